This design comes from an exercise in tuning for small area on the open sky130 flow, not from production work. Function was checked by simulation only, so behaviour that the tests miss may differ from the original. Order is by start time. A run may have started before the one above it ended, and the first run may already hold edits. The series may have gaps, and a smaller design here may also do less where the tests do not look. Power and IR drop assume default switching activity.

==> design/flow/run.sh <==
#!/bin/bash
# synth_recipe.tcl (not shown) runs the flow's synth.tcl, then flattens the netlist and writes it again
# the make line also repeats each setting of config.mk as NAME=value (left out here)
make -C /OpenROAD-flow-scripts/flow DESIGN_CONFIG=/design/flow/config.mk WORK_HOME=/design/flow/orfs CLKGATE_MAP_FILE= SYNTH_SCRIPT=/design/flow/synth_recipe.tcl finish
==> design/flow/config.mk <==
export PLATFORM = sky130hd
export DESIGN_NAME = flash_cfi_ctrl
export DESIGN_NICKNAME = flash_cfi_ctrl
export VERILOG_FILES = /design/flow/design.v
export SDC_FILE = /design/flow/constraint.sdc
export NUM_CORES = 4
export LEC_CHECK = 0
export CAP_MARGIN = 20
export CORE_MARGIN = 2
export CORE_UTILIZATION = 40
export SLEW_MARGIN = 20
==> design/flow/constraint.sdc <==
create_clock -name core_clock -period 20.0 [get_ports {clk}]
set_input_delay 4.0000 -clock core_clock [delete_from_list [all_inputs] [get_ports {clk}]]
set_output_delay 4.0000 -clock core_clock [all_outputs]
set_load 0.01 [all_outputs]
==> design/flow/design.v <==
module flash_cfi_ctrl (
    input  wire        clk,
    input  wire        rst,
    input  wire        start,
    input  wire [1:0]  op,
    input  wire [31:0] arg_first,
    input  wire [31:0] arg_last,
    input  wire [31:0] arg_addr,
    input  wire [31:0] arg_len,
    output wire        idle,
    output reg         done,
    output reg  [3:0]  status,
    output reg  [31:0] ret_size,
    output reg  [31:0] warn_skipped,
    output reg  [31:0] warn_recovered,
    output reg         initialized,
    input  wire        prot_we,
    input  wire [4:0]  prot_idx,
    input  wire        prot_val,
    output wire        ev_valid,
    output reg  [1:0]  ev_kind,
    output reg  [31:0] ev_addr,
    output reg  [7:0]  ev_wdata,
    input  wire        ev_ready,
    input  wire [7:0]  fb_rdata,
    input  wire [31:0] time_ms,
    output reg         irq_inhibit,
    output reg  [31:0] buf_index,
    input  wire [7:0]  buf_data
);
    localparam [31:0] P_BASE      = 32'hFFC0_0000;
    localparam integer MAX_SECTORS = 32;
    localparam [1:0] EV_WRITE = 2'd0, EV_READ = 2'd1, EV_TIME = 2'd2, EV_DELAY = 2'd3;
    localparam [3:0] ST_OK = 4'd0, ST_NOT_CFI = 4'd1, ST_NO_REGIONS = 4'd2,
                     ST_TOO_MANY_REGIONS = 4'd3, ST_TOO_MANY_SECTORS = 4'd4,
                     ST_UNSUPPORTED = 4'd5, ST_INVALID_RANGE = 4'd6,
                     ST_ALL_PROTECTED = 4'd7, ST_ERASE_TIMEOUT = 4'd8,
                     ST_WRITE_TIMEOUT = 4'd9, ST_MISMATCH = 4'd10;
    localparam [1:0] STRAT_BYTE = 2'd0, STRAT_BYPASS = 2'd1, STRAT_BUFFER = 2'd2;
    localparam [2:0] PC_ERASE = 3'd0, PC_BYTE = 3'd1, PC_BYPASS = 3'd2,
                     PC_BUFFER = 3'd3, PC_VERIFY = 3'd4;
    localparam [6:0]
        S_IDLE = 7'd0,  S_DONE = 7'd1,
        PR_RESET = 7'd2, PR_QENTRY = 7'd3, PR_Q = 7'd4, PR_R = 7'd5, PR_Y = 7'd6,
        PR_NREG = 7'd7, PR_BLOCK = 7'd8, PR_SUM = 7'd9, PR_EXIT = 7'd10,
        SU_SELECT = 7'd11, SU_AS1 = 7'd12, SU_AS2 = 7'd13, SU_AS3 = 7'd14,
        SU_MFR = 7'd15, SU_ID0 = 7'd16, SU_ID1 = 7'd17, SU_ID2 = 7'd18,
        SU_RESET = 7'd19, SU_QENTRY = 7'd20, SU_VMAJ = 7'd21, SU_VMIN = 7'd22,
        SU_BOOT = 7'd23, SU_EXIT = 7'd24, SU_COMPUTE = 7'd25, SU_BUDGET = 7'd26,
        SU_BUILD = 7'd27, SU_FINISH = 7'd28,
        PL_T0 = 7'd29, PL_READ = 7'd30, PL_REREAD = 7'd31, PL_TIME = 7'd32,
        PL_RET = 7'd33,
        ER_CHECK = 7'd34, ER_COUNT = 7'd35, ER_CNTCHK = 7'd36, ER_RESET = 7'd37,
        ER_IRQOFF = 7'd38, ER_S1 = 7'd39, ER_S2 = 7'd40, ER_S3 = 7'd41,
        ER_S4 = 7'd42, ER_S5 = 7'd43, ER_CONFIRM = 7'd44, ER_SETTLE = 7'd45,
        ER_IRQON = 7'd46, ER_ABORT = 7'd47,
        BP_CHK = 7'd48, BP_U1 = 7'd49, BP_U2 = 7'd50, BP_CMD = 7'd51,
        BP_DATA = 7'd52, BP_ABORT = 7'd53,
        UB_E1 = 7'd54, UB_E2 = 7'd55, UB_E3 = 7'd56, UB_CHK = 7'd57,
        UB_CMD = 7'd58, UB_DATA = 7'd59, UB_X1 = 7'd60, UB_X2 = 7'd61,
        BF_CHK = 7'd62, BF_FIND = 7'd63, BF_CHUNK = 7'd64, BF_U1 = 7'd65,
        BF_U2 = 7'd66, BF_CMD = 7'd67, BF_CNT = 7'd68, BF_DATA = 7'd69,
        BF_CONFIRM = 7'd70, BF_ABORT = 7'd71,
        VF_CHK = 7'd72, VF_READ = 7'd73, VF_U1 = 7'd74, VF_U2 = 7'd75,
        VF_CMD = 7'd76, VF_DATA = 7'd77, VF_ABORT = 7'd78;
    reg [6:0] fsm;
    reg [31:0] a_first, a_last, a_addr, a_len;
    reg [7:0]  q0, q1, q2;
    reg [7:0]  nreg;
    reg [15:0] cfi_p_id, cfi_p_adr, cfi_a_id, cfi_a_adr;
    reg [7:0]  cfi_word_typ, cfi_buf_typ, cfi_erase_typ;
    reg [7:0]  cfi_word_max, cfi_buf_max, cfi_erase_max;
    reg [7:0]  cfi_dev_size;
    reg [15:0] cfi_max_buf_write;
    reg [15:0] reg_count [0:3];
    reg [15:0] reg_size  [0:3];
    reg [1:0]  dev_w;
    reg [5:0]  sector_count;
    reg [31:0] sector_start [0:MAX_SECTORS-1];
    reg [MAX_SECTORS-1:0] sector_prot;
    reg [7:0]  mfr_id, dev_id0, dev_id1, dev_id2;
    reg [1:0]  strategy;
    reg [31:0] t_word_ms, t_buf_ms, t_erase_ms;
    reg [31:0] buf_size;
    reg [1:0]  w_try;
    reg        probe_ok;
    reg [3:0]  fail_code;
    reg [5:0]  k;
    reg [15:0] tbl;
    reg [7:0]  vmaj, vmin, boot_field;
    reg [1:0]  bud_sel;
    reg [1:0]  r_idx;
    reg [15:0] c_idx;
    reg [5:0]  s_idx;
    reg [31:0] run_off;
    reg [5:0]  n_prot, n_erased;
    reg [31:0] last_addr;
    reg [31:0] i_cnt;
    reg [31:0] cur, rem, src_i, chunk, chunk_k, sa;
    reg        ub_fail;
    reg [31:0] t0;
    reg [31:0] poll_addr;
    reg [7:0]  poll_target;
    reg [37:0] poll_budget;
    reg [2:0]  poll_caller;
    reg        poll_ok;
    wire [31:0] base_addr = P_BASE;
    wire [1:0]  w_cur     = (fsm >= PR_RESET && fsm <= PR_EXIT) ? w_try : dev_w;
    wire [31:0] u1_addr   = base_addr + ((w_cur == 2'd2) ? 32'h0AAA : 32'h0555);
    wire [31:0] u2_addr   = base_addr + ((w_cur == 2'd2) ? 32'h0555 : 32'h02AA);
    function [31:0] scaled;
        input [17:0] off;
        input [1:0]  w;
        begin
            scaled = P_BASE + ((w == 2'd2) ? {13'd0, off, 1'b0} : {14'd0, off});
        end
    endfunction
    wire [5:0] blk_off = 6'h10 + k;
    wire [5:0] blk_rel = blk_off - 6'h2D;
    wire [1:0] blk_rgn = blk_rel[3:2];
    wire [18:0] total_sectors =
          ((nreg > 8'd0) ? {3'd0, reg_count[0]} + 19'd1 : 19'd0)
        + ((nreg > 8'd1) ? {3'd0, reg_count[1]} + 19'd1 : 19'd0)
        + ((nreg > 8'd2) ? {3'd0, reg_count[2]} + 19'd1 : 19'd0)
        + ((nreg > 8'd3) ? {3'd0, reg_count[3]} + 19'd1 : 19'd0);
    reg  [7:0]  bud_t, bud_m;
    always @(*) begin
        case (bud_sel)
            2'd0:    begin bud_t = cfi_word_typ;  bud_m = cfi_word_max;  end
            2'd1:    begin bud_t = cfi_buf_typ;   bud_m = cfi_buf_max;   end
            default: begin bud_t = cfi_erase_typ; bud_m = cfi_erase_max; end
        endcase
    end
    wire [8:0]  bud_exp = {1'b0, bud_t} + {1'b0, bud_m};
    wire [31:0] bud_us  = 32'd1 << bud_exp;
    wire [31:0] bud_raw = bud_us / 32'd1000 + 32'd1;
    wire [31:0] bud_ms  = (bud_raw == 32'd1) ? 32'd2 : bud_raw;
    reg        dt_hit;
    reg [1:0]  dt_strategy;
    always @(*) begin
        dt_hit = 1'b1;
        dt_strategy = STRAT_BYTE;
        case ({mfr_id, dev_id0, dev_id1, dev_id2})
            32'h01_7E_1A_00: dt_strategy = STRAT_BYPASS;
            32'h01_7E_10_00: dt_strategy = STRAT_BYTE;
            32'h04_49_00_00: dt_strategy = STRAT_BYPASS;
            32'hC2_A8_00_00: dt_strategy = STRAT_BUFFER;
            default:         dt_hit = 1'b0;
        endcase
    end
    wire [5:0]  bf_next   = s_idx + 6'd1;
    wire [31:0] bf_room   = sector_start[bf_next[4:0]] - cur;
    wire [31:0] bf_n0     = (rem < buf_size) ? rem : buf_size;
    wire [31:0] bf_n      = (bf_next < sector_count && bf_room < bf_n0) ? bf_room : bf_n0;
    wire [31:0] elapsed   = time_ms - t0;
    wire [32:0] range_len = {1'b0, a_last} - {1'b0, a_first} + 33'd1;
    reg ev_on;
    assign ev_valid = ev_on;
    assign idle = (fsm == S_IDLE);
    always @(*) begin
        ev_on    = 1'b0;
        ev_kind  = EV_WRITE;
        ev_addr  = 32'd0;
        ev_wdata = 8'd0;
        case (fsm)
            PR_RESET, PR_EXIT, SU_RESET, SU_EXIT, ER_RESET, BP_ABORT,
            BF_ABORT, VF_ABORT, ER_ABORT: begin
                ev_on = 1'b1; ev_addr = base_addr; ev_wdata = 8'hF0;
            end
            PR_QENTRY, SU_QENTRY: begin
                ev_on = 1'b1; ev_addr = scaled(18'h55, w_cur); ev_wdata = 8'h98;
            end
            PR_Q:    begin ev_on = 1'b1; ev_kind = EV_READ; ev_addr = scaled(18'h10, w_cur); end
            PR_R:    begin ev_on = 1'b1; ev_kind = EV_READ; ev_addr = scaled(18'h11, w_cur); end
            PR_Y:    begin ev_on = 1'b1; ev_kind = EV_READ; ev_addr = scaled(18'h12, w_cur); end
            PR_NREG: begin ev_on = 1'b1; ev_kind = EV_READ; ev_addr = scaled(18'h2C, w_cur); end
            PR_BLOCK: begin
                ev_on = 1'b1; ev_kind = EV_READ; ev_addr = scaled({12'd0, blk_off}, w_cur);
            end
            SU_AS1, ER_S1, ER_S4, BP_U1, UB_E1, BF_U1, VF_U1: begin
                ev_on = 1'b1; ev_addr = u1_addr; ev_wdata = 8'hAA;
            end
            SU_AS2, ER_S2, ER_S5, BP_U2, UB_E2, BF_U2, VF_U2: begin
                ev_on = 1'b1; ev_addr = u2_addr; ev_wdata = 8'h55;
            end
            SU_AS3:  begin ev_on = 1'b1; ev_addr = u1_addr; ev_wdata = 8'h90; end
            ER_S3:   begin ev_on = 1'b1; ev_addr = u1_addr; ev_wdata = 8'h80; end
            BP_CMD, VF_CMD: begin ev_on = 1'b1; ev_addr = u1_addr; ev_wdata = 8'hA0; end
            UB_E3:   begin ev_on = 1'b1; ev_addr = u1_addr; ev_wdata = 8'h20; end
            SU_MFR:  begin ev_on = 1'b1; ev_kind = EV_READ; ev_addr = scaled(18'h00, w_cur); end
            SU_ID0:  begin ev_on = 1'b1; ev_kind = EV_READ; ev_addr = scaled(18'h01, w_cur); end
            SU_ID1:  begin ev_on = 1'b1; ev_kind = EV_READ; ev_addr = scaled(18'h0E, w_cur); end
            SU_ID2:  begin ev_on = 1'b1; ev_kind = EV_READ; ev_addr = scaled(18'h0F, w_cur); end
            SU_VMAJ: begin ev_on = 1'b1; ev_kind = EV_READ; ev_addr = scaled({2'd0, tbl} + 18'h3, w_cur); end
            SU_VMIN: begin ev_on = 1'b1; ev_kind = EV_READ; ev_addr = scaled({2'd0, tbl} + 18'h4, w_cur); end
            SU_BOOT: begin ev_on = 1'b1; ev_kind = EV_READ; ev_addr = scaled({2'd0, tbl} + 18'hF, w_cur); end
            PL_T0, PL_TIME: begin ev_on = 1'b1; ev_kind = EV_TIME; end
            PL_READ, PL_REREAD: begin ev_on = 1'b1; ev_kind = EV_READ; ev_addr = poll_addr; end
            ER_CONFIRM: begin
                ev_on = ~sector_prot[s_idx[4:0]];
                ev_addr = sector_start[s_idx[4:0]]; ev_wdata = 8'h30;
            end
            ER_SETTLE: begin ev_on = 1'b1; ev_kind = EV_DELAY; end
            BP_DATA, VF_DATA, UB_DATA: begin
                ev_on = 1'b1; ev_addr = a_addr + i_cnt; ev_wdata = buf_data;
            end
            UB_CMD:  begin ev_on = 1'b1; ev_addr = base_addr; ev_wdata = 8'hA0; end
            UB_X1:   begin ev_on = 1'b1; ev_addr = base_addr; ev_wdata = 8'h90; end
            UB_X2:   begin ev_on = 1'b1; ev_addr = base_addr; ev_wdata = 8'h00; end
            BF_CMD:  begin ev_on = 1'b1; ev_addr = sa; ev_wdata = 8'h25; end
            BF_CNT:  begin ev_on = 1'b1; ev_addr = sa; ev_wdata = chunk[7:0] - 8'd1; end
            BF_DATA: begin ev_on = 1'b1; ev_addr = cur + chunk_k; ev_wdata = buf_data; end
            BF_CONFIRM: begin ev_on = 1'b1; ev_addr = sa; ev_wdata = 8'h29; end
            VF_READ: begin ev_on = 1'b1; ev_kind = EV_READ; ev_addr = a_addr + i_cnt; end
            default: ;
        endcase
    end
    always @(*) begin
        if (fsm == BF_DATA)
            buf_index = src_i + chunk_k;
        else
            buf_index = i_cnt;
    end
    wire fire = ev_on & ev_ready;
    task start_poll;
        input [31:0] addr;
        input [7:0]  target;
        input [37:0] budget;
        input [2:0]  caller;
        begin
            poll_addr   <= addr;
            poll_target <= target;
            poll_budget <= budget;
            poll_caller <= caller;
            fsm         <= PL_T0;
        end
    endtask
    task finish;
        input [3:0] st;
        begin
            status <= st;
            fsm    <= S_DONE;
        end
    endtask
    always @(posedge clk) begin
        if (rst) begin
            fsm            <= S_IDLE;
            done           <= 1'b0;
            status         <= ST_OK;
            ret_size       <= 32'd0;
            warn_skipped   <= 32'd0;
            warn_recovered <= 32'd0;
            initialized    <= 1'b0;
            irq_inhibit    <= 1'b0;
            probe_ok       <= 1'b0;
        end else begin
            done <= 1'b0;
            case (fsm)
            S_IDLE: begin
                if (prot_we && initialized && {1'b0, prot_idx} < sector_count)
                    sector_prot[prot_idx] <= prot_val;
                if (start) begin
                    a_first <= arg_first;
                    a_last  <= arg_last;
                    a_addr  <= arg_addr;
                    a_len   <= arg_len;
                    case (op)
                        2'd0: begin
                            probe_ok <= 1'b0;
                            w_try    <= 2'd1;
                            fsm      <= PR_RESET;
                        end
                        2'd1: fsm <= ER_CHECK;
                        2'd2: begin
                            warn_recovered <= 32'd0;
                            i_cnt <= 32'd0;
                            cur   <= arg_addr;
                            rem   <= arg_len;
                            src_i <= 32'd0;
                            case (strategy)
                                STRAT_BYPASS: fsm <= UB_E1;
                                STRAT_BUFFER: fsm <= BF_CHK;
                                default:      fsm <= BP_CHK;
                            endcase
                        end
                        default: finish(ST_OK);
                    endcase
                end
            end
            S_DONE: begin
                done <= 1'b1;
                fsm  <= S_IDLE;
            end
            PR_RESET:  if (fire) fsm <= PR_QENTRY;
            PR_QENTRY: if (fire) fsm <= PR_Q;
            PR_Q: if (fire) begin q0 <= fb_rdata; fsm <= PR_R; end
            PR_R: if (fire) begin q1 <= fb_rdata; fsm <= PR_Y; end
            PR_Y: if (fire) begin
                q2 <= fb_rdata;
                if (q0 != 8'h51 || q1 != 8'h52 || fb_rdata != 8'h59) begin
                    fail_code <= ST_NOT_CFI;
                    fsm <= PR_EXIT;
                end else
                    fsm <= PR_NREG;
            end
            PR_NREG: if (fire) begin
                nreg <= fb_rdata;
                k    <= 6'd0;
                if (fb_rdata == 8'd0) begin
                    fail_code <= ST_NO_REGIONS;
                    fsm <= PR_EXIT;
                end else if (fb_rdata > 8'd4) begin
                    fail_code <= ST_TOO_MANY_REGIONS;
                    fsm <= PR_EXIT;
                end else
                    fsm <= PR_BLOCK;
            end
            PR_BLOCK: if (fire) begin
                case (blk_off)
                    6'h13: cfi_p_id[7:0]   <= fb_rdata;
                    6'h14: cfi_p_id[15:8]  <= fb_rdata;
                    6'h15: cfi_p_adr[7:0]  <= fb_rdata;
                    6'h16: cfi_p_adr[15:8] <= fb_rdata;
                    6'h17: cfi_a_id[7:0]   <= fb_rdata;
                    6'h18: cfi_a_id[15:8]  <= fb_rdata;
                    6'h19: cfi_a_adr[7:0]  <= fb_rdata;
                    6'h1A: cfi_a_adr[15:8] <= fb_rdata;
                    6'h1F: cfi_word_typ    <= fb_rdata;
                    6'h20: cfi_buf_typ     <= fb_rdata;
                    6'h21: cfi_erase_typ   <= fb_rdata;
                    6'h23: cfi_word_max    <= fb_rdata;
                    6'h24: cfi_buf_max     <= fb_rdata;
                    6'h25: cfi_erase_max   <= fb_rdata;
                    6'h27: cfi_dev_size    <= fb_rdata;
                    6'h2A: cfi_max_buf_write[7:0]  <= fb_rdata;
                    6'h2B: cfi_max_buf_write[15:8] <= fb_rdata;
                    default: begin
                        if (blk_off >= 6'h2D) begin
                            case (blk_off[1:0])
                                2'd1: reg_count[blk_rgn][7:0]  <= fb_rdata;
                                2'd2: reg_count[blk_rgn][15:8] <= fb_rdata;
                                2'd3: reg_size[blk_rgn][7:0]   <= fb_rdata;
                                2'd0: reg_size[blk_rgn][15:8]  <= fb_rdata;
                            endcase
                        end
                    end
                endcase
                if ({2'd0, k} == 8'd28 + {nreg[5:0], 2'b00})
                    fsm <= PR_SUM;
                else
                    k <= k + 6'd1;
            end
            PR_SUM: begin
                if (total_sectors > 19'd32) begin
                    fail_code <= ST_TOO_MANY_SECTORS;
                end else begin
                    fail_code    <= ST_OK;
                    sector_count <= total_sectors[5:0];
                end
                fsm <= PR_EXIT;
            end
            PR_EXIT: if (fire) begin
                if (fail_code == ST_OK) begin
                    probe_ok <= 1'b1;
                    dev_w    <= w_try;
                    fsm      <= SU_SELECT;
                end else if (fail_code == ST_NOT_CFI && w_try == 2'd1) begin
                    w_try <= 2'd2;
                    fsm   <= PR_RESET;
                end else begin
                    ret_size <= 32'd0;
                    finish(fail_code);
                end
            end
            SU_SELECT: begin
                if (cfi_p_id == 16'h0002) begin
                    tbl <= cfi_p_adr;
                    fsm <= SU_AS1;
                end else if (cfi_a_id == 16'h0002) begin
                    tbl <= cfi_a_adr;
                    fsm <= SU_AS1;
                end else begin
                    ret_size <= 32'd0;
                    finish(ST_UNSUPPORTED);
                end
            end
            SU_AS1: if (fire) fsm <= SU_AS2;
            SU_AS2: if (fire) fsm <= SU_AS3;
            SU_AS3: if (fire) fsm <= SU_MFR;
            SU_MFR: if (fire) begin mfr_id <= fb_rdata; fsm <= SU_ID0; end
            SU_ID0: if (fire) begin
                dev_id0 <= fb_rdata;
                if (fb_rdata == 8'h7E)
                    fsm <= SU_ID1;
                else begin
                    dev_id1 <= 8'd0;
                    dev_id2 <= 8'd0;
                    fsm <= SU_RESET;
                end
            end
            SU_ID1: if (fire) begin dev_id1 <= fb_rdata; fsm <= SU_ID2; end
            SU_ID2: if (fire) begin dev_id2 <= fb_rdata; fsm <= SU_RESET; end
            SU_RESET:  if (fire) fsm <= SU_QENTRY;
            SU_QENTRY: if (fire) fsm <= SU_VMAJ;
            SU_VMAJ: if (fire) begin vmaj <= fb_rdata; fsm <= SU_VMIN; end
            SU_VMIN: if (fire) begin vmin <= fb_rdata; fsm <= SU_BOOT; end
            SU_BOOT: if (fire) begin boot_field <= fb_rdata; fsm <= SU_EXIT; end
            SU_EXIT: if (fire) fsm <= SU_COMPUTE;
            SU_COMPUTE: begin
                if ((({vmaj, vmin} < 16'h3131) ? dev_id0[7] : (boot_field == 8'h03))
                    && nreg > 8'd1) begin
                    case (nreg)
                        8'd2: begin
                            reg_count[0] <= reg_count[1]; reg_size[0] <= reg_size[1];
                            reg_count[1] <= reg_count[0]; reg_size[1] <= reg_size[0];
                        end
                        8'd3: begin
                            reg_count[0] <= reg_count[2]; reg_size[0] <= reg_size[2];
                            reg_count[2] <= reg_count[0]; reg_size[2] <= reg_size[0];
                        end
                        default: begin
                            reg_count[0] <= reg_count[3]; reg_size[0] <= reg_size[3];
                            reg_count[1] <= reg_count[2]; reg_size[1] <= reg_size[2];
                            reg_count[2] <= reg_count[1]; reg_size[2] <= reg_size[1];
                            reg_count[3] <= reg_count[0]; reg_size[3] <= reg_size[0];
                        end
                    endcase
                end
                if (dt_hit)
                    strategy <= dt_strategy;
                else
                    strategy <= (cfi_max_buf_write != 16'd0) ? STRAT_BUFFER : STRAT_BYTE;
                buf_size <= 32'd1 << cfi_max_buf_write;
                bud_sel  <= 2'd0;
                fsm      <= SU_BUDGET;
            end
            SU_BUDGET: begin
                case (bud_sel)
                    2'd0:    t_word_ms  <= bud_ms;
                    2'd1:    t_buf_ms   <= bud_ms;
                    default: t_erase_ms <= bud_ms;
                endcase
                if (bud_sel == 2'd2) begin
                    r_idx   <= 2'd0;
                    c_idx   <= 16'd0;
                    s_idx   <= 6'd0;
                    run_off <= P_BASE;
                    fsm     <= SU_BUILD;
                end else
                    bud_sel <= bud_sel + 2'd1;
            end
            SU_BUILD: begin
                sector_start[s_idx[4:0]] <= run_off;
                sector_prot[s_idx[4:0]]  <= 1'b0;
                run_off <= run_off + {8'd0, reg_size[r_idx], 8'd0};
                s_idx   <= s_idx + 6'd1;
                if (c_idx == reg_count[r_idx]) begin
                    c_idx <= 16'd0;
                    if ({6'd0, r_idx} == nreg - 8'd1)
                        fsm <= SU_FINISH;
                    else
                        r_idx <= r_idx + 2'd1;
                end else
                    c_idx <= c_idx + 16'd1;
            end
            SU_FINISH: begin
                initialized <= 1'b1;
                ret_size    <= 32'd1 << cfi_dev_size;
                finish(ST_OK);
            end
            PL_T0: if (fire) begin t0 <= time_ms; fsm <= PL_READ; end
            PL_READ: if (fire) begin
                if (fb_rdata[7] == poll_target[7]) begin
                    poll_ok <= 1'b1;
                    fsm <= PL_RET;
                end else if (fb_rdata[5])
                    fsm <= PL_REREAD;
                else
                    fsm <= PL_TIME;
            end
            PL_REREAD: if (fire) begin
                poll_ok <= (fb_rdata[7] == poll_target[7]);
                fsm <= PL_RET;
            end
            PL_TIME: if (fire) begin
                if ({6'd0, elapsed} > poll_budget) begin
                    poll_ok <= 1'b0;
                    fsm <= PL_RET;
                end else
                    fsm <= PL_READ;
            end
            PL_RET: begin
                case (poll_caller)
                    PC_ERASE:
                        if (poll_ok) finish(ST_OK); else fsm <= ER_ABORT;
                    PC_BYTE:
                        if (poll_ok) begin i_cnt <= i_cnt + 32'd1; fsm <= BP_CHK; end
                        else fsm <= BP_ABORT;
                    PC_BYPASS:
                        if (poll_ok) begin i_cnt <= i_cnt + 32'd1; fsm <= UB_CHK; end
                        else begin ub_fail <= 1'b1; fsm <= UB_X1; end
                    PC_BUFFER:
                        if (poll_ok) begin
                            cur   <= cur + chunk;
                            src_i <= src_i + chunk;
                            rem   <= rem - chunk;
                            fsm   <= BF_CHK;
                        end else fsm <= BF_ABORT;
                    default:
                        if (poll_ok) begin
                            warn_recovered <= warn_recovered + 32'd1;
                            i_cnt <= i_cnt + 32'd1;
                            fsm <= VF_CHK;
                        end else fsm <= VF_ABORT;
                endcase
            end
            ER_CHECK: begin
                warn_skipped <= 32'd0;
                if (a_first > a_last || a_first > {26'd0, sector_count}
                    || a_last > {26'd0, sector_count})
                    finish(ST_INVALID_RANGE);
                else begin
                    s_idx  <= a_first[5:0];
                    n_prot <= 6'd0;
                    fsm    <= ER_COUNT;
                end
            end
            ER_COUNT: begin
                if (sector_prot[s_idx[4:0]])
                    n_prot <= n_prot + 6'd1;
                if (s_idx == a_last[5:0])
                    fsm <= ER_CNTCHK;
                else
                    s_idx <= s_idx + 6'd1;
            end
            ER_CNTCHK: begin
                warn_skipped <= {26'd0, n_prot};
                if ({27'd0, n_prot} == range_len)
                    finish(ST_ALL_PROTECTED);
                else begin
                    n_erased <= 6'd0;
                    fsm <= ER_RESET;
                end
            end
            ER_RESET: if (fire) fsm <= ER_IRQOFF;
            ER_IRQOFF: begin irq_inhibit <= 1'b1; fsm <= ER_S1; end
            ER_S1: if (fire) fsm <= ER_S2;
            ER_S2: if (fire) fsm <= ER_S3;
            ER_S3: if (fire) fsm <= ER_S4;
            ER_S4: if (fire) fsm <= ER_S5;
            ER_S5: if (fire) begin s_idx <= a_first[5:0]; fsm <= ER_CONFIRM; end
            ER_CONFIRM: begin
                if (sector_prot[s_idx[4:0]] || fire) begin
                    if (fire) begin
                        last_addr <= sector_start[s_idx[4:0]];
                        n_erased  <= n_erased + 6'd1;
                    end
                    if (s_idx == a_last[5:0])
                        fsm <= ER_SETTLE;
                    else
                        s_idx <= s_idx + 6'd1;
                end
            end
            ER_SETTLE: if (fire) fsm <= ER_IRQON;
            ER_IRQON: begin
                irq_inhibit <= 1'b0;
                start_poll(last_addr, 8'hFF, {6'd0, t_erase_ms} * {32'd0, n_erased}, PC_ERASE);
            end
            ER_ABORT: if (fire) finish(ST_ERASE_TIMEOUT);
            BP_CHK: begin
                if (i_cnt == a_len) begin
                    i_cnt <= 32'd0;
                    fsm   <= VF_CHK;
                end else
                    fsm <= BP_U1;
            end
            BP_U1:  if (fire) fsm <= BP_U2;
            BP_U2:  if (fire) fsm <= BP_CMD;
            BP_CMD: if (fire) fsm <= BP_DATA;
            BP_DATA: if (fire)
                start_poll(a_addr + i_cnt, buf_data, {6'd0, t_word_ms}, PC_BYTE);
            BP_ABORT: if (fire) finish(ST_WRITE_TIMEOUT);
            UB_E1: if (fire) fsm <= UB_E2;
            UB_E2: if (fire) fsm <= UB_E3;
            UB_E3: if (fire) begin ub_fail <= 1'b0; fsm <= UB_CHK; end
            UB_CHK: fsm <= (i_cnt == a_len) ? UB_X1 : UB_CMD;
            UB_CMD: if (fire) fsm <= UB_DATA;
            UB_DATA: if (fire)
                start_poll(a_addr + i_cnt, buf_data, {6'd0, t_word_ms}, PC_BYPASS);
            UB_X1: if (fire) fsm <= UB_X2;
            UB_X2: if (fire) begin
                if (ub_fail)
                    finish(ST_WRITE_TIMEOUT);
                else begin
                    i_cnt <= 32'd0;
                    fsm   <= VF_CHK;
                end
            end
            BF_CHK: begin
                if (rem == 32'd0) begin
                    i_cnt <= 32'd0;
                    fsm   <= VF_CHK;
                end else begin
                    s_idx <= 6'd0;
                    fsm   <= BF_FIND;
                end
            end
            BF_FIND: begin
                if (bf_next < sector_count && sector_start[bf_next[4:0]] <= cur)
                    s_idx <= bf_next;
                else
                    fsm <= BF_CHUNK;
            end
            BF_CHUNK: begin
                chunk   <= bf_n;
                chunk_k <= 32'd0;
                sa      <= sector_start[s_idx[4:0]];
                fsm     <= BF_U1;
            end
            BF_U1:  if (fire) fsm <= BF_U2;
            BF_U2:  if (fire) fsm <= BF_CMD;
            BF_CMD: if (fire) fsm <= BF_CNT;
            BF_CNT: if (fire) fsm <= BF_DATA;
            BF_DATA: if (fire) begin
                poll_target <= buf_data;
                if (chunk_k == chunk - 32'd1)
                    fsm <= BF_CONFIRM;
                else
                    chunk_k <= chunk_k + 32'd1;
            end
            BF_CONFIRM: if (fire)
                start_poll(cur + chunk - 32'd1, poll_target, {6'd0, t_buf_ms}, PC_BUFFER);
            BF_ABORT: if (fire) finish(ST_WRITE_TIMEOUT);
            VF_CHK: begin
                if (i_cnt == a_len)
                    finish(ST_OK);
                else
                    fsm <= VF_READ;
            end
            VF_READ: if (fire) begin
                if (fb_rdata != buf_data)
                    fsm <= VF_U1;
                else begin
                    i_cnt <= i_cnt + 32'd1;
                    fsm <= VF_CHK;
                end
            end
            VF_U1:  if (fire) fsm <= VF_U2;
            VF_U2:  if (fire) fsm <= VF_CMD;
            VF_CMD: if (fire) fsm <= VF_DATA;
            VF_DATA: if (fire)
                start_poll(a_addr + i_cnt, buf_data, {6'd0, t_word_ms}, PC_VERIFY);
            VF_ABORT: if (fire) finish(ST_MISMATCH);
            default: fsm <= S_IDLE;
            endcase
        end
    end
endmodule
==> metrics.yaml, run 1 <==
synth-seq-cells: 1907
ir_worst_vdd_mv: 0.0672
hpwl_um: 274000
relSlewSlack_pct: 21.5
synthCells: 9653
layout.cells.most_common_list: "edfxtp_1, nand2_1, nor2_1"
routed-via-count: 84400
die_y_um: 538
clockPowerShare_pct: 38.2
ys.flop_type: "edfxtp_1"
finalCriticalPeriod_ns: 10.93
crit_buf_inv: 4
crit_path_top_delay_cell: "buf_4"
drive_gt1_share_pct: 12.2
post-place-ws_ns: 9.54
p_leak_nw: 47.5
final_cells: 14000
placed_area_sq_um: 122000
crit_type: "register to output port"
initial_utilization_pct: 40.1
core_sq_um: 284000
synth_top_area_share_pct: 47.8
worstSetupStartpointType: "register"
hold_class: "register to register"
min_period_over_period_pct: 54.7
grt_pass1_vias: 81900
max_stage_delay_ns: 0.85
crit_fanout: 47
synthArstFlopShare_pct: 0
clk_pin_slew_ns: 0.07
syn_avg_cell_area_sq_um: 11.8
critPathTopFamily: "buffers and inverters"
area_delta_synth_final_pct: 14.0
ant_nets: 0
final_util_pct: 45.7
drt_iter0_markers: 9613
hold_viol_final: 0
mostFrequentLayoutCell: "edfxtp_1"
synth_area_sq_um: 114000
cts_tree: "built"
fill_cells: 25500
cts_root_buf: "clkbuf_16"
hold_ws_ns: 0.491
worstSkewPairLatency_ns: 0.93
seqPwrFrac_pct: 42.2
critPathMostFrequentCell: "buf_4"
p_int_mw: 7.62
vias_per_cell: 6.04
tightest_slew_ns: 1.17
end_kind: "output port"
rows: 196
place_inst: 13500
synth_cell_types: 93
report.power.total_mw: 10.8
cts-resized-gates: 0
ctsHoldBuffers: 0
grt.overflow.total: 0
cts.sinks: 1907
cts_setup_buffers: 0
ys_seq_area_share_pct: 49.4
ctsHtreeMaxLevel: 4
synth_area_leaders: "edfxtp_1, mux4_2, ha_1"
status: "complete, no violations"
yosysWarnings: 1
ioPinCount: 368
drc: 0
finalSetupViolCount: 0
maxCapViolations: 0
yosys.area.top_type: "edfxtp_1"
fin_skew_ns: 0.102
largest_reg_flops: 768
wirelength_um: 385000
worstPathRequired_ns: 16.00
comb_power_share_pct: 19.6
max_freq_mhz: 91.5
synth_edf_count: 1816
antenna_found_initial: 29
fin_area_sq_um: 130000
arrival_ns: 6.93
r2r_cells: 32
fin_nets: 10900
cts.path.max_buffers: 4
cp_cell_sequence: "buf_4 -> buf_4 -> buf_4 -> mux4_2 -> mux4_2 -> mux2_2 -> a222oi_1 -> nand2_1 -> a221o_1 -> clkdlybuf4s50_1"
cts_buffers: 215
grt.total_usage_pct: 25.9
die_area_sq_um: 290000
maxSlewViolCount: 0
die_w_um: 538
wl_per_cell_um: 27.6
power_switching_mw: 3.13
drt_first_pass_iters: 9
min_path_cells: 2
grt_pass1_wl_um: 558000
gp_congestion: 0.946
tns_ns: 0
swShare_pct: 29.1
grt_max_degree: 126
rsz0062_at_grt: "false"
cp_num_cells: 10
portBuffers: 341
setup_ws_ns: 9.07
power.density_nw_per_um2: 82.7
## worst min-delay path: cells and delay by family, from the launching register on
family,cells,cell delay [ns]
DFF,1,0.32
AOI/OAI and AO/OA,2,0.14
## cells by family (layout without fill, tap and decap cells)
kind of cell	count (synthesis)	in the layout	synth area share, %
and+or+nand+nor	2955	2955	12.0
DFF	1907	1907	49.4
AOI/OAI and AO/OA	1801	1801	10.2
buffers and inverters	994	1482	3.37
adders and majority gates	712	712	8.68
muxes	671	671	11.6
xor gates and xnor gates	612	612	4.70
other	1	54	0.00329
## Yosys cell counts, types with 43 or more instances
library cell,count
edfxtp_1,1816
nand2_1,1109
nor2_1,727
ha_1,579
inv_1,560
mux4_2,520
o21ai_0,440
a21oi_1,437
xnor2_1,344
clkbuf_1,305
xor2_1,268
nand3_1,220
nor3_1,160
a21o_1,142
fa_1,133
a22oi_1,131
and3_1,122
nand4_1,103
mux2i_1,96
nor4_1,93
buf_1,92
dfxtp_1,91
nand2b_1,79
nor2b_1,78
a31oi_1,70
and2_1,68
o21a_1,57
a211oi_1,55
mux2_2,55
or3_1,53
o211ai_1,46
o22ai_1,43
## path summary, 6_finish.rpt
path	startpoint	end	slack [ns]
min reg2reg	last_addr[12]	poll_addr[12]	0.49
max reg2reg	s_idx[1]	chunk[22]	9.63
max	register	ev_addr[29]	9.07
min	last_addr[12]	poll_addr[12]	0.49
## cell type report
class / count / area, sq um / share of cell area [%]
diodes: 22 / 55.1 / 0.0423
clock buffers: 263 / 5690 / 4.38
clock inverters: 130 / 1550 / 1.19
inverters: 565 / 2120 / 1.63
multi-input cells: 6783 / 54600 / 42.0
flip-flops and latches: 1907 / 56400 / 43.3
well taps: 3762 / 4710 / 3.62
repair buffers: 524 / 4920 / 3.78
## metal layers
| layer | track usage, % | vias up | part of all wire, % |
|---|---|---|---|
| li1 | - | 37000 | - |
| met1 | 35.2 | 42500 | 41 |
| met2 | 41.4 | 4166 | 46 |
| met3 | 4.17 | 683 | 8.7 |
| met4 | 10.5 | 6 | 4.5 |
| met5 | 0 | - | 0.010 |
## power groups by stage
| stage | logic [mW] | registers (mW) | clock network (mW) |
|---|---|---|---|
| after floorplan | 1.20 | 4.57 | 0 |
| after global placement | 2.03 | 4.62 | 0 |
| after detailed placement | 2.04 | 4.62 | 0 |
| after CTS | 2.05 | 4.54 | 4.16 |
| after global routing | 2.22 | 4.54 | 4.31 |
| final | 2.11 | 4.54 | 4.11 |
==> inputs of run 2 (changes only) <==
==> design/flow/design.v (replaced) <==
module flash_cfi_ctrl (
    input  wire        clk,
    input  wire        rst,
    input  wire        start,
    input  wire [1:0]  op,
    input  wire [31:0] arg_first,
    input  wire [31:0] arg_last,
    input  wire [31:0] arg_addr,
    input  wire [31:0] arg_len,
    output wire        idle,
    output reg         done,
    output reg  [3:0]  status,
    output wire [31:0] ret_size,
    output wire [31:0] warn_skipped,
    output wire [31:0] warn_recovered,
    output reg         initialized,
    input  wire        prot_we,
    input  wire [4:0]  prot_idx,
    input  wire        prot_val,
    output reg         ev_valid,
    output reg  [1:0]  ev_kind,
    output wire [31:0] ev_addr,
    output reg  [7:0]  ev_wdata,
    input  wire        ev_ready,
    input  wire [7:0]  fb_rdata,
    input  wire [31:0] time_ms,
    output reg         irq_inhibit,
    output wire [31:0] buf_index,
    input  wire [7:0]  buf_data
);
    localparam [1:0] EV_WRITE = 2'd0, EV_READ = 2'd1, EV_TIME = 2'd2, EV_DELAY = 2'd3;
    localparam [1:0] STRAT_BYTE = 2'd0, STRAT_BYPASS = 2'd1, STRAT_BUFFER = 2'd2;
    localparam [5:0]
        IDLE   = 6'd0,
        P_RST  = 6'd1,  P_QE   = 6'd2,  P_QRY  = 6'd3,  P_NREG = 6'd4,
        P_BLK  = 6'd5,  P_EXIT = 6'd6,
        S_AS1  = 6'd7,  S_AS2  = 6'd8,  S_AS3  = 6'd9,  S_MFR  = 6'd10,
        S_ID0  = 6'd11, S_IDX  = 6'd12, S_RST  = 6'd13, S_QE   = 6'd14,
        S_VER  = 6'd15, S_EXIT = 6'd16,
        E_CNT  = 6'd17, E_RST  = 6'd18, E_S1   = 6'd19, E_S2   = 6'd20,
        E_S3   = 6'd21, E_S4   = 6'd22, E_S5   = 6'd23, E_ADV  = 6'd24,
        E_CONF = 6'd25, E_SET  = 6'd26,
        CHK    = 6'd27, W_U1   = 6'd28, W_U2   = 6'd29, W_CMD  = 6'd30,
        W_DATA = 6'd31, V_RD   = 6'd32,
        U_E1   = 6'd33, U_E2   = 6'd34, U_E3   = 6'd35, U_CMD  = 6'd36,
        U_DATA = 6'd37, U_X1   = 6'd38, U_X2   = 6'd39,
        F_FIND = 6'd40, F_U1   = 6'd41, F_U2   = 6'd42, F_CMD  = 6'd43,
        F_CNT  = 6'd44, F_DATA = 6'd45, F_CONF = 6'd46,
        L_T0   = 6'd47, L_RD   = 6'd48, L_RR   = 6'd49, L_TM   = 6'd50,
        L_RET  = 6'd51, A_RST  = 6'd52;
    reg [5:0] st;
    reg        w2;                   
    reg [1:0]  nm1;                  
    reg        rev;                  
    reg [5:0]  scount;               
    reg [4:0]  rc0, rc1, rc2, rc3;   
    reg [13:0] rz0, rz1, rz2, rz3;   
    reg [4:0]  e_word, e_buf, e_erase;
    reg [4:0]  rs_exp;
    reg [3:0]  mbw;                  
    reg [1:0]  strategy;
    reg [31:0] prot;
    reg        qok, pk, ak, big, dpend, vlt, veq, vold, id07;
    reg [1:0]  dmc;
    reg [2:0]  fcode;
    reg        opk;                  
    reg        vf;                   
    reg        ubf;                  
    reg        anyu;                 
    reg        pok;
    reg [21:0] ra;                   
    reg [26:0] rl;                   
    reg [22:0] ri;                   
    reg [7:0]  cnt;                  
    reg [31:0] t0;
    reg [5:0]  ws;
    reg [22:0] wr;
    reg [5:0]  s;
    reg [1:0]  r;
    reg [4:0]  c;
    reg [13:0] ss;                   
    assign idle = (st == IDLE);
    assign ret_size = initialized ? (32'd1 << rs_exp) : 32'd0;
    assign warn_skipped = {26'd0, ws};
    assign warn_recovered = {9'd0, wr};
    assign buf_index = {9'd0, ri};
    function [21:0] budget;
        input [4:0] e;
        begin
            case (e)
                5'd11: budget = 22'd3;
                5'd12: budget = 22'd5;
                5'd13: budget = 22'd9;
                5'd14: budget = 22'd17;
                5'd15: budget = 22'd33;
                5'd16: budget = 22'd66;
                5'd17: budget = 22'd132;
                5'd18: budget = 22'd263;
                5'd19: budget = 22'd525;
                5'd20: budget = 22'd1049;
                5'd21: budget = 22'd2098;
                5'd22: budget = 22'd4195;
                5'd23: budget = 22'd8389;
                5'd24: budget = 22'd16778;
                5'd25: budget = 22'd33555;
                5'd26: budget = 22'd67109;
                5'd27: budget = 22'd134218;
                5'd28: budget = 22'd268436;
                5'd29: budget = 22'd536871;
                5'd30: budget = 22'd1073742;
                5'd31: budget = 22'd2147484;
                default: budget = 22'd2;
            endcase
        end
    endfunction
    wire buf_mode = (strategy == STRAT_BUFFER) & ~vf;
    wire [4:0]  e_sel = opk ? e_erase : (buf_mode ? e_buf : e_word);
    wire [21:0] lut = budget(e_sel);
    wire [26:0] bud = opk ? rl : {5'd0, lut};
    wire [31:0] elapsed = time_ms - t0;
    wire timeout = elapsed > {5'd0, bud};
    reg [4:0]  rc_cur;
    reg [13:0] rz_cur;
    always @(*) begin
        case (r)
            2'd0: begin rc_cur = rc0; rz_cur = rz0; end
            2'd1: begin rc_cur = rc1; rz_cur = rz1; end
            2'd2: begin rc_cur = rc2; rz_cur = rz2; end
            default: begin rc_cur = rc3; rz_cur = rz3; end
        endcase
    end
    wire [13:0] ns = ss + rz_cur;
    wire [5:0]  s_inc = s + 6'd1;
    wire        is_last = (s_inc == scount);
    wire        prot_s = prot[s[4:0]];
    wire        qgate = (st == P_QRY) | (st == P_NREG) | (st == P_BLK) |
                        (st == S_MFR) | (st == S_ID0) | (st == S_IDX);
    wire [21:0] sum = {ra[21:16], ra[15:0] & {16{~qgate}}} + ri[21:0];
    wire [21:0] qaddr = w2 ? {sum[20:0], 1'b0} : sum;
    wire [22:0] room = {1'b0, ns, 8'd0} - {1'b0, sum};
    wire        room_le0 = room[22] | (room[21:0] == 22'd0);
    wire [22:0] rem = rl[22:0] - ri;
    wire [8:0]  remc  = (|rem[22:8]) ? 9'h100 : {1'b0, rem[7:0]};
    wire [8:0]  roomc = (is_last | (|room[21:8])) ? 9'h100 : {1'b0, room[7:0]};
    wire [8:0]  bufc  = 9'd1 << mbw;
    wire [8:0]  n1 = (remc < roomc) ? remc : roomc;
    wire [8:0]  nn = (n1 < bufc) ? n1 : bufc;
    wire [7:0]  nm = nn[7:0] - 8'd1;
    reg [21:0] aoff;
    assign ev_addr = {10'h3FF, aoff};
    always @(*) begin
        ev_valid = 1'b1;
        ev_kind  = EV_WRITE;
        ev_wdata = 8'h00;
        aoff     = 22'd0;
        case (st)
            P_RST, P_EXIT, S_RST, S_EXIT, E_RST, A_RST: ev_wdata = 8'hF0;
            P_QE, S_QE: begin aoff = w2 ? 22'h0AA : 22'h055; ev_wdata = 8'h98; end
            S_AS1, E_S1, E_S4, W_U1, U_E1, F_U1: begin
                aoff = w2 ? 22'hAAA : 22'h555; ev_wdata = 8'hAA;
            end
            S_AS2, E_S2, E_S5, W_U2, U_E2, F_U2: begin
                aoff = w2 ? 22'h555 : 22'h2AA; ev_wdata = 8'h55;
            end
            S_AS3:  begin aoff = w2 ? 22'hAAA : 22'h555; ev_wdata = 8'h90; end
            E_S3:   begin aoff = w2 ? 22'hAAA : 22'h555; ev_wdata = 8'h80; end
            W_CMD:  begin aoff = w2 ? 22'hAAA : 22'h555; ev_wdata = 8'hA0; end
            U_E3:   begin aoff = w2 ? 22'hAAA : 22'h555; ev_wdata = 8'h20; end
            U_CMD:  ev_wdata = 8'hA0;
            U_X1:   ev_wdata = 8'h90;
            U_X2:   ev_wdata = 8'h00;
            P_QRY, P_NREG, P_BLK, S_MFR, S_ID0, S_IDX, S_VER: begin
                ev_kind = EV_READ; aoff = qaddr;
            end
            W_DATA, U_DATA, F_DATA: begin aoff = sum; ev_wdata = buf_data; end
            V_RD, L_RD, L_RR: begin ev_kind = EV_READ; aoff = sum; end
            E_CONF: begin ev_valid = ~prot_s; aoff = {ss, 8'd0}; ev_wdata = 8'h30; end
            F_CMD:  begin aoff = {ss, 8'd0}; ev_wdata = 8'h25; end
            F_CNT:  begin aoff = {ss, 8'd0}; ev_wdata = nm; end
            F_CONF: begin aoff = {ss, 8'd0}; ev_wdata = 8'h29; end
            L_T0, L_TM: ev_kind = EV_TIME;
            E_SET:  ev_kind = EV_DELAY;
            default: ev_valid = 1'b0;
        endcase
    end
    always @(*) begin
        case (st)
            E_S1, E_S2, E_S3, E_S4, E_S5, E_ADV, E_CONF, E_SET: irq_inhibit = 1'b1;
            default: irq_inhibit = 1'b0;
        endcase
    end
    wire fire = ev_valid & ev_ready;
    wire [5:0] boff = ri[5:0];
    wire [5:0] brel = boff - 6'h2D;
    wire [6:0] tsum = {1'b0, scount} + {2'd0, fb_rdata[4:0]} + 7'd1;
    wire       q_exp = (fb_rdata == ((ri[1:0] == 2'd0) ? 8'h51 :
                                     (ri[1:0] == 2'd1) ? 8'h52 : 8'h59));
    wire [1:0] strat_def = (mbw != 4'd0) ? STRAT_BUFFER : STRAT_BYTE;
    task iter_reset;
        begin
            s  <= 6'd0;
            c  <= 5'd0;
            ss <= 14'd0;
            r  <= rev ? nm1 : 2'd0;
        end
    endtask
    task iter_step;
        begin
            ss <= ns;
            s  <= s_inc;
            if (c == rc_cur) begin
                c <= 5'd0;
                r <= rev ? r - 2'd1 : r + 2'd1;
            end else
                c <= c + 5'd1;
        end
    endtask
    task finish;
        input [3:0] code;
        begin
            status <= code;
            done   <= 1'b1;
            st     <= IDLE;
        end
    endtask
    always @(posedge clk) begin
        if (rst) begin
            st          <= IDLE;
            done        <= 1'b0;
            status      <= 4'd0;
            initialized <= 1'b0;
            ws          <= 6'd0;
            wr          <= 23'd0;
        end else begin
            done <= 1'b0;
            case (st)
            IDLE: begin
                if (prot_we && initialized && {1'b0, prot_idx} < scount)
                    prot[prot_idx] <= prot_val;
                if (start) begin
                    case (op)
                        2'd0: begin
                            w2   <= 1'b0;
                            ra   <= 22'd0;
                            prot <= 32'd0;
                            st   <= P_RST;
                        end
                        2'd1: begin
                            ws   <= 6'd0;
                            opk  <= 1'b1;
                            anyu <= 1'b0;
                            if ((|arg_first[31:6]) || (arg_first[5:0] > scount) ||
                                (|arg_last[31:6])  || (arg_last[5:0] > scount) ||
                                (arg_first[5:0] > arg_last[5:0]))
                                finish(4'd6);
                            else begin
                                ri <= {13'd0, arg_last[4:0], arg_first[4:0]};
                                s  <= {1'b0, arg_first[4:0]};
                                st <= E_CNT;
                            end
                        end
                        2'd2: begin
                            opk <= 1'b0;
                            vf  <= 1'b0;
                            ubf <= 1'b0;
                            wr  <= 23'd0;
                            ra  <= arg_addr[21:0];
                            rl  <= {4'd0, arg_len[22:0]};
                            ri  <= 23'd0;
                            iter_reset;
                            st  <= (strategy == STRAT_BYPASS) ? U_E1 : CHK;
                        end
                        default: finish(4'd0);
                    endcase
                end
            end
            P_RST: if (fire) st <= P_QE;
            P_QE: if (fire) begin ri <= 23'h10; st <= P_QRY; end
            P_QRY: if (fire) begin
                qok <= (ri[1:0] == 2'd0 ? 1'b1 : qok) & q_exp;
                if (ri[1:0] == 2'd2) begin
                    if (qok & q_exp) begin
                        ri <= 23'h2C;
                        st <= P_NREG;
                    end else begin
                        fcode <= 3'd1;
                        st <= P_EXIT;
                    end
                end else
                    ri <= ri + 23'd1;
            end
            P_NREG: if (fire) begin
                nm1    <= fb_rdata[1:0] - 2'd1;
                ri     <= 23'h10;
                scount <= 6'd0;
                big    <= 1'b0;
                if (fb_rdata == 8'd0) begin
                    fcode <= 3'd2;
                    st <= P_EXIT;
                end else if (fb_rdata > 8'd4) begin
                    fcode <= 3'd3;
                    st <= P_EXIT;
                end else
                    st <= P_BLK;
            end
            P_BLK: if (fire) begin
                case (boff)
                    6'h13: pk <= (fb_rdata == 8'h02);
                    6'h14: pk <= pk & (fb_rdata == 8'h00);
                    6'h15: if (pk) ra[7:0]  <= fb_rdata;
                    6'h16: if (pk) ra[15:8] <= fb_rdata;
                    6'h17: ak <= (fb_rdata == 8'h02);
                    6'h18: ak <= ak & (fb_rdata == 8'h00);
                    6'h19: if (!pk && ak) ra[7:0]  <= fb_rdata;
                    6'h1A: if (!pk && ak) ra[15:8] <= fb_rdata;
                    6'h1F: e_word  <= fb_rdata[4:0];
                    6'h20: e_buf   <= fb_rdata[4:0];
                    6'h21: e_erase <= fb_rdata[4:0];
                    6'h23: e_word  <= e_word  + fb_rdata[4:0];
                    6'h24: e_buf   <= e_buf   + fb_rdata[4:0];
                    6'h25: e_erase <= e_erase + fb_rdata[4:0];
                    6'h27: rs_exp  <= fb_rdata[4:0];
                    6'h2A: mbw     <= (|fb_rdata[4:3]) ? 4'd8 : {1'b0, fb_rdata[2:0]};
                    default: if (boff >= 6'h2D) begin
                        case (brel[1:0])
                            2'd0: begin
                                case (brel[3:2])
                                    2'd0: rc0 <= fb_rdata[4:0];
                                    2'd1: rc1 <= fb_rdata[4:0];
                                    2'd2: rc2 <= fb_rdata[4:0];
                                    default: rc3 <= fb_rdata[4:0];
                                endcase
                                scount <= tsum[5:0];
                                if ((|fb_rdata[7:5]) || tsum[6] || (tsum[5] && (|tsum[4:0])))
                                    big <= 1'b1;
                            end
                            2'd1: if (fb_rdata != 8'd0) big <= 1'b1;
                            2'd2: begin
                                case (brel[3:2])
                                    2'd0: rz0[7:0] <= fb_rdata;
                                    2'd1: rz1[7:0] <= fb_rdata;
                                    2'd2: rz2[7:0] <= fb_rdata;
                                    default: rz3[7:0] <= fb_rdata;
                                endcase
                            end
                            default: begin
                                case (brel[3:2])
                                    2'd0: rz0[13:8] <= fb_rdata[5:0];
                                    2'd1: rz1[13:8] <= fb_rdata[5:0];
                                    2'd2: rz2[13:8] <= fb_rdata[5:0];
                                    default: rz3[13:8] <= fb_rdata[5:0];
                                endcase
                            end
                        endcase
                    end
                endcase
                if (boff == {2'b11, nm1, 2'b00}) begin
                    fcode <= big ? 3'd4 : 3'd0;
                    st <= P_EXIT;
                end else
                    ri <= ri + 23'd1;
            end
            P_EXIT: if (fire) begin
                if (fcode == 3'd0) begin
                    if (pk | ak)
                        st <= S_AS1;
                    else
                        finish(4'd5);
                end else if (fcode == 3'd1 && !w2) begin
                    w2 <= 1'b1;
                    st <= P_RST;
                end else
                    finish({1'b0, fcode});
            end
            S_AS1: if (fire) st <= S_AS2;
            S_AS2: if (fire) st <= S_AS3;
            S_AS3: if (fire) begin ri <= 23'd0; st <= S_MFR; end
            S_MFR: if (fire) begin
                dmc <= (fb_rdata == 8'h01) ? 2'd1 :
                       (fb_rdata == 8'h04) ? 2'd2 :
                       (fb_rdata == 8'hC2) ? 2'd3 : 2'd0;
                ri <= 23'd1;
                st <= S_ID0;
            end
            S_ID0: if (fire) begin
                id07 <= fb_rdata[7];
                if (fb_rdata == 8'h7E) begin
                    dmc <= (dmc == 2'd1) ? 2'd3 : 2'd0;
                    ri <= 23'h0E;
                    st <= S_IDX;
                end else begin
                    strategy <= (dmc == 2'd2 && fb_rdata == 8'h49) ? STRAT_BYPASS :
                                (dmc == 2'd3 && fb_rdata == 8'hA8) ? STRAT_BUFFER : strat_def;
                    st <= S_RST;
                end
            end
            S_IDX: if (fire) begin
                if (!ri[0]) begin
                    dmc <= (dmc == 2'd3 && fb_rdata == 8'h1A) ? 2'd1 :
                           (dmc == 2'd3 && fb_rdata == 8'h10) ? 2'd2 : 2'd0;
                    ri <= 23'h0F;
                end else begin
                    strategy <= (dmc == 2'd1 && fb_rdata == 8'h00) ? STRAT_BYPASS :
                                (dmc == 2'd2 && fb_rdata == 8'h00) ? STRAT_BYTE : strat_def;
                    st <= S_RST;
                end
            end
            S_RST: if (fire) st <= S_QE;
            S_QE: if (fire) begin ri <= 23'd3; st <= S_VER; end
            S_VER: if (fire) begin
                if (ri[3]) begin
                    rev <= ((vold ? id07 : (fb_rdata == 8'h03)) && nm1 != 2'd0);
                    st <= S_EXIT;
                end else if (ri[2]) begin
                    vold <= vlt | (veq & (fb_rdata < 8'h31));
                    ri <= 23'h0F;
                end else begin
                    vlt <= (fb_rdata < 8'h31);
                    veq <= (fb_rdata == 8'h31);
                    ri <= 23'd4;
                end
            end
            S_EXIT: if (fire) begin
                initialized <= 1'b1;
                finish(4'd0);
            end
            E_CNT: begin
                ws <= ws + {5'd0, prot_s};
                if (s[4:0] == ri[9:5]) begin
                    if (anyu | ~prot_s) begin
                        rl <= 27'd0;
                        iter_reset;
                        st <= E_RST;
                    end else
                        finish(4'd7);
                end else begin
                    anyu <= anyu | ~prot_s;
                    s <= s_inc;
                end
            end
            E_RST: if (fire) st <= E_S1;
            E_S1: if (fire) st <= E_S2;
            E_S2: if (fire) st <= E_S3;
            E_S3: if (fire) st <= E_S4;
            E_S4: if (fire) st <= E_S5;
            E_S5: if (fire) st <= E_ADV;
            E_ADV: begin
                if (s[4:0] == ri[4:0])
                    st <= E_CONF;
                else
                    iter_step;
            end
            E_CONF: begin
                if (prot_s || fire) begin
                    if (fire) begin
                        ra <= {ss, 8'd0};
                        rl <= rl + {5'd0, lut};
                    end
                    if (s[4:0] == ri[9:5]) begin
                        ri <= 23'd0;
                        st <= E_SET;
                    end else
                        iter_step;
                end
            end
            E_SET: if (fire) st <= L_T0;
            CHK: begin
                if (ri == rl[22:0]) begin
                    if (vf)
                        finish(4'd0);
                    else if (strategy == STRAT_BYPASS)
                        st <= U_X1;
                    else begin
                        vf <= 1'b1;
                        ri <= 23'd0;
                    end
                end else if (vf)
                    st <= V_RD;
                else case (strategy)
                    STRAT_BYPASS: st <= U_CMD;
                    STRAT_BUFFER: st <= F_FIND;
                    default:      st <= W_U1;
                endcase
            end
            V_RD: if (fire) begin
                if (fb_rdata != buf_data)
                    st <= W_U1;
                else begin
                    ri <= ri + 23'd1;
                    st <= CHK;
                end
            end
            W_U1:   if (fire) st <= W_U2;
            W_U2:   if (fire) st <= W_CMD;
            W_CMD:  if (fire) st <= W_DATA;
            W_DATA: if (fire) st <= L_T0;
            U_E1:   if (fire) st <= U_E2;
            U_E2:   if (fire) st <= U_E3;
            U_E3:   if (fire) st <= CHK;
            U_CMD:  if (fire) st <= U_DATA;
            U_DATA: if (fire) st <= L_T0;
            U_X1:   if (fire) st <= U_X2;
            U_X2:   if (fire) begin
                if (ubf)
                    finish(4'd9);
                else begin
                    vf <= 1'b1;
                    ri <= 23'd0;
                    st <= CHK;
                end
            end
            F_FIND: begin
                if (!is_last && room_le0)
                    iter_step;
                else
                    st <= F_U1;
            end
            F_U1:   if (fire) st <= F_U2;
            F_U2:   if (fire) st <= F_CMD;
            F_CMD:  if (fire) st <= F_CNT;
            F_CNT:  if (fire) begin cnt <= nm; st <= F_DATA; end
            F_DATA: if (fire) begin
                if (cnt == 8'd0)
                    st <= F_CONF;
                else begin
                    cnt <= cnt - 8'd1;
                    ri  <= ri + 23'd1;
                end
            end
            F_CONF: if (fire) st <= L_T0;
            L_T0: if (fire) begin t0 <= time_ms; st <= L_RD; end
            L_RD: if (fire) begin
                if (fb_rdata[7] == (opk | buf_data[7])) begin
                    pok <= 1'b1;
                    st  <= L_RET;
                end else if (fb_rdata[5])
                    st <= L_RR;
                else
                    st <= L_TM;
            end
            L_RR: if (fire) begin
                pok <= (fb_rdata[7] == (opk | buf_data[7]));
                st  <= L_RET;
            end
            L_TM: if (fire) begin
                if (timeout) begin
                    pok <= 1'b0;
                    st  <= L_RET;
                end else
                    st <= L_RD;
            end
            L_RET: begin
                if (opk) begin
                    if (pok) finish(4'd0); else st <= A_RST;
                end else if (pok) begin
                    ri <= ri + 23'd1;
                    if (vf) wr <= wr + 23'd1;
                    st <= CHK;
                end else if (!vf && strategy == STRAT_BYPASS) begin
                    ubf <= 1'b1;
                    st  <= U_X1;
                end else
                    st <= A_RST;
            end
            A_RST: if (fire) finish(opk ? 4'd8 : vf ? 4'd10 : 4'd9);
            default: st <= IDLE;
            endcase
        end
    end
endmodule
==> run 2 against run 1 <==
Via count is 67% lower. Synthesized cell count is 64% lower. Total power is 57% lower. Cell count is 66% lower. First-iteration DRC count is 71% lower. Area after synthesis is 74% lower. Critical path type unchanged. Critical path depth is 45 higher.
==> metrics.yaml, run 2 <==
status: "complete, no violations"
critPathTopFamily: "compound AO/OA/AOI/OAI gates"
crit_path_top_delay_cell: "clkdlybuf4s50_1"
wl_per_cell_um: 21.7
min_period_over_period_pct: 94.0
cts_root_buf: "clkbuf_16"
min_from: "status[1]"
antenna_cells: 0
die_w_um: 276
cts_setup_buffers: 0
arrival_ns: 14.80
worstPathRequired_ns: 16.00
cts.sinks: 343
tns_ns: 0
synthCells: 3487
critPathMostFrequentCell: "o21ai_0"
wl_met1_um: 43500
synth-seq-cells: 343
end_kind: "output port"
top_layer: "met5"
grt.overflow.total: 0
initial_utilization_pct: 40.6
hold_class: "register to register"
synth.top_cells.by_count: "nor2_1, nand2_1, edfxtp_1, ha_1, a21oi_1"
layout.cells.most_common_list: "nor2_1, nand2_1, edfxtp_1"
cts_tree: "built"
ant_nets: 0
r2r-end: "cnt[6]"
drc: 0
synthArstFlopShare_pct: 0
seqCellArea_sq_um: 9880
crit_buf_inv: 5
ir_worst_vdd_mv: 0.101
worstSkewPairLatency_ns: 0.60
routed-via-count: 27700
min_path_cells: 2
synth_area_sq_um: 29700
ctsHoldBuffers: 0
reg2reg_from: "st[2]"
synth_area_leaders: "edfxtp_1, ha_1, nor2_1"
yosys.area.top_type: "edfxtp_1"
area_delta_synth_final_pct: 17.8
r2r_cells: 54
grt_pass1_vias: 26200
crit_fanout: 17
multi_input_area_sq_um: 18300
vias_per_cell: 5.87
grt_max_degree: 55
synth.most_common_cell: "nor2_1"
synth_edf_count: 301
fin_skew_ns: 0.0202
rsz0062_at_grt: "false"
grt.total_usage_pct: 25.7
die_area_sq_um: 76400
crit_type: "register to output port"
worstSetupStartpointType: "register"
ioPinCount: 368
finalCriticalPeriod_ns: 18.80
whs_endpoint: "status[1]"
antenna_found_initial: 2
wl_met3_um: 8390
drt_first_pass_iters: 8
rows: 99
portBuffers: 294
synth_top_area_share_pct: 30.4
drive_gt1_share_pct: 5.24
r2r_setup_slack_ns: 6.08
synth_cell_types: 100
grt_pass1_wl_um: 155000
ys.flop_type: "edfxtp_1"
max_stage_delay_ns: 0.56
core_sq_um: 73200
finalSetupViolCount: 0
clk_pin_slew_ns: 0.06
gp_congestion: 0.979
mostFrequentLayoutCell: "nor2_1"
maxCapViolations: 0
syn_avg_cell_area_sq_um: 8.51
power.density_nw_per_um2: 132
fill_cells: 7081
cts_buffers: 43
drt_iter0_markers: 2751
max_freq_mhz: 53.2
maxSlewViolCount: 0
cts.path.max_buffers: 3
wirelength_um: 102000
relSlewSlack_pct: 21.3
dr_wl_met2_um: 46500
report.power.total_mw: 4.62
hold_viol_final: 0
final_util_pct: 47.8
fin_nets: 4164
p_leak_nw: 13.7
hpwl_um: 78600
ys_seq_area_share_pct: 33.3
yosysWarnings: 1
die_y_um: 276
tightest_slew_ns: 1.17
ctsHtreeMaxLevel: 2
==> run 2: cell count changes in the layout (fill, tap and decap cells not counted), moves of 124 or more <==
cell / delta
xnor2_1: -235
a21oi_1: -193
nor2_1: -273
ha_1: -333
fa_1: -124
inv_1: -376
mux4_2: -510
clkbuf_16: -173
nand2_1: -764
edfxtp_1: -1515
o21ai_0: -231
xor2_1: -156
==> run 2: cell families after synthesis <==
family / count (synthesis) / share of synthesized area [%]
compound gates: 919 / 20.4
xor+xnor: 219 / 6.51
fa+ha+maj: 254 / 10.9
buf+inv: 398 / 5.78
flops: 343 / 33.3
mux: 71 / 2.86
other cells: 2 / 0.0253
simple gates: 1281 / 20.2
==> run 2: worst max-delay path by stage <==
stage	cells past startpoint	end	startpoint
5_1_grt	55	ev_wdata[6]	st[1]
2_1_floorplan	60	ev_wdata[6]	st[1]
6_report	55	ev_wdata[6]	st[2]
3_3_place_gp	53	ev_wdata[6]	st[3]
4_1_cts	53	ev_wdata[6]	st[3]
3_5_place_dp	53	ev_wdata[6]	st[3]
==> run 2: metal layers <==
metal	vias to the layer above	GRT usage [%]
li1	13100	-
met1	13100	34.3
met2	1263	42.2
met3	224	4.13
met4	2	8.74
met5	-	0
==> run 2: area by class of cell <==
type / instances / share of cell area, %
clock buffers: 55 / 3.47
clock inverters: 25 / 0.769
inverters: 188 / 2.02
multi-input cells: 2798 / 52.4
flip-flops and latches: 343 / 28.3
well taps: 959 / 3.43
repair buffers: 347 / 9.62
==> run 2: report_power, final <==
part | switching (mW) | internal, mW
combinational | 1.75 | 1.04
sequential | 0.107 | 0.895
clock | 0.344 | 0.486
==> run 2: worst reg2reg max path: cells and delay by family (launching register included) <==
family	cells	cell delay (ns)
adders and majority gates	5	1.60
muxes	2	0.45
AOI/OAI and AO/OA	29	6.93
xor gates and xnor gates	2	0.44
buffers and inverters	4	0.38
and+or+nand+nor	12	3.49
DFF	1	0.38
==> run 2: metrics by stage <==
step,cell area (sq um),worst slack [ns],std cells,hold WS [ns]
2_1_floorplan,29900,4.06,3539,0.474
3_3_place_gp,33400,1.87,4632,0.447
3_5_place_dp,33400,1.97,4632,0.452
4_1_cts,34900,1.24,4712,0.459
5_1_grt,35000,0.0892,4715,0.476
6_report,35000,1.20,4715,0.459
==> run 2: what timing repair did <==
item | in CTS | in global routing
hold endpoints to repair | 0 | 0
endpoints found under the setup margin | 0 | 2
gates resized for setup | 0 | 2
==> inputs of run 3 (changes only) <==
--- a/design/flow/design.v
+++ b/design/flow/design.v
@@ -115,2 +115,41 @@
     endfunction
+    function [32:0] radd;
+        input [31:0] a;
+        input [31:0] b;
+        input        ci;
+        integer j;
+        reg cy;
+        begin
+            cy = ci;
+            for (j = 0; j < 32; j = j + 1) begin
+                radd[j] = a[j] ^ b[j] ^ cy;
+                cy = (a[j] & b[j]) | (cy & (a[j] ^ b[j]));
+            end
+            radd[32] = cy;
+        end
+    endfunction
+    function [31:0] rinc;
+        input [31:0] a;
+        integer j;
+        reg cy;
+        begin
+            cy = 1'b1;
+            for (j = 0; j < 32; j = j + 1) begin
+                rinc[j] = a[j] ^ cy;
+                cy = cy & a[j];
+            end
+        end
+    endfunction
+    function [31:0] rdec;
+        input [31:0] a;
+        integer j;
+        reg bw;
+        begin
+            bw = 1'b1;
+            for (j = 0; j < 32; j = j + 1) begin
+                rdec[j] = a[j] ^ bw;
+                bw = bw & ~a[j];
+            end
+        end
+    endfunction
     wire buf_mode = (strategy == STRAT_BUFFER) & ~vf;
@@ -119,4 +158,7 @@
     wire [26:0] bud = opk ? rl : {5'd0, lut};
-    wire [31:0] elapsed = time_ms - t0;
-    wire timeout = elapsed > {5'd0, bud};
+    wire [32:0] acc_sum = radd({5'd0, rl}, {10'd0, lut}, 1'b0);
+    wire [32:0] el_full = radd(time_ms, ~t0, 1'b1);
+    wire [31:0] elapsed = el_full[31:0];
+    wire [32:0] bd_full = radd({5'd0, bud}, ~elapsed, 1'b1);
+    wire timeout = ~bd_full[32];
     reg [4:0]  rc_cur;
@@ -131,4 +173,6 @@
     end
-    wire [13:0] ns = ss + rz_cur;
-    wire [5:0]  s_inc = s + 6'd1;
+    wire [32:0] ns_full = radd({18'd0, ss}, {18'd0, rz_cur}, 1'b0);
+    wire [13:0] ns = ns_full[13:0];
+    wire [31:0] s_inc_full = rinc({26'd0, s});
+    wire [5:0]  s_inc = s_inc_full[5:0];
     wire        is_last = (s_inc == scount);
@@ -137,9 +181,18 @@
                         (st == S_MFR) | (st == S_ID0) | (st == S_IDX);
-    wire [21:0] sum = {ra[21:16], ra[15:0] & {16{~qgate}}} + ri[21:0];
+    wire [32:0] sum_full = radd({10'd0, ra[21:16], ra[15:0] & {16{~qgate}}}, {10'd0, ri[21:0]}, 1'b0);
+    wire [21:0] sum = sum_full[21:0];
+    wire [31:0] ri_inc_full = rinc({9'd0, ri});
+    wire [22:0] ri_inc = ri_inc_full[22:0];
+    wire [31:0] rl_dec_full = rdec({9'd0, rl[22:0]});
+    wire [22:0] rl_dec = rl_dec_full[22:0];
+    wire [31:0] wr_inc_full = rinc({9'd0, wr});
+    wire [22:0] wr_inc = wr_inc_full[22:0];
     wire [21:0] qaddr = w2 ? {sum[20:0], 1'b0} : sum;
-    wire [22:0] room = {1'b0, ns, 8'd0} - {1'b0, sum};
-    wire        room_le0 = room[22] | (room[21:0] == 22'd0);
-    wire [22:0] rem = rl[22:0] - ri;
-    wire [8:0]  remc  = (|rem[22:8]) ? 9'h100 : {1'b0, rem[7:0]};
-    wire [8:0]  roomc = (is_last | (|room[21:8])) ? 9'h100 : {1'b0, room[7:0]};
+    wire [32:0] dd_full = radd({18'd0, ns}, {18'h3FFFF, ~sum[21:8]}, 1'b1);
+    wire [14:0] dd = dd_full[14:0];
+    wire        room_le0 = dd[14] | (dd[13:0] == 14'd0);
+    wire        room_one = (dd == 15'd1);
+    wire [7:0]  sneg = ~sum[7:0] + 8'd1;
+    wire [8:0]  remc  = (|rl[22:8]) ? 9'h100 : {1'b0, rl[7:0]};
+    wire [8:0]  roomc = (is_last | ~room_one) ? 9'h100 : {(sum[7:0] == 8'd0), sneg};
     wire [8:0]  bufc  = 9'd1 << mbw;
@@ -178,3 +231,3 @@
             F_CMD:  begin aoff = {ss, 8'd0}; ev_wdata = 8'h25; end
-            F_CNT:  begin aoff = {ss, 8'd0}; ev_wdata = nm; end
+            F_CNT:  begin aoff = {ss, 8'd0}; ev_wdata = cnt; end
             F_CONF: begin aoff = {ss, 8'd0}; ev_wdata = 8'h29; end
@@ -194,3 +247,7 @@
     wire [5:0] brel = boff - 6'h2D;
-    wire [6:0] tsum = {1'b0, scount} + {2'd0, fb_rdata[4:0]} + 7'd1;
+    wire [32:0] tsum_full = radd({26'd0, scount}, {27'd0, fb_rdata[4:0]}, 1'b1);
+    wire [6:0] tsum = tsum_full[6:0];
+    wire [4:0] e_pick = boff[1] ? e_word : (boff[0] ? e_erase : e_buf);
+    wire [32:0] e_full = radd({27'd0, e_pick}, {27'd0, fb_rdata[4:0]}, 1'b0);
+    wire [4:0] e_add = e_full[4:0];
     wire       q_exp = (fb_rdata == ((ri[1:0] == 2'd0) ? 8'h51 :
@@ -318,5 +375,5 @@
                     6'h21: e_erase <= fb_rdata[4:0];
-                    6'h23: e_word  <= e_word  + fb_rdata[4:0];
-                    6'h24: e_buf   <= e_buf   + fb_rdata[4:0];
-                    6'h25: e_erase <= e_erase + fb_rdata[4:0];
+                    6'h23: e_word  <= e_add;
+                    6'h24: e_buf   <= e_add;
+                    6'h25: e_erase <= e_add;
                     6'h27: rs_exp  <= fb_rdata[4:0];
@@ -456,3 +513,3 @@
                         ra <= {ss, 8'd0};
-                        rl <= rl + {5'd0, lut};
+                        rl <= acc_sum[26:0];
                     end
@@ -467,3 +524,3 @@
             CHK: begin
-                if (ri == rl[22:0]) begin
+                if (rl[22:0] == 23'd0) begin
                     if (vf)
@@ -474,2 +531,3 @@
                         vf <= 1'b1;
+                        rl <= {4'd0, ri};
                         ri <= 23'd0;
@@ -488,3 +546,4 @@
                 else begin
-                    ri <= ri + 23'd1;
+                    ri <= ri_inc;
+                    rl <= {4'd0, rl_dec};
                     st <= CHK;
@@ -507,2 +566,3 @@
                     vf <= 1'b1;
+                    rl <= {4'd0, ri};
                     ri <= 23'd0;
@@ -514,4 +574,6 @@
                     iter_step;
-                else
-                    st <= F_U1;
+                else begin
+                    cnt <= nm;
+                    st  <= F_U1;
+                end
             end
@@ -520,3 +582,3 @@
             F_CMD:  if (fire) st <= F_CNT;
-            F_CNT:  if (fire) begin cnt <= nm; st <= F_DATA; end
+            F_CNT:  if (fire) st <= F_DATA;
             F_DATA: if (fire) begin
@@ -526,3 +588,4 @@
                     cnt <= cnt - 8'd1;
-                    ri  <= ri + 23'd1;
+                    ri  <= ri_inc;
+                    rl  <= {4'd0, rl_dec};
                 end
@@ -555,4 +618,5 @@
                 end else if (pok) begin
-                    ri <= ri + 23'd1;
-                    if (vf) wr <= wr + 23'd1;
+                    ri <= ri_inc;
+                    rl <= {4'd0, rl_dec};
+                    if (vf) wr <= wr_inc;
                     st <= CHK;
--- a/design/flow/config.mk
+++ b/design/flow/config.mk
@@ -7,5 +7,5 @@
 export LEC_CHECK = 0
-export CAP_MARGIN = 20
+export CAP_MARGIN = 0
 export CORE_MARGIN = 2
-export CORE_UTILIZATION = 40
-export SLEW_MARGIN = 20
+export CORE_UTILIZATION = 55
+export SLEW_MARGIN = 0
==> run 3 against run 2 <==
Non-clock buffer count fell by 4. Sequential cell count did not move. Core utilization rose by 18 points. Still clean. Via count fell by 13%. Setup slack improved by 0.84 ns. Die area fell by 34%. Design area fell by 10%. Global-route usage rose by 10 points. Clock power fell by 1%. Sequential power rose by 7%. Combinational power fell by 19%. Largest power group unchanged.
==> metrics.yaml, run 3 <==
status: "complete, no violations"
cts.sinks: 343
cts_buffers: 41
relSlewSlack_pct: 8.34
synth_xor_area_share_pct: 3.60
synth.top_cells.by_count: "nor2_1, edfxtp_1, nand2_1, ha_1, inv_1"
ir_worst_vdd_mv: 0.116
initial_utilization_pct: 55.8
ctsHtreeMaxLevel: 2
synth_compound_area_share_pct: 15.8
fin_nets: 3568
setup_ws_ns: 2.04
wl_met1_um: 35800
report.power.total_mw: 4.14
critPathMostFrequentCell: "fa_1"
cts_setup_buffers: 0
rows: 80
hold_class: "register to register"
max_freq_mhz: 55.7
worstSetupStartpointType: "register"
max_stage_delay_ns: 0.52
fill_cells: 3933
p_leak_nw: 12.3
maxCapViolations: 0
arrival_ns: 18.27
power.density_nw_per_um2: 132
synth_area_sq_um: 26700
crit_path_top_delay_cell: "nand3_1"
synthCells: 2866
maxSlewViolCount: 0
synthArstFlopShare_pct: 0
ys_seq_area_share_pct: 37.0
min_period_over_period_pct: 89.8
routed-via-count: 24000
drive_gt1_share_pct: 5.62
wl_met3_um: 9030
drt_iter0_markers: 2812
top_layer: "met4"
post-place-ws_ns: 2.31
portBuffers: 294
grt_pass1_vias: 23300
core_sq_um: 47800
grt.total_usage_pct: 35.8
yosys.area.top_type: "edfxtp_1"
die_area_sq_um: 50300
layout.cells.most_common_list: "nor2_1, edfxtp_1, clkdlybuf4s50_1"
crit_fanout: 16
cts-resized-gates: 0
synth-seq-cells: 343
ant_nets: 0
syn_avg_cell_area_sq_um: 9.31
worstSkewPairLatency_ns: 0.59
synth_edf_count: 301
grt_pass1_wl_um: 138000
tns_ns: 0
wl_per_cell_um: 24.4
mostFrequentLayoutCell: "nor2_1"
grt_max_degree: 54
synth_area_leaders: "edfxtp_1, ha_1, fa_1"
worstPathRequired_ns: 20.31
ctsHoldBuffers: 0
tightest_slew_ns: 1.37
synthMuxAreaShare_pct: 3.58
clk_pin_slew_ns: 0.06
fin_skew_ns: 0.0184
grt.overflow.total: 0
synth_cell_types: 91
antenna_cells: 0
ioPinCount: 368
synth_top_area_share_pct: 33.9
yosysWarnings: 1
crit_type: "register to register"
final_util_pct: 65.8
hold_viol_final: 0
synth.most_common_cell: "nor2_1"
cts_root_buf: "clkbuf_16"
die_w_um: 224
drt_first_pass_iters: 8
gp_congestion: 0.995
rsz0062_at_grt: "false"
wirelength_um: 91400
ys.flop_type: "edfxtp_1"
antenna_found_initial: 0
end_kind: "register"
drc: 0
synth_fa_ha_area_share_pct: 15.6
cts.path.max_buffers: 3
dr_wl_met2_um: 41800
area_delta_synth_final_pct: 18.0
die_y_um: 224
synth-simple-area-share_pct: 18.0
hpwl_um: 68700
vias_per_cell: 6.41
cts_tree: "built"
finalSetupViolCount: 0
finalCriticalPeriod_ns: 17.96
synth_comb_area_leader: "simple AND/OR/NAND/NOR gates"
run 3: changes by cell type after synthesis, moves of 21 or more:
cell     previous run  this run
a21oi_1           242       151
xnor2_1           109        66
o21ai_0           197       128
nand2_1           343       287
ha_1              245       189
a21o_1             67        31
nor2b_1            44        22
nor3_1             91        70
nand3_1           105        63
fa_1                9        90
nor2_1            411       371
xor2_1            109        38
run 3: worst max-delay path: cells and delay by family, from the launching register on:
family          cells  cell delay [ns]
flops               1             0.31
compound gates     11             3.03
mux                 1             0.33
buf+inv             5             0.74
xor+xnor            4             0.83
fa+ha+maj          25             9.55
simple gates       11             2.87
run 3: per-layer routing:
layer	vias up	GRT usage (%)
met2	1484	57.1
met1	11500	47.4
met3	291	6.31
met4	0	17.4
li1	10800	-
met5	-	0
run 3: final timing paths:
path | slack [ns] | start | depth (start not counted) | endpoint
min | 0.51 | vlt | 1 | vold
max | 2.04 | st[0] | 57 | cnt[6]
min reg2reg | 0.51 | vlt | 1 | vold
max reg2reg | 2.04 | st[0] | 57 | cnt[6]
run 3: power breakdown:
group	leakage (nW)	switching [mW]	internal, mW	total [mW]
clock	0.698	0.324	0.497	0.821
sequential	3.10	0.132	0.939	1.07
combinational	8.50	1.37	0.880	2.25
total	12.3	1.83	2.32	4.14
run 3: stage by stage:
| stage | instance area, sq um | cells | hold slack (ns) |
|---|---|---|---|
| floorplan | 26900 | 2918 | 0.474 |
| global placement | 30000 | 3672 | 0.495 |
| detailed placement | 30000 | 3672 | 0.495 |
| CTS | 31500 | 3748 | 0.513 |
| global route | 31500 | 3748 | 0.528 |
| finish | 31500 | 3748 | 0.514 |
run 3: area by class of cell:
cell class | count | area [sq um] | share of cell area, %
well taps | 615 | 769 | 2.44
clock inverters | 25 | 372 | 1.18
repair buffers | 343 | 3310 | 10.5
multi-input cells | 2186 | 15400 | 48.8
flip-flops and latches | 343 | 9880 | 31.4
inverters | 185 | 694 | 2.21
clock buffers | 51 | 1090 | 3.48
run 3: cells by family after synthesis:
family | after synthesis
XOR/XNOR | 106
buffers and inverters | 389
flip-flops | 343
AO/OA/AOI/OAI | 621
multiplexers | 81
other | 2
AND/OR/NAND/NOR | 1045
adder cells (fa/ha/maj) | 279
==> inputs of run 4 (changes only) <==
==> design/flow/flow/run.sh (new file) <==
#!/bin/bash
# The standard layout (standard.sh: the standard flow's synthesis and ORFS flow, unchanged),
# except that the port buffers placed by buffer_ports use the smallest buffer
# cell (sky130_fd_sc_hd__buf_1) instead of the tool's default pick.
set -euo pipefail
export BUFFER_PORTS_ARGS="-buffer_cell sky130_fd_sc_hd__buf_1"
bash standard.sh "BUFFER_PORTS_ARGS=-buffer_cell sky130_fd_sc_hd__buf_1" finish > standard_flow.log 2>&1
==> design/flow/standard.sh (new file) <==
#!/bin/bash
# synth_recipe.tcl (not shown) runs the flow's synth.tcl, then flattens the netlist and writes it again
# the make line also repeats each setting of config.mk as NAME=value (left out here)
make -C /OpenROAD-flow-scripts/flow DESIGN_CONFIG=/design/flow/config.mk WORK_HOME=/design/flow/orfs CLKGATE_MAP_FILE= SYNTH_SCRIPT=/design/flow/synth_recipe.tcl "${@:-finish}"
--- a/design/flow/config.mk
+++ b/design/flow/config.mk
@@ -7,5 +7,5 @@
 export LEC_CHECK = 0
-export CAP_MARGIN = 0
+export CAP_MARGIN = 20
 export CORE_MARGIN = 2
 export CORE_UTILIZATION = 55
-export SLEW_MARGIN = 0
+export SLEW_MARGIN = 20
removed: design/flow/run.sh
==> run 4 against run 3 <==
Die area unchanged. Highest routed layer unchanged. Register-to-register slack improved by 0.40 ns. Sequential cell count unchanged. Area after synthesis unchanged. Non-clock buffer count decreased by 6. Cell count decreased by 0.19%. Setup slack improved by 0.40 ns. Total power decreased by 4.4%. Via count decreased by 0.10%. Largest cell class unchanged. Combinational power decreased by 6%. First-iteration DRC count increased by 5.1%. Clock power decreased by 6.9%.
==> metrics.yaml, run 4 <==
vias_per_cell: 6.42
r2r-end: "cnt[6]"
tns_ns: 0
grt.total_usage_pct: 35.5
grt_pass1_vias: 23100
synth_top_area_share_pct: 33.9
cts_root_buf: "clkbuf_16"
cp-endpoint: "cnt[6]"
synth_fa_ha_area_share_pct: 15.6
synth-seq-cells: 343
ant_nets: 0
synth_area_leaders: "edfxtp_1, ha_1, fa_1"
portBuffers: 294
initial_utilization_pct: 55.8
rsz0062_at_grt: "false"
antenna_found_initial: 2
p_leak_nw: 11.5
cts.path.max_buffers: 3
die_w_um: 224
end_kind: "register"
relSlewSlack_pct: 23.4
hold_class: "register to register"
fin_skew_ns: 0.0172
yosys.area.top_type: "edfxtp_1"
r2r_cells: 57
syn_avg_cell_area_sq_um: 9.31
synthMuxAreaShare_pct: 3.58
grt_max_degree: 54
drt_iter0_markers: 2956
synth_comb_area_leader: "simple AND/OR/NAND/NOR gates"
routed-via-count: 24000
reg2reg_from: "st[0]"
crit_fanout: 17
grt.overflow.total: 0
startpoint: "st[0]"
cts_tree: "built"
wirelength_um: 90700
fill_cells: 4197
die_y_um: 224
synth.top_cells.by_count: "nor2_1, edfxtp_1, nand2_1, ha_1, inv_1"
yosysWarnings: 1
ctsHtreeMaxLevel: 2
cts_setup_buffers: 0
worstSetupStartpointType: "register"
worstPathRequired_ns: 20.31
status: "complete, no violations"
hold_ws_ns: 0.512
synth.most_common_cell: "nor2_1"
ys_seq_area_share_pct: 37.0
min_period_over_period_pct: 87.8
cts_buffers: 40
synth-simple-area-share_pct: 18.0
finalCriticalPeriod_ns: 17.55
ir_worst_vdd_mv: 0.108
cts-resized-gates: 0
finalSetupViolCount: 0
ioPinCount: 368
core_sq_um: 47800
hpwl_um: 68300
rows: 80
drive_gt1_share_pct: 5.35
synthCells: 2866
ctsHoldBuffers: 0
fin_nets: 3561
cts.sinks: 343
power.density_nw_per_um2: 134
maxSlewViolCount: 0
wl_per_cell_um: 24.3
drc: 0
crit_type: "register to register"
critPathMostFrequentCell: "fa_1"
arrival_ns: 17.86
max_freq_mhz: 57.0
worstSkewPairLatency_ns: 0.58
hold_viol_final: 0
gp_congestion: 0.998
grt_pass1_wl_um: 136000
die_area_sq_um: 50300
max_stage_delay_ns: 0.52
synth_compound_area_share_pct: 15.8
maxCapViolations: 0
r2r_setup_slack_ns: 2.45
area_delta_synth_final_pct: 10.5
tightest_slew_ns: 1.14
crit_path_top_delay_cell: "fa_1"
synthArstFlopShare_pct: 0
synth_area_sq_um: 26700
synth_cell_types: 91
clk_pin_slew_ns: 0.06
drt_first_pass_iters: 8
mostFrequentLayoutCell: "nor2_1"
synth_xor_area_share_pct: 3.60
layout.cells.most_common_list: "nor2_1, edfxtp_1, buf_1"
ys.flop_type: "edfxtp_1"
synth_edf_count: 301
==> run 4: cell type report <==
class | instances | area, sq um | share of cell area [%]
Antenna cell | 2 | 5.00 | 0.0170
Sequential cell | 343 | 9880 | 33.5
Tap cell | 615 | 769 | 2.61
Inverter | 185 | 694 | 2.35
Clock inverter | 20 | 223 | 0.755
Multi-Input combinational cell | 2186 | 15400 | 52.1
Timing Repair Buffer | 337 | 1430 | 4.84
Clock buffer | 53 | 1120 | 3.81
==> run 4: worst min path at each step <==
stage | start | end | slack (ns) | cells past startpoint
6_report | status[1] | status[1] | 0.51 | 2
5_1_grt | status[3] | status[3] | 0.53 | 2
4_1_cts | status[1] | status[1] | 0.52 | 2
3_5_place_dp | wr[22] | wr[22] | 0.50 | 2
3_3_place_gp | wr[22] | wr[22] | 0.50 | 2
2_1_floorplan | vlt | vold | 0.47 | 1
==> run 4: cell families after synthesis <==
| family | count (synthesis) |
|---|---|
| mux | 81 |
| buf+inv | 389 |
| compound gates | 621 |
| fa+ha+maj | 279 |
| xor+xnor | 106 |
| other cells | 2 |
| simple gates | 1045 |
| flops | 343 |
==> run 4: power breakdown <==
part / internal, mW / total, mW / switching (mW) / leakage [nW]
sequential: 0.939 / 1.08 / 0.140 / 3.10
combinational: 0.764 / 2.12 / 1.36 / 7.72
clock: 0.449 / 0.764 / 0.316 / 0.645
total: 2.15 / 3.96 / 1.81 / 11.5
==> run 4: metrics by stage <==
stage	cell area [sq um]	power [mW]	cells	setup slack, ns	utilization (%)
2_1_floorplan	26900	2.47	2918	4.31	-
3_3_place_gp	28100	3.13	3666	2.75	58.8
3_5_place_dp	28100	3.15	3666	2.66	58.8
4_1_cts	29500	3.93	3739	2.58	61.6
5_1_grt	29500	4.20	3739	1.65	61.6
6_report	29500	3.96	3741	2.45	61.6
==> run 4: critical path: cells and delay by family (launching register included) <==
kind | cells | cell delay (ns)
AO/OA/AOI/OAI | 12 | 3.13
XOR/XNOR | 2 | 0.24
adder cells (fa/ha/maj) | 25 | 9.72
buffers and inverters | 6 | 1.09
flip-flops | 1 | 0.31
multiplexers | 1 | 0.35
AND/OR/NAND/NOR | 11 | 2.43
==> run 4: per-layer routing <==
layer | track usage, % | part of all wire [%] | vias to the layer above
li1 | - | - | 10700
met3 | 6.22 | 9.6 | 273
met5 | 0 | 0 | -
met2 | 56.9 | 46 | 1398
met4 | 17.0 | 5.0 | 0
met1 | 46.8 | 39 | 11600
==> inputs of run 5 (changes only) <==
==> design/flow/run.sh (new file) <==
#!/bin/bash
# synth_recipe.tcl (not shown) runs the flow's synth.tcl, then flattens the netlist and writes it again
# the make line also repeats each setting of config.mk as NAME=value (left out here)
make -C /OpenROAD-flow-scripts/flow DESIGN_CONFIG=/design/flow/config.mk WORK_HOME=/design/flow/orfs CLKGATE_MAP_FILE= SYNTH_SCRIPT=/design/flow/synth_recipe.tcl finish
--- a/design/flow/config.mk
+++ b/design/flow/config.mk
@@ -10,2 +10,3 @@
 export CORE_UTILIZATION = 55
+export CTS_BUF_LIST = sky130_fd_sc_hd__clkbuf_4
 export SLEW_MARGIN = 20
removed: design/flow/flow/run.sh
removed: design/flow/standard.sh
==> run 5 against run 4 <==
Cell count up 2.8%. Die area unchanged. Largest power group unchanged. Fmax down 1.9%. Critical path type unchanged. Critical path depth unchanged. Still clean on timing, DRC and antenna.
==> metrics.yaml, run 5 <==
synthCells: 2866
cts.path.max_buffers: 3
cts_root_buf: "clkbuf_4"
rows: 80
maxSlewViolCount: 0
end_kind: "register"
ctsHtreeMaxLevel: 3
maxCapViolations: 0
synth_edf_count: 301
critPathMostFrequentCell: "fa_1"
tightest_slew_ns: 1.19
crit_fanout: 16
grt_max_degree: 54
area_delta_synth_final_pct: 17.3
hold_class: "register to register"
fin_skew_ns: 0.102
crit_path_top_delay_cell: "nand3_1"
grt.overflow.total: 0
arrival_ns: 18.43
ys.flop_type: "edfxtp_1"
post-place-ws_ns: 2.33
drt_iter0_markers: 2967
drc: 0
grt_pass1_vias: 23800
portBuffers: 294
synthArstFlopShare_pct: 0
die_y_um: 224
grt.total_usage_pct: 35.9
wirelength_um: 91600
setup_ws_ns: 2.11
p_leak_nw: 12.3
synth_cell_types: 91
crit_type: "register to register"
gp_congestion: 0.995
max_freq_mhz: 55.9
layout.cells.most_common_list: "nor2_1, edfxtp_1, clkdlybuf4s50_1"
yosys.area.top_type: "edfxtp_1"
worstSkewPairLatency_ns: 0.89
synth-seq-cells: 343
clk_pin_slew_ns: 0.07
power.density_nw_per_um2: 128
finalSetupViolCount: 0
min_period_over_period_pct: 89.4
grt_pass1_wl_um: 138000
worstPathRequired_ns: 20.54
mostFrequentLayoutCell: "nor2_1"
finalCriticalPeriod_ns: 17.89
ir_worst_vdd_mv: 0.110
ys_seq_area_share_pct: 37.0
wl_per_cell_um: 23.8
yosysWarnings: 1
synth_top_area_share_pct: 33.9
routed-via-count: 24500
cts.sinks: 343
core_sq_um: 47800
worstSetupStartpointType: "register"
cts_setup_buffers: 0
max_stage_delay_ns: 0.53
cts_tree: "built"
initial_utilization_pct: 55.8
antenna_found_initial: 2
ant_nets: 0
synth.top_cells.by_count: "nor2_1, edfxtp_1, nand2_1, ha_1, inv_1"
tns_ns: 0
rsz0062_at_grt: "false"
hpwl_um: 68700
vias_per_cell: 6.37
fin_nets: 3623
cts_buffers: 96
synth.most_common_cell: "nor2_1"
drive_gt1_share_pct: 8.09
synth_area_leaders: "edfxtp_1, ha_1, fa_1"
drt_first_pass_iters: 7
hold_viol_final: 0
syn_avg_cell_area_sq_um: 9.31
ctsHoldBuffers: 0
cts-resized-gates: 0
synth_area_sq_um: 26700
die_area_sq_um: 50300
die_w_um: 224
relSlewSlack_pct: 20.3
status: "complete, no violations"
ioPinCount: 368
## run 5: cell types whose count changed in the layout (fill, tap and decap cells not counted), sizes merged, moves of 2 or more
cell           delta
clkdlybuf4s50   +294
clkinv           +10
clkbuf           +84
buf             -286
inv               +2
## run 5: area by class of cell
class	count	area [sq um]
fill	3998	16600
antenna	3	7.51
timing repair buffer	343	3310
sequential	343	9880
clock buffer	139	1040
inverter	185	694
multi-input combinational	2186	15400
clock inverter	30	216
tap	615	769
## run 5: routing by layer
metal	up-vias	share of wire (%)	global-route usage (%)
li1	10900	-	-
met1	11800	40	47.3
met2	1497	46	57.3
met3	277	9.5	6.74
met4	0	5.1	17.5
met5	-	0	0
## run 5: cells by family after synthesis
family | Yosys count | share of synthesized area [%]
multiplexers | 81 | 3.58
flip-flops | 343 | 37.0
AO/OA/AOI/OAI | 621 | 15.8
other | 2 | 0.0281
AND/OR/NAND/NOR | 1045 | 18.0
buffers and inverters | 389 | 6.34
XOR/XNOR | 106 | 3.60
adder cells (fa/ha/maj) | 279 | 15.6
## run 5: where the power goes
| part | switching (mW) | internal [mW] | total, mW |
|---|---|---|---|
| clock | 0.322 | 0.358 | 0.679 |
| combinational | 1.37 | 0.881 | 2.25 |
| sequential | 0.132 | 0.938 | 1.07 |
| total | 1.83 | 2.18 | 4.00 |
## run 5: path summary, 6_finish.rpt
kind | slack, ns | start | endpoint | cells after the start
worst min register to register | 0.52 | vlt | vold | 1
worst max-delay path | 2.11 | st[0] | cnt[7] | 57
worst max register to register | 2.11 | st[0] | cnt[7] | 57
worst min-delay path | 0.52 | vlt | vold | 1
## run 5: stage by stage
step,util [%],instance area (sq um),power (mW),hold WS (ns),instances
after global routing,65.4,31300,4.25,0.539,3844
after CTS,65.4,31300,3.97,0.518,3841
after floorplan,-,26900,2.47,0.474,2918
after detailed placement,62.7,30000,3.28,0.501,3672
final,65.4,31300,4.00,0.516,3844
after global placement,62.7,30000,3.23,0.495,3672
## run 5: worst max-delay path: cells and delay by family (launching register included)
kind,cells,cell delay [ns]
flops,1,0.31
compound gates,13,3.66
fa+ha+maj,24,9.29
xor+xnor,4,0.86
buf+inv,5,0.74
simple gates,11,2.75
==> inputs of run 6 (changes only) <==
--- a/design/flow/design.v
+++ b/design/flow/design.v
@@ -36,13 +36,13 @@
         P_BLK  = 6'd5,  P_EXIT = 6'd6,
-        S_AS1  = 6'd7,  S_AS2  = 6'd8,  S_AS3  = 6'd9,  S_MFR  = 6'd10,
+        UL1    = 6'd7,  UL2    = 6'd8,  S_AS3  = 6'd9,  S_MFR  = 6'd10,
         S_ID0  = 6'd11, S_IDX  = 6'd12, S_RST  = 6'd13, S_QE   = 6'd14,
         S_VER  = 6'd15, S_EXIT = 6'd16,
-        E_CNT  = 6'd17, E_RST  = 6'd18, E_S1   = 6'd19, E_S2   = 6'd20,
-        E_S3   = 6'd21, E_S4   = 6'd22, E_S5   = 6'd23, E_ADV  = 6'd24,
+        E_CNT  = 6'd17, E_RST  = 6'd18,
+        E_S3   = 6'd21, E_ADV  = 6'd24,
         E_CONF = 6'd25, E_SET  = 6'd26,
-        CHK    = 6'd27, W_U1   = 6'd28, W_U2   = 6'd29, W_CMD  = 6'd30,
+        CHK    = 6'd27, W_CMD  = 6'd30,
         W_DATA = 6'd31, V_RD   = 6'd32,
-        U_E1   = 6'd33, U_E2   = 6'd34, U_E3   = 6'd35, U_CMD  = 6'd36,
+        U_E3   = 6'd35, U_CMD  = 6'd36,
         U_DATA = 6'd37, U_X1   = 6'd38, U_X2   = 6'd39,
-        F_FIND = 6'd40, F_U1   = 6'd41, F_U2   = 6'd42, F_CMD  = 6'd43,
+        F_FIND = 6'd40, F_LEN  = 6'd41, F_CMD  = 6'd43,
         F_CNT  = 6'd44, F_DATA = 6'd45, F_CONF = 6'd46,
@@ -62,10 +62,5 @@
     reg [31:0] prot;
-    reg        qok, pk, ak, big, dpend, vlt, veq, vold, id07;
-    reg [1:0]  dmc;
-    reg [2:0]  fcode;
     reg        opk;                  
+    reg        opi;                  
     reg        vf;                   
-    reg        ubf;                  
-    reg        anyu;                 
-    reg        pok;
     reg [21:0] ra;                   
@@ -73,7 +68,21 @@
     reg [22:0] ri;                   
-    reg [7:0]  cnt;                  
     reg [31:0] t0;
+    wire [7:0] cnt   = t0[7:0];      
+    wire       qok   = t0[8];
+    wire       pk    = t0[9];
+    wire       ak    = t0[10];
+    wire       big   = t0[11];
+    wire       vlt   = t0[12];
+    wire       veq   = t0[13];
+    wire       vold  = t0[14];
+    wire       id07  = t0[15];
+    wire [1:0] dmc   = t0[17:16];
+    wire [2:0] fcode = t0[20:18];
+    wire       e2    = t0[21];       
+    wire       anyu  = t0[22];       
+    wire       ubf   = t0[23];       
+    wire       pok   = t0[24];       
     reg [5:0]  ws;
     reg [22:0] wr;
-    reg [5:0]  s;
+    reg [4:0]  s;
     reg [1:0]  r;
@@ -161,4 +170,4 @@
     wire [31:0] elapsed = el_full[31:0];
-    wire [32:0] bd_full = radd({5'd0, bud}, ~elapsed, 1'b1);
-    wire timeout = ~bd_full[32];
+    wire [32:0] bd_full = radd({5'd0, bud}, {5'd0, ~elapsed[26:0]}, 1'b1);
+    wire timeout = (|elapsed[31:27]) | ~bd_full[27];
     reg [4:0]  rc_cur;
@@ -175,3 +184,3 @@
     wire [13:0] ns = ns_full[13:0];
-    wire [31:0] s_inc_full = rinc({26'd0, s});
+    wire [31:0] s_inc_full = rinc({27'd0, s});
     wire [5:0]  s_inc = s_inc_full[5:0];
@@ -194,9 +203,7 @@
     wire        room_one = (dd == 15'd1);
-    wire [7:0]  sneg = ~sum[7:0] + 8'd1;
-    wire [8:0]  remc  = (|rl[22:8]) ? 9'h100 : {1'b0, rl[7:0]};
-    wire [8:0]  roomc = (is_last | ~room_one) ? 9'h100 : {(sum[7:0] == 8'd0), sneg};
-    wire [8:0]  bufc  = 9'd1 << mbw;
-    wire [8:0]  n1 = (remc < roomc) ? remc : roomc;
-    wire [8:0]  nn = (n1 < bufc) ? n1 : bufc;
-    wire [7:0]  nm = nn[7:0] - 8'd1;
+    wire [7:0]  room1 = (is_last | ~room_one) ? 8'hFF : ~sum[7:0];
+    wire [7:0]  rem1  = (|rl[22:8]) ? 8'hFF : rl_dec[7:0];
+    wire [7:0]  bmask = ~(8'hFF << mbw);
+    wire [7:0]  n1 = (rem1 < cnt) ? rem1 : cnt;
+    wire [7:0]  nm = (|(n1 & ~bmask)) ? bmask : n1;
     reg [21:0] aoff;
@@ -211,6 +218,6 @@
             P_QE, S_QE: begin aoff = w2 ? 22'h0AA : 22'h055; ev_wdata = 8'h98; end
-            S_AS1, E_S1, E_S4, W_U1, U_E1, F_U1: begin
+            UL1: begin
                 aoff = w2 ? 22'hAAA : 22'h555; ev_wdata = 8'hAA;
             end
-            S_AS2, E_S2, E_S5, W_U2, U_E2, F_U2: begin
+            UL2: begin
                 aoff = w2 ? 22'h555 : 22'h2AA; ev_wdata = 8'h55;
@@ -240,3 +247,4 @@
         case (st)
-            E_S1, E_S2, E_S3, E_S4, E_S5, E_ADV, E_CONF, E_SET: irq_inhibit = 1'b1;
+            UL1, UL2: irq_inhibit = opk;
+            E_S3, E_ADV, E_CONF, E_SET: irq_inhibit = 1'b1;
             default: irq_inhibit = 1'b0;
@@ -245,2 +253,3 @@
     wire fire = ev_valid & ev_ready;
+    wire [31:0] pdec = 32'd1 << prot_idx;
     wire [5:0] boff = ri[5:0];
@@ -257,3 +266,3 @@
         begin
-            s  <= 6'd0;
+            s  <= 5'd0;
             c  <= 5'd0;
@@ -266,3 +275,3 @@
             ss <= ns;
-            s  <= s_inc;
+            s  <= s_inc[4:0];
             if (c == rc_cur) begin
@@ -295,3 +304,3 @@
                 if (prot_we && initialized && {1'b0, prot_idx} < scount)
-                    prot[prot_idx] <= prot_val;
+                    prot <= (prot & ~pdec) | (pdec & {32{prot_val}});
                 if (start) begin
@@ -299,2 +308,4 @@
                         2'd0: begin
+                            opi  <= 1'b1;
+                            opk  <= 1'b0;
                             w2   <= 1'b0;
@@ -306,4 +317,6 @@
                             ws   <= 6'd0;
+                            opi  <= 1'b0;
                             opk  <= 1'b1;
-                            anyu <= 1'b0;
+                            t0[21]   <= 1'b0;
+                            t0[22] <= 1'b0;
                             if ((|arg_first[31:6]) || (arg_first[5:0] > scount) ||
@@ -314,3 +327,3 @@
                                 ri <= {13'd0, arg_last[4:0], arg_first[4:0]};
-                                s  <= {1'b0, arg_first[4:0]};
+                                s  <= arg_first[4:0];
                                 st <= E_CNT;
@@ -319,5 +332,5 @@
                         2'd2: begin
+                            opi <= 1'b0;
                             opk <= 1'b0;
                             vf  <= 1'b0;
-                            ubf <= 1'b0;
                             wr  <= 23'd0;
@@ -327,3 +340,3 @@
                             iter_reset;
-                            st  <= (strategy == STRAT_BYPASS) ? U_E1 : CHK;
+                            st  <= (strategy == STRAT_BYPASS) ? UL1 : CHK;
                         end
@@ -336,3 +349,3 @@
             P_QRY: if (fire) begin
-                qok <= (ri[1:0] == 2'd0 ? 1'b1 : qok) & q_exp;
+                t0[8] <= (ri[1:0] == 2'd0 ? 1'b1 : qok) & q_exp;
                 if (ri[1:0] == 2'd2) begin
@@ -342,3 +355,3 @@
                     end else begin
-                        fcode <= 3'd1;
+                        t0[20:18] <= 3'd1;
                         st <= P_EXIT;
@@ -352,8 +365,8 @@
                 scount <= 6'd0;
-                big    <= 1'b0;
+                t0[11]    <= 1'b0;
                 if (fb_rdata == 8'd0) begin
-                    fcode <= 3'd2;
+                    t0[20:18] <= 3'd2;
                     st <= P_EXIT;
                 end else if (fb_rdata > 8'd4) begin
-                    fcode <= 3'd3;
+                    t0[20:18] <= 3'd3;
                     st <= P_EXIT;
@@ -364,8 +377,8 @@
                 case (boff)
-                    6'h13: pk <= (fb_rdata == 8'h02);
-                    6'h14: pk <= pk & (fb_rdata == 8'h00);
+                    6'h13: t0[9] <= (fb_rdata == 8'h02);
+                    6'h14: t0[9] <= pk & (fb_rdata == 8'h00);
                     6'h15: if (pk) ra[7:0]  <= fb_rdata;
                     6'h16: if (pk) ra[15:8] <= fb_rdata;
-                    6'h17: ak <= (fb_rdata == 8'h02);
-                    6'h18: ak <= ak & (fb_rdata == 8'h00);
+                    6'h17: t0[10] <= (fb_rdata == 8'h02);
+                    6'h18: t0[10] <= ak & (fb_rdata == 8'h00);
                     6'h19: if (!pk && ak) ra[7:0]  <= fb_rdata;
@@ -391,5 +404,5 @@
                                 if ((|fb_rdata[7:5]) || tsum[6] || (tsum[5] && (|tsum[4:0])))
-                                    big <= 1'b1;
+                                    t0[11] <= 1'b1;
                             end
-                            2'd1: if (fb_rdata != 8'd0) big <= 1'b1;
+                            2'd1: if (fb_rdata != 8'd0) t0[11] <= 1'b1;
                             2'd2: begin
@@ -414,3 +427,3 @@
                 if (boff == {2'b11, nm1, 2'b00}) begin
-                    fcode <= big ? 3'd4 : 3'd0;
+                    t0[20:18] <= big ? 3'd4 : 3'd0;
                     st <= P_EXIT;
@@ -422,3 +435,3 @@
                     if (pk | ak)
-                        st <= S_AS1;
+                        st <= UL1;
                     else
@@ -431,7 +444,19 @@
             end
-            S_AS1: if (fire) st <= S_AS2;
-            S_AS2: if (fire) st <= S_AS3;
+            UL1: if (fire) st <= UL2;
+            UL2: if (fire) begin
+                if (opi)
+                    st <= S_AS3;
+                else if (opk)
+                    st <= e2 ? E_ADV : E_S3;
+                else if (vf)
+                    st <= W_CMD;
+                else case (strategy)
+                    STRAT_BYPASS: st <= U_E3;
+                    STRAT_BUFFER: st <= F_CMD;
+                    default:      st <= W_CMD;
+                endcase
+            end
             S_AS3: if (fire) begin ri <= 23'd0; st <= S_MFR; end
             S_MFR: if (fire) begin
-                dmc <= (fb_rdata == 8'h01) ? 2'd1 :
+                t0[17:16] <= (fb_rdata == 8'h01) ? 2'd1 :
                        (fb_rdata == 8'h04) ? 2'd2 :
@@ -442,5 +467,5 @@
             S_ID0: if (fire) begin
-                id07 <= fb_rdata[7];
+                t0[15] <= fb_rdata[7];
                 if (fb_rdata == 8'h7E) begin
-                    dmc <= (dmc == 2'd1) ? 2'd3 : 2'd0;
+                    t0[17:16] <= (dmc == 2'd1) ? 2'd3 : 2'd0;
                     ri <= 23'h0E;
@@ -455,3 +480,3 @@
                 if (!ri[0]) begin
-                    dmc <= (dmc == 2'd3 && fb_rdata == 8'h1A) ? 2'd1 :
+                    t0[17:16] <= (dmc == 2'd3 && fb_rdata == 8'h1A) ? 2'd1 :
                            (dmc == 2'd3 && fb_rdata == 8'h10) ? 2'd2 : 2'd0;
@@ -471,7 +496,7 @@
                 end else if (ri[2]) begin
-                    vold <= vlt | (veq & (fb_rdata < 8'h31));
+                    t0[14] <= vlt | (veq & (fb_rdata < 8'h31));
                     ri <= 23'h0F;
                 end else begin
-                    vlt <= (fb_rdata < 8'h31);
-                    veq <= (fb_rdata == 8'h31);
+                    t0[12] <= (fb_rdata < 8'h31);
+                    t0[13] <= (fb_rdata == 8'h31);
                     ri <= 23'd4;
@@ -493,12 +518,8 @@
                 end else begin
-                    anyu <= anyu | ~prot_s;
-                    s <= s_inc;
+                    t0[22] <= anyu | ~prot_s;
+                    s <= s_inc[4:0];
                 end
             end
-            E_RST: if (fire) st <= E_S1;
-            E_S1: if (fire) st <= E_S2;
-            E_S2: if (fire) st <= E_S3;
-            E_S3: if (fire) st <= E_S4;
-            E_S4: if (fire) st <= E_S5;
-            E_S5: if (fire) st <= E_ADV;
+            E_RST: if (fire) st <= UL1;
+            E_S3: if (fire) begin t0[21] <= 1'b1; st <= UL1; end
             E_ADV: begin
@@ -527,4 +548,6 @@
                         finish(4'd0);
-                    else if (strategy == STRAT_BYPASS)
+                    else if (strategy == STRAT_BYPASS) begin
+                        t0[23] <= 1'b0;
                         st <= U_X1;
+                    end
                     else begin
@@ -539,3 +562,3 @@
                     STRAT_BUFFER: st <= F_FIND;
-                    default:      st <= W_U1;
+                    default:      st <= UL1;
                 endcase
@@ -544,3 +567,3 @@
                 if (fb_rdata != buf_data)
-                    st <= W_U1;
+                    st <= UL1;
                 else begin
@@ -551,8 +574,4 @@
             end
-            W_U1:   if (fire) st <= W_U2;
-            W_U2:   if (fire) st <= W_CMD;
             W_CMD:  if (fire) st <= W_DATA;
             W_DATA: if (fire) st <= L_T0;
-            U_E1:   if (fire) st <= U_E2;
-            U_E2:   if (fire) st <= U_E3;
             U_E3:   if (fire) st <= CHK;
@@ -575,8 +594,10 @@
                 else begin
-                    cnt <= nm;
-                    st  <= F_U1;
+                    t0[7:0] <= room1;
+                    st  <= F_LEN;
                 end
             end
-            F_U1:   if (fire) st <= F_U2;
-            F_U2:   if (fire) st <= F_CMD;
+            F_LEN: begin
+                t0[7:0] <= nm;
+                st  <= UL1;
+            end
             F_CMD:  if (fire) st <= F_CNT;
@@ -587,3 +608,3 @@
                 else begin
-                    cnt <= cnt - 8'd1;
+                    t0[7:0] <= cnt - 8'd1;
                     ri  <= ri_inc;
@@ -596,3 +617,3 @@
                 if (fb_rdata[7] == (opk | buf_data[7])) begin
-                    pok <= 1'b1;
+                    t0[24] <= 1'b1;
                     st  <= L_RET;
@@ -604,3 +625,3 @@
             L_RR: if (fire) begin
-                pok <= (fb_rdata[7] == (opk | buf_data[7]));
+                t0[24] <= (fb_rdata[7] == (opk | buf_data[7]));
                 st  <= L_RET;
@@ -609,3 +630,3 @@
                 if (timeout) begin
-                    pok <= 1'b0;
+                    t0[24] <= 1'b0;
                     st  <= L_RET;
@@ -623,3 +644,3 @@
                 end else if (!vf && strategy == STRAT_BYPASS) begin
-                    ubf <= 1'b1;
+                    t0[23] <= 1'b1;
                     st  <= U_X1;
==> design/flow/flow/run.sh (new file) <==
#!/bin/bash
# The standard layout (standard.sh: the standard flow's synthesis and ORFS flow, unchanged),
# except that the port buffers placed by buffer_ports use the smallest buffer
# cell (sky130_fd_sc_hd__buf_1) instead of the tool's default pick.
set -euo pipefail
export BUFFER_PORTS_ARGS="-buffer_cell sky130_fd_sc_hd__buf_1"
bash standard.sh "BUFFER_PORTS_ARGS=-buffer_cell sky130_fd_sc_hd__buf_1" finish > standard_flow.log 2>&1
==> design/flow/standard.sh (new file) <==
#!/bin/bash
# synth_recipe.tcl (not shown) runs the flow's synth.tcl, then flattens the netlist and writes it again
# the make line also repeats each setting of config.mk as NAME=value (left out here)
make -C /OpenROAD-flow-scripts/flow DESIGN_CONFIG=/design/flow/config.mk WORK_HOME=/design/flow/orfs CLKGATE_MAP_FILE= SYNTH_SCRIPT=/design/flow/synth_recipe.tcl "${@:-finish}"
--- a/design/flow/config.mk
+++ b/design/flow/config.mk
@@ -10,3 +10,5 @@
 export CORE_UTILIZATION = 55
-export CTS_BUF_LIST = sky130_fd_sc_hd__clkbuf_4
+export CTS_BUF_LIST = sky130_fd_sc_hd__clkbuf_16
+export CTS_CLUSTER_DIAMETER = 60
+export CTS_CLUSTER_SIZE = 20
 export SLEW_MARGIN = 20
removed: design/flow/run.sh
==> run 6 against run 5 <==
Largest cell class unchanged. Sequential share of layout area is 0.39 points higher. Design area down 8.6%. Critical endpoint is now st[1]. Global-route usage grew 3.0 points. Sequential power down 11%.
==> metrics.yaml, run 6 <==
status: "complete, no violations"
routed-via-count: 24000
crit_path_top_delay_cell: "o211ai_1"
drive_gt1_share_pct: 6.32
seqCellArea_sq_um: 9140
ir_worst_vdd_mv: 0.128
synth_edf_count: 277
hold_ws_ns: 0.470
power.density_nw_per_um2: 111
ioPinCount: 368
synth_top_area_share_pct: 32.4
ant_nets: 0
yosysWarnings: 1
tightest_slew_ns: 1.09
synth.most_common_cell: "nor2_1"
finalCriticalPeriod_ns: 17.20
syn_avg_cell_area_sq_um: 9.15
drt_first_pass_iters: 9
drt_iter0_markers: 2911
ctsHoldBuffers: 0
antenna_found_initial: 2
end_kind: "register"
synthMuxAreaShare_pct: 3.84
core_sq_um: 46400
cts-resized-gates: 0
fin_area_sq_um: 28600
die_area_sq_um: 48500
cts.path.max_buffers: 3
synth_area_sq_um: 25700
setup_ws_ns: 2.80
synth-simple-area-share_pct: 18.0
final_cells: 3695
worstSkewPairLatency_ns: 0.58
cts_setup_buffers: 0
relSlewSlack_pct: 27.4
area_delta_synth_final_pct: 11.2
crit_fanout: 2
synthArstFlopShare_pct: 0
finalSetupViolCount: 0
vias_per_cell: 6.50
die_w_um: 220
place_inst: 3627
worstPathRequired_ns: 20.44
grt_pass1_wl_um: 140000
grt.total_usage_pct: 38.9
synth_fa_ha_area_share_pct: 16.1
ys.flop_type: "edfxtp_1"
rsz0062_at_grt: "false"
initial_utilization_pct: 55.5
worstSetupStartpointType: "input port"
fin_nets: 3517
grt_pass1_vias: 22600
min_period_over_period_pct: 86.0
mostFrequentLayoutCell: "nor2_1"
rows: 79
synth_xor_area_share_pct: 2.66
synth_compound_area_share_pct: 16.9
critPathMostFrequentCell: "fa_1"
placed_area_sq_um: 27300
fill_cells: 4046
synth.top_cells.by_count: "nor2_1, nand2_1, edfxtp_1, inv_1, ha_1"
max_stage_delay_ns: 0.55
grt_max_degree: 53
multi_input_area_sq_um: 15100
hold_class: "register to register"
hpwl_um: 72200
portBuffers: 294
hold_viol_final: 0
ctsHtreeMaxLevel: 2
fin_skew_ns: 0.0214
wirelength_um: 95600
cts.sinks: 318
grt.overflow.total: 0
synth_cell_types: 94
maxCapViolations: 0
yosys.area.top_type: "edfxtp_1"
cts_root_buf: "clkbuf_16"
post-place-ws_ns: 2.30
die_y_um: 220
layout.cells.most_common_list: "nor2_1, nand2_1, buf_1"
tns_ns: 0
ys_seq_area_share_pct: 35.5
synth_area_leaders: "edfxtp_1, ha_1, fa_1"
drc: 0
arrival_ns: 17.64
gp_congestion: 1.04
p_leak_nw: 11.3
clk_pin_slew_ns: 0.06
max_freq_mhz: 58.2
synth-seq-cells: 318
wl_per_cell_um: 25.9
cts_tree: "built"
cts_buffers: 37
crit_type: "input port to register"
synthCells: 2811
maxSlewViolCount: 0
synth_comb_area_leader: "simple AND/OR/NAND/NOR gates"
-- run 6: cell types whose count changed after synthesis, sizes merged, moves of 12 or more --
cell / previous run / this run
nor2: 371 / 341
edfxtp: 301 / 277
ha: 189 / 166
o21ai: 136 / 159
inv: 180 / 202
and2: 53 / 32
a22oi: 30 / 12
xnor2: 67 / 49
fa: 90 / 103
clkbuf: 123 / 111
-- run 6: path summary, 6_finish.rpt --
check / depth (start not counted) / end / from / slack, ns
worst max-delay path: 46 / st[1] / time_ms[0] / 2.80
worst min register to register: 1 / status[2] / status[2] / 0.47
worst max register to register: 41 / r[0] / st[0] / 4.61
worst min-delay path: 1 / status[2] / status[2] / 0.47
-- run 6: area by class of cell --
| cell class | instances | share of cell area, % |
|---|---|---|
| antenna | 1 | 0.00875 |
| multi-input combinational | 2139 | 52.7 |
| sequential | 318 | 32.0 |
| clock inverter | 28 | 1.01 |
| clock buffer | 39 | 3.41 |
| timing repair buffer | 360 | 5.60 |
| inverter | 203 | 2.66 |
| tap | 607 | 2.66 |
-- run 6: power breakdown --
part / switching, mW / internal [mW]
sequential: 0.103 / 0.849
combinational: 0.990 / 0.528
clock: 0.330 / 0.385
-- run 6: metrics by stage --
stage | util (%) | power, mW
after global placement | 58.9 | 2.40
after floorplan | - | 1.92
after global routing | 61.7 | 3.36
after CTS | 61.6 | 3.15
after detailed placement | 58.9 | 2.44
final | 61.7 | 3.18
-- run 6: cells by family after synthesis --
logic type / after synthesis
compound gates: 647
xor+xnor: 78
fa+ha+maj: 269
buf+inv: 406
flops: 318
mux: 87
other cells: 2
simple gates: 1004
-- run 6: worst max-delay path, delay by kind of cell --
kind | cells | cell delay (ns)
xor gates and xnor gates | 2 | 0.37
AOI/OAI and AO/OA | 4 | 1.00
adders and majority gates | 31 | 11.21
buffers and inverters | 6 | 0.40
and+or+nand+nor | 3 | 0.64
-- run 6: metal layers --
metal  wire length (um)  GRT usage, %
met5                 13         0.303
met4               5500          19.8
met3              10600          7.45
met2              42600          60.5
met1              36800          52.1
==> inputs of run 7 (changes only) <==
--- a/design/flow/config.mk
+++ b/design/flow/config.mk
@@ -10,5 +10,5 @@
 export CORE_UTILIZATION = 55
-export CTS_BUF_LIST = sky130_fd_sc_hd__clkbuf_16
-export CTS_CLUSTER_DIAMETER = 60
-export CTS_CLUSTER_SIZE = 20
+export CTS_BUF_LIST = sky130_fd_sc_hd__clkbuf_8
+export CTS_CLUSTER_DIAMETER = 50
+export CTS_CLUSTER_SIZE = 12
 export SLEW_MARGIN = 20
==> run 7 against run 6 <==
Global-route usage hardly changed. Count of clock-buffer cells in the layout is 7 higher. Design area is 1.3% lower. Critical path depth stayed put. Combinational power hardly changed. Core utilization is 0.79 points lower. Sequential power hardly changed. Non-clock buffer count stayed put. Synthesized cell count stayed put. Total power is 4.9% lower. Sequential share of layout area is 0.41 points higher. Area after synthesis stayed put. Critical path type unchanged.
==> metrics.yaml, run 7 <==
worstSkewPairLatency_ns: 0.68
maxSlewViolCount: 0
tightest_slew_ns: 0.987
cts.sinks: 318
grt_max_degree: 53
reg2reg_from: "st[0]"
tns_ns: 0
drt_first_pass_iters: 6
die_y_um: 220
gp_congestion: 1.04
crit_buf_inv: 6
report.power.total_mw: 3.03
drive_gt1_share_pct: 6.49
cts_root_buf: "clkbuf_8"
hold_class: "register to register"
synthArstFlopShare_pct: 0
end_kind: "register"
worstSetupStartpointType: "input port"
hpwl_um: 72200
crit_type: "input port to register"
die_area_sq_um: 48500
synth_cell_types: 94
synth.top_cells.by_count: "nor2_1, nand2_1, edfxtp_1, inv_1, ha_1"
status: "complete, no violations"
initial_utilization_pct: 55.5
synth_top_area_share_pct: 32.4
yosys.area.top_type: "edfxtp_1"
drc: 0
fin_skew_ns: 0.0374
grt.overflow.total: 0
antenna_found_initial: 2
grt.total_usage_pct: 38.9
max_stage_delay_ns: 0.58
grt_pass1_vias: 22700
max_freq_mhz: 58.4
crit_path_top_delay_cell: "o211ai_1"
cts-resized-gates: 0
finalSetupViolCount: 0
yosysWarnings: 1
cts_buffers: 45
synth_edf_count: 277
portBuffers: 294
wl_per_cell_um: 25.8
ctsHtreeMaxLevel: 2
arrival_ns: 17.67
relSlewSlack_pct: 33.9
worstPathRequired_ns: 20.56
routed-via-count: 24200
setup_ws_ns: 2.88
vias_per_cell: 6.53
min_from: "status[2]"
ys.flop_type: "edfxtp_1"
cts.path.max_buffers: 3
cts_tree: "built"
power.density_nw_per_um2: 107
crit_fanout: 2
synth_xor_area_share_pct: 2.66
core_sq_um: 46400
p_leak_nw: 11.1
min_period_over_period_pct: 85.6
ant_nets: 0
mostFrequentLayoutCell: "nor2_1"
rows: 79
post-place-ws_ns: 2.30
antenna_cells: 0
finalCriticalPeriod_ns: 17.12
cts_setup_buffers: 0
area_delta_synth_final_pct: 9.79
ir_worst_vdd_mv: 0.131
synth_area_leaders: "edfxtp_1, ha_1, fa_1"
synth-seq-cells: 318
synthCells: 2811
synth.most_common_cell: "nor2_1"
wirelength_um: 95500
clk_pin_slew_ns: 0.09
ctsHoldBuffers: 0
synth_fa_ha_area_share_pct: 16.1
synth_compound_area_share_pct: 16.9
synth_comb_area_leader: "simple AND/OR/NAND/NOR gates"
fin_nets: 3525
rsz0062_at_grt: "false"
critPathTopFamily: "adder cells"
synth-simple-area-share_pct: 18.0
drt_iter0_markers: 3171
startpoint: "time_ms[0]"
ioPinCount: 368
grt_pass1_wl_um: 140000
synth_area_sq_um: 25700
syn_avg_cell_area_sq_um: 9.15
hold_viol_final: 0
critPathMostFrequentCell: "fa_1"
fill_cells: 4079
maxCapViolations: 0
die_w_um: 220
layout.cells.most_common_list: "nor2_1, nand2_1, buf_1"
ys_seq_area_share_pct: 35.5
synthMuxAreaShare_pct: 3.84
==> run 7: cell types whose count changed in the layout (fill, tap and decap cells not counted), sizes merged <==
cell / delta
clkbuf: +7
clkinv: -7
clkinvlp: +4
inv: +3
bufinv: +1
diode: -1
==> run 7: metrics by stage <==
step | cell area [sq um] | utilization (%) | hold slack, ns | cells
3_5_place_dp | 27300 | 58.9 | 0.459 | 3627
5_1_grt | 28200 | 60.9 | 0.505 | 3702
3_3_place_gp | 27300 | 58.9 | 0.463 | 3626
2_1_floorplan | 25900 | - | 0.502 | 2863
4_1_cts | 28200 | 60.8 | 0.476 | 3702
6_report | 28200 | 60.9 | 0.471 | 3702
==> run 7: cells by family (layout without fill, tap and decap cells) <==
kind of cell | count (synthesis) | after routing
AOI/OAI and AO/OA | 647 | 647
muxes | 87 | 87
adders and majority gates | 269 | 269
DFF | 318 | 318
xor gates and xnor gates | 78 | 78
buffers and inverters | 406 | 638
and+or+nand+nor | 1004 | 1004
other | 2 | 54
==> run 7: path summary, 6_finish.rpt <==
path	slack, ns	cells after the start	to
setup / recovery	2.88	46	st[0]
hold reg to reg	0.47	1	status[2]
hold / removal	0.47	1	status[2]
setup reg to reg	4.56	41	r[0]
==> run 7: final cells by class <==
class	count	area, sq um	share of cell area, %
multi-input cells	2139	15100	53.4
flip-flops and latches	318	9140	32.4
repair buffers	360	1600	5.67
inverters	203	762	2.70
well taps	607	759	2.69
clock buffers	46	633	2.24
clock inverters	29	268	0.949
==> run 7: power breakdown <==
| group | switching [mW] | internal, mW |
|---|---|---|
| Combinational | 0.988 | 0.528 |
| Clock | 0.306 | 0.253 |
| Sequential | 0.103 | 0.848 |
==> run 7: routing by layer <==
metal | track usage, % | share of wire, % | routed length, um
met1 | 51.6 | 39 | 37000
met3 | 8.11 | 11 | 10400
met2 | 60.9 | 45 | 42900
met5 | 0 | 0.028 | 27
met4 | 19.2 | 5.5 | 5210
==> inputs of run 8 (changes only) <==
--- a/design/flow/design.v
+++ b/design/flow/design.v
@@ -254,2 +254,5 @@
     wire [31:0] pdec = 32'd1 << prot_idx;
+    wire        p_wen = prot_we & initialized & ({1'b0, prot_idx} < scount);
+    wire        p_clr = start & (op == 2'd0);
+    integer j;
     wire [5:0] boff = ri[5:0];
@@ -303,4 +306,5 @@
             IDLE: begin
-                if (prot_we && initialized && {1'b0, prot_idx} < scount)
-                    prot <= (prot & ~pdec) | (pdec & {32{prot_val}});
+                for (j = 0; j < 32; j = j + 1)
+                    if (p_clr | (p_wen & pdec[j]))
+                        prot[j] <= prot_val & ~p_clr;
                 if (start) begin
@@ -312,3 +316,2 @@
                             ra   <= 22'd0;
-                            prot <= 32'd0;
                             st   <= P_RST;
--- a/design/flow/config.mk
+++ b/design/flow/config.mk
@@ -13,2 +13,3 @@
 export CTS_CLUSTER_SIZE = 12
+export GPL_TIMING_DRIVEN = 0
 export SLEW_MARGIN = 20
==> run 8 against run 7 <==
First-iteration DRC count is 7.4% higher. Non-clock buffer count is 164 higher. Synthesized cell count is 2.6% lower. Worst hold slack better by 0.015 ns. Core utilization is 1.5 points higher. Critical endpoint is now st[1]. Highest routed layer unchanged.
==> metrics.yaml, run 8 <==
end_kind: "register"
ir_worst_vdd_mv: 0.0804
clockPowerShare_pct: 15.7
fin_skew_ns: 0.0405
crit_fanout: 2
grt.overflow.total: 0
grt.total_usage_pct: 42.1
synth_cell_types: 88
grt_busiest_layer: "met2"
rows: 78
yosys.area.top_type: "edfxtp_1"
hold_viol_final: 0
maxCapViolations: 0
power_switching_mw: 1.65
synth.most_common_cell: "nor2_1"
yosysWarnings: 1
ctsHtreeMaxLevel: 2
area_delta_synth_final_pct: 11.9
ant_nets: 0
drt_first_pass_iters: 10
ys.flop_type: "edfxtp_1"
synthCells: 2738
grt_pass1_vias: 24100
worstSetupStartpointType: "input port"
initial_utilization_pct: 55.7
comb_power_share_pct: 56.8
report.power.total_mw: 3.31
hpwl_um: 80900
grt_use_met2_pct: 65.0
synth_area_sq_um: 25300
fin_area_sq_um: 28300
crit_path_top_delay_cell: "a311oi_1"
relSlewSlack_pct: 25.9
core_sq_um: 45400
synth_area_leaders: "edfxtp_1, ha_1, fa_1"
drc: 0
die_w_um: 218
portBuffers: 294
cts.sinks: 318
clk_pin_slew_ns: 0.08
placed_area_sq_um: 27500
cts_root_buf: "clkbuf_8"
cts_buffers: 42
drive_gt1_share_pct: 6.48
cts_tree: "built"
ctsHoldBuffers: 0
drt_iter0_markers: 3405
maxSlewViolCount: 0
hold_class: "register to register"
min_period_over_period_pct: 84.7
cts.path.max_buffers: 3
die_area_sq_um: 47700
worstSkewPairLatency_ns: 0.67
fill_cells: 3893
synth_top_area_share_pct: 32.9
cts_setup_buffers: 0
power.density_nw_per_um2: 117
rsz0062_at_grt: "false"
syn_avg_cell_area_sq_um: 9.24
final_cells: 3765
status: "complete, no violations"
ys_seq_area_share_pct: 36.1
tns_ns: 0
max_freq_mhz: 59.0
arrival_ns: 17.48
wirelength_um: 102000
ioPinCount: 368
vias_per_cell: 6.51
place_inst: 3694
synth-seq-cells: 318
finalCriticalPeriod_ns: 16.95
mostFrequentLayoutCell: "buf_1"
antenna_found_initial: 2
grt_max_degree: 24
routed-via-count: 24500
gp_congestion: 1.06
grt_pass1_wl_um: 148000
synth_edf_count: 277
fin_nets: 3597
cts-resized-gates: 0
crit_type: "input port to register"
synthArstFlopShare_pct: 0
max_stage_delay_ns: 0.51
p_leak_nw: 11.1
grt_use_met3_pct: 10.2
seqPwrFrac_pct: 27.5
die_y_um: 218
finalSetupViolCount: 0
layout.cells.most_common_list: "buf_1, nor2_1, edfxtp_1"
wl_per_cell_um: 27.0
p_int_mw: 1.66
swShare_pct: 50.0
worstPathRequired_ns: 20.53
tightest_slew_ns: 1.10
synth.top_cells.by_count: "nor2_1, edfxtp_1, nand2_1, inv_1, ha_1"
grtUsageMet1_pct: 53.4
critPathMostFrequentCell: "fa_1"
-- run 8: cell types whose count changed after synthesis, moves of 11 or more --
cell,before,now
nor2_1,339,288
o221a_2,0,16
nand4_1,32,21
nor3_1,70,54
a22oi_1,11,22
clkbuf_1,111,135
a211oi_1,32,15
mux2i_1,62,45
nand2_1,295,274
o22ai_1,27,14
nand3_1,71,101
-- run 8: logic make-up (layout without fill, tap and decap cells) --
group	after synthesis	in the layout	share of synthesized area (%)
other	2	55	0.0297
AND/OR/NAND/NOR	945	945	17.5
XOR/XNOR	83	83	2.87
multiplexers	71	71	3.32
AO/OA/AOI/OAI	625	625	16.5
buffers and inverters	424	798	7.21
adder cells (fa/ha/maj)	270	270	16.4
flip-flops	318	318	36.1
-- run 8: critical path: cells and delay by family --
kind            cells  cell delay (ns)
xor+xnor            2             0.22
compound gates      3             0.94
simple gates        3             0.56
fa+ha+maj          31            11.30
buf+inv             6             0.43
-- run 8: power groups by stage --
stage	Sequential, mW	Clock, mW	Combinational (mW)
2_1_floorplan	0.897	0	1.13
3_3_place_gp	0.923	0	1.74
3_5_place_dp	0.919	0	1.80
4_1_cts	0.905	0.518	1.81
5_1_grt	0.914	0.539	2.01
6_report	0.910	0.521	1.88
-- run 8: final cells by class --
class	count	area [sq um]	share of cell area, %
diodes	1	2.50	0.00884
plain buffers	220	1060	3.73
clock buffers	43	592	2.09
clock inverters	27	234	0.826
inverters	204	766	2.70
multi-input cells	2048	14600	51.5
flip-flops and latches	318	9140	32.3
well taps	600	751	2.65
repair buffers	304	1190	4.22
-- run 8: per-layer routing --
| metal | routed length [um] | part of all wire [%] | vias up |
|---|---|---|---|
| met5 | 10 | 0.0098 | - |
| li1 | - | - | 10600 |
| met4 | 6920 | 6.8 | 2 |
| met2 | 45200 | 44 | 1834 |
| met1 | 37400 | 37 | 11800 |
| met3 | 12200 | 12 | 362 |
-- run 8: stage by stage --
| stage | hold slack [ns] | util (%) | worst slack [ns] |
|---|---|---|---|
| after floorplan | 0.486 | - | 3.78 |
| after global placement | 0.469 | 60.2 | 2.63 |
| after detailed placement | 0.471 | 60.5 | 2.53 |
| after CTS | 0.484 | 62.4 | 3.23 |
| after global routing | 0.495 | 62.4 | 2.53 |
| final | 0.486 | 62.4 | 3.05 |
-- run 8: final timing paths --
check	startpoint	to	slack, ns	depth (start not counted)
hold / removal	status[0]	status[0]	0.49	2
hold reg to reg	status[0]	status[0]	0.49	2
setup reg to reg	st[2]	st[5]	5.14	39
setup / recovery	time_ms[0]	st[1]	3.05	45
==> inputs of run 9 (changes only) <==
--- a/design/flow/config.mk
+++ b/design/flow/config.mk
@@ -11,4 +11,4 @@
 export CTS_BUF_LIST = sky130_fd_sc_hd__clkbuf_8
-export CTS_CLUSTER_DIAMETER = 50
-export CTS_CLUSTER_SIZE = 12
+export CTS_CLUSTER_DIAMETER = 60
+export CTS_CLUSTER_SIZE = 16
 export GPL_TIMING_DRIVEN = 0
==> run 9 against run 8 <==
Sequential share of layout area increased by 0.074 points. Area after synthesis did not move. Sequential cell count did not move. Fmax fell by 0.48%. Non-clock buffer count unchanged. Register-to-register slack worse by 0.02 ns. Clock skew is 0.056 ns higher. Count of clock-buffer cells in the layout decreased by 6. Largest cell class unchanged.
==> metrics.yaml, run 9 <==
rows: 78
maxSlewViolCount: 0
fin_nets: 3591
relSlewSlack_pct: 24.1
synth_area_sq_um: 25300
seqCellArea_sq_um: 9140
yosysWarnings: 1
synth_area_leaders: "edfxtp_1, ha_1, fa_1"
initial_utilization_pct: 55.7
final_cells: 3756
area_delta_synth_final_pct: 11.7
wirelength_um: 101000
ys.flop_type: "edfxtp_1"
ctsHoldBuffers: 0
grt_max_degree: 24
synth_fa_ha_area_share_pct: 16.4
mostFrequentLayoutCell: "buf_1"
cts.sinks: 318
synth-simple-area-share_pct: 17.5
fill_cells: 3909
power.density_nw_per_um2: 116
synth.most_common_cell: "nor2_1"
hpwl_um: 80900
synth_top_area_share_pct: 32.9
place_inst: 3694
wl_per_cell_um: 27.0
ioPinCount: 368
synth-seq-cells: 318
drt_iter0_markers: 3440
p_leak_nw: 11.0
arrival_ns: 17.53
cts-resized-gates: 0
report.power.total_mw: 3.28
cts_setup_buffers: 0
crit_fanout: 2
cts.path.max_buffers: 3
finalSetupViolCount: 0
min_period_over_period_pct: 85.2
critPathMostFrequentCell: "fa_1"
ir_worst_vdd_mv: 0.0858
crit_type: "input port to register"
antenna_found_initial: 0
vias_per_cell: 6.51
end_kind: "register"
grt_pass1_wl_um: 148000
die_area_sq_um: 47700
cts_tree: "built"
die_y_um: 218
post-place-ws_ns: 2.53
cts_root_buf: "clkbuf_8"
synthArstFlopShare_pct: 0
setup_ws_ns: 2.97
maxCapViolations: 0
gp_congestion: 1.06
fin_skew_ns: 0.0965
worstPathRequired_ns: 20.50
multi_input_area_sq_um: 14600
hold_ws_ns: 0.485
tns_ns: 0
synth_cell_types: 88
rsz0062_at_grt: "false"
final_util_pct: 62.2
max_freq_mhz: 58.7
hold_viol_final: 0
ant_nets: 0
synth_compound_area_share_pct: 16.5
synth.top_cells.by_count: "nor2_1, edfxtp_1, nand2_1, inv_1, ha_1"
worstSetupStartpointType: "input port"
synth_comb_area_leader: "simple AND/OR/NAND/NOR gates"
drt_first_pass_iters: 9
routed-via-count: 24500
clk_pin_slew_ns: 0.09
syn_avg_cell_area_sq_um: 9.24
grt.overflow.total: 0
worstSkewPairLatency_ns: 0.72
synth_xor_area_share_pct: 2.87
hold_class: "register to register"
fin_area_sq_um: 28200
core_sq_um: 45400
tightest_slew_ns: 1.14
yosys.area.top_type: "edfxtp_1"
crit_path_top_delay_cell: "a311oi_1"
synthMuxAreaShare_pct: 3.32
layout.cells.most_common_list: "buf_1, nor2_1, edfxtp_1"
grt_pass1_vias: 24000
cts_buffers: 36
max_stage_delay_ns: 0.49
grt.total_usage_pct: 42.1
drive_gt1_share_pct: 6.28
ys_seq_area_share_pct: 36.1
ctsHtreeMaxLevel: 2
die_w_um: 218
status: "complete, no violations"
placed_area_sq_um: 27500
synth_edf_count: 277
drc: 0
synthCells: 2738
finalCriticalPeriod_ns: 17.03
portBuffers: 294
-- run 9: cells by family after synthesis --
logic type      count (synthesis)
fa+ha+maj                     270
simple gates                  945
compound gates                625
xor+xnor                       83
other cells                     2
buf+inv                       424
flops                         318
mux                            71
-- run 9: power breakdown --
group / internal [mW] / switching, mW
clock network: 0.211 / 0.284
logic: 0.594 / 1.28
registers: 0.828 / 0.0820
-- run 9: layer usage --
metal	GRT usage (%)	share of wire, %	up-vias
li1	-	-	10600
met1	53.9	37	11700
met4	25.4	6.7	0
met2	65.0	44	1812
met5	0	0	-
met3	9.62	12	342
-- run 9: path summary, 6_finish.rpt --
| path | start | endpoint | slack [ns] | cells past startpoint |
|---|---|---|---|---|
| worst max-delay path | time_ms[0] | st[1] | 2.97 | 45 |
| worst min-delay path | status[0] | status[0] | 0.48 | 2 |
| worst max register to register | st[2] | st[5] | 5.12 | 39 |
| worst min register to register | status[0] | status[0] | 0.48 | 2 |
-- run 9: final cells by class --
cell class              count  share of cell area, %
well taps                 600                   2.66
inverters                 204                   2.71
flip-flops and latches    318                   32.4
multi-input cells        2048                   51.6
clock inverters            23                  0.882
plain buffers             220                   3.74
diodes                      2                 0.0177
repair buffers            304                   4.23
clock buffers              37                   1.80
-- run 9: critical path, delay by kind of cell --
family | cells | cell delay [ns]
buffers and inverters | 6 | 0.43
AO/OA/AOI/OAI | 3 | 0.96
XOR/XNOR | 2 | 0.22
AND/OR/NAND/NOR | 3 | 0.58
adder cells (fa/ha/maj) | 31 | 11.30
==> inputs of run 10 (changes only) <==
--- a/design/flow/design.v
+++ b/design/flow/design.v
@@ -151,2 +151,14 @@
     endfunction
+    function lt8;
+        input [7:0] a;
+        input [7:0] b;
+        integer j;
+        reg l;
+        begin
+            l = 1'b0;
+            for (j = 0; j < 8; j = j + 1)
+                l = (~a[j] & b[j]) | (~(a[j] ^ b[j]) & l);
+            lt8 = l;
+        end
+    endfunction
     function [31:0] rdec;
@@ -206,3 +218,3 @@
     wire [7:0]  bmask = ~(8'hFF << mbw);
-    wire [7:0]  n1 = (rem1 < cnt) ? rem1 : cnt;
+    wire [7:0]  n1 = lt8(rem1, cnt) ? rem1 : cnt;
     wire [7:0]  nm = (|(n1 & ~bmask)) ? bmask : n1;
@@ -254,3 +266,3 @@
     wire [31:0] pdec = 32'd1 << prot_idx;
-    wire        p_wen = prot_we & initialized & ({1'b0, prot_idx} < scount);
+    wire        p_wen = prot_we & initialized & lt8({3'd0, prot_idx}, {2'd0, scount});
     wire        p_clr = start & (op == 2'd0);
@@ -266,2 +278,3 @@
                                      (ri[1:0] == 2'd1) ? 8'h52 : 8'h59));
+    wire       rd_lt31 = (fb_rdata[7:6] == 2'd0) & ((fb_rdata[5:4] != 2'b11) | (fb_rdata[3:0] == 4'd0));
     wire [1:0] strat_def = (mbw != 4'd0) ? STRAT_BUFFER : STRAT_BYTE;
@@ -324,5 +337,5 @@
                             t0[22] <= 1'b0;
-                            if ((|arg_first[31:6]) || (arg_first[5:0] > scount) ||
-                                (|arg_last[31:6])  || (arg_last[5:0] > scount) ||
-                                (arg_first[5:0] > arg_last[5:0]))
+                            if ((|arg_first[31:6]) || lt8({2'd0, scount}, {2'd0, arg_first[5:0]}) ||
+                                (|arg_last[31:6])  || lt8({2'd0, scount}, {2'd0, arg_last[5:0]}) ||
+                                lt8({2'd0, arg_last[5:0]}, {2'd0, arg_first[5:0]}))
                                 finish(4'd6);
@@ -362,3 +375,3 @@
                 end else
-                    ri <= ri + 23'd1;
+                    ri <= ri_inc;
             end
@@ -372,3 +385,3 @@
                     st <= P_EXIT;
-                end else if (fb_rdata > 8'd4) begin
+                end else if ((|fb_rdata[7:3]) | (fb_rdata[2] & (|fb_rdata[1:0]))) begin
                     t0[20:18] <= 3'd3;
@@ -433,3 +446,3 @@
                 end else
-                    ri <= ri + 23'd1;
+                    ri <= ri_inc;
             end
@@ -499,6 +512,6 @@
                 end else if (ri[2]) begin
-                    t0[14] <= vlt | (veq & (fb_rdata < 8'h31));
+                    t0[14] <= vlt | (veq & rd_lt31);
                     ri <= 23'h0F;
                 end else begin
-                    t0[12] <= (fb_rdata < 8'h31);
+                    t0[12] <= rd_lt31;
                     t0[13] <= (fb_rdata == 8'h31);
==> design/flow/flow/run.sh (replaced) <==
#!/bin/bash
# The standard layout (standard.sh: the standard flow's synthesis and ORFS flow, unchanged),
# except that:
#  - the port buffers placed by buffer_ports use the smallest buffer cell
#    (sky130_fd_sc_hd__buf_1) instead of the tool's default pick;
#  - the buffers Yosys/ABC left in the netlist are removed at floorplan
#    (REMOVE_ABC_BUFFERS=1), since global placement runs without the
#    timing-driven mode that would otherwise remove them.
set -euo pipefail
export BUFFER_PORTS_ARGS="-buffer_cell sky130_fd_sc_hd__buf_1"
export REMOVE_ABC_BUFFERS=1
bash standard.sh "BUFFER_PORTS_ARGS=-buffer_cell sky130_fd_sc_hd__buf_1" "REMOVE_ABC_BUFFERS=1" finish > standard_flow.log 2>&1
--- a/design/flow/config.mk
+++ b/design/flow/config.mk
@@ -11,4 +11,4 @@
 export CTS_BUF_LIST = sky130_fd_sc_hd__clkbuf_8
-export CTS_CLUSTER_DIAMETER = 60
-export CTS_CLUSTER_SIZE = 16
+export CTS_CLUSTER_DIAMETER = 50
+export CTS_CLUSTER_SIZE = 12
 export GPL_TIMING_DRIVEN = 0
==> run 10 against run 9 <==
Still clean. Critical path depth fell by 7. Total power down 16%. Cell count fell by 6.6%. Non-clock buffer count shrank 204. Sequential cell count unchanged. Register-to-register slack lost 0.07 ns. Worst hold slack worse by 0.017 ns. Routed wire length fell by 11%. Design area down 4.1%. Sequential power up 3.4%. Area after synthesis down 1.9%. Critical path type unchanged.
==> metrics.yaml, run 10 <==
rows: 77
whs_endpoint: "status[3]"
seqPwrFrac_pct: 34.0
ctsHtreeMaxLevel: 2
min_path_cells: 2
grt_pass1_wl_um: 133000
power_switching_mw: 1.29
clockPowerShare_pct: 18.1
min_period_over_period_pct: 81.5
cts_setup_buffers: 0
ys.flop_type: "edfxtp_1"
crit_path_top_delay_cell: "a31oi_1"
status: "complete, no violations"
tightest_slew_ns: 1.20
synthMuxAreaShare_pct: 2.58
min_from: "status[3]"
maxSlewViolCount: 0
yosys.area.top_type: "edfxtp_1"
comb_power_share_pct: 47.9
hold_viol_final: 0
wirelength_um: 90000
crit_fanout: 2
die_w_um: 216
layout.cells.most_common_list: "nor2_1, buf_1, nand2_1"
max_freq_mhz: 61.3
place_inst: 3429
p_int_mw: 1.48
drt_first_pass_iters: 8
drive_gt1_share_pct: 5.84
worstPathRequired_ns: 20.32
die_area_sq_um: 46800
crit_buf_inv: 4
synth_cell_types: 80
critPathMostFrequentCell: "fa_1"
synth_area_sq_um: 24800
synth_compound_area_share_pct: 16.7
synth_comb_area_leader: "simple AND/OR/NAND/NOR gates"
synth_xor_area_share_pct: 2.12
max_stage_delay_ns: 0.51
relSlewSlack_pct: 19.6
grt_pass1_vias: 21700
synth.top_cells.by_count: "nor2_1, nand2_1, edfxtp_1, inv_1"
synth_top_area_share_pct: 33.5
vias_per_cell: 6.49
gp_congestion: 1.03
critPathTopFamily: "adder cells"
antenna_found_initial: 3
drc: 0
reg2reg_from: "st[2]"
drt_iter0_markers: 2972
cts.path.max_buffers: 3
ir_worst_vdd_mv: 0.103
grt.total_usage_pct: 37.9
synthCells: 2684
synth_fa_ha_area_share_pct: 16.7
fin_nets: 3341
cts_buffers: 42
hpwl_um: 68600
crit_type: "input port to register"
cts_root_buf: "clkbuf_8"
routed-via-count: 22800
wl_per_cell_um: 25.7
cts-resized-gates: 0
synth_area_leaders: "edfxtp_1, ha_1, fa_1"
r2r_setup_slack_ns: 5.05
cts_tree: "built"
grt_max_degree: 46
end_kind: "register"
synth-simple-area-share_pct: 17.7
ys_seq_area_share_pct: 36.8
report.power.total_mw: 2.77
hold_class: "register to register"
die_y_um: 216
ctsHoldBuffers: 0
power.density_nw_per_um2: 102
yosysWarnings: 1
synth_edf_count: 277
tns_ns: 0
worstSkewPairLatency_ns: 0.69
clk_pin_slew_ns: 0.08
portBuffers: 294
core_sq_um: 44400
maxCapViolations: 0
finalCriticalPeriod_ns: 16.30
synthArstFlopShare_pct: 0
swShare_pct: 46.5
cts.sinks: 318
arrival_ns: 16.62
hold_ws_ns: 0.468
syn_avg_cell_area_sq_um: 9.24
mostFrequentLayoutCell: "nor2_1"
fin_skew_ns: 0.0650
synth.most_common_cell: "nor2_1"
synth-seq-cells: 318
area_delta_synth_final_pct: 9.18
finalSetupViolCount: 0
p_leak_nw: 10.5
ioPinCount: 368
worstSetupStartpointType: "input port"
final_cells: 3507
r2r_cells: 38
ant_nets: 0
r2r-end: "ss[9]"
rsz0062_at_grt: "false"
grt.overflow.total: 0
initial_utilization_pct: 55.9
[run 10: changes by cell type after synthesis, sizes merged, moves of 11 or more]
cell,before,now
mux2i,45,20
o21ai,169,125
o221a,16,2
a221o,17,2
a21oi,151,166
nand3,101,83
xor2,37,21
o221ai,22,33
[run 10: worst max path at each step]
stage / start / to / slack, ns / depth (start not counted)
floorplan: time_ms[0] / t0[24] / 4.08 / 40
global placement: time_ms[0] / st[1] / 3.20 / 42
detailed placement: time_ms[0] / t0[24] / 3.11 / 38
CTS: time_ms[0] / t0[24] / 3.79 / 38
global route: time_ms[0] / t0[24] / 3.25 / 38
finish: time_ms[0] / t0[24] / 3.70 / 38
[run 10: per-stage QoR]
stage	area, sq um	setup WS, ns	util [%]
floorplan	24000	4.08	-
global placement	25800	3.20	58.1
detailed placement	26200	3.11	59.1
CTS	27000	3.79	60.9
global route	27100	3.25	61.0
finish	27100	3.70	61.0
[run 10: worst reg2reg max path, delay by kind of cell (launching register included)]
family,cells,cell delay (ns)
buffers and inverters,4,0.28
DFF,1,0.89
adders and majority gates,23,9.07
AOI/OAI and AO/OA,5,2.08
and+or+nand+nor,6,2.23
[run 10: metal layers]
metal / vias to the layer above / global-route usage (%) / wire length (um)
met1: 11000 / 51.2 / 34900
met4: 0 / 18.0 / 4640
met5: - / 0 / 0
met3: 269 / 6.02 / 9470
met2: 1556 / 59.8 / 41000
li1: 9977 / - / -
[run 10: layout make-up]
cell class,instances,area [sq um]
inverters,209,785
well taps,592,741
repair buffers,320,1470
multi-input cells,1992,14100
clock buffers,43,592
diodes,4,10.0
flip-flops and latches,318,9150
clock inverters,29,203
fillers,3917,17300
[run 10: cell families (layout without fill, tap and decap cells)]
kind of cell,Yosys count,count (layout)
flops,318,318
compound gates,617,617
buf+inv,426,601
mux,49,49
simple gates,943,943
other cells,2,58
xor+xnor,60,60
fa+ha+maj,269,269
[run 10: power by group through the flow]
stage / Sequential [mW] / Combinational (mW) / Clock [mW]
global placement: 0.964 / 1.21 / 0
detailed placement: 0.950 / 1.28 / 0
floorplan: 0.909 / 0.808 / 0
global route: 0.947 / 1.45 / 0.529
finish: 0.941 / 1.33 / 0.502
CTS: 0.936 / 1.29 / 0.509
==> inputs of run 11 (changes only) <==
==> design/flow/flow/run.sh (replaced) <==
#!/bin/bash
# The standard layout (standard.sh: the standard flow's synthesis and ORFS flow, unchanged),
# except that the port buffers placed by buffer_ports use the smallest buffer
# cell (sky130_fd_sc_hd__buf_1) instead of the tool's default pick.
set -euo pipefail
export BUFFER_PORTS_ARGS="-buffer_cell sky130_fd_sc_hd__buf_1"
bash standard.sh "BUFFER_PORTS_ARGS=-buffer_cell sky130_fd_sc_hd__buf_1" finish > standard_flow.log 2>&1
--- a/design/flow/config.mk
+++ b/design/flow/config.mk
@@ -13,3 +13,2 @@
 export CTS_CLUSTER_SIZE = 12
-export GPL_TIMING_DRIVEN = 0
 export SLEW_MARGIN = 20
==> run 11 against run 10 <==
Sequential power down 5.6%. Design area grew 0.69%. Largest power group unchanged. First-iteration DRC count is 2.4% lower. Count of clock-buffer cells in the layout is 4 higher. Sequential cell count is the same. Fmax grew 0.65%. Highest routed layer unchanged. Non-clock buffer count up 41. Critical path type unchanged. Total power increased by 3.3%. Area after synthesis unchanged. Register-to-register slack gained 0.86 ns. Worst hold slack worse by 0.0067 ns. Synthesized cell count did not move.
==> metrics.yaml, run 11 <==
maxCapViolations: 0
wl_per_cell_um: 26.4
die_y_um: 216
ys.flop_type: "edfxtp_1"
critPathMostFrequentCell: "fa_1"
max_freq_mhz: 61.7
antenna_found_initial: 2
hold_ws_ns: 0.461
cts-resized-gates: 0
synth_compound_area_share_pct: 16.7
hold_viol_final: 0
maxSlewViolCount: 0
drive_gt1_share_pct: 6.33
synth_cell_types: 80
grt.total_usage_pct: 39.3
place_inst: 3471
synth_edf_count: 277
cts_tree: "built"
cts.sinks: 318
crit_type: "input port to register"
crit_path_top_delay_cell: "or4_1"
crit_buf_inv: 6
end_kind: "register"
layout.cells.most_common_list: "nor2_1, buf_1, nand2_1"
area_delta_synth_final_pct: 9.93
p_int_mw: 1.54
routed-via-count: 23100
placed_area_sq_um: 26400
grt_pass1_wl_um: 138000
worstPathRequired_ns: 20.49
crit_fanout: 2
relSlewSlack_pct: 19.9
yosysWarnings: 1
synth.top_cells.by_count: "nor2_1, nand2_1, edfxtp_1, inv_1"
vias_per_cell: 6.52
clk_pin_slew_ns: 0.07
portBuffers: 294
cts_setup_buffers: 0
ir_worst_vdd_mv: 0.0917
synth-seq-cells: 318
hpwl_um: 70300
synth_fa_ha_area_share_pct: 16.7
grt_pass1_vias: 22400
cts_root_buf: "clkbuf_8"
core_sq_um: 44400
ctsHtreeMaxLevel: 2
synth_xor_area_share_pct: 2.12
mostFrequentLayoutCell: "nor2_1"
grt_max_degree: 64
arrival_ns: 16.69
comb_power_share_pct: 49.9
power.density_nw_per_um2: 105
synth-simple-area-share_pct: 17.7
synth_comb_area_leader: "simple AND/OR/NAND/NOR gates"
synth_area_leaders: "edfxtp_1, ha_1, fa_1"
synth_top_area_share_pct: 33.5
fin_area_sq_um: 27300
wirelength_um: 93500
finalSetupViolCount: 0
gp_congestion: 1.05
ant_nets: 0
clockPowerShare_pct: 19.1
syn_avg_cell_area_sq_um: 9.24
seqPwrFrac_pct: 31.0
tightest_slew_ns: 1.19
cts_buffers: 43
tns_ns: 0
critPathTopFamily: "adder cells"
ctsHoldBuffers: 0
die_area_sq_um: 46800
rows: 77
max_stage_delay_ns: 0.47
yosys.area.top_type: "edfxtp_1"
worstSkewPairLatency_ns: 0.67
fin_skew_ns: 0.0484
cts.path.max_buffers: 3
drc: 0
worstSetupStartpointType: "input port"
synthMuxAreaShare_pct: 2.58
synth.most_common_cell: "nor2_1"
hold_class: "register to register"
fin_nets: 3383
p_leak_nw: 10.7
synthArstFlopShare_pct: 0
ys_seq_area_share_pct: 36.8
die_w_um: 216
final_cells: 3547
rsz0062_at_grt: "false"
finalCriticalPeriod_ns: 16.20
synth_area_sq_um: 24800
synthCells: 2684
ioPinCount: 368
power_switching_mw: 1.32
initial_utilization_pct: 55.9
swShare_pct: 46.3
status: "complete, no violations"
drt_iter0_markers: 2902
grt.overflow.total: 0
min_period_over_period_pct: 81.0
drt_first_pass_iters: 13
[run 11: cell counts after synthesis]
Identical to the previous run, type by type.
[run 11: layout make-up]
class | instances | area (sq um)
sequential | 318 | 9140
inverter | 209 | 785
fill | 3853 | 17100
timing repair buffer | 361 | 1620
antenna | 1 | 2.50
clock buffer | 47 | 647
multi-input combinational | 1992 | 14100
tap | 592 | 741
clock inverter | 27 | 246
[run 11: worst paths after layout]
check	cells past startpoint	slack, ns	to	startpoint
setup / recovery	42	3.80	st[0]	time_ms[0]
hold / removal	2	0.46	status[0]	status[0]
setup reg to reg	40	5.91	ss[6]	st[5]
hold reg to reg	2	0.46	status[0]	status[0]
[run 11: per-layer routing]
metal | track usage [%] | part of all wire [%]
met3 | 7.83 | 11
met5 | 0 | 0
met2 | 60.7 | 45
met1 | 52.1 | 38
met4 | 21.6 | 6.2
[run 11: metrics by stage]
step                utilization, %  power, mW  worst slack, ns
floorplan                        -       1.76             4.08
global placement              59.3       2.22             3.42
detailed placement            59.3       2.27             3.20
CTS                           61.3       2.81             3.89
global route                  61.4       3.00             3.44
finish                        61.4       2.86             3.80
[run 11: power groups by stage]
stage / combinational, mW / clock [mW] / sequential (mW)
floorplan: 0.886 / 0 / 0.872
global placement: 1.32 / 0 / 0.897
detailed placement: 1.37 / 0 / 0.900
CTS: 1.38 / 0.551 / 0.886
global route: 1.53 / 0.570 / 0.893
finish: 1.43 / 0.546 / 0.888
[run 11: kinds of logic after synthesis]
family                     Yosys count
other                                2
AOI/OAI and AO/OA                  617
xor gates and xnor gates            60
DFF                                318
buffers and inverters              426
adders and majority gates          269
and+or+nand+nor                    943
muxes                               49
[run 11: tightest hold or removal path: stages, from the launching register on]
cell     delay (ns)
dfxtp_1        0.32
nand2_1        0.05
a21oi_1        0.05
==> inputs of run 12 (changes only) <==
==> design/flow/flow/run.sh (replaced) <==
#!/bin/bash
# The standard layout (standard.sh: the standard flow's synthesis and ORFS flow, unchanged),
# except that:
#  - the port buffers placed by buffer_ports use the smallest buffer cell
#    (sky130_fd_sc_hd__buf_1) instead of the tool's default pick;
#  - the buffers Yosys/ABC left in the netlist are removed at floorplan
#    (REMOVE_ABC_BUFFERS=1), since global placement runs without the
#    timing-driven mode that would otherwise remove them.
set -euo pipefail
export BUFFER_PORTS_ARGS="-buffer_cell sky130_fd_sc_hd__buf_1"
export REMOVE_ABC_BUFFERS=1
bash standard.sh "BUFFER_PORTS_ARGS=-buffer_cell sky130_fd_sc_hd__buf_1" "REMOVE_ABC_BUFFERS=1" finish > standard_flow.log 2>&1
--- a/design/flow/config.mk
+++ b/design/flow/config.mk
@@ -11,4 +11,5 @@
 export CTS_BUF_LIST = sky130_fd_sc_hd__clkbuf_8
-export CTS_CLUSTER_DIAMETER = 50
-export CTS_CLUSTER_SIZE = 12
+export CTS_CLUSTER_DIAMETER = 60
+export CTS_CLUSTER_SIZE = 16
+export GPL_TIMING_DRIVEN = 0
 export SLEW_MARGIN = 20
==> run 12 against run 11 <==
Combinational power is 7% lower. Fmax decreased by 0.93%. First-iteration DRC count decreased by 2.0%. Highest routed layer is now met5. Sequential share of layout area increased by 0.30 points. Total power down 3.3%. Global-route usage shrank 1.5 points.
==> metrics.yaml, run 12 <==
worstPathRequired_ns: 20.33
rsz0062_at_grt: "false"
layout.cells.most_common_list: "nor2_1, buf_1, nand2_1"
area_delta_synth_final_pct: 9.06
syn_avg_cell_area_sq_um: 9.24
comb_power_share_pct: 48.1
crit_fanout: 2
yosysWarnings: 1
maxSlewViolCount: 0
synth_top_area_share_pct: 33.5
p_leak_nw: 10.4
clk_pin_slew_ns: 0.11
power_switching_mw: 1.30
synth.top_cells.by_count: "nor2_1, nand2_1, edfxtp_1, inv_1"
end_kind: "register"
cts.sinks: 318
vias_per_cell: 6.49
min_period_over_period_pct: 81.8
synth_area_leaders: "edfxtp_1, ha_1, fa_1"
finalSetupViolCount: 0
r2r-end: "ss[9]"
core_sq_um: 44400
die_area_sq_um: 46800
routed-via-count: 22700
crit_path_top_delay_cell: "a31oi_1"
cp-endpoint: "t0[24]"
ys.flop_type: "edfxtp_1"
wl_per_cell_um: 25.8
tns_ns: 0
antenna_found_initial: 3
grt.overflow.total: 0
fin_nets: 3335
tightest_slew_ns: 1.21
startpoint: "time_ms[0]"
relSlewSlack_pct: 19.5
seqPwrFrac_pct: 34.0
synthCells: 2684
swShare_pct: 46.9
status: "complete, no violations"
finalCriticalPeriod_ns: 16.35
final_util_pct: 60.9
arrival_ns: 16.68
ant_nets: 0
cts_buffers: 36
mostFrequentLayoutCell: "nor2_1"
r2r_cells: 38
worstSkewPairLatency_ns: 0.65
drive_gt1_share_pct: 5.72
report.power.total_mw: 2.77
synthArstFlopShare_pct: 0
drt_iter0_markers: 2843
grt.total_usage_pct: 37.8
ys_seq_area_share_pct: 36.8
drt_first_pass_iters: 8
cts.path.max_buffers: 3
grt_pass1_vias: 21600
die_w_um: 216
placed_area_sq_um: 26200
worstSetupStartpointType: "input port"
reg2reg_from: "st[2]"
portBuffers: 294
drc: 0
maxCapViolations: 0
critPathMostFrequentCell: "fa_1"
hpwl_um: 68600
synth_cell_types: 80
setup_ws_ns: 3.65
yosys.area.top_type: "edfxtp_1"
synth_edf_count: 277
power.density_nw_per_um2: 102
cts_tree: "built"
final_cells: 3493
grt_max_degree: 46
synth.most_common_cell: "nor2_1"
post-place-ws_ns: 3.11
cts_setup_buffers: 0
initial_utilization_pct: 55.9
fin_skew_ns: 0.0388
hold_ws_ns: 0.471
p_int_mw: 1.47
clockPowerShare_pct: 17.9
grt_pass1_wl_um: 133000
ir_worst_vdd_mv: 0.109
antenna_cells: 0
max_stage_delay_ns: 0.54
place_inst: 3429
synth_area_sq_um: 24800
cts-resized-gates: 0
synth-seq-cells: 318
cts_root_buf: "clkbuf_8"
wirelength_um: 90000
hold_class: "register to register"
ioPinCount: 368
r2r_setup_slack_ns: 5.03
max_freq_mhz: 61.2
ctsHoldBuffers: 0
ctsHtreeMaxLevel: 2
fin_area_sq_um: 27100
rows: 77
crit_type: "input port to register"
die_y_um: 216
gp_congestion: 1.03
hold_viol_final: 0
==> run 12: cell counts after synthesis <==
No cell type changed its count.
==> run 12: logic make-up after synthesis <==
family / count (synthesis) / synth area share [%]
AOI/OAI and AO/OA: 617 / 16.7
xor gates and xnor gates: 60 / 2.12
adders and majority gates: 269 / 16.7
buffers and inverters: 426 / 7.37
DFF: 318 / 36.8
muxes: 49 / 2.58
other: 2 / 0.0303
and+or+nand+nor: 943 / 17.7
==> run 12: metal layers <==
layer | vias up | track usage, % | wire length, um
met4 | 2 | 17.9 | 4800
met2 | 1559 | 59.8 | 40600
li1 | 9950 | - | -
met1 | 10900 | 51.1 | 35000
met3 | 255 | 5.82 | 9570
met5 | - | 0 | 11
==> run 12: worst min path at each step <==
stage                     slack (ns)       from  depth (start not counted)        end
final                           0.47  status[3]                          2  status[3]
after global routing            0.50  status[2]                          2  status[2]
after CTS                       0.47  status[3]                          2  status[3]
after detailed placement        0.45  status[3]                          2  status[3]
after global placement          0.45  status[0]                          2  status[0]
after floorplan                 0.47  status[0]                          2  status[0]
==> run 12: power groups by stage <==
stage | Sequential (mW) | Combinational (mW) | Clock, mW
floorplan | 0.909 | 0.808 | 0
global placement | 0.964 | 1.21 | 0
detailed placement | 0.950 | 1.28 | 0
CTS | 0.935 | 1.29 | 0.500
global route | 0.946 | 1.45 | 0.523
finish | 0.940 | 1.33 | 0.496
==> run 12: critical path, delay by kind of cell <==
| family | cells | cell delay (ns) |
|---|---|---|
| AO/OA/AOI/OAI | 5 | 1.55 |
| buffers and inverters | 4 | 0.30 |
| AND/OR/NAND/NOR | 1 | 0.11 |
| adder cells (fa/ha/maj) | 28 | 10.72 |
==> run 12: cell type report <==
type / instances / area [sq um]
inverter: 209 / 785
clock buffer: 38 / 523
sequential: 318 / 9150
multi-input combinational: 1992 / 14100
clock inverter: 24 / 251
timing repair buffer: 320 / 1470
tap: 592 / 741
fill: 3924 / 17400
==> inputs of run 13 (changes only) <==
--- a/design/flow/flow/run.sh
+++ b/design/flow/flow/run.sh
@@ -7,3 +7,5 @@
 #    (REMOVE_ABC_BUFFERS=1), since global placement runs without the
-#    timing-driven mode that would otherwise remove them.
+#    timing-driven mode that would otherwise remove them;
+#  - after global routing, cells on paths with positive slack are downsized
+#    (RECOVER_POWER=100).
 set -euo pipefail
@@ -11,2 +13,3 @@
 export REMOVE_ABC_BUFFERS=1
-bash standard.sh "BUFFER_PORTS_ARGS=-buffer_cell sky130_fd_sc_hd__buf_1" "REMOVE_ABC_BUFFERS=1" finish > standard_flow.log 2>&1
+export RECOVER_POWER=100
+bash standard.sh "BUFFER_PORTS_ARGS=-buffer_cell sky130_fd_sc_hd__buf_1" "REMOVE_ABC_BUFFERS=1" "RECOVER_POWER=100" finish > standard_flow.log 2>&1
==> run 13 against run 12 <==
Now fails the layout checks on max-capacitance violations, max-slew violations. Clock power barely moved. Die area did not move. Worst hold slack barely moved. Global-route usage did not move. Register-to-register slack got worse by 1.9 ns. Design area fell by 0.64%. Via count rose by 0.30%. Area after synthesis did not move. Sequential power barely moved. Fmax fell by 6.3%. Routed wire length barely moved.
==> metrics.yaml, run 13 <==
status: "failed layout checks"
violations: "max-capacitance violations, max-slew violations"
power.density_nw_per_um2: 102
wirelength_um: 89900
cts_buffers: 36
crit_fanout: 45
grt_pass1_vias: 21600
die_y_um: 216
ctsHoldBuffers: 0
die_area_sq_um: 46800
maxSlewViolCount: 273
end_kind: "output port"
layout.cells.most_common_list: "nor2_1, buf_1, nand2_1"
tightest_slew_ns: 2.29
finalCriticalPeriod_ns: 17.46
ioPinCount: 368
portBuffers: 294
max_freq_mhz: 57.3
initial_utilization_pct: 55.9
drc: 0
synth_edf_count: 277
cts.sinks: 318
routed-via-count: 22800
rsz0062_at_grt: "false"
wl_per_cell_um: 25.7
area_delta_synth_final_pct: 8.36
arrival_ns: 13.46
synth_area_leaders: "edfxtp_1, ha_1, fa_1"
max_stage_delay_ns: 1.72
synth_top_area_share_pct: 33.5
antenna_found_initial: 3
fin_skew_ns: 0.0406
die_w_um: 216
synth-seq-cells: 318
fin_area_sq_um: 26900
hpwl_um: 68600
syn_avg_cell_area_sq_um: 9.24
synth.top_cells.by_count: "nor2_1, nand2_1, edfxtp_1, inv_1"
rows: 77
drt_iter0_markers: 2948
synthCells: 2684
clk_pin_slew_ns: 0.10
ys.flop_type: "edfxtp_1"
maxCapViolations: 11
synthArstFlopShare_pct: 0
grt_pass1_wl_um: 133000
min_period_over_period_pct: 87.3
critPathMostFrequentCell: "fa_1"
ant_nets: 0
fill_cells: 3956
hold_viol_final: 0
grt_max_degree: 46
ys_seq_area_share_pct: 36.8
cts_setup_buffers: 0
worstSetupStartpointType: "register"
drive_gt1_share_pct: 4.55
grt.overflow.total: 0
fin_nets: 3335
grt.total_usage_pct: 37.8
crit_path_top_delay_cell: "o21ai_0"
mostFrequentLayoutCell: "nor2_1"
yosys.area.top_type: "edfxtp_1"
cts.path.max_buffers: 3
placed_area_sq_um: 26200
ir_worst_vdd_mv: 0.109
finalSetupViolCount: 0
crit_type: "register to output port"
relSlewSlack_pct: -54.0
antenna_cells: 0
p_leak_nw: 10.3
cts_tree: "built"
synth_cell_types: 80
tns_ns: 0
final_util_pct: 60.5
hold_class: "register to register"
drt_first_pass_iters: 9
cts_root_buf: "clkbuf_8"
synth.most_common_cell: "nor2_1"
worstSkewPairLatency_ns: 0.65
cts-resized-gates: 0
core_sq_um: 44400
min_path_cells: 2
gp_congestion: 1.03
vias_per_cell: 6.51
synth_area_sq_um: 24800
ctsHtreeMaxLevel: 2
yosysWarnings: 1
r2r_cells: 38
worstPathRequired_ns: 16.00
==> run 13: changes by cell type in the layout (fill, tap and decap cells not counted), moves of 4 or more <==
cell / change
and2_0: +21
and2_1: -21
buf_1: -4
buf_2: -8
buf_8: -5
clkbuf_1: +21
==> run 13: per-stage QoR <==
| stage | hold WS [ns] | total power, mW | setup slack (ns) | cells |
|---|---|---|---|---|
| after CTS | 0.474 | 2.72 | 3.78 | 3491 |
| after floorplan | 0.470 | 1.72 | 4.08 | 2519 |
| after global routing | 0.500 | 2.90 | 2.19 | 3493 |
| after detailed placement | 0.453 | 2.23 | 3.11 | 3429 |
| after global placement | 0.448 | 2.17 | 3.20 | 3405 |
| final | 0.471 | 2.75 | 2.54 | 3493 |
==> run 13: metal layers <==
layer | routed length (um) | track usage [%] | share of wire (%) | vias up
li1 | - | - | - | 9962
met1 | 34700 | 51.1 | 39 | 10900
met2 | 40500 | 59.8 | 45 | 1558
met3 | 9580 | 5.82 | 11 | 287
met4 | 5090 | 17.9 | 5.7 | 2
met5 | 11 | 0 | 0.012 | -
==> run 13: critical path: cells and delay by family (launching register included) <==
kind	cells	cell delay, ns
flops	1	1.37
compound gates	2	1.94
xor+xnor	2	0.45
fa+ha+maj	21	8.00
buf+inv	5	0.45
simple gates	3	0.60
==> run 13: final timing paths <==
kind,start,endpoint,slack [ns]
worst max-delay path,st[2],ev_addr[21],2.54
worst min-delay path,status[3],status[3],0.47
worst min register to register,status[3],status[3],0.47
worst max register to register,st[2],ss[9],3.17
==> run 13: cells by family (layout without fill, tap and decap cells) <==
family / count (synthesis) / count (layout) / synth area share [%]
and+or+nand+nor: 943 / 943 / 17.7
DFF: 318 / 318 / 36.8
muxes: 49 / 49 / 2.58
other: 2 / 54 / 0.0303
buffers and inverters: 426 / 591 / 7.37
AOI/OAI and AO/OA: 617 / 617 / 16.7
adders and majority gates: 269 / 269 / 16.7
xor gates and xnor gates: 60 / 60 / 2.12
==> run 13: layout make-up <==
class,count,area [sq um],area share (%)
Clock buffer,38,523,1.95
Sequential cell,318,9140,34.0
Inverter,209,785,2.92
Clock inverter,24,251,0.935
Tap cell,592,741,2.76
Multi-Input combinational cell,1992,14100,52.3
Timing Repair Buffer,320,1370,5.11
==> run 13: power by group <==
part / switching (mW) / internal (mW) / leakage, nW / total [mW]
clock: 0.299 / 0.197 / 0.383 / 0.496
combinational: 0.859 / 0.453 / 7.09 / 1.31
sequential: 0.132 / 0.808 / 2.86 / 0.940
total: 1.29 / 1.46 / 10.3 / 2.75
==> inputs of run 14 (changes only) <==
--- a/design/flow/design.v
+++ b/design/flow/design.v
@@ -63,3 +63,2 @@
     reg        opk;                  
-    reg        opi;                  
     reg        vf;                   
@@ -323,8 +322,15 @@
                 if (start) begin
+                    opk <= op[0];
+                    vf  <= 1'b0;
+                    t0[22:21] <= 2'd0;
+                    ra  <= arg_addr[21:0] & {22{op[1]}};
+                    rl  <= {4'd0, arg_len[22:0] & {23{op[1]}}};
+                    ri  <= {13'd0, arg_last[4:0], arg_first[4:0]} & {23{op[0]}};
+                    s   <= arg_first[4:0] & {5{op[0]}};
+                    c   <= 5'd0;
+                    ss  <= 14'd0;
+                    r   <= rev ? nm1 : 2'd0;
                     case (op)
                         2'd0: begin
-                            opi  <= 1'b1;
-                            opk  <= 1'b0;
                             w2   <= 1'b0;
-                            ra   <= 22'd0;
                             st   <= P_RST;
@@ -333,6 +339,2 @@
                             ws   <= 6'd0;
-                            opi  <= 1'b0;
-                            opk  <= 1'b1;
-                            t0[21]   <= 1'b0;
-                            t0[22] <= 1'b0;
                             if ((|arg_first[31:6]) || lt8({2'd0, scount}, {2'd0, arg_first[5:0]}) ||
@@ -341,17 +343,7 @@
                                 finish(4'd6);
-                            else begin
-                                ri <= {13'd0, arg_last[4:0], arg_first[4:0]};
-                                s  <= arg_first[4:0];
+                            else
                                 st <= E_CNT;
-                            end
                         end
                         2'd2: begin
-                            opi <= 1'b0;
-                            opk <= 1'b0;
-                            vf  <= 1'b0;
                             wr  <= 23'd0;
-                            ra  <= arg_addr[21:0];
-                            rl  <= {4'd0, arg_len[22:0]};
-                            ri  <= 23'd0;
-                            iter_reset;
                             st  <= (strategy == STRAT_BYPASS) ? UL1 : CHK;
@@ -462,3 +454,3 @@
             UL2: if (fire) begin
-                if (opi)
+                if (!initialized)         
                     st <= S_AS3;
@@ -528,3 +520,2 @@
                     if (anyu | ~prot_s) begin
-                        rl <= 27'd0;
                         iter_reset;
--- a/design/flow/flow/run.sh
+++ b/design/flow/flow/run.sh
@@ -8,4 +8,4 @@
 #    timing-driven mode that would otherwise remove them;
-#  - after global routing, cells on paths with positive slack are downsized
-#    (RECOVER_POWER=100).
+#  - constant outputs keep Yosys's shared tie cells (SKIP_REPAIR_TIE_FANOUT=1)
+#    instead of one tie cell per port.
 set -euo pipefail
@@ -13,3 +13,3 @@
 export REMOVE_ABC_BUFFERS=1
-export RECOVER_POWER=100
-bash standard.sh "BUFFER_PORTS_ARGS=-buffer_cell sky130_fd_sc_hd__buf_1" "REMOVE_ABC_BUFFERS=1" "RECOVER_POWER=100" finish > standard_flow.log 2>&1
+export SKIP_REPAIR_TIE_FANOUT=1
+bash standard.sh "BUFFER_PORTS_ARGS=-buffer_cell sky130_fd_sc_hd__buf_1" "REMOVE_ABC_BUFFERS=1" "SKIP_REPAIR_TIE_FANOUT=1" finish > standard_flow.log 2>&1
==> run 14 against run 13 <==
The run now finishes clean. Area after synthesis grew 0.43%. Synthesized cell count grew 1.0%. Core utilization grew 0.69 points. Fmax is 3.8% higher. Largest cell class unchanged.
==> metrics.yaml, run 14 <==
syn_avg_cell_area_sq_um: 9.19
clk_pin_slew_ns: 0.09
drive_gt1_share_pct: 6.88
ioPinCount: 368
die_w_um: 217
min_period_over_period_pct: 84.1
grt_pass1_wl_um: 135000
r2r_setup_slack_ns: 5.63
maxCapViolations: 0
fin_area_sq_um: 27200
yosysWarnings: 1
ctsHtreeMaxLevel: 2
ctsHoldBuffers: 0
finalCriticalPeriod_ns: 16.82
core_sq_um: 44500
ir_worst_vdd_mv: 0.120
cts_root_buf: "clkbuf_8"
synth_comb_area_leader: "simple AND/OR/NAND/NOR gates"
max_freq_mhz: 59.5
placed_area_sq_um: 26400
synth_xor_area_share_pct: 2.18
synth_compound_area_share_pct: 17.3
hold_viol_final: 0
rows: 77
cts-resized-gates: 0
drt_iter0_markers: 3035
end_kind: "register"
fin_nets: 3320
synthCells: 2711
antenna_cells: 0
cts.sinks: 317
ys.flop_type: "edfxtp_1"
power.density_nw_per_um2: 115
synth_area_sq_um: 24900
critPathMostFrequentCell: "fa_1"
grt_max_degree: 45
die_area_sq_um: 47000
setup_ws_ns: 3.18
die_y_um: 217
report.power.total_mw: 3.14
cts_buffers: 37
startpoint: "time_ms[0]"
post-place-ws_ns: 2.63
cts_tree: "built"
crit_fanout: 3
reg2reg_from: "st[2]"
cts_setup_buffers: 0
grt_pass1_vias: 21800
drc: 0
fin_skew_ns: 0.0379
vias_per_cell: 6.58
tns_ns: 0
portBuffers: 294
synth_fa_ha_area_share_pct: 16.3
synth_area_leaders: "edfxtp_1, fa_1, ha_1"
synth_cell_types: 89
cts.path.max_buffers: 3
wirelength_um: 92300
ys_seq_area_share_pct: 36.6
grt.total_usage_pct: 38.5
synth.most_common_cell: "nor2_1"
hold_class: "register to register"
rsz0062_at_grt: "false"
tightest_slew_ns: 1.24
drt_first_pass_iters: 8
antenna_found_initial: 0
min_from: "wr[2]"
area_delta_synth_final_pct: 9.36
finalSetupViolCount: 0
grt.overflow.total: 0
wl_per_cell_um: 26.5
yosys.area.top_type: "edfxtp_1"
relSlewSlack_pct: 16.7
crit_type: "input port to register"
synthArstFlopShare_pct: 0
synth-simple-area-share_pct: 18.0
layout.cells.most_common_list: "nor2_1, buf_1, edfxtp_1"
gp_congestion: 1.06
synth.top_cells.by_count: "nor2_1, edfxtp_1, nand2_1, inv_1, a21oi_1"
arrival_ns: 17.29
max_stage_delay_ns: 0.47
ant_nets: 0
p_leak_nw: 10.4
status: "complete, no violations"
synth-seq-cells: 317
worstPathRequired_ns: 20.47
maxSlewViolCount: 0
initial_utilization_pct: 56.0
routed-via-count: 22900
hpwl_um: 70100
worstSkewPairLatency_ns: 0.65
crit_path_top_delay_cell: "fa_1"
worstSetupStartpointType: "input port"
mostFrequentLayoutCell: "nor2_1"
synthMuxAreaShare_pct: 2.43
synth_top_area_share_pct: 33.3
synth_edf_count: 276
## run 14: changes by cell type after synthesis, moves of 12 or more
cell      before  now
a22oi_1       32   19
nand2_1      280  268
a211oi_1      17   30
a21oi_1      166  197
o211ai_1      29   43
## run 14: worst paths after layout
check	depth (start not counted)	to
worst max-delay path	44	st[1]
worst min-delay path	2	wr[2]
worst max register to register	40	st[1]
worst min register to register	2	wr[2]
## run 14: metal layers
layer	vias up	track usage (%)	part of all wire, %
met1	11100	49.9	38
li1	10100	-	-
met3	293	8.79	11
met5	-	0	0
met2	1496	62.0	46
met4	0	17.2	5.1
## run 14: kinds of logic after synthesis
group | after synthesis
other | 2
AOI/OAI and AO/OA | 650
buffers and inverters | 421
muxes | 44
DFF | 317
xor gates and xnor gates | 62
and+or+nand+nor | 952
adders and majority gates | 263
## run 14: cell type report
| type | count | area [sq um] |
|---|---|---|
| Multi-Input combinational cell | 1973 | 14100 |
| Sequential cell | 317 | 9120 |
| Timing Repair Buffer | 326 | 1610 |
| Tap cell | 592 | 741 |
| Fill cell | 3889 | 17300 |
| Clock buffer | 39 | 537 |
| Inverter | 213 | 800 |
| Clock inverter | 24 | 319 |
## run 14: stage by stage
stage / hold WS (ns) / instances / util [%]
CTS: 0.482 / 3483 / 61.2
detailed placement: 0.466 / 3420 / 59.2
global route: 0.505 / 3484 / 61.2
floorplan: 0.485 / 2503 / -
global placement: 0.460 / 3389 / 57.9
finish: 0.479 / 3484 / 61.2
## run 14: where the power goes
part,total [mW],switching [mW],internal (mW)
sequential,0.963,0.143,0.820
combinational,1.64,1.07,0.573
clock,0.537,0.298,0.239
## run 14: critical path, delay by kind of cell
kind | cells | cell delay (ns)
buf+inv | 6 | 0.44
fa+ha+maj | 31 | 11.28
xor+xnor | 2 | 0.24
simple gates | 1 | 0.40
compound gates | 4 | 0.92
==> inputs of run 15 (changes only) <==
==> design/flow/design.v: back to that of run 10 <==
==> run 15 against run 14 <==
Combinational power decreased by 17%. Still clean on timing, DRC and antenna. Largest power group unchanged. Routed wire length decreased by 0.94%. Largest cell class unchanged. Sequential power down 3.0%. Critical path depth shrank 6. Highest routed layer is now met5.
==> metrics.yaml, run 15 <==
status: "complete, no violations"
ys.flop_type: "edfxtp_1"
grt.total_usage_pct: 38.4
finalCriticalPeriod_ns: 16.48
hold_viol_final: 0
power.density_nw_per_um2: 103
wirelength_um: 91400
grt_pass1_wl_um: 135000
synth_area_leaders: "edfxtp_1, ha_1, fa_1"
hold_class: "register to register"
ioPinCount: 368
yosysWarnings: 1
yosys.area.top_type: "edfxtp_1"
synth_edf_count: 277
synth-seq-cells: 318
synthCells: 2684
fill_cells: 3936
syn_avg_cell_area_sq_um: 9.24
crit_path_top_delay_cell: "a31oi_1"
synth_area_sq_um: 24800
maxCapViolations: 0
die_y_um: 216
drt_iter0_markers: 2924
clk_pin_slew_ns: 0.09
cts_root_buf: "clkbuf_8"
cts.sinks: 318
hpwl_um: 70100
crit_type: "input port to register"
cts.path.max_buffers: 3
ctsHoldBuffers: 0
synth.top_cells.by_count: "nor2_1, nand2_1, edfxtp_1, inv_1"
grt_max_degree: 45
end_kind: "register"
cts_buffers: 35
arrival_ns: 16.78
area_delta_synth_final_pct: 8.02
synthArstFlopShare_pct: 0
max_stage_delay_ns: 0.56
p_leak_nw: 10.3
portBuffers: 294
ir_worst_vdd_mv: 0.109
antenna_found_initial: 1
drive_gt1_share_pct: 5.55
routed-via-count: 22500
tightest_slew_ns: 1.26
multi_input_area_sq_um: 13900
report.power.total_mw: 2.76
maxSlewViolCount: 0
die_area_sq_um: 46800
cts_tree: "built"
critPathMostFrequentCell: "fa_1"
grt.overflow.total: 0
worstPathRequired_ns: 20.30
worstSetupStartpointType: "input port"
tns_ns: 0
fin_nets: 3280
min_period_over_period_pct: 82.4
vias_per_cell: 6.55
core_sq_um: 44400
cts-resized-gates: 0
rsz0062_at_grt: "false"
layout.cells.most_common_list: "nor2_1, buf_1, nand2_1"
relSlewSlack_pct: 16.1
wl_per_cell_um: 26.6
synth.most_common_cell: "nor2_1"
mostFrequentLayoutCell: "nor2_1"
drt_first_pass_iters: 9
die_w_um: 216
synth_cell_types: 80
ant_nets: 0
cts_setup_buffers: 0
gp_congestion: 1.05
synth_top_area_share_pct: 33.5
drc: 0
ctsHtreeMaxLevel: 2
initial_utilization_pct: 55.9
crit_fanout: 2
finalSetupViolCount: 0
grt_pass1_vias: 22000
ys_seq_area_share_pct: 36.8
fin_skew_ns: 0.0428
setup_ws_ns: 3.52
rows: 77
max_freq_mhz: 60.7
post-place-ws_ns: 2.98
worstSkewPairLatency_ns: 0.65
seqCellArea_sq_um: 9150
==> run 15: routing by layer <==
layer / track usage [%] / vias up / part of all wire, %
li1: - / 9895 / -
met1: 49.3 / 10800 / 38
met2: 60.6 / 1466 / 45
met3: 7.96 / 345 / 10
met4: 21.8 / 2 / 6.8
met5: 0 / - / 0.014
==> run 15: final cells by class <==
class                           count  share of cell area (%)
Antenna cell                        1                 0.00934
Clock buffer                       36                    1.85
Clock inverter                     24                   0.798
Inverter                          209                    2.93
Multi-Input combinational cell   1940                    52.0
Sequential cell                   318                    34.1
Tap cell                          592                    2.76
Timing Repair Buffer              318                    5.49
==> run 15: final timing paths <==
| path | startpoint | end | slack [ns] | cells after the start |
|---|---|---|---|---|
| setup / recovery | time_ms[0] | t0[24] | 3.52 | 38 |
| hold / removal | status[3] | status[3] | 0.47 | 2 |
| setup reg to reg | st[3] | ss[0] | 5.01 | 39 |
| hold reg to reg | status[3] | status[3] | 0.47 | 2 |
==> run 15: where the power goes <==
group	total [mW]	switching, mW	internal [mW]	leakage (nW)
sequential	0.934	0.127	0.807	2.86
clock	0.468	0.283	0.184	0.374
combinational	1.36	0.890	0.473	7.02
==> run 15: kinds of logic (layout without fill, tap and decap cells) <==
logic type / after synthesis / count (layout) / synth area share, %
and+or+nand+nor: 943 / 943 / 17.7
AOI/OAI and AO/OA: 617 / 617 / 16.7
xor gates and xnor gates: 60 / 60 / 2.12
adders and majority gates: 269 / 269 / 16.7
other: 2 / 3 / 0.0303
buffers and inverters: 426 / 587 / 7.37
DFF: 318 / 318 / 36.8
muxes: 49 / 49 / 2.58
==> run 15: metrics by stage <==
| stage | hold slack (ns) | cell area [sq um] | cells | utilization (%) |
|---|---|---|---|---|
| 2_1_floorplan | 0.470 | 23800 | 2467 | - |
| 3_3_place_gp | 0.447 | 25600 | 3353 | 57.7 |
| 3_5_place_dp | 0.457 | 26100 | 3376 | 58.7 |
| 4_1_cts | 0.471 | 26800 | 3436 | 60.3 |
| 5_1_grt | 0.500 | 26800 | 3437 | 60.3 |
| 6_report | 0.469 | 26800 | 3438 | 60.3 |
==> run 15: worst max-delay path: cells and delay by family <==
kind	cells	cell delay [ns]
AND/OR/NAND/NOR	1	0.11
adder cells (fa/ha/maj)	28	10.84
buffers and inverters	4	0.31
AO/OA/AOI/OAI	5	1.50
==> inputs of run 16 (changes only) <==
--- a/design/flow/config.mk
+++ b/design/flow/config.mk
@@ -9,3 +9,3 @@
 export CORE_MARGIN = 2
-export CORE_UTILIZATION = 55
+export CORE_UTILIZATION = 70
 export CTS_BUF_LIST = sky130_fd_sc_hd__clkbuf_8
==> run 16 against run 15 <==
Still clean. Count of clock-buffer cells in the layout decreased by 6. Clock skew increased by 0.017 ns. Total power increased by 2.0%. Core utilization increased by 16 points. Register-to-register slack got worse by 0.57 ns. Cell count decreased by 4.2%. Critical path type is now register to output port.
==> metrics.yaml, run 16 <==
status: "complete, no violations"
vias_per_cell: 7.29
crit_path_top_delay_cell: "o21ai_2"
post-place-ws_ns: 2.98
die_y_um: 192
power.density_nw_per_um2: 107
synth_top_area_share_pct: 33.5
ys.flop_type: "edfxtp_1"
drt_iter0_markers: 4090
end_kind: "output port"
finalCriticalPeriod_ns: 16.55
synthCells: 2684
die_w_um: 192
routed-via-count: 24000
drt_first_pass_iters: 13
max_freq_mhz: 60.4
ys_seq_area_share_pct: 36.8
wl_met3_um: 15300
crit_type: "register to output port"
hpwl_um: 67600
mostFrequentLayoutCell: "nor2_1"
ioPinCount: 368
tightest_slew_ns: 1.28
cts-resized-gates: 0
wl_per_cell_um: 28.3
rows: 68
grt.total_usage_pct: 50.3
fill_cells: 2303
p_leak_nw: 10.2
core_sq_um: 34700
yosys.area.top_type: "edfxtp_1"
grt_pass1_vias: 23100
drc: 0
hold_class: "register to register"
synth_edf_count: 277
ant_nets: 0
cts.path.max_buffers: 3
cts_root_buf: "clkbuf_8"
synth_area_leaders: "edfxtp_1, ha_1, fa_1"
synth.top_cells.by_count: "nor2_1, nand2_1, edfxtp_1, inv_1"
setup_ws_ns: 3.45
grt_max_degree: 46
yosysWarnings: 1
initial_utilization_pct: 71.5
synthArstFlopShare_pct: 0
ctsHoldBuffers: 0
ir_worst_vdd_mv: 0.135
cts_buffers: 29
critPathMostFrequentCell: "fa_1"
grt.overflow.total: 0
final_cells: 3292
finalSetupViolCount: 0
fin_nets: 3270
synth-seq-cells: 318
synth.most_common_cell: "nor2_1"
top_layer: "met5"
max_stage_delay_ns: 0.78
worstPathRequired_ns: 16.00
dr_wl_met2_um: 39200
layout.cells.most_common_list: "nor2_1, buf_1, nand2_1"
crit_fanout: 29
cts.sinks: 318
portBuffers: 294
gp_congestion: 1.07
cts_setup_buffers: 0
syn_avg_cell_area_sq_um: 9.24
synth_area_sq_um: 24800
arrival_ns: 12.55
place_inst: 3235
maxCapViolations: 0
ctsHtreeMaxLevel: 1
synth_cell_types: 80
worstSetupStartpointType: "register"
hold_viol_final: 0
wl_met1_um: 29500
tns_ns: 0
clk_pin_slew_ns: 0.10
area_delta_synth_final_pct: 6.52
worstSkewPairLatency_ns: 0.72
wirelength_um: 93000
maxSlewViolCount: 0
grt_pass1_wl_um: 138000
cts_tree: "built"
drive_gt1_share_pct: 4.98
die_area_sq_um: 37000
antenna_found_initial: 9
min_period_over_period_pct: 82.8
rsz0062_at_grt: "false"
relSlewSlack_pct: 13.9
fin_skew_ns: 0.0602
[run 16: logic make-up (layout without fill, tap and decap cells)]
group           Yosys count  count (layout)  share of synthesized area [%]
fa+ha+maj               269             269                           16.7
mux                      49              49                           2.58
simple gates            943             943                           17.7
xor+xnor                 60              60                           2.12
other cells               2               9                         0.0303
buf+inv                 426             572                           7.37
flops                   318             318                           36.8
compound gates          617             617                           16.7
[run 16: area by class of cell]
cell class | count | area (sq um) | share of cell area [%]
multi-input cells | 1940 | 13900 | 52.8
clock inverters | 19 | 178 | 0.672
inverters | 209 | 785 | 2.97
flip-flops and latches | 318 | 9150 | 34.6
repair buffers | 314 | 1380 | 5.22
diodes | 7 | 17.5 | 0.0663
clock buffers | 30 | 413 | 1.56
well taps | 455 | 569 | 2.15
[run 16: metrics by stage]
step	area, sq um	hold slack, ns	util [%]	power [mW]
2_1_floorplan	23800	0.470	-	1.72
3_3_place_gp	25400	0.443	73.3	2.14
3_5_place_dp	25800	0.448	74.3	2.27
4_1_cts	26400	0.463	76.0	2.70
5_1_grt	26400	0.482	76.1	2.91
6_report	26400	0.462	76.1	2.82
[run 16: power breakdown]
| group | internal (mW) | total, mW | switching (mW) |
|---|---|---|---|
| clock | 0.162 | 0.430 | 0.268 |
| sequential | 0.807 | 0.948 | 0.140 |
| combinational | 0.488 | 1.44 | 0.953 |
[run 16: worst paths after layout]
check	end	startpoint	slack, ns	cells after the start
max	ev_addr[21]	st[0]	3.45	34
min	status[1]	status[1]	0.46	2
max reg2reg	c[1]	st[0]	4.44	39
min reg2reg	status[1]	status[1]	0.46	2
[run 16: per-layer routing]
metal,GRT usage [%],vias to the layer above
li1,-,9889
met1,58.8,11000
met2,74.6,2425
met3,21.4,706
met4,35.7,6
met5,1.10,-
[run 16: critical path, delay by kind of cell (launching register included)]
kind	cells	cell delay, ns
compound gates	2	1.04
simple gates	3	0.81
fa+ha+maj	21	8.16
xor+xnor	2	0.59
buf+inv	6	0.79
flops	1	0.47
==> inputs of run 17 (changes only) <==
--- a/design/flow/design.v
+++ b/design/flow/design.v
@@ -151,2 +151,14 @@
     endfunction
+    function lt27;
+        input [26:0] a;
+        input [26:0] b;
+        integer j;
+        reg l;
+        begin
+            l = 1'b0;
+            for (j = 0; j < 27; j = j + 1)
+                l = (~a[j] & b[j]) | (~(a[j] ^ b[j]) & l);
+            lt27 = l;
+        end
+    endfunction
     function lt8;
@@ -182,4 +194,3 @@
     wire [31:0] elapsed = el_full[31:0];
-    wire [32:0] bd_full = radd({5'd0, bud}, {5'd0, ~elapsed[26:0]}, 1'b1);
-    wire timeout = (|elapsed[31:27]) | ~bd_full[27];
+    wire timeout = (|elapsed[31:27]) | lt27(bud, elapsed[26:0]);
     reg [4:0]  rc_cur;
--- a/design/flow/config.mk
+++ b/design/flow/config.mk
@@ -9,3 +9,3 @@
 export CORE_MARGIN = 2
-export CORE_UTILIZATION = 70
+export CORE_UTILIZATION = 55
 export CTS_BUF_LIST = sky130_fd_sc_hd__clkbuf_8
==> run 17 against run 16 <==
Count of clock-buffer cells in the layout is 1 higher. Core utilization shrank 16 points. Non-clock buffer count is 15 higher. Still clean on timing, DRC and antenna. Sequential power fell by 3.4%. Global-route usage down 13 points. Sequential share of layout area fell by 0.36 points. Critical endpoint is now st[0]. Sequential cell count unchanged. Area after synthesis shrank 0.46%. Register-to-register slack gained 0.52 ns. Die area rose by 26%.
==> metrics.yaml, run 17 <==
grt_pass1_vias: 21500
ctsHoldBuffers: 0
area_delta_synth_final_pct: 8.12
cts_buffers: 30
worstSetupStartpointType: "input port"
p_int_mw: 1.40
drt_first_pass_iters: 7
setup_ws_ns: 2.81
routed-via-count: 22100
crit_fanout: 2
layout.cells.most_common_list: "nor2_1, buf_1, edfxtp_1"
min_from: "status[0]"
die_area_sq_um: 46600
cts.sinks: 318
end_kind: "register"
core_sq_um: 44300
maxSlewViolCount: 0
r2r_cells: 38
ys_seq_area_share_pct: 37.0
seqPwrFrac_pct: 35.7
synth_area_sq_um: 24700
hold_viol_final: 0
wirelength_um: 87500
gp_congestion: 0.980
synth.most_common_cell: "nor2_1"
finalSetupViolCount: 0
p_leak_nw: 10.1
wl_per_cell_um: 25.8
vias_per_cell: 6.53
whs_endpoint: "status[0]"
crit_type: "input port to register"
cts_tree: "built"
grt_pass1_wl_um: 131000
synth_edf_count: 277
mostFrequentLayoutCell: "nor2_1"
cts.path.max_buffers: 3
min_period_over_period_pct: 86.0
grt.total_usage_pct: 36.9
fill_cells: 4013
multi_input_area_sq_um: 14000
critPathTopFamily: "adder cells"
fin_area_sq_um: 26700
ioPinCount: 368
status: "complete, no violations"
power_switching_mw: 1.17
drive_gt1_share_pct: 6.29
synthCells: 2633
grt.overflow.total: 0
synthArstFlopShare_pct: 0
clockPowerShare_pct: 16.5
min_path_cells: 2
worstSkewPairLatency_ns: 0.68
cts_root_buf: "clkbuf_8"
antenna_found_initial: 3
grt_max_degree: 46
ir_worst_vdd_mv: 0.0713
syn_avg_cell_area_sq_um: 9.38
post-place-ws_ns: 2.16
drc: 0
ys.flop_type: "edfxtp_1"
power.density_nw_per_um2: 96.2
cts_setup_buffers: 0
rows: 77
cts-resized-gates: 0
relSlewSlack_pct: 17.7
tightest_slew_ns: 1.22
crit_path_top_delay_cell: "a311oi_1"
synth_top_area_share_pct: 33.7
fin_nets: 3235
synth.top_cells.by_count: "nor2_1, edfxtp_1, nand2_1, inv_1, a21oi_1"
critPathMostFrequentCell: "fa_1"
drt_iter0_markers: 2681
ctsHtreeMaxLevel: 1
tns_ns: 0
seqCellArea_sq_um: 9150
placed_area_sq_um: 26000
yosysWarnings: 1
yosys.area.top_type: "edfxtp_1"
hpwl_um: 67200
finalCriticalPeriod_ns: 17.19
worstPathRequired_ns: 20.52
initial_utilization_pct: 55.7
r2r_setup_slack_ns: 4.96
die_y_um: 216
fin_skew_ns: 0.0370
portBuffers: 294
r2r-end: "ss[9]"
ant_nets: 0
crit_buf_inv: 6
rsz0062_at_grt: "false"
reg2reg_from: "st[0]"
swShare_pct: 45.6
synth-seq-cells: 318
hold_class: "register to register"
antenna_cells: 0
synth_cell_types: 85
synth_area_leaders: "edfxtp_1, fa_1, ha_1"
comb_power_share_pct: 47.8
die_w_um: 216
max_freq_mhz: 58.2
clk_pin_slew_ns: 0.09
max_stage_delay_ns: 0.53
maxCapViolations: 0
arrival_ns: 17.71
-- run 17: cell types whose count changed in the layout (fill, tap and decap cells not counted), moves of 17 or more --
cell,delta
a22oi_1,-20
a211oi_1,+17
inv_1,-23
nor3_1,+22
mux2i_1,+25
o21ai_0,-30
nand2_1,-44
-- run 17: power by group through the flow --
| stage | clock [mW] | sequential [mW] | combinational (mW) |
|---|---|---|---|
| final | 0.424 | 0.916 | 1.23 |
| after global routing | 0.452 | 0.921 | 1.34 |
| after CTS | 0.427 | 0.910 | 1.20 |
| after detailed placement | 0 | 0.925 | 1.19 |
| after global placement | 0 | 0.935 | 1.14 |
| after floorplan | 0 | 0.887 | 0.764 |
-- run 17: how the worst max path moves through the flow --
stage | startpoint | endpoint | depth (start not counted)
final | time_ms[0] | st[0] | 44
after global placement | time_ms[0] | st[0] | 44
after floorplan | time_ms[0] | st[0] | 43
after global routing | time_ms[0] | st[0] | 44
after detailed placement | time_ms[0] | st[0] | 44
after CTS | time_ms[0] | st[0] | 44
-- run 17: metrics by stage --
stage | power (mW) | hold slack, ns | std cells | utilization, %
floorplan | 1.65 | 0.470 | 2419 | -
global placement | 2.07 | 0.444 | 3305 | 57.6
detailed placement | 2.12 | 0.450 | 3339 | 58.7
CTS | 2.54 | 0.466 | 3391 | 60.1
global route | 2.72 | 0.501 | 3392 | 60.3
finish | 2.57 | 0.461 | 3392 | 60.3
-- run 17: per-layer routing --
layer  wire length (um)  vias to the layer above  global-route usage (%)
met3               9140                      283                    7.27
met4               4710                        2                    16.9
met1              34200                    10700                    49.3
li1                   -                     9754                       -
met5                 10                        -                       0
met2              39400                     1349                    58.1
-- run 17: logic make-up after synthesis --
| kind of cell | Yosys count | synth area share [%] |
|---|---|---|
| and+or+nand+nor | 916 | 17.3 |
| AOI/OAI and AO/OA | 585 | 15.9 |
| buffers and inverters | 402 | 6.97 |
| DFF | 318 | 37.0 |
| adders and majority gates | 266 | 16.6 |
| muxes | 79 | 3.88 |
| xor gates and xnor gates | 65 | 2.31 |
| other | 2 | 0.0304 |
-- run 17: area by class of cell --
type                            count  share of cell area, %
Multi-Input combinational cell   1913                   52.4
Sequential cell                   318                   34.3
Timing Repair Buffer              329                   5.68
Tap cell                          592                   2.77
Clock buffer                       31                   1.60
Clock inverter                     21                  0.689
Inverter                          188                   2.64
-- run 17: tightest hold or removal path, cell delays in order (launching register included) --
cell and delay (ns):
dfxtp_1 0.32, nand2_1 0.05, a21oi_1 0.05
==> inputs of run 18 (changes only) <==
--- a/design/flow/config.mk
+++ b/design/flow/config.mk
@@ -7,3 +7,3 @@
 export LEC_CHECK = 0
-export CAP_MARGIN = 20
+export CAP_MARGIN = 10
 export CORE_MARGIN = 2
@@ -14,2 +14,2 @@
 export GPL_TIMING_DRIVEN = 0
-export SLEW_MARGIN = 20
+export SLEW_MARGIN = 10
==> run 18 against run 17 <==
Clock power rose by 16%. Critical path depth unchanged. Non-clock buffer count decreased by 8. Die area unchanged. Critical path type unchanged. Sequential share of layout area barely moved. Still clean on timing, DRC and antenna. Setup slack worse by 0.093 ns. Highest routed layer is now met4. Routed wire length is 0.19% lower. Clock skew rose by 0.0089 ns. Count of clock-buffer cells in the layout grew 4.
==> metrics.yaml, run 18 <==
synth_area_sq_um: 24700
placed_area_sq_um: 25900
synthCells: 2633
critPathTopFamily: "adder cells"
tns_ns: 0
post-place-ws_ns: 2.21
whs_endpoint: "status[2]"
synth_edf_count: 277
maxSlewViolCount: 0
yosys.area.top_type: "edfxtp_1"
clockPowerShare_pct: 18.7
power.density_nw_per_um2: 98.4
core_sq_um: 44300
ant_nets: 0
fin_area_sq_um: 26700
die_area_sq_um: 46600
drt_first_pass_iters: 8
crit_buf_inv: 6
drive_gt1_share_pct: 5.68
rows: 77
crit_type: "input port to register"
max_freq_mhz: 57.9
worstPathRequired_ns: 20.48
synth-seq-cells: 318
end_kind: "register"
cts_setup_buffers: 0
cts_buffers: 34
yosysWarnings: 1
finalCriticalPeriod_ns: 17.29
cts_tree: "built"
drc: 0
worstSkewPairLatency_ns: 0.64
max_stage_delay_ns: 0.50
power_switching_mw: 1.18
reg2reg_from: "st[4]"
die_w_um: 216
fin_nets: 3231
portBuffers: 294
crit_fanout: 2
clk_pin_slew_ns: 0.09
synth.top_cells.by_count: "nor2_1, edfxtp_1, nand2_1, inv_1, a21oi_1"
cts_root_buf: "clkbuf_8"
initial_utilization_pct: 55.7
synth_top_area_share_pct: 33.7
cts.sinks: 318
drt_iter0_markers: 2627
gp_congestion: 0.980
mostFrequentLayoutCell: "nor2_1"
critPathMostFrequentCell: "fa_1"
ys_seq_area_share_pct: 37.0
ys.flop_type: "edfxtp_1"
min_from: "status[2]"
rsz0062_at_grt: "false"
p_int_mw: 1.44
synth_area_leaders: "edfxtp_1, fa_1, ha_1"
crit_path_top_delay_cell: "fa_1"
r2r_setup_slack_ns: 4.76
ctsHtreeMaxLevel: 2
min_path_cells: 2
min_period_over_period_pct: 86.4
syn_avg_cell_area_sq_um: 9.38
area_delta_synth_final_pct: 8.07
p_leak_nw: 10.1
fill_cells: 3948
fin_skew_ns: 0.0458
ioPinCount: 368
comb_power_share_pct: 46.4
finalSetupViolCount: 0
antenna_found_initial: 4
arrival_ns: 17.76
r2r_cells: 38
tightest_slew_ns: 1.30
relSlewSlack_pct: 13.1
worstSetupStartpointType: "input port"
report.power.total_mw: 2.63
grt_pass1_wl_um: 131000
maxCapViolations: 0
ir_worst_vdd_mv: 0.0718
grt_pass1_vias: 21600
hold_ws_ns: 0.464
grt_max_degree: 47
hold_viol_final: 0
setup_ws_ns: 2.71
final_util_pct: 60.2
grt.overflow.total: 0
seqPwrFrac_pct: 34.9
layout.cells.most_common_list: "nor2_1, buf_1, edfxtp_1"
hpwl_um: 66600
vias_per_cell: 6.52
routed-via-count: 22100
status: "complete, no violations"
ctsHoldBuffers: 0
wirelength_um: 87300
synth.most_common_cell: "nor2_1"
hold_class: "register to register"
synth_cell_types: 85
synthArstFlopShare_pct: 0
final_cells: 3393
die_y_um: 216
wl_per_cell_um: 25.7
r2r-end: "ss[12]"
grt.total_usage_pct: 36.9
swShare_pct: 45.1
cts.path.max_buffers: 3
cts-resized-gates: 0
place_inst: 3332
==> run 18: cell counts after synthesis <==
Identical to the previous run, type by type.
==> run 18: worst reg2reg max path: cells and delay by family (launching register included) <==
| kind | cells | cell delay, ns |
|---|---|---|
| buf+inv | 6 | 0.74 |
| compound gates | 4 | 1.84 |
| flops | 1 | 1.18 |
| simple gates | 5 | 2.17 |
| fa+ha+maj | 23 | 9.03 |
==> run 18: power by group through the flow <==
stage / Sequential [mW] / Clock (mW) / Combinational [mW]
after floorplan: 0.887 / 0 / 0.764
after global placement: 0.935 / 0 / 1.14
after detailed placement: 0.924 / 0 / 1.19
after CTS: 0.909 / 0.498 / 1.20
after global routing: 0.920 / 0.518 / 1.33
final: 0.915 / 0.492 / 1.22
==> run 18: routing by layer <==
layer / track usage (%) / part of all wire (%) / wire length [um] / up-vias
met4: 17.2 / 5.2 / 4530 / 0
met2: 58.0 / 46 / 39700 / 1318
met3: 6.93 / 9.9 / 8670 / 264
met1: 49.7 / 39 / 34400 / 10800
li1: - / - / - / 9764
met5: 0 / 0 / 0 / -
==> run 18: cell type report <==
class | count | area, sq um | share of cell area [%]
inverters | 188 | 706 | 2.64
clock inverters | 25 | 274 | 1.03
well taps | 592 | 741 | 2.78
clock buffers | 35 | 482 | 1.80
multi-input cells | 1913 | 13900 | 52.2
flip-flops and latches | 318 | 9140 | 34.3
repair buffers | 321 | 1410 | 5.27
diodes | 1 | 2.50 | 0.00938
==> run 18: logic make-up after synthesis <==
group | Yosys count | synth area share [%]
compound gates | 585 | 15.9
buf+inv | 402 | 6.97
fa+ha+maj | 266 | 16.6
other cells | 2 | 0.0304
xor+xnor | 65 | 2.31
flops | 318 | 37.0
mux | 79 | 3.88
simple gates | 916 | 17.3
==> run 18: how the worst max path moves through the flow <==
stage / from / to / cells past startpoint
2_1_floorplan: time_ms[0] / st[0] / 43
3_3_place_gp: time_ms[0] / st[0] / 44
3_5_place_dp: time_ms[0] / st[0] / 44
4_1_cts: time_ms[0] / st[0] / 44
5_1_grt: time_ms[0] / st[0] / 44
6_report: time_ms[0] / st[0] / 44
==> inputs of run 19 (changes only) <==
--- a/design/flow/config.mk
+++ b/design/flow/config.mk
@@ -7,5 +7,5 @@
 export LEC_CHECK = 0
-export CAP_MARGIN = 10
+export CAP_MARGIN = 20
 export CORE_MARGIN = 2
-export CORE_UTILIZATION = 55
+export CORE_UTILIZATION = 70
 export CTS_BUF_LIST = sky130_fd_sc_hd__clkbuf_8
@@ -14,2 +14,2 @@
 export GPL_TIMING_DRIVEN = 0
-export SLEW_MARGIN = 10
+export SLEW_MARGIN = 20
==> run 19 against run 18 <==
Sequential share of layout area grew 0.25 points. Sequential cell count unchanged. Combinational power is 7% higher. Via count up 3.9%. Non-clock buffer count grew 4. Register-to-register slack barely moved.
==> metrics.yaml, run 19 <==
grt_pass1_vias: 22300
drt_first_pass_iters: 7
ant_nets: 0
clk_pin_slew_ns: 0.10
cts_setup_buffers: 0
crit_path_top_delay_cell: "a311oi_1"
hpwl_um: 65000
yosys.area.top_type: "edfxtp_1"
synth-seq-cells: 318
fin_skew_ns: 0.0297
min_path_cells: 2
die_y_um: 192
synth.top_cells.by_count: "nor2_1, edfxtp_1, nand2_1, inv_1, a21oi_1"
drt_iter0_markers: 3334
ioPinCount: 368
yosysWarnings: 1
portBuffers: 294
ys_seq_area_share_pct: 37.0
grt.overflow.total: 0
finalSetupViolCount: 0
tightest_slew_ns: 1.24
max_stage_delay_ns: 0.49
grt.total_usage_pct: 47.0
ctsHoldBuffers: 0
routed-via-count: 23000
antenna_cells: 0
arrival_ns: 17.65
synth_cell_types: 85
cts.sinks: 318
max_freq_mhz: 58.4
antenna_found_initial: 0
cts_buffers: 30
wl_per_cell_um: 26.9
whs_endpoint: "status[0]"
power.density_nw_per_um2: 101
rsz0062_at_grt: "false"
cts_root_buf: "clkbuf_8"
worstSkewPairLatency_ns: 0.68
cts.path.max_buffers: 3
die_area_sq_um: 36800
core_sq_um: 34600
die_w_um: 192
crit_type: "input port to register"
relSlewSlack_pct: 17.0
syn_avg_cell_area_sq_um: 9.38
fin_nets: 3231
layout.cells.most_common_list: "nor2_1, buf_1, edfxtp_1"
synthCells: 2633
crit_fanout: 2
min_from: "status[0]"
grt_pass1_wl_um: 130000
synth_edf_count: 277
initial_utilization_pct: 71.3
mostFrequentLayoutCell: "nor2_1"
startpoint: "time_ms[0]"
hold_viol_final: 0
synth_area_sq_um: 24700
cts-resized-gates: 0
ir_worst_vdd_mv: 0.101
synth_area_leaders: "edfxtp_1, fa_1, ha_1"
ctsHtreeMaxLevel: 1
critPathMostFrequentCell: "fa_1"
r2r_cells: 38
maxCapViolations: 0
min_period_over_period_pct: 85.6
synth_top_area_share_pct: 33.7
status: "complete, no violations"
end_kind: "register"
hold_class: "register to register"
final_util_pct: 76.5
finalCriticalPeriod_ns: 17.12
worstPathRequired_ns: 20.53
worstSetupStartpointType: "input port"
gp_congestion: 1.05
r2r-end: "ss[12]"
wirelength_um: 87400
drive_gt1_share_pct: 5.79
synthArstFlopShare_pct: 0
rows: 68
maxSlewViolCount: 0
tns_ns: 0
vias_per_cell: 7.07
drc: 0
synth.most_common_cell: "nor2_1"
r2r_setup_slack_ns: 4.77
p_leak_nw: 10.1
grt_max_degree: 49
reg2reg_from: "st[5]"
ys.flop_type: "edfxtp_1"
cts_tree: "built"
area_delta_synth_final_pct: 7.32
-- run 19: cell counts after synthesis --
No cell type changed its count.
-- run 19: routing by layer --
metal | vias to the layer above | GRT usage, % | share of wire (%)
met3 | 503 | 11.8 | 13
met5 | - | 0 | 0
li1 | 9746 | - | -
met1 | 10700 | 57.9 | 34
met4 | 0 | 33.1 | 8.5
met2 | 2001 | 72.6 | 44
-- run 19: worst max path at each step --
stage	to	slack (ns)	depth (start not counted)
after floorplan	st[0]	3.85	43
after global placement	st[0]	2.57	44
after detailed placement	st[0]	2.35	44
after CTS	st[0]	3.01	44
after global routing	st[0]	2.54	44
final	st[0]	2.88	44
-- run 19: layout make-up --
| class | count | area (sq um) |
|---|---|---|
| Timing Repair Buffer | 325 | 1450 |
| Multi-Input combinational cell | 1913 | 13900 |
| Inverter | 188 | 706 |
| Sequential cell | 318 | 9150 |
| Tap cell | 455 | 569 |
| Clock inverter | 23 | 273 |
| Clock buffer | 30 | 413 |
| Fill cell | 2382 | 8120 |
-- run 19: kinds of logic (layout without fill, tap and decap cells) --
family | Yosys count | count (layout) | share of synthesized area, %
simple gates | 916 | 916 | 17.3
fa+ha+maj | 266 | 266 | 16.6
xor+xnor | 65 | 65 | 2.31
compound gates | 585 | 585 | 15.9
buf+inv | 402 | 566 | 6.97
mux | 79 | 79 | 3.88
flops | 318 | 318 | 37.0
other cells | 2 | 2 | 0.0304
-- run 19: worst max-delay path, delay by kind of cell --
kind | cells | cell delay, ns
adders and majority gates | 31 | 11.34
AOI/OAI and AO/OA | 3 | 1.05
buffers and inverters | 6 | 0.51
and+or+nand+nor | 2 | 0.50
xor gates and xnor gates | 2 | 0.23
-- run 19: through the flow --
stage / setup slack (ns) / hold WS (ns) / instances / total power, mW / area (sq um)
finish: 2.88 / 0.468 / 3252 / 2.67 / 26500
global route: 2.54 / 0.495 / 3252 / 2.77 / 26500
CTS: 3.01 / 0.464 / 3251 / 2.60 / 26500
detailed placement: 2.35 / 0.449 / 3198 / 2.12 / 25800
global placement: 2.57 / 0.442 / 3168 / 2.03 / 25400
floorplan: 3.85 / 0.470 / 2419 / 1.65 / 23700
-- run 19: power by group --
part | leakage [nW] | internal [mW] | total (mW) | switching, mW
registers | 2.87 | 0.793 | 0.908 | 0.115
logic | 6.89 | 0.453 | 1.30 | 0.844
clock network | 0.364 | 0.203 | 0.467 | 0.264
==> inputs of run 20 (changes only) <==
--- a/design/flow/config.mk
+++ b/design/flow/config.mk
@@ -9,3 +9,3 @@
 export CORE_MARGIN = 2
-export CORE_UTILIZATION = 70
+export CORE_UTILIZATION = 75
 export CTS_BUF_LIST = sky130_fd_sc_hd__clkbuf_8
==> run 20 against run 19 <==
Total power up 2.3%. Via count is 6.5% higher. Count of clock-buffer cells in the layout increased by 1. Non-clock buffer count did not move. Largest cell class unchanged. Cell count shrank 0.25%.
==> metrics.yaml, run 20 <==
status: "complete, no violations"
syn_avg_cell_area_sq_um: 9.38
crit_path_top_delay_cell: "fa_1"
hpwl_um: 66100
grt_use_met2_pct: 79.6
ys_seq_area_share_pct: 37.0
cts-resized-gates: 0
tightest_slew_ns: 1.30
cp-endpoint: "st[0]"
fin_skew_ns: 0.0500
r2r-end: "ss[9]"
area_delta_synth_final_pct: 7.19
clk_pin_slew_ns: 0.10
finalSetupViolCount: 0
gp_congestion: 1.04
grt_pass1_wl_um: 138000
drive_gt1_share_pct: 5.69
rows: 66
synth-seq-cells: 318
grt_use_met3_pct: 27.9
worstPathRequired_ns: 20.51
drc: 0
ys.flop_type: "edfxtp_1"
seqCellArea_sq_um: 9150
power.density_nw_per_um2: 103
cts_root_buf: "clkbuf_8"
routed-via-count: 24500
fin_nets: 3231
critPathTopFamily: "adder cells"
wirelength_um: 94900
final_cells: 3244
min_path_cells: 2
end_kind: "register"
finalCriticalPeriod_ns: 17.29
fill_cells: 1891
die_y_um: 185
relSlewSlack_pct: 13.0
hold_viol_final: 0
drt_iter0_markers: 5331
synth.most_common_cell: "nor2_1"
max_stage_delay_ns: 0.50
die_w_um: 185
ioPinCount: 368
synth_area_sq_um: 24700
r2r_cells: 38
synth_edf_count: 277
initial_utilization_pct: 76.1
cts_buffers: 30
yosys.area.top_type: "edfxtp_1"
vias_per_cell: 7.54
startpoint: "time_ms[0]"
reg2reg_from: "st[0]"
crit_fanout: 2
r2r_setup_slack_ns: 4.14
cts_setup_buffers: 0
ir_worst_vdd_mv: 0.0943
ant_nets: 0
place_inst: 3183
multi_input_area_sq_um: 14000
maxCapViolations: 0
grt.total_usage_pct: 54.7
grt.overflow.total: 0
worstSetupStartpointType: "input port"
critPathMostFrequentCell: "fa_1"
arrival_ns: 17.80
grt_pass1_vias: 23800
portBuffers: 294
synth_top_area_share_pct: 33.7
drt_first_pass_iters: 16
antenna_found_initial: 7
grtUsageMet1_pct: 59.6
hold_class: "register to register"
cts.sinks: 318
synth_area_leaders: "edfxtp_1, fa_1, ha_1"
cts_tree: "built"
ctsHoldBuffers: 0
cp_num_cells: 44
synthCells: 2633
maxSlewViolCount: 0
worstSkewPairLatency_ns: 0.70
layout.cells.most_common_list: "nor2_1, buf_1, edfxtp_1"
grt_max_degree: 46
mostFrequentLayoutCell: "nor2_1"
tns_ns: 0
max_freq_mhz: 57.8
crit_type: "input port to register"
p_leak_nw: 10.1
yosysWarnings: 1
grt_busiest_layer: "met2"
rsz0062_at_grt: "false"
cts.path.max_buffers: 3
synth_cell_types: 85
core_sq_um: 32500
die_area_sq_um: 34400
synthArstFlopShare_pct: 0
crit_buf_inv: 6
ctsHtreeMaxLevel: 1
wl_per_cell_um: 29.2
min_period_over_period_pct: 86.5
synth.top_cells.by_count: "nor2_1, edfxtp_1, nand2_1, inv_1, a21oi_1"
[run 20: cell count changes in the layout (fill, tap and decap cells not counted), sizes merged]
cell | before | now
bufinv | 4 | 2
clkdlybuf4s18 | 0 | 1
clkinv | 8 | 9
diode | 0 | 7
inv | 199 | 197
[run 20: metal layers]
layer	vias to the layer above	share of wire, %
met5	-	0.15
met4	6	11
met3	943	17
met2	2689	42
met1	11100	30
li1	9752	-
[run 20: cell type report]
cell class	instances	share of cell area (%)
Clock buffer	31	1.61
Timing Repair Buffer	325	5.48
Sequential cell	318	34.5
Antenna cell	7	0.0662
Multi-Input combinational cell	1913	52.7
Inverter	188	2.67
Clock inverter	20	0.827
Tap cell	442	2.09
[run 20: cells by family after synthesis]
| logic type | count (synthesis) | synth area share, % |
|---|---|---|
| buffers and inverters | 402 | 6.97 |
| xor gates and xnor gates | 65 | 2.31 |
| AOI/OAI and AO/OA | 585 | 15.9 |
| adders and majority gates | 266 | 16.6 |
| DFF | 318 | 37.0 |
| muxes | 79 | 3.88 |
| other | 2 | 0.0304 |
| and+or+nand+nor | 916 | 17.3 |
[run 20: worst reg2reg max path, delay by kind of cell, from the launching register on]
family / cells / cell delay [ns]
simple gates: 4 / 1.66
buf+inv: 6 / 0.86
fa+ha+maj: 23 / 9.60
flops: 1 / 0.87
compound gates: 5 / 2.59
[run 20: worst min path at each step]
stage	start	endpoint	slack [ns]
4_1_cts	status[0]	status[0]	0.47
6_report	status[0]	status[0]	0.47
3_5_place_dp	status[0]	status[0]	0.45
3_3_place_gp	status[0]	status[0]	0.44
2_1_floorplan	status[0]	status[0]	0.47
5_1_grt	status[1]	status[1]	0.49
[run 20: report_power, final]
| group | internal, mW | switching, mW | total (mW) |
|---|---|---|---|
| clock network | 0.181 | 0.271 | 0.453 |
| logic | 0.459 | 0.901 | 1.36 |
| registers | 0.793 | 0.127 | 0.921 |
| total | 1.43 | 1.30 | 2.73 |
[run 20: per-stage QoR]
step	hold slack (ns)	util (%)	instance area, sq um	total power, mW	worst slack (ns)
6_report	0.466	81.6	26500	2.73	2.71
5_1_grt	0.495	81.5	26500	2.80	2.53
4_1_cts	0.466	81.3	26400	2.59	2.97
3_5_place_dp	0.450	79.3	25700	2.13	2.33
3_3_place_gp	0.441	78.1	25300	2.02	2.59
2_1_floorplan	0.470	-	23700	1.65	3.85

separate check: timing with driven ports:
In the flow no input, the clock included, has a driving cell. The finished layouts below were timed again as built, in two steps. Step 1: set_driving_cell puts a clkbuf_16 on clk and a buf_2 on each other input, an assumption about the parent block. Step 2 times the ports against the registers' clock, not the clock port: input delays grow and output delays shrink by t, the midpoint of the rising clock arrivals with the driver on. a / b / c = ideal ports / drivers / drivers and shift; a / b = the first two.
run	shift t [ns]	slack for setup (ns)	clock arrival spread, ns
run 1	0.974	9.067 / 8.969 / 9.614	0.109 / 0.109
run 2	0.658	1.197 / 1.130 / 1.788	0.021 / 0.020
run 3	0.639	2.042 / 2.042 / 2.042	0.020 / 0.019
run 4	0.631	2.446 / 2.446 / 2.396	0.018 / 0.018
run 5	0.888	2.111 / 2.111 / 2.111	0.103 / 0.103
run 6	0.631	2.805 / 2.845 / 2.214	0.021 / 0.021
run 7	0.721	2.884 / 2.924 / 2.203	0.037 / 0.038
run 8	0.712	3.050 / 3.086 / 2.374	0.041 / 0.041
run 9	0.731	2.969 / 3.004 / 2.274	0.097 / 0.097
run 10	0.710	3.696 / 3.727 / 3.018	0.064 / 0.065
run 11	0.710	3.801 / 3.840 / 3.130	0.049 / 0.048
run 12	0.683	3.650 / 3.683 / 3.000	0.039 / 0.039
run 13	0.685	2.542 / 2.484 / 3.027	0.040 / 0.041
run 14	0.685	3.179 / 3.213 / 2.528	0.038 / 0.038
run 15	0.680	3.520 / 3.555 / 2.874	0.043 / 0.043
run 16	0.748	3.447 / 3.392 / 2.788	0.060 / 0.060
run 17	0.718	2.807 / 2.842 / 2.123	0.037 / 0.037
run 18	0.681	2.715 / 2.751 / 2.070	0.046 / 0.046
run 19	0.728	2.882 / 2.918 / 2.190	0.030 / 0.030
run 20	0.724	2.708 / 2.731 / 2.007	0.051 / 0.050
For run 20, which loses most, drivers alone change the setup slack by +0.023 ns; drivers and shift together by -0.701 ns.
